This design comes from an exercise in tuning for small area on the open sky130 flow, not from production work.
At most, simulation tests tie the RTL to the original design; equivalence was not proved.
Runs are listed by start time; runs that overlapped did not see each other's results, and the first one shown may already differ from the original design.
Some runs may be left out. An edit can pass the tests and still lose a function that they never use.
Only the layout flow was run in runs 1 to 3; the RTL was not checked for function there.
Power and IR drop assume default switching activity.

<file path="flow/design.v">
module ecm_fce (
    input  logic        clk,
    input  logic        rst,       
    input  logic        req,
    input  logic        we,
    input  logic [7:0]  addr,
    input  logic [31:0] wdata,
    output logic        ack,
    output logic        err,
    output logic [31:0] rdata
);
    localparam int NM = 25;          
    localparam int NSCAN = 5;        
    localparam logic [4:0] S_CAN   = 5'd0;
    localparam logic [4:0] S_DG0   = 5'd1;
    localparam logic [4:0] S_BUS   = 5'd2;
    localparam logic [4:0] S_LEN   = 5'd3;
    localparam logic [4:0] S_DG1   = 5'd4;
    localparam logic [4:0] S_DG2   = 5'd9;
    localparam logic [4:0] S_DG3   = 5'd14;
    localparam logic [4:0] S_DGLEN = 5'd23;
    localparam logic [4:0] S_LL    = 5'd24;
    function automatic logic [4:0] dslot(input logic [3:0] i);
        dslot = 5'd5 + {1'b0, i} + {4'd0, i >= 4'd4} + {4'd0, i >= 4'd8};
    endfunction
    logic [NM-1:0][31:0] m;
    logic [63:0][7:0]    lr;
    logic [4:0]  pos;      
    logic [5:0]  lpos;     
    wire  [31:0] H  = m[NM-1];
    wire  [7:0]  LB = lr[63];
    logic [2:0]  st_err;
    logic [2:0]  st_cause;
    logic [4:0]  st_index;
    logic [17:0] wide;
    typedef enum logic [3:0] {
        T_CLR, T_IDLE, T_DONE,
        T_EWAIT, T_ECHK, T_EWR,
        T_DWAIT, T_DEC,
        T_PLL, T_PWAIT, T_PVAL, T_PCAP, T_PGAP, T_PFIN, T_SWAIT
    } state_t;
    state_t state;
    logic        clr_cmd;      
    logic        cmd_v;        
    logic        cmd_pe;       
    logic        lw_go;        
    logic [6:0]  ll;           
    logic [3:0]  lenlo;        
    logic        lenbig;       
    logic [5:0]  ntok;         
    logic [5:0]  tcnt;         
    logic [2:0]  scan;         
    logic        intok;
    logic        capturing;    
    logic        pending;      
    logic [31:0] acc;
    logic        accw;
    logic [4:0]  tslot;        
    logic [4:0]  tbit;         
    wire addr_bad = (addr[1:0] != 2'b00) || (addr >= 8'hC0);
    wire is_line  = addr[7];
    logic       is_main;
    logic [4:0] aslot;
    always_comb begin
        is_main = 1'b1;
        aslot   = 5'd0;
        if (addr[6:5] == 2'b11) begin                  
            is_main = !addr[4];
            case (addr[3:2])
                2'd0: aslot = S_DG0;
                2'd1: aslot = S_DG1;
                2'd2: aslot = S_DG2;
                default: aslot = S_DG3;
            endcase
        end else if (addr[6:5] != 2'b00) begin         
            aslot = dslot({addr[6], addr[4:2]});
        end else begin
            case (addr[4:2])
                3'd2: aslot = S_CAN;
                3'd3: aslot = S_BUS;
                3'd4: aslot = S_LEN;
                3'd6: aslot = S_DGLEN;
                3'd7: aslot = S_LL;
                default: is_main = 1'b0;
            endcase
        end
    end
    wire idle      = (state == T_IDLE);
    wire acc_ok    = req && idle && !addr_bad;
    wire main_hit  = acc_ok && !is_line && is_main && (pos == aslot);
    wire main_wr   = main_hit && we;
    wire line_rhit = acc_ok && is_line && !we && (lpos == {addr[5:2], 2'b00});
    wire line_wsel = acc_ok && is_line && we && (lpos[5:2] == addr[5:2]);
    wire line_wr   = line_wsel && (lpos[1:0] == 2'd0 || lw_go);
    wire line_wack = line_wr && (lpos[1:0] == 2'd3);
    wire is_cmd    = !is_line && (addr[6:2] == 5'd0);
    wire imm       = !is_line && !is_main && !(we && is_cmd);
    wire cmd_wr    = acc_ok && we && is_cmd;
    wire cmd_legal = (wdata == 32'h11) || (wdata == 32'h01) || (wdata == 32'h02) ||
                     (wdata == 32'h03) || (wdata == 32'h14) || (wdata == 32'h04) ||
                     (wdata == 32'h0F);
    assign err = req && addr_bad;
    assign ack = req && ((idle && (addr_bad || imm || main_hit || line_rhit || line_wack ||
                                   (cmd_wr && !cmd_legal)))
                         || state == T_DONE);
    always_comb begin
        if (is_line)
            rdata = {lr[60], lr[61], lr[62], lr[63]};
        else if (is_main)
            rdata = H;
        else begin
            case (addr[6:2])
                5'h01:   rdata = {11'd0, st_index, 8'h00, 1'b0, st_cause, 1'b0, st_err};
                5'h05:   rdata = {14'd0, wide};
                5'h1C:   rdata = 32'd64;
                default: rdata = 32'd0;
            endcase
        end
    end
    logic       h_data;      
    logic [3:0] h_di;
    always_comb begin
        h_data = 1'b1;
        h_di   = 4'd0;
        if (pos >= 5'd5 && pos <= 5'd8)        h_di = 4'(pos - 5'd5);
        else if (pos >= 5'd10 && pos <= 5'd13) h_di = 4'(pos - 5'd6);
        else if (pos >= 5'd15 && pos <= 5'd22) h_di = 4'(pos - 5'd7);
        else h_data = 1'b0;
    end
    wire       b_in  = ({1'b0, lpos} < ll);
    wire       b_ws  = !b_in || (LB == 8'h20) || (LB >= 8'h09 && LB <= 8'h0D);
    wire [7:0] LBl   = LB | 8'h20;
    wire       b_hex = (LB >= 8'h30 && LB <= 8'h39) || (LBl >= 8'h61 && LBl <= 8'h66);
    wire [3:0] b_hv  = LB[6] ? (LB[3:0] + 4'd9) : LB[3:0];
    wire       last  = (lpos == 6'd63);
    wire scanning  = (state == T_PCAP);
    wire cap_start = scanning && !b_ws && !intok && (tcnt <= 6'd16) &&
                     (3'(tcnt % NSCAN) == scan);
    wire ready     = pending || (capturing && b_ws);
    wire [4:0] ts8  = (tslot >= 5'd17) ? tslot - 5'd17 : tslot + 5'd8;
    wire [4:0] ts16 = (tslot >= 5'd9)  ? tslot - 5'd9  : tslot + 5'd16;
    wire wr_p0  = ready && (pos == tslot);
    wire wr_p8  = ready && !wr_p0 && (pos == ts8);
    wire wr_p16 = ready && !wr_p0 && !wr_p8 && (pos == ts16);
    wire tok_wr = wr_p0 || wr_p8 || wr_p16;
    wire capph  = (state == T_PCAP) || (state == T_PGAP) || (state == T_PFIN);
    wire pend_n = (pending && !tok_wr) || (capturing && (b_ws ? !tok_wr : last)) ||
                  (cap_start && last);
    logic [31:0] m0_d;
    wire        e_hi = (pos == S_DG3);
    logic [3:0] e_keep;
    always_comb
        for (int k = 0; k < 4; k++)
            e_keep[k] = lenbig || ({1'b0, e_hi, 2'(k)} < lenlo);
    wire [31:0] e_word = {m[0][7:0] & {8{e_keep[3]}}, m[1][7:0] & {8{e_keep[2]}},
                          m[2][7:0] & {8{e_keep[1]}}, m[3][7:0] & {8{e_keep[0]}}};
    logic [7:0] d_byte;
    always_comb
        case (h_di[1:0])
            2'd0: d_byte = m[NM-5][7:0];
            2'd1: d_byte = m[NM-4][15:8];
            2'd2: d_byte = m[NM-3][23:16];
            default: d_byte = m[NM-2][31:24];
        endcase
    wire [3:0] dec_L    = m[NM-5][3:0];             
    wire       dec_f1   = (m[1] != 32'd16);         
    wire       dec_f2   = (dec_L > 4'd8);
    wire       dec_chk  = (state == T_DEC) && (pos == S_CAN);
    wire       dec_fail = dec_chk && (dec_f1 || dec_f2);
    always_comb begin
        m0_d = H;
        if (state == T_CLR)
            m0_d = 32'd0;
        else if (main_wr)
            m0_d = wdata;
        else if (state == T_EWR) begin
            case (pos)
                S_DG0:         m0_d = {m[0][10:0], 21'd0};
                S_DG1:         m0_d = {m[1][27:0], m[0][3:0]};
                S_DG2, S_DG3:  m0_d = e_word;
                S_DGLEN:       m0_d = 32'd16;
                default: ;
            endcase
        end else if (state == T_DEC && !dec_fail) begin
            if (pos == S_CAN)      m0_d = {21'd0, m[NM-2][31:21]};
            else if (pos == S_BUS) m0_d = {4'd0, m[NM-3][31:4]};
            else if (pos == S_LEN) m0_d = {28'd0, lenlo};
            else if (h_data) begin
                m0_d = 32'd0;
                if (!h_di[3] && {1'b0, h_di[2:0]} < lenlo)
                    m0_d[7:0] = d_byte;
            end
        end else if (capph) begin
            if (wr_p0)
                m0_d = acc;
            else if (pos == S_LEN)
                m0_d = {26'd0, ntok - 6'd1};
            else if (h_data && ({2'd0, h_di} >= ntok - 6'd1))
                m0_d = 32'd0;
        end
    end
    always_ff @(posedge clk) begin
        for (int i = 1; i < NM; i++)
            m[i] <= m[i-1];
        m[0] <= m0_d;
        if (wr_p8)  m[8]  <= acc;
        if (wr_p16) m[16] <= acc;
        for (int i = 1; i < 64; i++)
            lr[i] <= lr[i-1];
        if (state == T_CLR)
            lr[0] <= 8'h00;
        else if (line_wr)
            lr[0] <= wdata[8*lpos[1:0] +: 8];
        else
            lr[0] <= LB;
    end
    logic       e_fail;
    logic [2:0] e_cause;
    always_comb begin
        e_fail  = 1'b0;
        e_cause = 3'd4;
        if (pos == S_CAN) begin
            e_fail  = wide[0] || (H[31:11] != 0);
            e_cause = 3'd1;
        end else if (pos == S_BUS) begin
            e_fail  = wide[1] || (H[31:28] != 0);
            e_cause = 3'd2;
        end else if (pos == S_LEN) begin
            e_fail  = (H[31:4] != 0);
            e_cause = 3'd3;
        end else if (h_data) begin
            e_fail  = !lenbig && (h_di < lenlo) && (wide[2 + h_di] || (H[31:8] != 0));
        end
    end
    always_ff @(posedge clk) begin
        pos  <= (pos == 5'(NM-1)) ? 5'd0 : pos + 5'd1;
        lpos <= lpos + 6'd1;
        if (line_wr)
            lw_go <= !line_wack;
        if ((state == T_ECHK || state == T_EWR) && pos == S_LEN) begin
            lenlo  <= H[3:0];
            lenbig <= (H[31:4] != 0);
        end
        if (acc_ok && we && !is_line && addr[6:2] == 5'h05)
            wide <= wdata[17:0];
        case (state)
            T_CLR: begin
                if (last) begin
                    if (clr_cmd) state <= T_DONE;
                    else         state <= T_IDLE;
                end
            end
            T_IDLE: begin
                if (cmd_wr) begin
                    cmd_v   <= wdata[4];
                    cmd_pe  <= (wdata[3:0] == 4'h4);
                    clr_cmd <= 1'b1;
                    st_err   <= 3'd0;
                    st_cause <= 3'd0;
                    st_index <= 5'd0;
                    case (wdata)
                        32'h11, 32'h01: state <= T_EWAIT;
                        32'h02:         state <= T_DWAIT;
                        32'h03, 32'h14, 32'h04: state <= T_PLL;
                        32'h0F: begin
                            state <= T_SWAIT;
                            wide  <= 18'd0;
                        end
                        default: st_err <= 3'd4;
                    endcase
                end
            end
            T_DONE:
                state <= T_IDLE;
            T_SWAIT:
                if (last) state <= T_CLR;
            T_EWAIT:
                if (pos == 5'(NM-1))
                    state <= cmd_v ? T_ECHK : T_EWR;
            T_ECHK: begin
                if (e_fail && st_err == 3'd0) begin
                    st_err   <= 3'd1;
                    st_cause <= e_cause;
                    st_index <= (e_cause == 3'd4) ? {1'b0, h_di} : 5'd0;
                end
                if (pos == 5'(NM-1))
                    state <= (st_err != 3'd0) ? T_DONE : T_EWR;
            end
            T_EWR:
                if (pos == 5'(NM-1))
                    state <= T_DONE;
            T_DWAIT:
                if (pos == 5'(NM-1))
                    state <= T_DEC;
            T_DEC: begin
                if (dec_chk) begin
                    lenlo <= dec_L;
                    if (dec_f1) begin
                        st_err <= 3'd3; st_cause <= 3'd1;
                        state  <= T_DONE;
                    end else if (dec_f2) begin
                        st_err <= 3'd3; st_cause <= 3'd2; st_index <= {1'b0, dec_L};
                        state  <= T_DONE;
                    end else
                        wide <= 18'd0;
                end
                if (pos == 5'(NM-1))
                    state <= T_DONE;
            end
            T_PLL:
                if (pos == S_LL) begin
                    ll <= H[6:0];
                    if (H > 32'd64) begin
                        st_err <= 3'd2; st_cause <= 3'd3;
                        state  <= T_DONE;
                    end else
                        state <= T_PWAIT;
                end
            T_PWAIT:
                if (last) begin
                    state <= T_PVAL;
                    intok <= 1'b0;
                    tcnt  <= 6'd0;
                end
            T_PVAL: begin
                intok <= !b_ws && !last;
                if (b_ws && intok)
                    tcnt <= tcnt + 6'd1;
                if (!b_ws && !b_hex && st_err == 3'd0) begin
                    st_err <= 3'd2; st_cause <= 3'd2; st_index <= tcnt[4:0];
                end
                if (last) begin
                    ntok  <= tcnt + {5'd0, (b_ws && intok) || !b_ws};
                    tcnt  <= 6'd0;
                    scan  <= 3'd0;
                    if (tcnt == 6'd0 && b_ws && !intok) begin
                        st_err <= 3'd2; st_cause <= 3'd1; st_index <= 5'd0;
                        state  <= T_DONE;
                    end else if (st_err != 3'd0 || !b_hex && !b_ws)
                        state <= T_DONE;
                    else begin
                        state   <= T_PCAP;
                        wide[0] <= 1'b0;
                        wide[17:2] <= 16'd0;
                    end
                end
            end
            T_PCAP: begin
                intok <= !b_ws && !last;
                if (b_ws && intok)
                    tcnt <= tcnt + 6'd1;
                if (last) begin
                    tcnt <= 6'd0;
                    scan <= scan + 3'd1;
                    if (scan == 3'(NSCAN-1)) state <= T_PFIN;
                    else if (pend_n)         state <= T_PGAP;
                end
            end
            T_PGAP:
                if (last) state <= T_PCAP;
            T_PFIN:
                if (!pend_n)
                    state <= cmd_pe ? T_EWAIT : T_DONE;
            default:
                state <= T_IDLE;
        endcase
        if (cap_start) begin
            acc       <= {28'd0, b_hv};
            accw      <= 1'b0;
            capturing <= !last;
            tslot     <= (tcnt == 6'd0) ? S_CAN : dslot(4'(tcnt - 6'd1));
            tbit      <= (tcnt == 6'd0) ? 5'd0 : 5'(tcnt + 6'd1);
        end else if (capturing) begin
            if (!b_ws) begin
                acc  <= {acc[27:0], b_hv};
                accw <= accw || (acc[31:28] != 4'd0);
            end
            if (b_ws || last)
                capturing <= 1'b0;
        end
        pending <= capph && pend_n;
        if (tok_wr)
            wide[tbit] <= accw;
        if (rst) begin
            state    <= T_CLR;
            clr_cmd  <= 1'b0;
            pos      <= 5'd0;
            lpos     <= 6'd0;
            lw_go    <= 1'b0;
            capturing <= 1'b0;
            pending  <= 1'b0;
            st_err   <= 3'd0;
            st_cause <= 3'd0;
            st_index <= 5'd0;
            wide     <= 18'd0;
        end
    end
endmodule
</file>
<file path="flow/run.sh">
#!/bin/bash
# synth_recipe.tcl (not shown) runs the flow's synth.tcl, then flattens the netlist and writes it again
# the make line also repeats each setting of config.mk as NAME=value (left out here)
make -C /OpenROAD-flow-scripts/flow DESIGN_CONFIG=/design/flow/config.mk WORK_HOME=/design/flow/orfs CLKGATE_MAP_FILE= SYNTH_SCRIPT=/design/flow/synth_recipe.tcl finish
</file>
<file path="flow/config.mk">
export PLATFORM = sky130hd
export DESIGN_NAME = ecm_fce
export DESIGN_NICKNAME = ecm_fce
export VERILOG_FILES = /design/flow/design.v
export SDC_FILE = /design/flow/constraint.sdc
export NUM_CORES = 4
export LEC_CHECK = 0
export CAP_MARGIN = 30
export CORE_MARGIN = 2
export CORE_UTILIZATION = 35
export SLEW_MARGIN = 40
</file>
<file path="flow/constraint.sdc">
create_clock -name core_clock -period 8.0 [get_ports {clk}]
set_input_delay 1.6000 -clock core_clock [delete_from_list [all_inputs] [get_ports {clk}]]
set_output_delay 1.6000 -clock core_clock [all_outputs]
set_load 0.01 [all_outputs]
</file>
==> impl_table.tex, run 1 <==
\begin{tabular}{lr}
\hline
Metric & Value \\
\hline
\multicolumn{2}{l}{\textbf{Outcome}} \\
Result of the run & finished clean \\
\multicolumn{2}{l}{\textbf{Yosys}} \\
Area fraction of the dominant cell type after synthesis & 0.6973 \\
Sequential fraction of the synthesis area & 0.7274 \\
Synthesized-area fraction occupied by adder cells & 0.02071 \\
Distinct cell type count after synthesis & 100 \\
Largest family of logic cells by synthesized area & compound AO/OA/AOI/OAI gates \\
Net Count, Synth & 3205 \\
Flip-flop cell with the highest count after synthesis & sky130\_fd\_sc\_hd\_\_dfxtp\_1 \\
Synthesis-stage register bit count & 1433 \\
Post-synthesis async set-or-reset flop share & 0 \\
Post-synth EDFFs & 40 \\
Largest area contributor in the synthesized netlist & sky130\_fd\_sc\_hd\_\_dfxtp\_1 \\
Post-synthesis compound-gate area fraction & 0.09880 \\
Post-synthesis share of cell area spent on and, or, nand and nor gates & 0.07969 \\
Mean cell area of the mapped netlist & approximately 13 sq um \\
Mux share of post-synthesis cell area & 0.03977 \\
Netlist Area Pre-Place & 0.03999 sq mm \\
Cells after synthesis & $\sim$3100 \\
Warning count from the yosys run & 1 \\
XOR/XNOR Fraction of Synth Area & 0.01201 \\
Dominant cells by area after synthesis & sky130\_fd\_sc\_hd\_\_dfxtp\_1 70\%, sky130\_fd\_sc\_hd\_\_edfxtp\_1 3.0\%, sky130\_fd\_sc\_hd\_\_nand2\_1 2.1\% \\
\multicolumn{2}{l}{\textbf{Drt}} \\
Detailed-route via count & 23920 \\
Ratio of routed vias to standard cells & $\sim$5.0 \\
Routed wirelength normalized by instance count & 20.67 microns \\
1st-iter DRT viols & $\sim$2400 \\
Number of routed nets with antenna violations & 0 \\
WL final & $\sim$100000 microns \\
DRC errors left & 0 \\
Iteration count of the initial detailed-routing pass & 6 \\
\multicolumn{2}{l}{\textbf{CTS}} \\
Sinks on Clock Net & about 1400 \\
TritonCTS clock tree & built \\
Count of hold buffers inserted by post-cts repair & 0 \\
Number of gates resized after CTS & 0 \\
Clock transition at path regs & roughly 0.070 ns \\
Max H-tree Level & 4 \\
Clk Latency, worst-skew pair & about 0.73 ns \\
CTS buffer count & approximately 130 \\
Buffers inserted by post-CTS timing repair & 0 \\
Maximum root-to-sink buffer count & 3 \\
Clock root buffer & sky130\_fd\_sc\_hd\_\_clkbuf\_16 \\
\multicolumn{2}{l}{\textbf{Timing}} \\
Achievable frequency & between 100 and 150 MHz \\
Fin. max-slew vios & 0 \\
Max\_slew headroom & 0.4173 \\
Unrepaired setup endpoints after global routing & false \\
Final hold violations & 0 \\
Worst clock skew & roughly 0.037 ns \\
Final setup viols & 0 \\
Transition time of the tightest slew-check pin & between 0.8 and 0.9 ns \\
Sum of negative setup slack & 0 ns \\
Final worst path period share & 0.8554 \\
Smallest setup slack after layout & 1.157 ns \\
Minimum clock period & about 6.8 ns \\
\multicolumn{2}{l}{\textbf{Final layout}} \\
Count of filler cells inserted in the layout & approximately 11000 \\
Proportion of layout cells with a drive suffix above 1 & 0.1170 \\
Layout area overhead & 17.20\% \\
Most common cell after layout, fill and taps aside & sky130\_fd\_sc\_hd\_\_dfxtp\_1 \\
Post-route cell area & approximately 0.047 sq mm \\
Utilization after layout & 0.4116 \\
Commonest non-fill, non-tap cells in the layout & 1391 x sky130\_fd\_sc\_hd\_\_dfxtp\_1, 228 x sky130\_fd\_sc\_hd\_\_nand2\_1, 135 x sky130\_fd\_sc\_hd\_\_clkbuf\_16 \\
Layout net count & around 3300 \\
\multicolumn{2}{l}{\textbf{Global route}} \\
Overall overflow remaining after global route & 0 \\
Global-route wire length before repair & between 100000 and 150000 microns \\
Gr usage total & 0.1677 \\
Vias in the first global route & around 22000 \\
Largest net degree at the start of global routing & 68 \\
Number of antenna violations at the first check in global routing & 8 \\
\multicolumn{2}{l}{\textbf{Pwr}} \\
VDD IR-drop max & about 0.21 mV \\
Leak Pwr & 17.71 nW \\
PD cells & just over 300 mW/mm\^{}2 \\
\multicolumn{2}{l}{\textbf{Floorplan}} \\
Area of the core region & 0.1139 sq mm \\
DIE WIDTH & around 340 microns \\
Initial cell density of the core & 0.3512 \\
Vertical extent of the die & about 340 microns \\
Core Rows & between 100 and 150 \\
Number of primary I/O pins & 78 \\
Overall die area & approximately 0.12 sq mm \\
\multicolumn{2}{l}{\textbf{Hold path}} \\
Hold Path Depth & 0 \\
HP Class & reg -> reg \\
\multicolumn{2}{l}{\textbf{Placed design}} \\
Worst slack, placed & 1.106 ns \\
Post-DP HPWL & 69580 microns \\
GPL Wtd Cong & approximately 0.97 \\
Post-placement cell area & 0.04244 sq mm \\
PortBufs & 77 \\
\multicolumn{2}{l}{\textbf{Run}} \\
Number of max-cap violations & 0 \\
\multicolumn{2}{l}{\textbf{Critical path}} \\
Type of destination of the critical path & primary output \\
Required arrival time at the worst endpoint & about 6.4 ns \\
Worst-case reg-to-reg path depth & 17 \\
Critical setup path kind & in -> out \\
Crit path DAT & 5.24 ns \\
Critical Path Fanout Max & 4 \\
CP Launch Type & primary input \\
\hline
\end{tabular}
==> metrics by stage <==
| step | hold slack [ns] | total power [mW] | std cells |
|---|---|---|---|
| floorplan | 0.3096 | 7.963 | 3096 |
| global route | 0.3142 | 14.85 | 4821 |
| finish | 0.3050 | 14.35 | 4822 |
| detailed placement | 0.3121 | 8.239 | 4586 |
| global placement | 0.3095 | 8.239 | 4585 |
| CTS | 0.3101 | 14.49 | 4820 |
==> where the power goes <==
group	internal [mW]	switching [mW]	total, mW
combinational	0.260	0.448	0.708
sequential	7.28	0.116	7.40
clock	3.65	2.59	6.24
total	11.2	3.15	14.4
==> sequential cells by signal, indices dropped and copies added, names as in the netlist, 3 cells and up <==
signal and cells:
m 800, pos 5, st_cause 3, tbit 5, lr 512, ntok 6, wide 18, ll 7
st_index 5, state 4, acc 32, scan 3, lenlo 4, tslot 5, st_err 3, lpos 6
tcnt 6
==> cells by family after synthesis <==
group	after synthesis
flops	1433
simple gates	656
compound gates	552
buf+inv	208
mux	128
fa+ha+maj	65
xor+xnor	54
==> path summary, 6_finish.rpt <==
kind / startpoint / endpoint / slack, ns
worst max-delay path: addr[6] / ack / 1.16
worst min-delay path: m[25]$_SDFF_PN0_ / m[57]$_DFF_P_ / 0.30
worst max register to register: pos[2]$_SDFF_PP0_ / m[30]$_SDFF_PN0_ / 2.22
worst min register to register: m[25]$_SDFF_PN0_ / m[57]$_DFF_P_ / 0.30
==> routing by layer <==
metal / GRT usage / share of wire
met4: 0.06835 / 0.034
met5: 0 / 0
met2: 0.2484 / 0.43
met1: 0.2353 / 0.46
met3: 0.03906 / 0.085
==> Yosys cell counts (all sizes together), types with 14 or more instances <==
cell and instances:
o221ai 29, a22oi 64, nand3 72, a211o 14
nor2 132, nand2b 22, inv 68, o21ai 85
clkbuf 95, a31oi 15, xor2 18, nor2b 23
nor4 27, a222oi 17, buf 45, ha 63
nor3 49, nand2 229, edfxtp 40, or3 14
dfxtp 1393, a211oi 26, o211ai 17, mux2 67
and2 17, a21oi 128, a221oi 28, xnor2 36
a221o 34, and3 18, mux2i 43, mux4 18
==> area by class of cell <==
cell class              count  area (sq um)  share of cell area
multi-input cells        1455         10120              0.2160
repair buffers            119          1105             0.02357
clock buffers             188          3797             0.08102
diodes                      1         2.502          0.00005339
clock inverters            46         605.6             0.01292
flip-flops and latches   1433         29090              0.6206
inverters                  68         255.2            0.005446
well taps                1512          1892             0.04036
==> worst max-delay path: stages <==
cell	delay [ns]
sky130_fd_sc_hd__clkdlybuf4s50_1	0.49
sky130_fd_sc_hd__inv_1	0.11
sky130_fd_sc_hd__ha_1	0.28
sky130_fd_sc_hd__inv_1	0.07
sky130_fd_sc_hd__ha_1	0.16
sky130_fd_sc_hd__inv_1	0.05
sky130_fd_sc_hd__fa_1	0.39
sky130_fd_sc_hd__nor2b_1	0.12
sky130_fd_sc_hd__o21ai_0	0.08
sky130_fd_sc_hd__o21ai_0	0.13
sky130_fd_sc_hd__xnor2_1	0.15
sky130_fd_sc_hd__nand4b_1	0.11
sky130_fd_sc_hd__nor4_1	0.40
sky130_fd_sc_hd__buf_4	0.20
sky130_fd_sc_hd__o21ai_0	0.08
sky130_fd_sc_hd__a21oi_1	0.21
sky130_fd_sc_hd__clkdlybuf4s50_1	0.59
==> inputs of run 2 (changes only) <==
==> flow/design.v (replaced) <==
module ecm_fce (
    input  logic        clk,
    input  logic        rst,       
    input  logic        req,
    input  logic        we,
    input  logic [7:0]  addr,
    input  logic [31:0] wdata,
    output logic        ack,
    output logic        err,
    output logic [31:0] rdata
);
    localparam int NM = 25;          
    localparam int NSCAN = 5;        
    localparam logic [4:0] S_DG2   = 5'd16;
    localparam logic [4:0] S_DG0   = 5'd17;
    localparam logic [4:0] S_DG1   = 5'd18;
    localparam logic [4:0] S_DGLEN = 5'd19;
    localparam logic [4:0] S_DG3   = 5'd20;
    localparam logic [4:0] S_LL    = 5'd21;
    localparam logic [4:0] S_BUS   = 5'd22;
    localparam logic [4:0] S_LEN   = 5'd23;
    localparam logic [4:0] S_CAN   = 5'd24;
    logic [NM-1:0][32:0] m;
    logic [63:0][7:0]    lr;
    logic [4:0]  pos;      
    logic [5:0]  lpos;     
    wire  [32:0] H  = m[NM-1];
    wire  [7:0]  LB = lr[63];
    wire         h_data = !pos[4];       
    logic [2:0]  st_err;
    logic [2:0]  st_cause;
    logic [4:0]  st_index;
    typedef enum logic [3:0] {
        T_CLR, T_IDLE, T_DONE,
        T_EWAIT, T_ECHK, T_EWR,
        T_DWAIT, T_DEC,
        T_PLL, T_PWAIT, T_PVAL, T_PCAP, T_PGAP, T_PFIN, T_SWAIT
    } state_t;
    state_t state;
    logic        clr_cmd;      
    logic        cmd_v;        
    logic        cmd_pe;       
    logic        w_go;         
    logic [6:0]  ll;           
    logic [3:0]  lenlo;        
    logic        lenbig;       
    logic [5:0]  ntok;         
    logic [5:0]  tcnt;         
    logic [2:0]  scan;         
    logic        intok;
    logic        capturing;    
    logic        pending;      
    logic [31:0] acc;
    logic        accw;
    logic [4:0]  tslot;        
    wire addr_bad = (addr[1:0] != 2'b00) || (addr >= 8'hC0);
    wire is_line  = addr[7];
    logic       is_main;
    logic [4:0] aslot;
    always_comb begin
        is_main = 1'b1;
        aslot   = {1'b0, addr[6], addr[4:2]};        
        if (addr[6:5] == 2'b11) begin                  
            is_main = !addr[4];
            case (addr[3:2])
                2'd0: aslot = S_DG0;
                2'd1: aslot = S_DG1;
                2'd2: aslot = S_DG2;
                default: aslot = S_DG3;
            endcase
        end else if (addr[6:5] == 2'b00) begin
            case (addr[4:2])
                3'd2: aslot = S_CAN;
                3'd3: aslot = S_BUS;
                3'd4: aslot = S_LEN;
                3'd6: aslot = S_DGLEN;
                3'd7: aslot = S_LL;
                default: is_main = 1'b0;
            endcase
        end
    end
    wire idle      = (state == T_IDLE);
    wire acc_ok    = req && idle && !addr_bad;
    wire main_hit  = acc_ok && !is_line && is_main && (pos == aslot);
    wire main_wr   = main_hit && we;
    wire line_rhit = acc_ok && is_line && !we && (lpos == {addr[5:2], 2'b00});
    wire line_wsel = acc_ok && is_line && we && (lpos[5:2] == addr[5:2]);
    wire line_wr   = line_wsel && (lpos[1:0] == 2'd0 || w_go);
    wire line_wack = line_wr && (lpos[1:0] == 2'd3);
    wire is_wide   = !is_line && (addr[6:2] == 5'h05);
    wire wide_rhit = acc_ok && is_wide && !we && (pos == 5'd0);
    wire wide_wr   = acc_ok && is_wide && we && (pos == 5'd0 || w_go);
    wire wide_wack = wide_wr && (pos == S_CAN);
    wire is_cmd    = !is_line && (addr[6:2] == 5'd0);
    wire imm       = !is_line && !is_main && !is_wide && !(we && is_cmd);
    wire cmd_wr    = acc_ok && we && is_cmd;
    wire cmd_legal = (wdata == 32'h11) || (wdata == 32'h01) || (wdata == 32'h02) ||
                     (wdata == 32'h03) || (wdata == 32'h14) || (wdata == 32'h04) ||
                     (wdata == 32'h0F);
    assign err = req && addr_bad;
    assign ack = req && ((idle && (addr_bad || imm || main_hit || line_rhit || line_wack ||
                                   wide_rhit || wide_wack || (cmd_wr && !cmd_legal)))
                         || state == T_DONE);
    logic [17:0] wide_rd;
    always_comb begin
        wide_rd[0] = m[0][32];
        wide_rd[1] = m[2][32];
        for (int i = 0; i < 16; i++)
            wide_rd[2+i] = m[NM-1-i][32];
    end
    always_comb begin
        if (is_line)
            rdata = {lr[60], lr[61], lr[62], lr[63]};
        else if (is_main)
            rdata = H[31:0];
        else begin
            case (addr[6:2])
                5'h01:   rdata = {11'd0, st_index, 8'h00, 1'b0, st_cause, 1'b0, st_err};
                5'h05:   rdata = {14'd0, wide_rd};
                5'h1C:   rdata = 32'd64;
                default: rdata = 32'd0;
            endcase
        end
    end
    wire       b_in  = ({1'b0, lpos} < ll);
    wire       b_ws  = !b_in || (LB == 8'h20) || (LB >= 8'h09 && LB <= 8'h0D);
    wire [7:0] LBl   = LB | 8'h20;
    wire       b_hex = (LB >= 8'h30 && LB <= 8'h39) || (LBl >= 8'h61 && LBl <= 8'h66);
    wire [3:0] b_hv  = LB[6] ? (LB[3:0] + 4'd9) : LB[3:0];
    wire       last  = (lpos == 6'd63);
    wire scanning  = (state == T_PCAP);
    wire cap_start = scanning && !b_ws && !intok && (tcnt <= 6'd16) &&
                     (3'(tcnt % NSCAN) == scan);
    wire ready     = pending || (capturing && b_ws);
    wire [4:0] tdl = (pos >= tslot) ? pos - tslot : pos + 5'(NM) - tslot;
    wire wr_p0  = ready && (tdl == 5'd0);
    wire wr_p8  = ready && (tdl == 5'd8);
    wire wr_p16 = ready && (tdl == 5'd16);
    wire tok_wr = wr_p0 || wr_p8 || wr_p16;
    wire capph  = (state == T_PCAP) || (state == T_PGAP) || (state == T_PFIN);
    wire pend_n = (pending && !tok_wr) || (capturing && (b_ws ? !tok_wr : last)) ||
                  (cap_start && last);
    wire        e_hi = (pos == S_DG3);
    logic [3:0] e_keep;
    always_comb
        for (int k = 0; k < 4; k++)
            e_keep[k] = lenbig || ({1'b0, e_hi, 2'(k)} < lenlo);
    wire [31:0] e_word = {m[12][7:0] & {8{e_keep[3]}}, m[13][7:0] & {8{e_keep[2]}},
                          m[14][7:0] & {8{e_keep[1]}}, m[15][7:0] & {8{e_keep[0]}}};
    logic [7:0] d_byte;
    always_comb
        case (pos[1:0])
            2'd0: d_byte = m[8][7:0];
            2'd1: d_byte = m[9][15:8];
            2'd2: d_byte = m[10][23:16];
            default: d_byte = m[11][31:24];
        endcase
    wire [3:0] dec_L    = m[3][3:0];                
    wire       dec_f1   = (m[2][31:0] != 32'd16);
    wire       dec_f2   = (dec_L > 4'd8);
    wire       dec_chk  = (state == T_DEC) && (pos == S_BUS);
    wire       dec_fail = dec_chk && (dec_f1 || dec_f2);
    logic [32:0] m0_d;
    always_comb begin
        m0_d = H;
        if (state == T_CLR)
            m0_d = 33'd0;
        else if (main_wr)
            m0_d[31:0] = wdata;
        else if (wide_wr) begin
            if (h_data)            m0_d[32] = wdata[2 + pos[3:0]];
            else if (pos == S_BUS) m0_d[32] = wdata[1];
            else if (pos == S_CAN) m0_d[32] = wdata[0];
        end else if (state == T_EWR) begin
            case (pos)
                S_DG0:         m0_d[31:0] = {m[17][10:0], 21'd0};
                S_DG1:         m0_d[31:0] = {m[20][27:0], m[19][3:0]};
                S_DG2, S_DG3:  m0_d[31:0] = e_word;
                S_DGLEN:       m0_d[31:0] = 32'd16;
                default: ;
            endcase
        end else if (state == T_DEC && !dec_fail) begin
            if (pos == S_BUS)      m0_d = {5'd0, m[3][31:4]};
            else if (pos == S_LEN) m0_d = {H[32], 28'd0, lenlo};
            else if (pos == S_CAN) m0_d = {22'd0, m[6][31:21]};
            else if (h_data) begin
                m0_d = 33'd0;
                if (!pos[3] && {1'b0, pos[2:0]} < lenlo)
                    m0_d[7:0] = d_byte;
            end
        end else if (capph) begin
            if (wr_p0)
                m0_d = {accw, acc};
            else if (pos == S_LEN)
                m0_d[31:0] = {26'd0, ntok - 6'd1};
            else if (h_data && ({1'b0, pos} >= ntok - 6'd1))
                m0_d = 33'd0;
        end
    end
    always_ff @(posedge clk) begin
        for (int i = 1; i < NM; i++)
            m[i] <= m[i-1];
        m[0] <= m0_d;
        if (wr_p8)  m[8]  <= {accw, acc};
        if (wr_p16) m[16] <= {accw, acc};
        for (int i = 1; i < 64; i++)
            lr[i] <= lr[i-1];
        if (state == T_CLR)
            lr[0] <= 8'h00;
        else if (line_wr)
            lr[0] <= wdata[8*lpos[1:0] +: 8];
        else
            lr[0] <= LB;
    end
    logic       e_fail;
    logic [2:0] e_cause;
    always_comb begin
        e_fail  = 1'b0;
        e_cause = 3'd4;
        if (pos == S_CAN) begin
            e_fail  = H[32] || (H[31:11] != 0);
            e_cause = 3'd1;
        end else if (pos == S_BUS) begin
            e_fail  = H[32] || (H[31:28] != 0);
            e_cause = 3'd2;
        end else if (pos == S_LEN) begin
            e_fail  = (H[31:4] != 0);
            e_cause = 3'd3;
        end else if (h_data) begin
            e_fail  = !lenbig && (pos[3:0] < lenlo) && (H[32] || (H[31:8] != 0));
        end
    end
    always_ff @(posedge clk) begin
        pos  <= (pos == 5'(NM-1)) ? 5'd0 : pos + 5'd1;
        lpos <= lpos + 6'd1;
        if (line_wr || wide_wr)
            w_go <= !(line_wack || wide_wack);
        if ((state == T_ECHK || state == T_EWR) && pos == S_LEN) begin
            lenlo  <= H[3:0];
            lenbig <= (H[31:4] != 0);
        end
        case (state)
            T_CLR: begin
                if (last) begin
                    if (clr_cmd) state <= T_DONE;
                    else         state <= T_IDLE;
                end
            end
            T_IDLE: begin
                if (cmd_wr) begin
                    cmd_v   <= wdata[4];
                    cmd_pe  <= (wdata[3:0] == 4'h4);
                    clr_cmd <= 1'b1;
                    st_err   <= 3'd0;
                    st_cause <= 3'd0;
                    st_index <= 5'd0;
                    case (wdata)
                        32'h11, 32'h01: state <= T_EWAIT;
                        32'h02:         state <= T_DWAIT;
                        32'h03, 32'h14, 32'h04: state <= T_PLL;
                        32'h0F:         state <= T_SWAIT;
                        default: st_err <= 3'd4;
                    endcase
                end
            end
            T_DONE:
                state <= T_IDLE;
            T_SWAIT:
                if (last) state <= T_CLR;
            T_EWAIT:
                if (pos == S_LL)
                    state <= cmd_v ? T_ECHK : T_EWR;
            T_ECHK: begin
                if (e_fail && (st_err == 3'd0 || pos == S_CAN)) begin
                    st_err   <= 3'd1;
                    st_cause <= e_cause;
                    st_index <= (e_cause == 3'd4) ? {1'b0, pos[3:0]} : 5'd0;
                end
                if (pos == S_LL)
                    state <= (st_err != 3'd0) ? T_DONE : T_EWR;
            end
            T_EWR:
                if (pos == S_LL)
                    state <= T_DONE;
            T_DWAIT:
                if (pos == S_LL)
                    state <= T_DEC;
            T_DEC: begin
                if (dec_chk) begin
                    lenlo <= dec_L;
                    if (dec_f1) begin
                        st_err <= 3'd3; st_cause <= 3'd1;
                        state  <= T_DONE;
                    end else if (dec_f2) begin
                        st_err <= 3'd3; st_cause <= 3'd2; st_index <= {1'b0, dec_L};
                        state  <= T_DONE;
                    end
                end
                if (pos == S_LL)
                    state <= T_DONE;
            end
            T_PLL:
                if (pos == S_LL) begin
                    ll <= H[6:0];
                    if (H[31:0] > 32'd64) begin
                        st_err <= 3'd2; st_cause <= 3'd3;
                        state  <= T_DONE;
                    end else
                        state <= T_PWAIT;
                end
            T_PWAIT:
                if (last) begin
                    state <= T_PVAL;
                    intok <= 1'b0;
                    tcnt  <= 6'd0;
                end
            T_PVAL: begin
                intok <= !b_ws && !last;
                if (b_ws && intok)
                    tcnt <= tcnt + 6'd1;
                if (!b_ws && !b_hex && st_err == 3'd0) begin
                    st_err <= 3'd2; st_cause <= 3'd2; st_index <= tcnt[4:0];
                end
                if (last) begin
                    ntok  <= tcnt + {5'd0, (b_ws && intok) || !b_ws};
                    tcnt  <= 6'd0;
                    scan  <= 3'd0;
                    if (tcnt == 6'd0 && b_ws && !intok) begin
                        st_err <= 3'd2; st_cause <= 3'd1; st_index <= 5'd0;
                        state  <= T_DONE;
                    end else if (st_err != 3'd0 || !b_hex && !b_ws)
                        state <= T_DONE;
                    else
                        state <= T_PCAP;
                end
            end
            T_PCAP: begin
                intok <= !b_ws && !last;
                if (b_ws && intok)
                    tcnt <= tcnt + 6'd1;
                if (last) begin
                    tcnt <= 6'd0;
                    scan <= scan + 3'd1;
                    if (scan == 3'(NSCAN-1)) state <= T_PFIN;
                    else if (pend_n)         state <= T_PGAP;
                end
            end
            T_PGAP:
                if (last) state <= T_PCAP;
            T_PFIN:
                if (!pend_n)
                    state <= cmd_pe ? T_EWAIT : T_DONE;
            default:
                state <= T_IDLE;
        endcase
        if (cap_start) begin
            acc       <= {28'd0, b_hv};
            accw      <= 1'b0;
            capturing <= !last;
            tslot     <= (tcnt == 6'd0) ? S_CAN : 5'(tcnt - 6'd1);
        end else if (capturing) begin
            if (!b_ws) begin
                acc  <= {acc[27:0], b_hv};
                accw <= accw || (acc[31:28] != 4'd0);
            end
            if (b_ws || last)
                capturing <= 1'b0;
        end
        pending <= capph && pend_n;
        if (rst) begin
            state    <= T_CLR;
            clr_cmd  <= 1'b0;
            pos      <= 5'd0;
            lpos     <= 6'd0;
            w_go     <= 1'b0;
            capturing <= 1'b0;
            pending  <= 1'b0;
            st_err   <= 3'd0;
            st_cause <= 3'd0;
            st_index <= 5'd0;
        end
    end
endmodule
--- a/flow/config.mk
+++ b/flow/config.mk
@@ -8,4 +8,5 @@
 export CAP_MARGIN = 30
 export CORE_MARGIN = 2
 export CORE_UTILIZATION = 35
+export CTS_BUF_LIST = sky130_fd_sc_hd__clkbuf_4
 export SLEW_MARGIN = 40
==> impl_table.tex, run 2 <==
\begin{tabular}{lr}
\hline
Metric & Value \\
\hline
\multicolumn{2}{l}{\textbf{Yosys}} \\
Post-synthesis async set-or-reset flop share & 0 (unchanged) \\
Flip-flop cell with the highest count after synthesis & sky130\_fd\_sc\_hd\_\_dfxtp\_1 \\
Area fraction of the dominant cell type after synthesis & 0.7306 (+0.03331) \\
Warning count from the yosys run & 1 (unchanged) \\
Distinct cell type count after synthesis & 88 (-12\%) \\
Synthesis-stage register bit count & 1435 (+0.14\%) \\
Most frequent cells after synthesis & 1400 x sky130\_fd\_sc\_hd\_\_dfxtp\_1, 184 x sky130\_fd\_sc\_hd\_\_nand2\_1, 136 x sky130\_fd\_sc\_hd\_\_nor2\_1 \\
Cells after synthesis & 2853 (-7.8\%) \\
Most instantiated library cell after synthesis & sky130\_fd\_sc\_hd\_\_dfxtp\_1 \\
Netlist Area Pre-Place & 0.03836 sq mm (-4.1\%) \\
Mean cell area of the mapped netlist & 13.45 sq um (+4.1\%) \\
Dominant cells by area after synthesis & sky130\_fd\_sc\_hd\_\_dfxtp\_1 73\%, sky130\_fd\_sc\_hd\_\_edfxtp\_1 2.7\%, sky130\_fd\_sc\_hd\_\_mux2\_2 2.2\% \\
Net Count, Synth & 2951 (-7.9\%) \\
Sequential fraction of the synthesis area & 0.7580 (+0.03068) \\
Post-synth EDFFs & 35 (-13\%) \\
Largest area contributor in the synthesized netlist & sky130\_fd\_sc\_hd\_\_dfxtp\_1 \\
\multicolumn{2}{l}{\textbf{Critical path}} \\
Required arrival time at the worst endpoint & 6.40 ns (about the same) \\
Max stage delay cell, worst path & sky130\_fd\_sc\_hd\_\_or4\_1 \\
Reg2reg end & tslot[3]\$\_SDFFCE\_PN1P\_ \\
Buf+Inv Stages, Crit Path & 3 (-3) \\
Type of destination of the critical path & primary output \\
Crit path DAT & 5.41 ns (+0.17 ns) \\
Startpoint of the most critical register-to-register path & tcnt[4]\$\_SDFFCE\_PP0P\_ \\
Largest stage delay, worst path & 0.78 ns (+0.19 ns) \\
Critical Path Fanout Max & 13 (+9) \\
Critical path's top delay family & simple AND/OR/NAND/NOR gates \\
CP Launch Type & primary input \\
Worst-case reg-to-reg path depth & 21 (+4) \\
Critical Path, Cell by Cell & clkdlybuf4s50\_1 > or3\_1 > nor2\_1 > buf\_4 > nand2\_1 > or4\_1 > o21ai\_0 > nor4b\_1 > nor3\_1 > a21oi\_1 > nor2\_1 > clkdlybuf4s50\_1 \\
R2R setup slack & 1.26 ns (-0.96 ns) \\
Critical setup path kind & in -> out \\
Launch point of the critical path & addr[5] \\
\multicolumn{2}{l}{\textbf{Floorplan}} \\
DIE WIDTH & 335.1 microns (-2.0\%) \\
Core Rows & 121 (-2.4\%) \\
Overall die area & 0.1123 sq mm (-4.0\%) \\
Number of primary I/O pins & 78 (unchanged) \\
Vertical extent of the die & 335.1 microns (-2.0\%) \\
Area of the core region & 0.1089 sq mm (-4.4\%) \\
Initial cell density of the core & 0.3524 (+0.001226) \\
\multicolumn{2}{l}{\textbf{Run}} \\
Number of max-cap violations & 0 (unchanged) \\
\multicolumn{2}{l}{\textbf{Drt}} \\
DRC errors left & 0 (unchanged) \\
Detailed-route via count & 23540 (-1.6\%) \\
Routed met2 length & 41780 microns (-1.7\%) \\
1st-iter DRT viols & 2408 (+0.88\%) \\
WL final & 100200 microns (+0.56\%) \\
Number of routed nets with antenna violations & 0 (unchanged) \\
Top routing layer in use & met5 \\
Iteration count of the initial detailed-routing pass & 7 (+1) \\
Routed wirelength normalized by instance count & 20.60 microns (-0.33\%) \\
Wl on met1 & 44950 microns (-0.91\%) \\
Total met3 wirelength after detailed routing & 9355 microns (+11\%) \\
Ratio of routed vias to standard cells & 4.839 (-2.4\%) \\
\multicolumn{2}{l}{\textbf{Final layout}} \\
Area occupied by multi-input gates & 0.008716 sq mm (-14\%) \\
Largest regs & m: 825 flops, lr: 512 flops, acc: 32 flops \\
Layout area overhead & 17.92\% \\
Proportion of layout cells with a drive suffix above 1 & 0.2064 (+0.08943) \\
Register containing the most flip-flops in the final layout & m \\
Layout net count & 3309 (-0.27\%) \\
Sequential standard cell area & 0.02908 sq mm (about the same) \\
Count of filler cells inserted in the layout & 10130 (-4.7\%) \\
Commonest non-fill, non-tap cells in the layout & 1400 x sky130\_fd\_sc\_hd\_\_dfxtp\_1, 526 x sky130\_fd\_sc\_hd\_\_clkbuf\_4, 183 x sky130\_fd\_sc\_hd\_\_nand2\_1 \\
Most common cell after layout, fill and taps aside & sky130\_fd\_sc\_hd\_\_dfxtp\_1 \\
Max FFs per register & 825 (+3.1\%) \\
\multicolumn{2}{l}{\textbf{Pwr}} \\
Relative contribution of combinational cells to total power & 0.069 (+0.020) \\
Switching power summed over all nets & 3.377 mW (+7.1\%) \\
VDD IR-drop max & 0.1696 mV (-19\%) \\
Cell internal pwr & 10.72 mW (-4.3\%) \\
Net switching share of the total power & 0.2396 (+0.01985) \\
PD cells & 311.7 mW/mm\^{}2 (+1.8\%) \\
Clock power frac & 0.406 (-0.029) \\
Sequential cell fraction of total power & 0.525 (+0.009) \\
Leak Pwr & 18.11 nW (+2.3\%) \\
\multicolumn{2}{l}{\textbf{CTS}} \\
Max H-tree Level & 5 (+1) \\
TritonCTS clock tree & built \\
Clock transition at path regs & 0.07 ns (about the same) \\
Maximum root-to-sink buffer count & 4 (+1) \\
Number of gates resized after CTS & 0 (unchanged) \\
Buffers inserted by post-CTS timing repair & 0 (unchanged) \\
Count of hold buffers inserted by post-cts repair & 0 (unchanged) \\
Clock root buffer & sky130\_fd\_sc\_hd\_\_clkbuf\_4 \\
Sinks on Clock Net & 1435 (+0.14\%) \\
CTS buffer count & 346 (+160\%) \\
Clk Latency, worst-skew pair & 1.16 ns (+0.43 ns) \\
\multicolumn{2}{l}{\textbf{Placed design}} \\
Post-DP HPWL & 68790 microns (-1.1\%) \\
GPL Wtd Cong & 0.9594 (-1.6\%) \\
PortBufs & 77 (unchanged) \\
\multicolumn{2}{l}{\textbf{Timing}} \\
Unrepaired setup endpoints after global routing & false \\
Transition time of the tightest slew-check pin & 0.8680 ns (-0.002913 ns) \\
Fin. max-slew vios & 0 (unchanged) \\
Max\_slew headroom & 0.4160 (-0.001338) \\
Worst hold slack across all endpoints & 0.2224 ns (-0.08255 ns) \\
Final worst path period share & 0.8766 (+0.02120) \\
Final setup viols & 0 (unchanged) \\
Worst clock skew & 0.1742 ns (+0.1371 ns) \\
Minimum clock period & 7.012 ns (+0.1696 ns) \\
Sum of negative setup slack & 0 ns (unchanged) \\
Final hold violations & 0 (unchanged) \\
Achievable frequency & 142.6 MHz (-2.4\%) \\
\multicolumn{2}{l}{\textbf{Hold path}} \\
HP Class & reg -> reg \\
Worst hold path endpoint & lr[393]\$\_DFF\_P\_ \\
Min-delay src & lr[385]\$\_DFF\_P\_ \\
Hold Path Depth & 0 (unchanged) \\
\multicolumn{2}{l}{\textbf{Global route}} \\
Gr usage total & 0.1777 (+0.009935) \\
Largest net degree at the start of global routing & 73 (+7.4\%) \\
Overall overflow remaining after global route & 0 (unchanged) \\
Number of antenna violations at the first check in global routing & 18 (+10) \\
Vias in the first global route & 23070 (+2.6\%) \\
Global-route wire length before repair & 146900 microns (+0.99\%) \\
\multicolumn{2}{l}{\textbf{Outcome}} \\
Result of the run & finished clean \\
\hline
\end{tabular}
## run 2: cell types whose count changed in the layout (fill, tap and decap cells not counted), sizes merged, moves of 21 or more
cell / previous run / this run
a222oi: 17 / 38
nand2: 229 / 184
o21ai: 85 / 109
o221ai: 29 / 3
clkbuf: 188 / 526
nand3: 72 / 28
a22oi: 64 / 39
a221o: 34 / 8
a21oi: 128 / 85
clkinv: 25 / 48
## run 2: logic make-up after synthesis
family | count (synthesis) | synth area share
flops | 1435 | 0.7580
simple gates | 532 | 0.06550
compound gates | 485 | 0.09074
buf+inv | 176 | 0.01765
mux | 128 | 0.04005
fa+ha+maj | 54 | 0.01820
xor+xnor | 43 | 0.009818
## run 2: how the worst max path moves through the flow
| stage | end | slack (ns) | cells after the start |
|---|---|---|---|
| 2_1_floorplan | ack | 2.47 | 11 |
| 3_3_place_gp | ack | 1.09 | 12 |
| 4_1_cts | ack | 1.05 | 12 |
| 6_report | ack | 0.99 | 12 |
| 3_5_place_dp | ack | 1.07 | 12 |
| 5_1_grt | tslot[1]$_SDFFCE_PN0P_ | 0.75 | 23 |
## run 2: power groups by stage
stage	sequential, mW	clock [mW]	combinational, mW
after floorplan	7.44	0	0.605
after global placement	7.56	0	0.941
after detailed placement	7.56	0	0.937
after CTS	7.39	5.91	0.942
after global routing	7.40	6.30	1.03
final	7.40	5.72	0.973
## run 2: area by class of cell
class	count	area share
Clock inverter	56	0.007911
Clock buffer	526	0.08730
Multi-Input combinational cell	1242	0.1927
Timing Repair Buffer	121	0.02440
Inverter	65	0.005394
Tap cell	1414	0.03911
Sequential cell	1435	0.6429
Antenna cell	6	0.0003319
## run 2: stage by stage
stage / cell area [sq um] / setup slack [ns] / utilization / cells / power, mW
after floorplan: 38360 / 2.469 / - / 2853 / 8.046
after global placement: 40840 / 1.088 / 0.3752 / 4275 / 8.499
after detailed placement: 40880 / 1.071 / 0.3755 / 4276 / 8.493
after CTS: 45180 / 1.054 / 0.4151 / 4858 / 14.24
after global routing: 45230 / 0.7452 / 0.4155 / 4863 / 14.73
final: 45230 / 0.9875 / 0.4155 / 4865 / 14.10
## run 2: layer usage
metal | up-vias | GRT usage
met5 | - | 0
met4 | 14 | 0.09598
met2 | 1106 | 0.2517
met3 | 235 | 0.05122
li1 | 10890 | -
met1 | 11300 | 0.2433
==> inputs of run 3 (changes only) <==
--- a/flow/config.mk
+++ b/flow/config.mk
@@ -7,6 +7,6 @@
 export LEC_CHECK = 0
 export CAP_MARGIN = 30
 export CORE_MARGIN = 2
-export CORE_UTILIZATION = 35
+export CORE_UTILIZATION = 60
 export CTS_BUF_LIST = sky130_fd_sc_hd__clkbuf_4
 export SLEW_MARGIN = 40
==> impl_table.tex, run 3 <==
\begin{tabular}{lr}
\hline
Metric & Value \\
\hline
\multicolumn{2}{l}{\textbf{Pwr}} \\
PD cells & 318.9 mW/mm\^{}2 (+2.3\%) \\
Clock power frac & 0.405 (about the same) \\
Cell internal pwr & 10.61 mW (-1.0\%) \\
Switching power summed over all nets & 3.506 mW (+3.8\%) \\
Leak Pwr & 17.97 nW (-0.81\%) \\
Relative contribution of combinational cells to total power & 0.074 (+0.005) \\
Sequential cell fraction of total power & 0.521 (-0.004) \\
Net switching share of the total power & 0.2484 (+0.008819) \\
VDD IR-drop max & 0.2947 mV (+74\%) \\
\multicolumn{2}{l}{\textbf{CTS}} \\
Clock root buffer & sky130\_fd\_sc\_hd\_\_clkbuf\_4 \\
Maximum root-to-sink buffer count & 4 (unchanged) \\
Sinks on Clock Net & 1435 (unchanged) \\
Clk Latency, worst-skew pair & 1.15 ns (about the same) \\
Clock transition at path regs & 0.07 ns (about the same) \\
CTS buffer count & 335 (-3.2\%) \\
Buffers inserted by post-CTS timing repair & 0 (unchanged) \\
Number of gates resized after CTS & 0 (unchanged) \\
Max H-tree Level & 5 (unchanged) \\
Count of hold buffers inserted by post-cts repair & 0 (unchanged) \\
TritonCTS clock tree & built \\
\multicolumn{2}{l}{\textbf{Timing}} \\
Sum of negative setup slack & 0 ns (unchanged) \\
Final hold violations & 0 (unchanged) \\
Unrepaired setup endpoints after global routing & false \\
Achievable frequency & 139.5 MHz (-2.2\%) \\
Final worst path period share & 0.8962 (+0.01963) \\
Smallest setup slack after layout & 0.8305 ns (-0.1570 ns) \\
Final setup viols & 0 (unchanged) \\
Transition time of the tightest slew-check pin & 0.9358 ns (+0.06776 ns) \\
Minimum clock period & 7.169 ns (+0.1570 ns) \\
Worst clock skew & 0.1342 ns (-0.04001 ns) \\
Max\_slew headroom & 0.3761 (-0.03984) \\
Fin. max-slew vios & 0 (unchanged) \\
\multicolumn{2}{l}{\textbf{Yosys}} \\
Area fraction of the dominant cell type after synthesis & 0.7306 (unchanged) \\
Post-synth EDFFs & 35 (unchanged) \\
Sequential fraction of the synthesis area & 0.7580 (unchanged) \\
Distinct cell type count after synthesis & 88 (unchanged) \\
Mean cell area of the mapped netlist & 13.45 sq um (unchanged) \\
Synthesis-stage register bit count & 1435 (unchanged) \\
Post-synthesis async set-or-reset flop share & 0 (unchanged) \\
Netlist Area Pre-Place & 0.03836 sq mm (unchanged) \\
Dominant cells by area after synthesis & sky130\_fd\_sc\_hd\_\_dfxtp\_1 73\%, sky130\_fd\_sc\_hd\_\_edfxtp\_1 2.7\%, sky130\_fd\_sc\_hd\_\_mux2\_2 2.2\% \\
Most instantiated library cell after synthesis & sky130\_fd\_sc\_hd\_\_dfxtp\_1 \\
Cells after synthesis & 2853 (unchanged) \\
Most frequent cells after synthesis & 1400 x sky130\_fd\_sc\_hd\_\_dfxtp\_1, 184 x sky130\_fd\_sc\_hd\_\_nand2\_1, 136 x sky130\_fd\_sc\_hd\_\_nor2\_1 \\
Flip-flop cell with the highest count after synthesis & sky130\_fd\_sc\_hd\_\_dfxtp\_1 \\
Warning count from the yosys run & 1 (unchanged) \\
Largest area contributor in the synthesized netlist & sky130\_fd\_sc\_hd\_\_dfxtp\_1 \\
Net Count, Synth & 2951 (unchanged) \\
\multicolumn{2}{l}{\textbf{Global route}} \\
Largest net degree at the start of global routing & 73 (unchanged) \\
Vias in the first global route & 25240 (+9.4\%) \\
Overall overflow remaining after global route & 0 (unchanged) \\
Met1 track demand over resource & 0.4348 (+0.1914) \\
Number of antenna violations at the first check in global routing & 13 (-5) \\
GR Layer Usage met3 & 0.08422 (+0.03300) \\
Layer with the highest usage & met2 \\
Met2 Use GR & 0.5203 (+0.2686) \\
Gr usage total & 0.3334 (+0.1557) \\
Global-route wire length before repair & 160700 microns (+9.4\%) \\
\multicolumn{2}{l}{\textbf{Final layout}} \\
Count of filler cells inserted in the layout & 4100 (-60\%) \\
Layout net count & 3297 (-0.36\%) \\
Area occupied by multi-input gates & 0.008691 sq mm (-0.29\%) \\
Most common cell after layout, fill and taps aside & sky130\_fd\_sc\_hd\_\_dfxtp\_1 \\
Largest regs & m: 825 flops, lr: 512 flops, acc: 32 flops \\
Layout area overhead & 15.40\% \\
Sequential standard cell area & 0.02908 sq mm (unchanged) \\
Max FFs per register & 825 (unchanged) \\
Commonest non-fill, non-tap cells in the layout & 1400 x sky130\_fd\_sc\_hd\_\_dfxtp\_1, 485 x sky130\_fd\_sc\_hd\_\_clkbuf\_4, 183 x sky130\_fd\_sc\_hd\_\_nand2\_1 \\
Proportion of layout cells with a drive suffix above 1 & 0.1974 (-0.008967) \\
Post-route insts no fill & 4264 (-12\%) \\
Register containing the most flip-flops in the final layout & m \\
Utilization after layout & 0.7004 (+0.2849) \\
\multicolumn{2}{l}{\textbf{Drt}} \\
1st-iter DRT viols & 2989 (+24\%) \\
Iteration count of the initial detailed-routing pass & 12 (+5) \\
Ratio of routed vias to standard cells & 5.667 (+17\%) \\
Detailed-route via count & 24160 (+2.6\%) \\
Number of routed nets with antenna violations & 0 (unchanged) \\
WL final & 109700 microns (+9.5\%) \\
DRC errors left & 0 (unchanged) \\
Routed wirelength normalized by instance count & 25.74 microns (+25\%) \\
\multicolumn{2}{l}{\textbf{Critical path}} \\
Type of destination of the critical path & primary output \\
R2R setup slack & 1.45 ns (+0.19 ns) \\
Max stage delay cell, worst path & sky130\_fd\_sc\_hd\_\_or4\_1 \\
Worst-case reg-to-reg path depth & 23 (+9.5\%) \\
Startpoint of the most critical register-to-register path & tcnt[3]\$\_SDFFCE\_PP0P\_ \\
Critical setup path kind & in -> out \\
CP Launch Type & primary input \\
Critical Path, Cell by Cell & clkdlybuf4s50\_1 > or3\_1 > nor2\_1 > nand2\_1 > or4\_1 > o21ai\_0 > nor4b\_1 > nor3\_1 > a21oi\_1 > nor2\_1 > clkdlybuf4s50\_1 \\
Largest stage delay, worst path & 0.70 ns (-0.08 ns) \\
Reg2reg end & tslot[4]\$\_SDFFCE\_PN1P\_ \\
Required arrival time at the worst endpoint & 6.40 ns (about the same) \\
Critical Path Fanout Max & 13 (unchanged) \\
Crit path DAT & 5.57 ns (+0.16 ns) \\
\multicolumn{2}{l}{\textbf{Hold path}} \\
HP Class & reg -> reg \\
Min-delay src & lr[368]\$\_DFF\_P\_ \\
Hold Path Depth & 0 (unchanged) \\
Worst hold path endpoint & lr[376]\$\_DFF\_P\_ \\
\multicolumn{2}{l}{\textbf{Placed design}} \\
PortBufs & 77 (unchanged) \\
GPL Wtd Cong & 0.9494 (-1.0\%) \\
Post-DP HPWL & 71420 microns (+3.8\%) \\
Worst slack, placed & 0.8552 ns (-0.2162 ns) \\
Dpl cells & 3707 (-13\%) \\
\multicolumn{2}{l}{\textbf{Run}} \\
Number of max-cap violations & 0 (unchanged) \\
\multicolumn{2}{l}{\textbf{Outcome}} \\
Result of the run & finished clean \\
\multicolumn{2}{l}{\textbf{Floorplan}} \\
Core Rows & 92 (-24\%) \\
Area of the core region & 0.06320 sq mm (-42\%) \\
Number of primary I/O pins & 78 (unchanged) \\
DIE WIDTH & 256.9 microns (-23\%) \\
Vertical extent of the die & 256.9 microns (-23\%) \\
Initial cell density of the core & 0.6070 (+0.2546) \\
Overall die area & 0.06597 sq mm (-41\%) \\
\hline
\end{tabular}
==> run 3: changes by cell type in the layout (fill, tap and decap cells not counted), sizes merged <==
| cell | change |
|---|---|
| clkbuf | -40 |
| clkinv | +2 |
| clkdlybuf4s50 | -2 |
| inv | +1 |
| bufinv | +3 |
| diode | +3 |
==> run 3: critical path: cells and delay by family <==
family,cells,cell delay (ns)
AND/OR/NAND/NOR,7,2.37
buffers and inverters,2,1.20
AO/OA/AOI/OAI,2,0.39
==> run 3: how the worst max path moves through the flow <==
stage | startpoint | end
6_report | addr[5] | ack
5_1_grt | addr[5] | ack
4_1_cts | addr[5] | ack
2_1_floorplan | addr[3] | ack
3_5_place_dp | addr[5] | ack
3_3_place_gp | addr[5] | ack
==> run 3: cell type report <==
cell class	instances	share of cell area
flip-flops and latches	1435	0.6569
inverters	65	0.005512
clock inverters	62	0.01026
multi-input cells	1242	0.1963
clock buffers	485	0.08225
well taps	846	0.02391
repair buffers	120	0.02431
diodes	9	0.0005088
==> run 3: metrics by stage <==
| step | total power, mW | hold slack [ns] | cell area, sq um |
|---|---|---|---|
| after global placement | 8.518 | 0.3096 | 40110 |
| after CTS | 14.19 | 0.2393 | 44230 |
| after detailed placement | 8.516 | 0.3121 | 40130 |
| after global routing | 14.64 | 0.2394 | 44250 |
| after floorplan | 8.046 | 0.3096 | 38360 |
| final | 14.12 | 0.2489 | 44270 |
==> run 3: cells by family after synthesis <==
kind of cell	count (synthesis)	synth area share
compound gates	485	0.09074
xor+xnor	43	0.009818
fa+ha+maj	54	0.01820
buf+inv	176	0.01765
flops	1435	0.7580
mux	128	0.04005
simple gates	532	0.06550
==> run 3: power by group through the flow <==
stage | Sequential [mW] | Clock (mW) | Combinational, mW
2_1_floorplan | 7.44 | 0 | 0.605
3_3_place_gp | 7.51 | 0 | 1.01
3_5_place_dp | 7.51 | 0 | 1.01
4_1_cts | 7.34 | 5.83 | 1.01
5_1_grt | 7.35 | 6.18 | 1.11
6_report | 7.35 | 5.72 | 1.05
==> run 3: routing by layer <==
layer | vias up | wire length [microns]
li1 | 10810 | -
met1 | 11710 | 44570
met2 | 1329 | 50310
met3 | 314 | 10090
met4 | 4 | 4731
met5 | - | 34
==> inputs of run 4 (changes only) <==
--- a/flow/design.v
+++ b/flow/design.v
@@ -34,17 +34,17 @@
         T_CLR, T_IDLE, T_DONE,
         T_EWAIT, T_ECHK, T_EWR,
         T_DWAIT, T_DEC,
-        T_PLL, T_PWAIT, T_PVAL, T_PCAP, T_PGAP, T_PFIN, T_SWAIT
+        T_PLL, T_PWAIT, T_PVAL, T_PCAP, T_PGAP, T_PFIN, T_PFILL, T_SWAIT
     } state_t;
     state_t state;
     logic        clr_cmd;      
     logic        cmd_v;        
     logic        cmd_pe;       
     logic        w_go;         
-    logic [6:0]  ll;           
-    logic [3:0]  lenlo;        
-    logic        lenbig;       
-    logic [5:0]  ntok;         
+    logic [6:0]  ln;           
+    wire  [6:0]  ll     = ln;
+    wire  [3:0]  lenlo  = ln[3:0];
+    wire         lenbig = ln[4];
     logic [5:0]  tcnt;         
     logic [2:0]  scan;         
     logic        intok;
@@ -137,7 +137,8 @@
     wire wr_p8  = ready && (tdl == 5'd8);
     wire wr_p16 = ready && (tdl == 5'd16);
     wire tok_wr = wr_p0 || wr_p8 || wr_p16;
-    wire capph  = (state == T_PCAP) || (state == T_PGAP) || (state == T_PFIN);
+    wire capph  = (state == T_PCAP) || (state == T_PGAP) || (state == T_PFIN) ||
+                  (state == T_PFILL);
     wire pend_n = (pending && !tok_wr) || (capturing && (b_ws ? !tok_wr : last)) ||
                   (cap_start && last);
     wire        e_hi = (pos == S_DG3);
@@ -160,42 +161,48 @@
     wire       dec_f2   = (dec_L > 4'd8);
     wire       dec_chk  = (state == T_DEC) && (pos == S_BUS);
     wire       dec_fail = dec_chk && (dec_f1 || dec_f2);
+    wire st_ewr  = (state == T_EWR);
+    wire dec_ok  = (state == T_DEC) && !dec_fail;
+    wire s_clr   = (state == T_CLR);
+    wire s_dg0   = st_ewr && (pos == S_DG0);
+    wire s_dg1   = st_ewr && (pos == S_DG1);
+    wire s_ew    = st_ewr && (pos == S_DG2 || pos == S_DG3);
+    wire s_dgl   = st_ewr && (pos == S_DGLEN);
+    wire s_dbus  = dec_ok && (pos == S_BUS);
+    wire s_dlen  = dec_ok && (pos == S_LEN);
+    wire s_dcan  = dec_ok && (pos == S_CAN);
+    wire s_ddat  = dec_ok && h_data;
+    wire s_dd    = s_ddat && !pos[3] && ({1'b0, pos[2:0]} < lenlo);
+    wire s_acc   = wr_p0;
+    wire s_fill  = (state == T_PFILL) && !wr_p0;
+    wire s_plen  = s_fill && (pos == S_LEN);
+    wire s_zero  = s_fill && h_data && ({1'b0, pos} >= tcnt - 6'd1);
+    wire s_keep  = !(s_clr || main_wr || s_dg0 || s_dg1 || s_ew || s_dgl || s_dbus ||
+                     s_dlen || s_dcan || s_ddat || s_acc || s_plen || s_zero);
+    wire s_keep32 = !(s_clr || wide_wr || s_dbus || s_dcan || s_ddat || s_acc || s_zero);
+    logic ww_bit;        
+    always_comb begin
+        ww_bit = 1'b0;
+        if (h_data)            ww_bit = wdata[2 + pos[3:0]];
+        else if (pos == S_BUS) ww_bit = wdata[1];
+        else if (pos == S_CAN) ww_bit = wdata[0];
+    end
+    wire [31:0] tm1 = {26'd0, tcnt - 6'd1};
     logic [32:0] m0_d;
     always_comb begin
-        m0_d = H;
-        if (state == T_CLR)
-            m0_d = 33'd0;
-        else if (main_wr)
-            m0_d[31:0] = wdata;
-        else if (wide_wr) begin
-            if (h_data)            m0_d[32] = wdata[2 + pos[3:0]];
-            else if (pos == S_BUS) m0_d[32] = wdata[1];
-            else if (pos == S_CAN) m0_d[32] = wdata[0];
-        end else if (state == T_EWR) begin
-            case (pos)
-                S_DG0:         m0_d[31:0] = {m[17][10:0], 21'd0};
-                S_DG1:         m0_d[31:0] = {m[20][27:0], m[19][3:0]};
-                S_DG2, S_DG3:  m0_d[31:0] = e_word;
-                S_DGLEN:       m0_d[31:0] = 32'd16;
-                default: ;
-            endcase
-        end else if (state == T_DEC && !dec_fail) begin
-            if (pos == S_BUS)      m0_d = {5'd0, m[3][31:4]};
-            else if (pos == S_LEN) m0_d = {H[32], 28'd0, lenlo};
-            else if (pos == S_CAN) m0_d = {22'd0, m[6][31:21]};
-            else if (h_data) begin
-                m0_d = 33'd0;
-                if (!pos[3] && {1'b0, pos[2:0]} < lenlo)
-                    m0_d[7:0] = d_byte;
-            end
-        end else if (capph) begin
-            if (wr_p0)
-                m0_d = {accw, acc};
-            else if (pos == S_LEN)
-                m0_d[31:0] = {26'd0, ntok - 6'd1};
-            else if (h_data && ({1'b0, pos} >= ntok - 6'd1))
-                m0_d = 33'd0;
-        end
+        m0_d[31:0] = (H[31:0]                & {32{s_keep}})
+                   | (wdata                  & {32{main_wr}})
+                   | (acc                    & {32{s_acc}})
+                   | ({m[17][10:0], 21'd0}   & {32{s_dg0}})
+                   | ({m[20][27:0], m[19][3:0]} & {32{s_dg1}})
+                   | (e_word                 & {32{s_ew}})
+                   | ({27'd0, s_dgl, 4'd0})
+                   | ({4'd0, m[3][31:4]}     & {32{s_dbus}})
+                   | ({28'd0, lenlo}         & {32{s_dlen}})
+                   | ({21'd0, m[6][31:21]}   & {32{s_dcan}})
+                   | ({24'd0, d_byte}        & {32{s_dd}})
+                   | (tm1                    & {32{s_plen}});
+        m0_d[32]   = (H[32] && s_keep32) || (ww_bit && wide_wr) || (accw && s_acc);
     end
     always_ff @(posedge clk) begin
         for (int i = 1; i < NM; i++)
@@ -235,10 +242,8 @@
         lpos <= lpos + 6'd1;
         if (line_wr || wide_wr)
             w_go <= !(line_wack || wide_wack);
-        if ((state == T_ECHK || state == T_EWR) && pos == S_LEN) begin
-            lenlo  <= H[3:0];
-            lenbig <= (H[31:4] != 0);
-        end
+        if ((state == T_ECHK || state == T_EWR) && pos == S_LEN)
+            ln <= {2'd0, H[31:4] != 0, H[3:0]};
         case (state)
             T_CLR: begin
                 if (last) begin
@@ -287,7 +292,7 @@
                     state <= T_DEC;
             T_DEC: begin
                 if (dec_chk) begin
-                    lenlo <= dec_L;
+                    ln[3:0] <= dec_L;
                     if (dec_f1) begin
                         st_err <= 3'd3; st_cause <= 3'd1;
                         state  <= T_DONE;
@@ -301,7 +306,7 @@
             end
             T_PLL:
                 if (pos == S_LL) begin
-                    ll <= H[6:0];
+                    ln <= H[6:0];
                     if (H[31:0] > 32'd64) begin
                         st_err <= 3'd2; st_cause <= 3'd3;
                         state  <= T_DONE;
@@ -322,7 +327,6 @@
                     st_err <= 3'd2; st_cause <= 3'd2; st_index <= tcnt[4:0];
                 end
                 if (last) begin
-                    ntok  <= tcnt + {5'd0, (b_ws && intok) || !b_ws};
                     tcnt  <= 6'd0;
                     scan  <= 3'd0;
                     if (tcnt == 6'd0 && b_ws && !intok) begin
@@ -339,16 +343,23 @@
                 if (b_ws && intok)
                     tcnt <= tcnt + 6'd1;
                 if (last) begin
-                    tcnt <= 6'd0;
                     scan <= scan + 3'd1;
-                    if (scan == 3'(NSCAN-1)) state <= T_PFIN;
-                    else if (pend_n)         state <= T_PGAP;
+                    if (scan == 3'(NSCAN-1)) begin
+                        tcnt  <= tcnt + {5'd0, (b_ws && intok) || !b_ws};
+                        state <= T_PFIN;
+                    end else begin
+                        tcnt <= 6'd0;
+                        if (pend_n) state <= T_PGAP;
+                    end
                 end
             end
             T_PGAP:
                 if (last) state <= T_PCAP;
             T_PFIN:
-                if (!pend_n)
+                if (pos == S_LL)
+                    state <= T_PFILL;
+            T_PFILL:
+                if (pos == S_LL && !pend_n)
                     state <= cmd_pe ? T_EWAIT : T_DONE;
             default:
                 state <= T_IDLE;
--- a/flow/config.mk
+++ b/flow/config.mk
@@ -7,6 +7,8 @@
 export LEC_CHECK = 0
 export CAP_MARGIN = 30
 export CORE_MARGIN = 2
-export CORE_UTILIZATION = 60
-export CTS_BUF_LIST = sky130_fd_sc_hd__clkbuf_4
+export CORE_UTILIZATION = 50
+export CTS_BUF_LIST = sky130_fd_sc_hd__clkbuf_16
+export CTS_CLUSTER_DIAMETER = 80
+export CTS_CLUSTER_SIZE = 28
 export SLEW_MARGIN = 40
==> impl_table.tex, run 4 <==
\begin{tabular}{lr}
\hline
Metric & Value \\
\hline
\multicolumn{2}{l}{\textbf{Floorplan}} \\
Core Rows & 100 (+8.7\%) \\
DIE WIDTH & 277.0 microns (+7.8\%) \\
Area of the core region & 0.07407 sq mm (+17\%) \\
Number of primary I/O pins & 78 (unchanged) \\
Overall die area & 0.07672 sq mm (+16\%) \\
Vertical extent of the die & 277.0 microns (+7.8\%) \\
Initial cell density of the core & 0.5030 (-0.1040) \\
\multicolumn{2}{l}{\textbf{Pwr}} \\
VDD IR-drop max & 0.2071 mV (-30\%) \\
Sequential cell fraction of total power & 0.628 (+0.107) \\
Relative contribution of combinational cells to total power & 0.075 (about the same) \\
Switching power summed over all nets & 2.793 mW (-20\%) \\
Clock power frac & 0.298 (-0.107) \\
Leak Pwr & 15.88 nW (-12\%) \\
Cell internal pwr & 8.928 mW (-16\%) \\
PD cells & 286.9 mW/mm\^{}2 (-10\%) \\
Net switching share of the total power & 0.2383 (-0.01013) \\
\multicolumn{2}{l}{\textbf{CTS}} \\
Max H-tree Level & 2 (-3) \\
Clk Latency, worst-skew pair & 0.68 ns (-0.47 ns) \\
TritonCTS clock tree & built \\
Sinks on Clock Net & 1424 (-0.77\%) \\
Clock root buffer & sky130\_fd\_sc\_hd\_\_clkbuf\_16 \\
Clock transition at path regs & 0.10 ns (+0.03 ns) \\
Count of hold buffers inserted by post-cts repair & 0 (unchanged) \\
CTS buffer count & 59 (-82\%) \\
Maximum root-to-sink buffer count & 3 (-1) \\
Number of gates resized after CTS & 0 (unchanged) \\
Buffers inserted by post-CTS timing repair & 0 (unchanged) \\
\multicolumn{2}{l}{\textbf{Placed design}} \\
Post-DP HPWL & 64840 microns (-9.2\%) \\
GPL Wtd Cong & 0.9580 (+0.91\%) \\
PortBufs & 77 (unchanged) \\
Post-placement cell area & 0.03915 sq mm (-2.4\%) \\
\multicolumn{2}{l}{\textbf{Timing}} \\
Sum of negative setup slack & 0 ns (unchanged) \\
Unrepaired setup endpoints after global routing & false \\
Achievable frequency & 146.1 MHz (+4.8\%) \\
Minimum clock period & 6.844 ns (-0.3257 ns) \\
Worst clock skew & 0.05114 ns (-0.08302 ns) \\
Transition time of the tightest slew-check pin & 0.8409 ns (-0.09487 ns) \\
Fin. max-slew vios & 0 (unchanged) \\
Max\_slew headroom & 0.4373 (+0.06118) \\
Final setup viols & 0 (unchanged) \\
Final hold violations & 0 (unchanged) \\
Final worst path period share & 0.8555 (-0.04071) \\
\multicolumn{2}{l}{\textbf{Critical path}} \\
Critical Path, Cell by Cell & clkdlybuf4s50\_1 > a211oi\_1 > nand3\_1 > nor2\_1 > nand2\_1 > or4\_1 > inv\_1 > nand2\_1 > o21ai\_0 > or3\_1 > o21ai\_0 > a21oi\_1 > clkdlybuf4s50\_1 \\
Largest stage delay, worst path & 0.62 ns (-0.08 ns) \\
Required arrival time at the worst endpoint & 6.40 ns (about the same) \\
Critical setup path kind & in -> out \\
Max stage delay cell, worst path & sky130\_fd\_sc\_hd\_\_clkdlybuf4s50\_1 \\
Critical Path Fanout Max & 13 (unchanged) \\
Type of destination of the critical path & primary output \\
R2R setup slack & 1.70 ns (+0.25 ns) \\
Buf+Inv Stages, Crit Path & 3 (+1) \\
Crit path DAT & 5.24 ns (-0.33 ns) \\
CP Launch Type & primary input \\
Critical path's top delay family & buffers and inverters \\
\multicolumn{2}{l}{\textbf{Yosys}} \\
Most instantiated library cell after synthesis & sky130\_fd\_sc\_hd\_\_dfxtp\_1 \\
Distinct cell type count after synthesis & 85 (-3.4\%) \\
Net Count, Synth & 2865 (-2.9\%) \\
Cells after synthesis & 2766 (-3.0\%) \\
Synthesis-stage register bit count & 1424 (-0.77\%) \\
Largest area contributor in the synthesized netlist & sky130\_fd\_sc\_hd\_\_dfxtp\_1 \\
Post-synthesis async set-or-reset flop share & 0 (unchanged) \\
Most frequent cells after synthesis & 1403 x sky130\_fd\_sc\_hd\_\_dfxtp\_1, 263 x sky130\_fd\_sc\_hd\_\_nand2\_1, 98 x sky130\_fd\_sc\_hd\_\_a21oi\_1 \\
Flip-flop cell with the highest count after synthesis & sky130\_fd\_sc\_hd\_\_dfxtp\_1 \\
Area fraction of the dominant cell type after synthesis & 0.7538 (+0.02318) \\
Mean cell area of the mapped netlist & 13.47 sq um (+0.19\%) \\
Netlist Area Pre-Place & 0.03726 sq mm (-2.9\%) \\
Dominant cells by area after synthesis & sky130\_fd\_sc\_hd\_\_dfxtp\_1 75\%, sky130\_fd\_sc\_hd\_\_nand2\_1 2.6\%, sky130\_fd\_sc\_hd\_\_mux2\_2 2.0\% \\
Warning count from the yosys run & 1 (unchanged) \\
Sequential fraction of the synthesis area & 0.7707 (+0.01270) \\
Post-synth EDFFs & 21 (-40\%) \\
\multicolumn{2}{l}{\textbf{Final layout}} \\
Most common cell after layout, fill and taps aside & sky130\_fd\_sc\_hd\_\_dfxtp\_1 \\
Register containing the most flip-flops in the final layout & m \\
Largest regs & m: 825 flops, lr: 512 flops, acc: 32 flops \\
Layout net count & 2936 (-11\%) \\
Layout area overhead & 9.631\% \\
Post-route cell area & 0.04085 sq mm (-7.7\%) \\
Proportion of layout cells with a drive suffix above 1 & 0.07619 (-0.1212) \\
Max FFs per register & 825 (unchanged) \\
Commonest non-fill, non-tap cells in the layout & 1403 x sky130\_fd\_sc\_hd\_\_dfxtp\_1, 263 x sky130\_fd\_sc\_hd\_\_nand2\_1, 96 x sky130\_fd\_sc\_hd\_\_a21oi\_1 \\
\multicolumn{2}{l}{\textbf{Drt}} \\
1st-iter DRT viols & 2123 (-29\%) \\
Routed wirelength normalized by instance count & 24.07 microns (-6.5\%) \\
WL final & 91970 microns (-16\%) \\
Ratio of routed vias to standard cells & 5.342 (-5.7\%) \\
Number of routed nets with antenna violations & 0 (unchanged) \\
Top routing layer in use & met5 \\
Detailed-route via count & 20410 (-16\%) \\
Total met3 wirelength after detailed routing & 5097 microns (-49\%) \\
Routed met2 length & 41690 microns (-17\%) \\
Iteration count of the initial detailed-routing pass & 9 (-3) \\
DRC errors left & 0 (unchanged) \\
Wl on met1 & 41710 microns (-6.4\%) \\
\multicolumn{2}{l}{\textbf{Hold path}} \\
HP Class & reg -> reg \\
\multicolumn{2}{l}{\textbf{Global route}} \\
Number of antenna violations at the first check in global routing & 5 (-8) \\
Vias in the first global route & 20220 (-20\%) \\
Largest net degree at the start of global routing & 62 (-15\%) \\
Overall overflow remaining after global route & 0 (unchanged) \\
Global-route wire length before repair & 135200 microns (-16\%) \\
Gr usage total & 0.2380 (-0.09540) \\
\multicolumn{2}{l}{\textbf{Run}} \\
Number of max-cap violations & 0 (unchanged) \\
\multicolumn{2}{l}{\textbf{Outcome}} \\
Result of the run & finished clean \\
\hline
\end{tabular}
-- run 4: final timing paths --
check | startpoint | to | depth (start not counted)
setup / recovery | addr[6] | ack | 13
hold / removal | m[161]$_DFF_P_ | m[194]$_DFF_P_ | 0
setup reg to reg | tcnt[3]$_DFFE_PP_ | acc[1]$_DFFE_PP_ | 25
hold reg to reg | m[161]$_DFF_P_ | m[194]$_DFF_P_ | 0
-- run 4: layer usage --
metal / vias up / global-route usage
met5: - / 0
met3: 153 / 0.03670
li1: 9560 / -
met1: 10030 / 0.3293
met2: 667 / 0.3817
met4: 4 / 0.08375
-- run 4: power groups by stage --
stage	Sequential [mW]	Combinational, mW	Clock, mW
floorplan	7.40	0.527	0
global placement	7.53	0.862	0
global route	7.36	0.940	3.81
detailed placement	7.53	0.864	0
CTS	7.37	0.868	3.56
finish	7.36	0.876	3.49
-- run 4: cell type report --
class	count	area, sq um
Sequential cell	1424	28720
Tap cell	969	1212
Timing Repair Buffer	109	1008
Clock inverter	13	210.2
Inverter	64	240.2
Multi-Input combinational cell	1179	7973
Antenna cell	4	10.01
Clock buffer	59	1476
Fill cell	6147	33220
-- run 4: metrics by stage --
stage          cells  power [mW]  setup slack [ns]  utilization  hold slack, ns
2_1_floorplan   2766       7.928             2.719            -          0.3096
3_3_place_gp    3745       8.394             1.300       0.5282          0.3095
3_5_place_dp    3745       8.392             1.181       0.5286          0.3121
4_1_cts         3817       11.80             1.164       0.5513          0.2926
5_1_grt         3817       12.12            0.8693       0.5513          0.3042
6_report        3821       11.72             1.156       0.5515          0.3051
-- run 4: kinds of logic (layout without fill, tap and decap cells) --
kind of cell,count (synthesis),after routing,synth area share
AOI/OAI and AO/OA,410,410,0.07865
xor gates and xnor gates,36,36,0.008463
adders and majority gates,56,56,0.01934
buffers and inverters,163,245,0.01682
DFF,1424,1424,0.7707
muxes,103,103,0.03466
other,0,4,0
and+or+nand+nor,574,574,0.07133
-- run 4: worst register-to-register path, delay by kind of cell, from the launching register on --
kind	cells	cell delay, ns
buf+inv	7	1.30
compound gates	7	1.58
fa+ha+maj	4	0.98
simple gates	6	1.37
xor+xnor	1	0.37
flops	1	0.39
==> inputs of run 5 (changes only) <==
--- a/flow/config.mk
+++ b/flow/config.mk
@@ -8,7 +8,7 @@
 export CAP_MARGIN = 30
 export CORE_MARGIN = 2
 export CORE_UTILIZATION = 50
-export CTS_BUF_LIST = sky130_fd_sc_hd__clkbuf_16
-export CTS_CLUSTER_DIAMETER = 80
-export CTS_CLUSTER_SIZE = 28
+export CTS_BUF_LIST = sky130_fd_sc_hd__clkbuf_8
+export CTS_CLUSTER_DIAMETER = 60
+export CTS_CLUSTER_SIZE = 18
 export SLEW_MARGIN = 40
==> impl_table.tex, run 5 <==
\begin{tabular}{lr}
\hline
Metric & Value \\
\hline
\multicolumn{2}{l}{\textbf{Outcome}} \\
Result of the run & finished clean \\
\multicolumn{2}{l}{\textbf{Drt}} \\
Detailed-route via count & 20620 (+1.0\%) \\
Routed wirelength normalized by instance count & 23.84 microns (-0.94\%) \\
Number of routed nets with antenna violations & 0 (unchanged) \\
1st-iter DRT viols & 2277 (+7.3\%) \\
WL final & 92270 microns (+0.33\%) \\
Iteration count of the initial detailed-routing pass & 7 (-2) \\
Ratio of routed vias to standard cells & 5.329 (-0.25\%) \\
DRC errors left & 0 (unchanged) \\
\multicolumn{2}{l}{\textbf{Critical path}} \\
Crit path DAT & 5.26 ns (+0.02 ns) \\
Reg2reg end & acc[1]\$\_DFFE\_PP\_ \\
Startpoint of the most critical register-to-register path & tcnt[3]\$\_DFFE\_PP\_ \\
Type of destination of the critical path & primary output \\
Critical setup path kind & in -> out \\
CP Launch Type & primary input \\
Largest stage delay, worst path & 0.62 ns (about the same) \\
Worst-case reg-to-reg path depth & 25 (unchanged) \\
Critical Path, Cell by Cell & clkdlybuf4s50\_1 > a211oi\_1 > nand3\_1 > nor2\_1 > nand2\_1 > or4\_1 > inv\_1 > nand2\_1 > o21ai\_0 > or3\_1 > o21ai\_0 > a21oi\_1 > clkdlybuf4s50\_1 \\
Critical Path Fanout Max & 13 (unchanged) \\
Max stage delay cell, worst path & sky130\_fd\_sc\_hd\_\_clkdlybuf4s50\_1 \\
Required arrival time at the worst endpoint & 6.40 ns (about the same) \\
R2R setup slack & 1.73 ns (+0.03 ns) \\
\multicolumn{2}{l}{\textbf{Timing}} \\
Sum of negative setup slack & 0 ns (unchanged) \\
Unrepaired setup endpoints after global routing & false \\
Final hold violations & 0 (unchanged) \\
Minimum clock period & 6.858 ns (+0.01470 ns) \\
Transition time of the tightest slew-check pin & 0.8281 ns (-0.01282 ns) \\
Fin. max-slew vios & 0 (unchanged) \\
Worst clock skew & 0.04417 ns (-0.006971 ns) \\
Final setup viols & 0 (unchanged) \\
Achievable frequency & 145.8 MHz (-0.21\%) \\
Max\_slew headroom & 0.4437 (+0.006369) \\
Final worst path period share & 0.8573 (+0.001837) \\
\multicolumn{2}{l}{\textbf{Hold path}} \\
Worst hold path endpoint & m[70]\$\_DFF\_P\_ \\
Min-delay src & m[37]\$\_DFF\_P\_ \\
HP Class & reg -> reg \\
Hold Path Depth & 0 (unchanged) \\
\multicolumn{2}{l}{\textbf{CTS}} \\
Number of gates resized after CTS & 0 (unchanged) \\
Clk Latency, worst-skew pair & 0.75 ns (+0.07 ns) \\
Max H-tree Level & 3 (+1) \\
Count of hold buffers inserted by post-cts repair & 0 (unchanged) \\
Maximum root-to-sink buffer count & 3 (unchanged) \\
Clock transition at path regs & 0.11 ns (about the same) \\
CTS buffer count & 97 (+64\%) \\
Sinks on Clock Net & 1424 (unchanged) \\
TritonCTS clock tree & built \\
Clock root buffer & sky130\_fd\_sc\_hd\_\_clkbuf\_8 \\
Buffers inserted by post-CTS timing repair & 0 (unchanged) \\
\multicolumn{2}{l}{\textbf{Final layout}} \\
Register containing the most flip-flops in the final layout & m \\
Max FFs per register & 825 (unchanged) \\
Layout net count & 2974 (+1.3\%) \\
Commonest non-fill, non-tap cells in the layout & 1403 x sky130\_fd\_sc\_hd\_\_dfxtp\_1, 263 x sky130\_fd\_sc\_hd\_\_nand2\_1, 97 x sky130\_fd\_sc\_hd\_\_clkbuf\_8 \\
Layout area overhead & 9.591\% (about the same) \\
Most common cell after layout, fill and taps aside & sky130\_fd\_sc\_hd\_\_dfxtp\_1 \\
Largest regs & m: 825 flops, lr: 512 flops, acc: 32 flops \\
Utilization after layout & 0.5513 (about the same) \\
Proportion of layout cells with a drive suffix above 1 & 0.09245 (+0.01625) \\
\multicolumn{2}{l}{\textbf{Yosys}} \\
Dominant cells by area after synthesis & sky130\_fd\_sc\_hd\_\_dfxtp\_1 75\%, sky130\_fd\_sc\_hd\_\_nand2\_1 2.6\%, sky130\_fd\_sc\_hd\_\_mux2\_2 2.0\% \\
Area fraction of the dominant cell type after synthesis & 0.7538 (unchanged) \\
Mean cell area of the mapped netlist & 13.47 sq um (unchanged) \\
Largest area contributor in the synthesized netlist & sky130\_fd\_sc\_hd\_\_dfxtp\_1 \\
Cells after synthesis & 2766 (unchanged) \\
Flip-flop cell with the highest count after synthesis & sky130\_fd\_sc\_hd\_\_dfxtp\_1 \\
Synthesis-stage register bit count & 1424 (unchanged) \\
Warning count from the yosys run & 1 (unchanged) \\
Net Count, Synth & 2865 (unchanged) \\
Post-synthesis async set-or-reset flop share & 0 (unchanged) \\
Netlist Area Pre-Place & 0.03726 sq mm (unchanged) \\
Sequential fraction of the synthesis area & 0.7707 (unchanged) \\
Most frequent cells after synthesis & 1403 x sky130\_fd\_sc\_hd\_\_dfxtp\_1, 263 x sky130\_fd\_sc\_hd\_\_nand2\_1, 98 x sky130\_fd\_sc\_hd\_\_a21oi\_1 \\
Post-synth EDFFs & 21 (unchanged) \\
Most instantiated library cell after synthesis & sky130\_fd\_sc\_hd\_\_dfxtp\_1 \\
Distinct cell type count after synthesis & 85 (unchanged) \\
\multicolumn{2}{l}{\textbf{Placed design}} \\
Post-DP HPWL & 64840 microns (unchanged) \\
PortBufs & 77 (unchanged) \\
GPL Wtd Cong & 0.9580 (unchanged) \\
\multicolumn{2}{l}{\textbf{Floorplan}} \\
Core Rows & 100 (unchanged) \\
Number of primary I/O pins & 78 (unchanged) \\
Initial cell density of the core & 0.5030 (unchanged) \\
DIE WIDTH & 277.0 microns (unchanged) \\
Overall die area & 0.07672 sq mm (unchanged) \\
Vertical extent of the die & 277.0 microns (unchanged) \\
Area of the core region & 0.07407 sq mm (unchanged) \\
\multicolumn{2}{l}{\textbf{Global route}} \\
Gr usage total & 0.2399 (+0.001902) \\
Global-route wire length before repair & 136000 microns (+0.57\%) \\
Largest net degree at the start of global routing & 62 (unchanged) \\
Number of antenna violations at the first check in global routing & 8 (+3) \\
Vias in the first global route & 20660 (+2.2\%) \\
Overall overflow remaining after global route & 0 (unchanged) \\
\multicolumn{2}{l}{\textbf{Pwr}} \\
VDD IR-drop max & 0.1766 mV (-15\%) \\
PD cells & 285.2 mW/mm\^{}2 (-0.61\%) \\
Leak Pwr & 15.91 nW (+0.21\%) \\
\multicolumn{2}{l}{\textbf{Run}} \\
Number of max-cap violations & 0 (unchanged) \\
\hline
\end{tabular}
-- run 5: cell counts after synthesis --
No cell type changed its count.
-- run 5: worst max path at each step --
stage / endpoint / from / cells after the start
finish: ack / addr[6] / 13
CTS: ack / addr[6] / 13
floorplan: state[0]$_SDFFE_PP0P_ / tcnt[4]$_DFFE_PP_ / 25
global route: ack / addr[6] / 13
detailed placement: ack / addr[6] / 13
global placement: ack / addr[6] / 13
-- run 5: cell type report --
type / count / area [sq um]
repair buffers: 109 / 1008
fillers: 6185 / 33240
clock buffers: 97 / 1335
multi-input cells: 1179 / 7973
well taps: 969 / 1212
flip-flops and latches: 1424 / 28720
diodes: 2 / 5.005
inverters: 64 / 240.2
clock inverters: 26 / 341.6
-- run 5: where the power goes --
| part | internal, mW | total, mW | switching (mW) |
|---|---|---|---|
| sequential | 7.19 | 7.36 | 0.170 |
| clock | 1.24 | 3.42 | 2.18 |
| combinational | 0.341 | 0.873 | 0.532 |
-- run 5: metal layers --
layer | vias up | global-route usage | wire length [microns]
li1 | 9630 | - | -
met1 | 10060 | 0.3248 | 40940
met2 | 748 | 0.3866 | 41990
met3 | 175 | 0.04421 | 5923
met4 | 8 | 0.08626 | 3374
met5 | - | 0 | 43
-- run 5: cells by family after synthesis --
kind of cell    count (synthesis)  synth area share
compound gates                410           0.07865
xor+xnor                       36          0.008463
fa+ha+maj                      56           0.01934
buf+inv                       163           0.01682
flops                        1424            0.7707
mux                           103           0.03466
simple gates                  574           0.07133
-- run 5: per-stage QoR --
stage                     hold slack [ns]  total power, mW  setup WS (ns)  area, sq um  std cells
after global placement             0.3095            8.394          1.300        39130       3745
after CTS                          0.2976            11.73          1.162        40830       3868
after detailed placement           0.3121            8.392          1.181        39150       3745
final                              0.3016            11.65          1.142        40830       3870
after global routing               0.3040            12.06         0.8719        40830       3869
after floorplan                    0.3096            7.928          2.719        37260       2766
-- run 5: worst max-delay path: cells and delay by family --
| kind | cells | cell delay, ns |
|---|---|---|
| buf+inv | 3 | 1.40 |
| simple gates | 6 | 1.33 |
| compound gates | 4 | 0.93 |
==> inputs of run 6 (changes only) <==
==> flow/flow/run.sh (new file) <==
#!/bin/bash
# Own layout flow: the standard flow (standard.sh) with two changes made
# through ORFS's own variables:
#  - the port buffers that buffer_ports inserts are buf_1 cells;
#  - clock tree synthesis runs without dummy loads.
# Each tool's full output goes to standard.log in the work folder.
set -euo pipefail
export BUFFER_PORTS_ARGS="-buffer_cell sky130_fd_sc_hd__buf_1"
export CTS_ARGS="-sink_clustering_enable -repair_clock_nets -dont_use_dummy_load -buf_list sky130_fd_sc_hd__clkbuf_8 -sink_clustering_size 18 -sink_clustering_max_diameter 60"
bash standard.sh > standard.log 2>&1
==> flow/standard.sh (new file) <==
#!/bin/bash
# synth_recipe.tcl (not shown) runs the flow's synth.tcl, then flattens the netlist and writes it again
# the make line also repeats each setting of config.mk as NAME=value (left out here)
make -C /OpenROAD-flow-scripts/flow DESIGN_CONFIG=/design/flow/config.mk WORK_HOME=/design/flow/orfs CLKGATE_MAP_FILE= SYNTH_SCRIPT=/design/flow/synth_recipe.tcl "${@:-finish}"
removed: flow/run.sh
==> impl_table.tex, run 6 <==
\begin{tabular}{lr}
\hline
Metric & Value \\
\hline
\multicolumn{2}{l}{\textbf{Outcome}} \\
Result of the run & finished clean \\
\multicolumn{2}{l}{\textbf{Drt}} \\
DRC errors left & 0 (unchanged) \\
WL final & 91730 microns (-0.59\%) \\
Iteration count of the initial detailed-routing pass & 8 (+1) \\
1st-iter DRT viols & 2100 (-7.8\%) \\
Number of routed nets with antenna violations & 0 (unchanged) \\
Ratio of routed vias to standard cells & 5.374 (+0.86\%) \\
Detailed-route via count & 20650 (+0.16\%) \\
Routed wirelength normalized by instance count & 23.87 microns (+0.11\%) \\
\multicolumn{2}{l}{\textbf{Final layout}} \\
Most common cell after layout, fill and taps aside & sky130\_fd\_sc\_hd\_\_dfxtp\_1 \\
Layout net count & 2972 (-0.067\%) \\
Layout area overhead & 7.274\% \\
Proportion of layout cells with a drive suffix above 1 & 0.08394 (-0.008503) \\
Largest regs & m: 825 flops, lr: 512 flops, acc: 32 flops \\
Count of filler cells inserted in the layout & 6259 (+1.2\%) \\
Max FFs per register & 825 (unchanged) \\
Utilization after layout & 0.5396 (-0.01166) \\
Commonest non-fill, non-tap cells in the layout & 1403 x sky130\_fd\_sc\_hd\_\_dfxtp\_1, 263 x sky130\_fd\_sc\_hd\_\_nand2\_1, 96 x sky130\_fd\_sc\_hd\_\_a21oi\_1 \\
Register containing the most flip-flops in the final layout & m \\
\multicolumn{2}{l}{\textbf{Timing}} \\
Fin. max-slew vios & 0 (unchanged) \\
Final worst path period share & 0.7967 (-0.06060) \\
Sum of negative setup slack & 0 ns (unchanged) \\
Final setup viols & 0 (unchanged) \\
Final hold violations & 0 (unchanged) \\
Worst hold slack across all endpoints & 0.2415 ns (-0.06016 ns) \\
Minimum clock period & 6.374 ns (-0.4848 ns) \\
Achievable frequency & 156.9 MHz (+7.6\%) \\
Worst clock skew & 0.1060 ns (+0.06179 ns) \\
Unrepaired setup endpoints after global routing & false \\
Max\_slew headroom & 0.3902 (-0.05352) \\
Transition time of the tightest slew-check pin & 0.9148 ns (+0.08666 ns) \\
\multicolumn{2}{l}{\textbf{CTS}} \\
CTS buffer count & 94 (-3.1\%) \\
Clock transition at path regs & 0.10 ns (about the same) \\
Clk Latency, worst-skew pair & 0.73 ns (-0.02 ns) \\
Buffers inserted by post-CTS timing repair & 0 (unchanged) \\
Clock root buffer & sky130\_fd\_sc\_hd\_\_clkbuf\_8 \\
TritonCTS clock tree & built \\
Sinks on Clock Net & 1424 (unchanged) \\
Maximum root-to-sink buffer count & 3 (unchanged) \\
Count of hold buffers inserted by post-cts repair & 0 (unchanged) \\
Max H-tree Level & 3 (unchanged) \\
Number of gates resized after CTS & 0 (unchanged) \\
\multicolumn{2}{l}{\textbf{Global route}} \\
Gr usage total & 0.2378 (-0.002062) \\
Layer with the highest usage & met2 \\
Vias in the first global route & 20620 (-0.19\%) \\
Number of antenna violations at the first check in global routing & 8 (unchanged) \\
Global-route wire length before repair & 134700 microns (-0.94\%) \\
Met2 Use GR & 0.3796 (-0.007022) \\
Met1 track demand over resource & 0.3193 (-0.005545) \\
Largest net degree at the start of global routing & 62 (unchanged) \\
Overall overflow remaining after global route & 0 (unchanged) \\
GR Layer Usage met3 & 0.04961 (+0.005399) \\
\multicolumn{2}{l}{\textbf{Yosys}} \\
Post-synth EDFFs & 21 (unchanged) \\
Dominant cells by area after synthesis & sky130\_fd\_sc\_hd\_\_dfxtp\_1 75\%, sky130\_fd\_sc\_hd\_\_nand2\_1 2.6\%, sky130\_fd\_sc\_hd\_\_mux2\_2 2.0\% \\
Sequential fraction of the synthesis area & 0.7707 (unchanged) \\
Largest area contributor in the synthesized netlist & sky130\_fd\_sc\_hd\_\_dfxtp\_1 \\
Net Count, Synth & 2865 (unchanged) \\
Netlist Area Pre-Place & 0.03726 sq mm (unchanged) \\
Most frequent cells after synthesis & 1403 x sky130\_fd\_sc\_hd\_\_dfxtp\_1, 263 x sky130\_fd\_sc\_hd\_\_nand2\_1, 98 x sky130\_fd\_sc\_hd\_\_a21oi\_1 \\
Most instantiated library cell after synthesis & sky130\_fd\_sc\_hd\_\_dfxtp\_1 \\
Warning count from the yosys run & 1 (unchanged) \\
Synthesis-stage register bit count & 1424 (unchanged) \\
Cells after synthesis & 2766 (unchanged) \\
Distinct cell type count after synthesis & 85 (unchanged) \\
Mean cell area of the mapped netlist & 13.47 sq um (unchanged) \\
Post-synthesis async set-or-reset flop share & 0 (unchanged) \\
Flip-flop cell with the highest count after synthesis & sky130\_fd\_sc\_hd\_\_dfxtp\_1 \\
Area fraction of the dominant cell type after synthesis & 0.7538 (unchanged) \\
\multicolumn{2}{l}{\textbf{Pwr}} \\
VDD IR-drop max & 0.2057 mV (+16\%) \\
PD cells & 280.3 mW/mm\^{}2 (-1.7\%) \\
Leak Pwr & 15.53 nW (-2.4\%) \\
\multicolumn{2}{l}{\textbf{Floorplan}} \\
Area of the core region & 0.07407 sq mm (unchanged) \\
Overall die area & 0.07672 sq mm (unchanged) \\
Initial cell density of the core & 0.5030 (unchanged) \\
Number of primary I/O pins & 78 (unchanged) \\
Core Rows & 100 (unchanged) \\
Vertical extent of the die & 277.0 microns (unchanged) \\
DIE WIDTH & 277.0 microns (unchanged) \\
\multicolumn{2}{l}{\textbf{Placed design}} \\
GPL Wtd Cong & 0.9666 (+0.90\%) \\
Post-DP HPWL & 65020 microns (+0.28\%) \\
PortBufs & 77 (unchanged) \\
\multicolumn{2}{l}{\textbf{Critical path}} \\
Required arrival time at the worst endpoint & 8.58 ns (+2.18 ns) \\
Type of destination of the critical path & flip-flop \\
Crit path DAT & 6.95 ns (+1.69 ns) \\
Critical Path Fanout Max & 23 (+10) \\
Critical setup path kind & reg -> reg \\
CP Launch Type & flip-flop \\
\multicolumn{2}{l}{\textbf{Hold path}} \\
HP Class & reg -> reg \\
\multicolumn{2}{l}{\textbf{Run}} \\
Number of max-cap violations & 0 (unchanged) \\
\hline
\end{tabular}
[run 6: cell type report]
class	instances	area, sq um	area share
inverter	64	240.2	0.006010
multi-input combinational	1179	7963	0.1992
sequential	1424	28720	0.7185
timing repair buffer	110	535.5	0.01340
clock buffer	94	1294	0.03237
antenna	3	7.507	0.0001878
tap	969	1212	0.03033
[run 6: final timing paths]
path                     startpoint                   end  slack [ns]  cells past startpoint
setup / recovery  tcnt[3]$_DFFE_PP_  acc[14]$_SDFFE_PP0P_        1.63                     24
hold / removal       m[768]$_DFF_P_        m[801]$_DFF_P_        0.24                      0
setup reg to reg  tcnt[3]$_DFFE_PP_  acc[14]$_SDFFE_PP0P_        1.63                     24
hold reg to reg      m[768]$_DFF_P_        m[801]$_DFF_P_        0.24                      0
[run 6: per-layer routing]
layer | routed length (microns) | up-vias
met5 | 51 | -
met4 | 3717 | 8
met3 | 6066 | 189
met2 | 41540 | 750
met1 | 40350 | 10120
li1 | - | 9592
[run 6: per-stage QoR]
stage | cell area (sq um) | total power, mW | instances | worst slack [ns]
floorplan | 37260 | 7.928 | 2766 | 2.719
global placement | 38640 | 8.339 | 3745 | 1.914
detailed placement | 38660 | 8.338 | 3745 | 1.678
CTS | 39960 | 11.29 | 3839 | 1.679
global route | 39960 | 11.62 | 3841 | 1.103
finish | 39970 | 11.20 | 3843 | 1.626
[run 6: cells by family (layout without fill, tap and decap cells)]
kind of cell | Yosys count | after routing | share of synthesized area
buffers and inverters | 163 | 268 | 0.01682
DFF | 1424 | 1424 | 0.7707
AOI/OAI and AO/OA | 410 | 410 | 0.07865
other | 0 | 3 | 0
and+or+nand+nor | 574 | 574 | 0.07133
xor gates and xnor gates | 36 | 36 | 0.008463
adders and majority gates | 56 | 56 | 0.01934
muxes | 103 | 103 | 0.03466
[run 6: worst max-delay path: stages (launching register included)]
cell                       delay [ns]
sky130_fd_sc_hd__edfxtp_1        0.85
sky130_fd_sc_hd__inv_2           0.18
sky130_fd_sc_hd__ha_1            0.27
sky130_fd_sc_hd__inv_1           0.06
sky130_fd_sc_hd__ha_1            0.29
sky130_fd_sc_hd__nand4b_2        0.28
sky130_fd_sc_hd__o211a_1         0.25
sky130_fd_sc_hd__a31oi_1         0.24
sky130_fd_sc_hd__inv_1           0.13
sky130_fd_sc_hd__ha_1            0.19
sky130_fd_sc_hd__inv_1           0.06
sky130_fd_sc_hd__o211a_2         0.26
sky130_fd_sc_hd__nand3_1         0.23
sky130_fd_sc_hd__xnor2_1         0.39
sky130_fd_sc_hd__inv_1           0.16
sky130_fd_sc_hd__ha_1            0.22
sky130_fd_sc_hd__o21ai_0         0.13
sky130_fd_sc_hd__nand2_1         0.09
sky130_fd_sc_hd__a221o_1         0.37
sky130_fd_sc_hd__nor3_1          0.21
sky130_fd_sc_hd__and2_1          0.18
sky130_fd_sc_hd__a21oi_1         0.08
sky130_fd_sc_hd__a21oi_2         0.68
sky130_fd_sc_hd__buf_4           0.40
sky130_fd_sc_hd__a21oi_1         0.07
[run 6: where the power goes]
part           internal (mW)  switching [mW]
Clock                   1.06            1.96
Sequential              7.19           0.173
Combinational          0.286           0.539
Total                   8.53            2.67
==> inputs of run 7 (changes only) <==
--- a/flow/design.v
+++ b/flow/design.v
@@ -32,7 +32,7 @@
     logic [4:0]  st_index;
     typedef enum logic [3:0] {
         T_CLR, T_IDLE, T_DONE,
-        T_EWAIT, T_ECHK, T_EWR,
+        T_EWAIT, T_EWR,
         T_DWAIT, T_DEC,
         T_PLL, T_PWAIT, T_PVAL, T_PCAP, T_PGAP, T_PFIN, T_PFILL, T_SWAIT
     } state_t;
@@ -161,7 +161,7 @@
     wire       dec_f2   = (dec_L > 4'd8);
     wire       dec_chk  = (state == T_DEC) && (pos == S_BUS);
     wire       dec_fail = dec_chk && (dec_f1 || dec_f2);
-    wire st_ewr  = (state == T_EWR);
+    wire st_ewr  = (state == T_EWR) && (st_err == 3'd0);
     wire dec_ok  = (state == T_DEC) && !dec_fail;
     wire s_clr   = (state == T_CLR);
     wire s_dg0   = st_ewr && (pos == S_DG0);
@@ -242,7 +242,7 @@
         lpos <= lpos + 6'd1;
         if (line_wr || wide_wr)
             w_go <= !(line_wack || wide_wack);
-        if ((state == T_ECHK || state == T_EWR) && pos == S_LEN)
+        if (state == T_EWR && pos == S_LEN)
             ln <= {2'd0, H[31:4] != 0, H[3:0]};
         case (state)
             T_CLR: begin
@@ -274,19 +274,16 @@
                 if (last) state <= T_CLR;
             T_EWAIT:
                 if (pos == S_LL)
-                    state <= cmd_v ? T_ECHK : T_EWR;
-            T_ECHK: begin
-                if (e_fail && (st_err == 3'd0 || pos == S_CAN)) begin
+                    state <= T_EWR;
+            T_EWR: begin
+                if (cmd_v && e_fail && (st_err == 3'd0 || pos == S_CAN)) begin
                     st_err   <= 3'd1;
                     st_cause <= e_cause;
                     st_index <= (e_cause == 3'd4) ? {1'b0, pos[3:0]} : 5'd0;
                 end
                 if (pos == S_LL)
-                    state <= (st_err != 3'd0) ? T_DONE : T_EWR;
-            end
-            T_EWR:
-                if (pos == S_LL)
                     state <= T_DONE;
+            end
             T_DWAIT:
                 if (pos == S_LL)
                     state <= T_DEC;
==> impl_table.tex, run 7 <==
\begin{tabular}{lr}
\hline
Metric & Value \\
\hline
\multicolumn{2}{l}{\textbf{Final layout}} \\
Layout area overhead & 7.461\% \\
Register containing the most flip-flops in the final layout & m \\
Max FFs per register & 825 (unchanged) \\
Commonest non-fill, non-tap cells in the layout & 1403 x sky130\_fd\_sc\_hd\_\_dfxtp\_1, 235 x sky130\_fd\_sc\_hd\_\_nand2\_1, 95 x sky130\_fd\_sc\_hd\_\_nor2\_1, 95 x sky130\_fd\_sc\_hd\_\_clkbuf\_8, 91 x sky130\_fd\_sc\_hd\_\_a21oi\_1 \\
Largest regs & m: 825 flops, lr: 512 flops, acc: 32 flops \\
Most common cell after layout, fill and taps aside & sky130\_fd\_sc\_hd\_\_dfxtp\_1 \\
Proportion of layout cells with a drive suffix above 1 & 0.08426 (+0.0003167) \\
Layout net count & 2890 (-2.8\%) \\
\multicolumn{2}{l}{\textbf{Hold path}} \\
HP Class & reg -> reg \\
Min-delay src & m[767]\$\_DFF\_P\_ \\
Hold Path Depth & 0 (unchanged) \\
Worst hold path endpoint & m[800]\$\_DFF\_P\_ \\
\multicolumn{2}{l}{\textbf{Yosys}} \\
Mean cell area of the mapped netlist & 13.75 sq um (+2.1\%) \\
Cells after synthesis & 2683 (-3.0\%) \\
Post-synthesis async set-or-reset flop share & 0 (unchanged) \\
Dominant cells by area after synthesis & sky130\_fd\_sc\_hd\_\_dfxtp\_1 76\%, sky130\_fd\_sc\_hd\_\_nand2\_1 2.4\%, sky130\_fd\_sc\_hd\_\_mux2\_2 2.1\% \\
Post-synth EDFFs & 21 (unchanged) \\
Largest area contributor in the synthesized netlist & sky130\_fd\_sc\_hd\_\_dfxtp\_1 \\
Area fraction of the dominant cell type after synthesis & 0.7613 (+0.007491) \\
Distinct cell type count after synthesis & 82 (-3.5\%) \\
Net Count, Synth & 2782 (-2.9\%) \\
Most frequent cells after synthesis & 1403 x sky130\_fd\_sc\_hd\_\_dfxtp\_1, 236 x sky130\_fd\_sc\_hd\_\_nand2\_1, 97 x sky130\_fd\_sc\_hd\_\_nor2\_1 \\
Sequential fraction of the synthesis area & 0.7784 (+0.007659) \\
Netlist Area Pre-Place & 0.03689 sq mm (-0.98\%) \\
Synthesis-stage register bit count & 1424 (unchanged) \\
Flip-flop cell with the highest count after synthesis & sky130\_fd\_sc\_hd\_\_dfxtp\_1 \\
Warning count from the yosys run & 1 (unchanged) \\
Most instantiated library cell after synthesis & sky130\_fd\_sc\_hd\_\_dfxtp\_1 \\
\multicolumn{2}{l}{\textbf{Pwr}} \\
Power after layout & 10.97 mW (-2.1\%) \\
PD cells & 276.7 mW/mm\^{}2 (-1.3\%) \\
VDD IR-drop max & 0.1897 mV (-7.7\%) \\
Leak Pwr & 15.38 nW (-1.0\%) \\
\multicolumn{2}{l}{\textbf{Critical path}} \\
Critical setup path kind & reg -> reg \\
Crit path DAT & 6.88 ns (-0.07 ns) \\
Critical Path, Cell by Cell & inv\_1 > ha\_1 > nor2\_2 > inv\_2 > ha\_1 > o31ai\_4 > o21ai\_2 > xnor2\_2 > ha\_1 > inv\_1 > o32ai\_2 > a2111oi\_4 > xnor2\_1 > inv\_1 > ha\_1 > xor2\_1 > xnor2\_1 > a2111o\_1 > a22oi\_2 > buf\_4 > nand2b\_1 \\
Reg2reg end & acc[2]\$\_DFFE\_PP\_ \\
Type of destination of the critical path & flip-flop \\
Worst-case reg-to-reg path depth & 21 (-13\%) \\
Critical Path Fanout Max & 35 (+52\%) \\
CP Launch Type & flip-flop \\
Critical path's top delay family & compound AO/OA/AOI/OAI gates \\
R2R setup slack & 1.48 ns (-0.15 ns) \\
Max stage delay cell, worst path & sky130\_fd\_sc\_hd\_\_edfxtp\_1 \\
Buf+Inv Stages, Crit Path & 5 (-1) \\
Largest stage delay, worst path & 0.65 ns (-0.20 ns) \\
Number of cells on the critical path & 21 (-13\%) \\
Startpoint of the most critical register-to-register path & tcnt[4]\$\_DFFE\_PP\_ \\
Required arrival time at the worst endpoint & 8.36 ns (-0.22 ns) \\
Most used cell, CP & sky130\_fd\_sc\_hd\_\_ha\_1 \\
\multicolumn{2}{l}{\textbf{Timing}} \\
Final worst path period share & 0.8153 (+0.01863) \\
Unrepaired setup endpoints after global routing & false \\
Fin. max-slew vios & 0 (unchanged) \\
Max\_slew headroom & 0.4168 (+0.02667) \\
Final setup viols & 0 (unchanged) \\
Minimum clock period & 6.523 ns (+0.1490 ns) \\
Transition time of the tightest slew-check pin & 0.8748 ns (-0.04000 ns) \\
Worst clock skew & 0.1423 ns (+0.03637 ns) \\
Sum of negative setup slack & 0 ns (unchanged) \\
Final hold violations & 0 (unchanged) \\
Achievable frequency & 153.3 MHz (-2.3\%) \\
\multicolumn{2}{l}{\textbf{Drt}} \\
1st-iter DRT viols & 1447 (-31\%) \\
Ratio of routed vias to standard cells & 5.317 (-1.1\%) \\
Detailed-route via count & 19970 (-3.3\%) \\
WL final & 89760 microns (-2.1\%) \\
DRC errors left & 0 (unchanged) \\
Iteration count of the initial detailed-routing pass & 6 (-2) \\
Number of routed nets with antenna violations & 0 (unchanged) \\
Routed wirelength normalized by instance count & 23.90 microns (+0.14\%) \\
\multicolumn{2}{l}{\textbf{CTS}} \\
Clk Latency, worst-skew pair & 0.76 ns (+0.03 ns) \\
Count of hold buffers inserted by post-cts repair & 0 (unchanged) \\
Clock root buffer & sky130\_fd\_sc\_hd\_\_clkbuf\_8 \\
TritonCTS clock tree & built \\
CTS buffer count & 95 (+1.1\%) \\
Sinks on Clock Net & 1424 (unchanged) \\
Maximum root-to-sink buffer count & 3 (unchanged) \\
Max H-tree Level & 3 (unchanged) \\
Buffers inserted by post-CTS timing repair & 0 (unchanged) \\
Number of gates resized after CTS & 0 (unchanged) \\
Clock transition at path regs & 0.11 ns (about the same) \\
\multicolumn{2}{l}{\textbf{Floorplan}} \\
DIE WIDTH & 275.6 microns (-0.49\%) \\
Vertical extent of the die & 275.6 microns (-0.49\%) \\
Initial cell density of the core & 0.5057 (+0.002644) \\
Area of the core region & 0.07296 sq mm (-1.5\%) \\
Number of primary I/O pins & 78 (unchanged) \\
Overall die area & 0.07597 sq mm (-0.97\%) \\
Core Rows & 99 (-1.0\%) \\
\multicolumn{2}{l}{\textbf{Global route}} \\
Vias in the first global route & 19690 (-4.5\%) \\
Overall overflow remaining after global route & 0 (unchanged) \\
Gr usage total & 0.2362 (-0.001622) \\
Number of antenna violations at the first check in global routing & 10 (+2) \\
Largest net degree at the start of global routing & 63 (+1.6\%) \\
Global-route wire length before repair & 129600 microns (-3.8\%) \\
\multicolumn{2}{l}{\textbf{Placed design}} \\
PortBufs & 77 (unchanged) \\
GPL Wtd Cong & 0.9661 (about the same) \\
Post-DP HPWL & 63210 microns (-2.8\%) \\
\multicolumn{2}{l}{\textbf{Run}} \\
Number of max-cap violations & 0 (unchanged) \\
\multicolumn{2}{l}{\textbf{Outcome}} \\
Result of the run & finished clean \\
\hline
\end{tabular}
## run 7: changes by cell type in the layout (fill, tap and decap cells not counted), moves of 6 or more
cell / before / now
sky130_fd_sc_hd__nand2b_1: 18 / 28
sky130_fd_sc_hd__nand2_1: 263 / 235
sky130_fd_sc_hd__nor3_1: 36 / 25
sky130_fd_sc_hd__nand3_1: 43 / 34
sky130_fd_sc_hd__o21ai_0: 86 / 65
sky130_fd_sc_hd__nor2b_1: 10 / 16
sky130_fd_sc_hd__a31oi_1: 11 / 5
sky130_fd_sc_hd__inv_1: 62 / 51
## run 7: report_power, final
part | internal (mW) | switching [mW]
registers | 7.18 | 0.197
logic | 0.195 | 0.348
clock network | 1.07 | 1.99
total | 8.44 | 2.53
## run 7: cells by family after synthesis
kind of cell | count (synthesis) | synth area share
AO/OA/AOI/OAI | 385 | 0.07678
AND/OR/NAND/NOR | 536 | 0.06790
buffers and inverters | 147 | 0.01523
XOR/XNOR | 34 | 0.008275
adder cells (fa/ha/maj) | 55 | 0.01926
multiplexers | 102 | 0.03415
flip-flops | 1424 | 0.7784
## run 7: cell type report
cell class / instances / area, sq um
inverter: 52 / 195.2
timing repair buffer: 106 / 531.8
fill: 6176 / 33310
tap: 959 / 1200
clock buffer: 95 / 1308
sequential: 1424 / 28720
antenna: 7 / 17.52
multi-input combinational: 1112 / 7676
## run 7: worst max path at each step
stage,start,endpoint,slack (ns)
2_1_floorplan,addr[7],ack,2.58
3_3_place_gp,tcnt[4]$_DFFE_PP_,acc[0]$_DFFE_PP_,1.68
3_5_place_dp,tcnt[4]$_DFFE_PP_,acc[0]$_DFFE_PP_,1.53
4_1_cts,tcnt[4]$_DFFE_PP_,acc[2]$_DFFE_PP_,1.49
5_1_grt,tcnt[4]$_DFFE_PP_,acc[2]$_DFFE_PP_,1.07
6_report,tcnt[4]$_DFFE_PP_,acc[2]$_DFFE_PP_,1.48
## run 7: metrics by stage
stage	instances	utilization	area [sq um]	hold slack, ns	setup WS [ns]
final	3755	0.5434	39650	0.2709	1.477
after CTS	3747	0.5430	39610	0.2747	1.494
after detailed placement	3652	0.5250	38310	0.3121	1.532
after floorplan	2683	-	36890	0.3096	2.578
after global placement	3651	0.5243	38250	0.3096	1.685
after global routing	3750	0.5432	39630	0.2742	1.066
## run 7: per-layer routing
metal,routed length [microns],up-vias,share of wire,GRT usage
li1,-,9325,-,-
met1,40010,9785,0.45,0.3183
met2,40650,643,0.45,0.3781
met3,5521,200,0.062,0.04472
met4,3500,12,0.039,0.09232
met5,75,-,0.00084,0
## run 7: worst register-to-register path, cell delays in order, from the launching register on
cell,delay (ns)
sky130_fd_sc_hd__edfxtp_1,0.65
sky130_fd_sc_hd__inv_1,0.26
sky130_fd_sc_hd__ha_1,0.33
sky130_fd_sc_hd__nor2_2,0.22
sky130_fd_sc_hd__inv_2,0.13
sky130_fd_sc_hd__ha_1,0.39
sky130_fd_sc_hd__o31ai_4,0.42
sky130_fd_sc_hd__o21ai_2,0.13
sky130_fd_sc_hd__xnor2_2,0.37
sky130_fd_sc_hd__ha_1,0.23
sky130_fd_sc_hd__inv_1,0.06
sky130_fd_sc_hd__o32ai_2,0.44
sky130_fd_sc_hd__a2111oi_4,0.15
sky130_fd_sc_hd__xnor2_1,0.28
sky130_fd_sc_hd__inv_1,0.11
sky130_fd_sc_hd__ha_1,0.21
sky130_fd_sc_hd__xor2_1,0.16
sky130_fd_sc_hd__xnor2_1,0.16
sky130_fd_sc_hd__a2111o_1,0.41
sky130_fd_sc_hd__a22oi_2,0.23
sky130_fd_sc_hd__buf_4,0.50
sky130_fd_sc_hd__nand2b_1,0.38
==> inputs of run 8 (changes only) <==
==> flow/flow/run.sh (replaced) <==
#!/bin/bash
# Own layout flow: the standard flow (standard.sh) with two changes made
# through ORFS's own variables:
#  - the port buffers that buffer_ports inserts are buf_1 cells;
#  - clock tree synthesis runs without dummy loads.
# Each tool's full output goes to standard.log in the work folder.
set -euo pipefail
export BUFFER_PORTS_ARGS="-buffer_cell sky130_fd_sc_hd__buf_1"
export CTS_ARGS="-sink_clustering_enable -repair_clock_nets -dont_use_dummy_load -buf_list sky130_fd_sc_hd__clkbuf_8 -sink_clustering_size 20 -sink_clustering_max_diameter 50"
bash standard.sh > standard.log 2>&1
==> flow/config.mk (replaced) <==
export PLATFORM = sky130hd
export DESIGN_NAME = ecm_fce
export DESIGN_NICKNAME = ecm_fce
export VERILOG_FILES = /design/flow/design.v
export SDC_FILE = /design/flow/constraint.sdc
export NUM_CORES = 4
export LEC_CHECK = 0
export CAP_MARGIN = 15
export CORE_MARGIN = 2
export CORE_UTILIZATION = 70
export SLEW_MARGIN = 15
==> impl_table.tex, run 8 <==
\begin{tabular}{lr}
\hline
Metric & Value \\
\hline
\multicolumn{2}{l}{\textbf{Placed design}} \\
PortBufs & 77 (unchanged) \\
Post-DP HPWL & 68070 microns (+7.7\%) \\
GPL Wtd Cong & 1.019 (+5.5\%) \\
\multicolumn{2}{l}{\textbf{Timing}} \\
Fin. max-slew vios & 0 (unchanged) \\
Final worst path period share & 0.7994 (-0.01591) \\
Final hold violations & 0 (unchanged) \\
Sum of negative setup slack & 0 ns (unchanged) \\
Max\_slew headroom & 0.2316 (-0.1852) \\
Worst clock skew & 0.1200 ns (-0.02236 ns) \\
Final setup viols & 0 (unchanged) \\
Transition time of the tightest slew-check pin & 1.144 ns (+0.2690 ns) \\
Minimum clock period & 6.395 ns (-0.1273 ns) \\
Unrepaired setup endpoints after global routing & false \\
Achievable frequency & 156.4 MHz (+2.0\%) \\
\multicolumn{2}{l}{\textbf{CTS}} \\
Count of hold buffers inserted by post-cts repair & 0 (unchanged) \\
CTS buffer count & 89 (-6.3\%) \\
TritonCTS clock tree & built \\
Max H-tree Level & 3 (unchanged) \\
Clock transition at path regs & 0.09 ns (-0.02 ns) \\
Buffers inserted by post-CTS timing repair & 0 (unchanged) \\
Number of gates resized after CTS & 0 (unchanged) \\
Maximum root-to-sink buffer count & 3 (unchanged) \\
Clock root buffer & sky130\_fd\_sc\_hd\_\_clkbuf\_8 \\
Clk Latency, worst-skew pair & 0.76 ns (about the same) \\
Sinks on Clock Net & 1424 (unchanged) \\
\multicolumn{2}{l}{\textbf{Final layout}} \\
Layout net count & 2880 (-0.35\%) \\
Count of filler cells inserted in the layout & 2907 (-53\%) \\
Largest regs & m: 825 flops, lr: 512 flops, acc: 32 flops \\
Register containing the most flip-flops in the final layout & m \\
Max FFs per register & 825 (unchanged) \\
Most common cell after layout, fill and taps aside & sky130\_fd\_sc\_hd\_\_dfxtp\_1 \\
Proportion of layout cells with a drive suffix above 1 & 0.07988 (-0.004375) \\
Layout area overhead & 6.104\% \\
Commonest non-fill, non-tap cells in the layout & 1403 x sky130\_fd\_sc\_hd\_\_dfxtp\_1, 235 x sky130\_fd\_sc\_hd\_\_nand2\_1, 96 x sky130\_fd\_sc\_hd\_\_nor2\_1 \\
\multicolumn{2}{l}{\textbf{Drt}} \\
Number of routed nets with antenna violations & 0 (unchanged) \\
Routed wirelength normalized by instance count & 28.66 microns (+20\%) \\
Iteration count of the initial detailed-routing pass & 10 (+4) \\
DRC errors left & 0 (unchanged) \\
WL final & 99480 microns (+11\%) \\
1st-iter DRT viols & 2679 (+85\%) \\
Detailed-route via count & 21300 (+6.7\%) \\
Ratio of routed vias to standard cells & 6.137 (+15\%) \\
\multicolumn{2}{l}{\textbf{Critical path}} \\
Worst-case reg-to-reg path depth & 21 (unchanged) \\
Type of destination of the critical path & flip-flop \\
Max stage delay cell, worst path & sky130\_fd\_sc\_hd\_\_edfxtp\_1 \\
Reg2reg end & acc[3]\$\_DFFE\_PP\_ \\
Critical Path, Cell by Cell & inv\_1 > ha\_1 > nor2\_2 > inv\_2 > ha\_1 > o31ai\_4 > o21ai\_2 > xnor2\_2 > ha\_1 > inv\_1 > o32ai\_2 > a2111oi\_4 > xnor2\_1 > inv\_1 > ha\_1 > xor2\_1 > xnor2\_1 > a2111o\_1 > a22oi\_2 > buf\_4 > nand2b\_1 \\
Critical Path Fanout Max & 35 (unchanged) \\
CP Launch Type & flip-flop \\
Required arrival time at the worst endpoint & 8.34 ns (-0.02 ns) \\
R2R setup slack & 1.60 ns (+0.13 ns) \\
Largest stage delay, worst path & 0.63 ns (-0.02 ns) \\
Crit path DAT & 6.73 ns (-0.15 ns) \\
Most used cell, CP & sky130\_fd\_sc\_hd\_\_ha\_1 \\
Startpoint of the most critical register-to-register path & tcnt[4]\$\_DFFE\_PP\_ \\
Critical setup path kind & reg -> reg \\
\multicolumn{2}{l}{\textbf{Global route}} \\
Overall overflow remaining after global route & 0 (unchanged) \\
Largest net degree at the start of global routing & 63 (unchanged) \\
Number of antenna violations at the first check in global routing & 9 (-1) \\
Vias in the first global route & 21280 (+8.0\%) \\
Global-route wire length before repair & 141500 microns (+9.2\%) \\
Gr usage total & 0.3670 (+0.1308) \\
\multicolumn{2}{l}{\textbf{Floorplan}} \\
Vertical extent of the die & 233.6 microns (-15\%) \\
Initial cell density of the core & 0.7049 (+0.1992) \\
Overall die area & 0.05456 sq mm (-28\%) \\
Number of primary I/O pins & 78 (unchanged) \\
Core Rows & 84 (-15\%) \\
Area of the core region & 0.05234 sq mm (-28\%) \\
DIE WIDTH & 233.6 microns (-15\%) \\
\multicolumn{2}{l}{\textbf{Hold path}} \\
Min-delay src & m[758]\$\_DFF\_P\_ \\
HP Class & reg -> reg \\
Hold Path Depth & 0 (unchanged) \\
Worst hold path endpoint & m[791]\$\_DFF\_P\_ \\
\multicolumn{2}{l}{\textbf{Yosys}} \\
Most instantiated library cell after synthesis & sky130\_fd\_sc\_hd\_\_dfxtp\_1 \\
Dominant cells by area after synthesis & sky130\_fd\_sc\_hd\_\_dfxtp\_1 76\%, sky130\_fd\_sc\_hd\_\_nand2\_1 2.4\%, sky130\_fd\_sc\_hd\_\_mux2\_2 2.1\% \\
Distinct cell type count after synthesis & 82 (unchanged) \\
Cells after synthesis & 2683 (unchanged) \\
Netlist Area Pre-Place & 0.03689 sq mm (unchanged) \\
Post-synthesis async set-or-reset flop share & 0 (unchanged) \\
Warning count from the yosys run & 1 (unchanged) \\
Flip-flop cell with the highest count after synthesis & sky130\_fd\_sc\_hd\_\_dfxtp\_1 \\
Post-synth EDFFs & 21 (unchanged) \\
Sequential fraction of the synthesis area & 0.7784 (unchanged) \\
Most frequent cells after synthesis & 1403 x sky130\_fd\_sc\_hd\_\_dfxtp\_1, 236 x sky130\_fd\_sc\_hd\_\_nand2\_1, 97 x sky130\_fd\_sc\_hd\_\_nor2\_1 \\
Net Count, Synth & 2782 (unchanged) \\
Mean cell area of the mapped netlist & 13.75 sq um (unchanged) \\
Largest area contributor in the synthesized netlist & sky130\_fd\_sc\_hd\_\_dfxtp\_1 \\
Area fraction of the dominant cell type after synthesis & 0.7613 (unchanged) \\
Synthesis-stage register bit count & 1424 (unchanged) \\
\multicolumn{2}{l}{\textbf{Pwr}} \\
Power after layout & 10.94 mW (-0.21\%) \\
Leak Pwr & 15.32 nW (-0.39\%) \\
PD cells & 279.6 mW/mm\^{}2 (+1.1\%) \\
VDD IR-drop max & 0.2490 mV (+31\%) \\
\multicolumn{2}{l}{\textbf{Outcome}} \\
Result of the run & finished clean \\
\multicolumn{2}{l}{\textbf{Run}} \\
Number of max-cap violations & 0 (unchanged) \\
\hline
\end{tabular}
==> run 8: cell count changes in the layout (fill, tap and decap cells not counted), moves of 2 or more <==
cell,delta
sky130_fd_sc_hd__clkbuf_8,-6
sky130_fd_sc_hd__diode_2,-3
sky130_fd_sc_hd__and3_4,-2
sky130_fd_sc_hd__buf_4,-2
==> run 8: area by class of cell <==
type,instances,area [sq um],area share
diodes,4,10.01,0.0002557
clock buffers,89,1225,0.03129
inverters,52,195.2,0.004986
multi-input cells,1112,7659,0.1956
flip-flops and latches,1424,28720,0.7336
well taps,688,860.8,0.02199
repair buffers,102,478.0,0.01221
==> run 8: worst max-delay path: cells and delay by family (launching register included) <==
| family | cells | cell delay, ns |
|---|---|---|
| AOI/OAI and AO/OA | 6 | 1.73 |
| DFF | 1 | 0.63 |
| adders and majority gates | 4 | 1.19 |
| buffers and inverters | 5 | 1.06 |
| and+or+nand+nor | 2 | 0.53 |
| xor gates and xnor gates | 4 | 0.93 |
==> run 8: report_power, final <==
part / internal, mW / leakage, nW / switching (mW)
clock network: 1.00 / 0.640 / 2.00
registers: 7.18 / 11.5 / 0.210
logic: 0.194 / 3.21 / 0.356
==> run 8: cells by family (layout without fill, tap and decap cells) <==
kind of cell,after synthesis,in the layout,share of synthesized area
flops,1424,1424,0.7784
simple gates,536,536,0.06790
compound gates,385,385,0.07678
buf+inv,147,243,0.01523
mux,102,102,0.03415
fa+ha+maj,55,55,0.01926
xor+xnor,34,34,0.008275
other cells,0,4,0
==> run 8: worst max-delay path by stage <==
stage / end / slack, ns / depth (start not counted) / from
finish: acc[3]$_DFFE_PP_ / 1.60 / 21 / tcnt[4]$_DFFE_PP_
global route: acc[2]$_DFFE_PP_ / 1.23 / 21 / tcnt[4]$_DFFE_PP_
detailed placement: ack / 1.46 / 11 / addr[7]
global placement: ack / 1.75 / 11 / addr[7]
CTS: ack / 1.47 / 11 / addr[7]
floorplan: ack / 2.58 / 9 / addr[7]
==> run 8: layer usage <==
metal,track usage,part of all wire
met2,0.5767,0.45
met4,0.2411,0.079
met1,0.4548,0.36
met3,0.08716,0.10
met5,0,0.00046
==> run 8: stage by stage <==
stage | instance area [sq um] | hold slack (ns) | worst slack (ns) | cells | util
floorplan | 36890 | 0.3096 | 2.578 | 2683 | -
global placement | 37900 | 0.3095 | 1.751 | 3378 | 0.7241
detailed placement | 37900 | 0.3121 | 1.460 | 3378 | 0.7242
CTS | 39130 | 0.2826 | 1.468 | 3467 | 0.7476
global route | 39140 | 0.2775 | 1.235 | 3467 | 0.7477
finish | 39150 | 0.2816 | 1.605 | 3471 | 0.7479
==> inputs of run 9 (changes only) <==
--- a/flow/design.v
+++ b/flow/design.v
@@ -10,7 +10,7 @@
     output logic [31:0] rdata
 );
     localparam int NM = 25;          
-    localparam int NSCAN = 5;        
+    localparam int NSCAN = 7;        
     localparam logic [4:0] S_DG2   = 5'd16;
     localparam logic [4:0] S_DG0   = 5'd17;
     localparam logic [4:0] S_DG1   = 5'd18;
@@ -27,8 +27,18 @@
     wire  [32:0] H  = m[NM-1];
     wire  [7:0]  LB = lr[63];
     wire         h_data = !pos[4];       
+    logic [3:0]  st_code;
     logic [2:0]  st_err;
     logic [2:0]  st_cause;
+    always_comb begin
+        st_err   = 3'd0;
+        st_cause = 3'd0;
+        if (st_code == 4'd10) st_err = 3'd4;
+        else if (st_code >= 4'd8) begin st_err = 3'd3; st_cause = 3'(st_code - 4'd7); end
+        else if (st_code >= 4'd5) begin st_err = 3'd2; st_cause = 3'(st_code - 4'd4); end
+        else if (st_code != 4'd0) begin st_err = 3'd1; st_cause = st_code[2:0]; end
+    end
+    wire st_fail = (st_code != 4'd0);
     logic [4:0]  st_index;
     typedef enum logic [3:0] {
         T_CLR, T_IDLE, T_DONE,
@@ -47,6 +57,7 @@
     wire         lenbig = ln[4];
     logic [5:0]  tcnt;         
     logic [2:0]  scan;         
+    logic [2:0]  tres;         
     logic        intok;
     logic        capturing;    
     logic        pending;      
@@ -109,34 +120,32 @@
             wide_rd[2+i] = m[NM-1-i][32];
     end
     always_comb begin
-        if (is_line)
-            rdata = {lr[60], lr[61], lr[62], lr[63]};
-        else if (is_main)
-            rdata = H[31:0];
-        else begin
-            case (addr[6:2])
-                5'h01:   rdata = {11'd0, st_index, 8'h00, 1'b0, st_cause, 1'b0, st_err};
-                5'h05:   rdata = {14'd0, wide_rd};
-                5'h1C:   rdata = 32'd64;
-                default: rdata = 32'd0;
-            endcase
-        end
+        rdata = ({lr[60], lr[61], lr[62], lr[63]} & {32{is_line}})
+              | (H[31:0] & {32{!is_line && is_main}})
+              | ({11'd0, st_index, 8'h00, 1'b0, st_cause, 1'b0, st_err}
+                 & {32{!is_line && addr[6:2] == 5'h01}})
+              | ({14'd0, wide_rd} & {32{!is_line && addr[6:2] == 5'h05}})
+              | ({25'd0, !is_line && addr[6:2] == 5'h1C, 6'd0});
     end
-    wire       b_in  = ({1'b0, lpos} < ll);
-    wire       b_ws  = !b_in || (LB == 8'h20) || (LB >= 8'h09 && LB <= 8'h0D);
-    wire [7:0] LBl   = LB | 8'h20;
-    wire       b_hex = (LB >= 8'h30 && LB <= 8'h39) || (LBl >= 8'h61 && LBl <= 8'h66);
-    wire [3:0] b_hv  = LB[6] ? (LB[3:0] + 4'd9) : LB[3:0];
-    wire       last  = (lpos == 6'd63);
+    logic      tap;
+    wire [7:0] PB    = tap ? lr[31] : lr[63];
+    wire [5:0] jpos  = {lpos[5] ^ tap, lpos[4:0]};
+    wire       b_in  = ({1'b0, jpos} < ll);
+    wire       b_ws  = !b_in || (PB == 8'h20) || (PB >= 8'h09 && PB <= 8'h0D);
+    wire [7:0] PBl   = PB | 8'h20;
+    wire       b_hex = (PB >= 8'h30 && PB <= 8'h39) || (PBl >= 8'h61 && PBl <= 8'h66);
+    wire [3:0] b_hv  = PB[6] ? (PB[3:0] + 4'd9) : PB[3:0];
+    wire       last  = (jpos == 6'd63);           
+    wire       half  = (lpos[4:0] == 5'd31);      
+    wire       llast = (lpos == 6'd63);           
     wire scanning  = (state == T_PCAP);
     wire cap_start = scanning && !b_ws && !intok && (tcnt <= 6'd16) &&
-                     (3'(tcnt % NSCAN) == scan);
+                     (tres == scan);
     wire ready     = pending || (capturing && b_ws);
-    wire [4:0] tdl = (pos >= tslot) ? pos - tslot : pos + 5'(NM) - tslot;
-    wire wr_p0  = ready && (tdl == 5'd0);
-    wire wr_p8  = ready && (tdl == 5'd8);
-    wire wr_p16 = ready && (tdl == 5'd16);
-    wire tok_wr = wr_p0 || wr_p8 || wr_p16;
+    wire [4:0] ts12 = (tslot >= 5'd13) ? tslot - 5'd13 : tslot + 5'd12;
+    wire wr_p0  = ready && (pos == tslot);
+    wire wr_p12 = ready && (pos == ts12);
+    wire tok_wr = wr_p0 || wr_p12;
     wire capph  = (state == T_PCAP) || (state == T_PGAP) || (state == T_PFIN) ||
                   (state == T_PFILL);
     wire pend_n = (pending && !tok_wr) || (capturing && (b_ws ? !tok_wr : last)) ||
@@ -161,7 +170,7 @@
     wire       dec_f2   = (dec_L > 4'd8);
     wire       dec_chk  = (state == T_DEC) && (pos == S_BUS);
     wire       dec_fail = dec_chk && (dec_f1 || dec_f2);
-    wire st_ewr  = (state == T_EWR) && (st_err == 3'd0);
+    wire st_ewr  = (state == T_EWR) && !st_fail;
     wire dec_ok  = (state == T_DEC) && !dec_fail;
     wire s_clr   = (state == T_CLR);
     wire s_dg0   = st_ewr && (pos == S_DG0);
@@ -208,8 +217,7 @@
         for (int i = 1; i < NM; i++)
             m[i] <= m[i-1];
         m[0] <= m0_d;
-        if (wr_p8)  m[8]  <= {accw, acc};
-        if (wr_p16) m[16] <= {accw, acc};
+        if (wr_p12) m[12] <= {accw, acc};
         for (int i = 1; i < 64; i++)
             lr[i] <= lr[i-1];
         if (state == T_CLR)
@@ -246,7 +254,7 @@
             ln <= {2'd0, H[31:4] != 0, H[3:0]};
         case (state)
             T_CLR: begin
-                if (last) begin
+                if (llast) begin
                     if (clr_cmd) state <= T_DONE;
                     else         state <= T_IDLE;
                 end
@@ -256,29 +264,27 @@
                     cmd_v   <= wdata[4];
                     cmd_pe  <= (wdata[3:0] == 4'h4);
                     clr_cmd <= 1'b1;
-                    st_err   <= 3'd0;
-                    st_cause <= 3'd0;
+                    st_code  <= 4'd0;
                     st_index <= 5'd0;
                     case (wdata)
                         32'h11, 32'h01: state <= T_EWAIT;
                         32'h02:         state <= T_DWAIT;
                         32'h03, 32'h14, 32'h04: state <= T_PLL;
                         32'h0F:         state <= T_SWAIT;
-                        default: st_err <= 3'd4;
+                        default: st_code <= 4'd10;
                     endcase
                 end
             end
             T_DONE:
                 state <= T_IDLE;
             T_SWAIT:
-                if (last) state <= T_CLR;
+                if (llast) state <= T_CLR;
             T_EWAIT:
                 if (pos == S_LL)
                     state <= T_EWR;
             T_EWR: begin
-                if (cmd_v && e_fail && (st_err == 3'd0 || pos == S_CAN)) begin
-                    st_err   <= 3'd1;
-                    st_cause <= e_cause;
+                if (cmd_v && e_fail && (!st_fail || pos == S_CAN)) begin
+                    st_code  <= {1'b0, e_cause};
                     st_index <= (e_cause == 3'd4) ? {1'b0, pos[3:0]} : 5'd0;
                 end
                 if (pos == S_LL)
@@ -291,10 +297,10 @@
                 if (dec_chk) begin
                     ln[3:0] <= dec_L;
                     if (dec_f1) begin
-                        st_err <= 3'd3; st_cause <= 3'd1;
+                        st_code <= 4'd8;
                         state  <= T_DONE;
                     end else if (dec_f2) begin
-                        st_err <= 3'd3; st_cause <= 3'd2; st_index <= {1'b0, dec_L};
+                        st_code <= 4'd9; st_index <= {1'b0, dec_L};
                         state  <= T_DONE;
                     end
                 end
@@ -305,31 +311,33 @@
                 if (pos == S_LL) begin
                     ln <= H[6:0];
                     if (H[31:0] > 32'd64) begin
-                        st_err <= 3'd2; st_cause <= 3'd3;
+                        st_code <= 4'd7;
                         state  <= T_DONE;
                     end else
                         state <= T_PWAIT;
                 end
             T_PWAIT:
-                if (last) begin
+                if (half) begin
+                    tap   <= !lpos[5];
                     state <= T_PVAL;
                     intok <= 1'b0;
                     tcnt  <= 6'd0;
+                    tres  <= 3'd0;
                 end
             T_PVAL: begin
                 intok <= !b_ws && !last;
                 if (b_ws && intok)
                     tcnt <= tcnt + 6'd1;
-                if (!b_ws && !b_hex && st_err == 3'd0) begin
-                    st_err <= 3'd2; st_cause <= 3'd2; st_index <= tcnt[4:0];
+                if (!b_ws && !b_hex && !st_fail) begin
+                    st_code <= 4'd6; st_index <= tcnt[4:0];
                 end
                 if (last) begin
                     tcnt  <= 6'd0;
                     scan  <= 3'd0;
                     if (tcnt == 6'd0 && b_ws && !intok) begin
-                        st_err <= 3'd2; st_cause <= 3'd1; st_index <= 5'd0;
+                        st_code <= 4'd5; st_index <= 5'd0;
                         state  <= T_DONE;
-                    end else if (st_err != 3'd0 || !b_hex && !b_ws)
+                    end else if (st_fail || !b_hex && !b_ws)
                         state <= T_DONE;
                     else
                         state <= T_PCAP;
@@ -337,8 +345,11 @@
             end
             T_PCAP: begin
                 intok <= !b_ws && !last;
-                if (b_ws && intok)
+                if (b_ws && intok) begin
                     tcnt <= tcnt + 6'd1;
+                    tres <= (tres == 3'(NSCAN-1)) ? 3'd0 : tres + 3'd1;
+                end
+                if (last) tres <= 3'd0;
                 if (last) begin
                     scan <= scan + 3'd1;
                     if (scan == 3'(NSCAN-1)) begin
@@ -351,7 +362,10 @@
                 end
             end
             T_PGAP:
-                if (last) state <= T_PCAP;
+                if (half) begin
+                    tap   <= !lpos[5];
+                    state <= T_PCAP;
+                end
             T_PFIN:
                 if (pos == S_LL)
                     state <= T_PFILL;
@@ -383,8 +397,7 @@
             w_go     <= 1'b0;
             capturing <= 1'b0;
             pending  <= 1'b0;
-            st_err   <= 3'd0;
-            st_cause <= 3'd0;
+            st_code  <= 4'd0;
             st_index <= 5'd0;
         end
     end
==> flow/flow/run.sh (replaced) <==
#!/bin/bash
# Own layout flow: the standard flow (standard.sh) with two changes made
# through ORFS's own variables:
#  - the port buffers that buffer_ports inserts are buf_1 cells;
#  - clock tree synthesis runs without dummy loads.
# Each tool's full output goes to standard.log in the work folder.
set -euo pipefail
export BUFFER_PORTS_ARGS="-buffer_cell sky130_fd_sc_hd__buf_1"
export CTS_ARGS="-sink_clustering_enable -repair_clock_nets -dont_use_dummy_load -buf_list sky130_fd_sc_hd__clkbuf_8 -sink_clustering_size 18 -sink_clustering_max_diameter 60"
bash standard.sh > standard.log 2>&1
==> impl_table.tex, run 9 <==
\begin{tabular}{lr}
\hline
Metric & Value \\
\hline
\multicolumn{2}{l}{\textbf{Placed design}} \\
GPL Wtd Cong & 0.9926 (-2.6\%) \\
PortBufs & 77 (unchanged) \\
Post-DP HPWL & 65330 microns (-4.0\%) \\
\multicolumn{2}{l}{\textbf{Yosys}} \\
Mean cell area of the mapped netlist & 14.21 sq um (+3.3\%) \\
Flip-flop cell with the highest count after synthesis & sky130\_fd\_sc\_hd\_\_dfxtp\_1 \\
Largest area contributor in the synthesized netlist & sky130\_fd\_sc\_hd\_\_dfxtp\_1 \\
Warning count from the yosys run & 1 (unchanged) \\
Net Count, Synth & 2640 (-5.1\%) \\
Area fraction of the dominant cell type after synthesis & 0.7731 (+0.01182) \\
Netlist Area Pre-Place & 0.03628 sq mm (-1.7\%) \\
Most instantiated library cell after synthesis & sky130\_fd\_sc\_hd\_\_dfxtp\_1 \\
Dominant cells by area after synthesis & sky130\_fd\_sc\_hd\_\_dfxtp\_1 77\%, sky130\_fd\_sc\_hd\_\_edfxtp\_1 2.1\%, sky130\_fd\_sc\_hd\_\_nand2\_1 1.7\% \\
Cells after synthesis & 2553 (-4.8\%) \\
Post-synth EDFFs & 25 (+19\%) \\
Post-synthesis async set-or-reset flop share & 0 (unchanged) \\
Sequential fraction of the synthesis area & 0.7938 (+0.01542) \\
Most frequent cells after synthesis & 1401 x sky130\_fd\_sc\_hd\_\_dfxtp\_1, 166 x sky130\_fd\_sc\_hd\_\_nand2\_1, 80 x sky130\_fd\_sc\_hd\_\_nor2\_1 \\
Synthesis-stage register bit count & 1426 (+0.14\%) \\
Distinct cell type count after synthesis & 87 (+6.1\%) \\
\multicolumn{2}{l}{\textbf{Timing}} \\
Achievable frequency & 165.7 MHz (+6.0\%) \\
Final hold violations & 0 (unchanged) \\
Sum of negative setup slack & 0 ns (unchanged) \\
Minimum clock period & 6.036 ns (-0.3592 ns) \\
Max\_slew headroom & 0.1149 (-0.1168) \\
Final worst path period share & 0.7545 (-0.04490) \\
Worst clock skew & 0.1118 ns (-0.008119 ns) \\
Transition time of the tightest slew-check pin & 1.322 ns (+0.1778 ns) \\
Fin. max-slew vios & 0 (unchanged) \\
Final setup viols & 0 (unchanged) \\
Unrepaired setup endpoints after global routing & false \\
\multicolumn{2}{l}{\textbf{Floorplan}} \\
Core Rows & 83 (-1.2\%) \\
Vertical extent of the die & 231.7 microns (-0.82\%) \\
DIE WIDTH & 231.7 microns (-0.82\%) \\
Number of primary I/O pins & 78 (unchanged) \\
Overall die area & 0.05366 sq mm (-1.6\%) \\
Area of the core region & 0.05130 sq mm (-2.0\%) \\
Initial cell density of the core & 0.7071 (+0.002269) \\
\multicolumn{2}{l}{\textbf{CTS}} \\
TritonCTS clock tree & built \\
Count of hold buffers inserted by post-cts repair & 0 (unchanged) \\
Maximum root-to-sink buffer count & 3 (unchanged) \\
CTS buffer count & 92 (+3.4\%) \\
Number of gates resized after CTS & 0 (unchanged) \\
Sinks on Clock Net & 1426 (+0.14\%) \\
Clock root buffer & sky130\_fd\_sc\_hd\_\_clkbuf\_8 \\
Clk Latency, worst-skew pair & 0.78 ns (+0.02 ns) \\
Clock transition at path regs & 0.10 ns (about the same) \\
Buffers inserted by post-CTS timing repair & 0 (unchanged) \\
Max H-tree Level & 3 (unchanged) \\
\multicolumn{2}{l}{\textbf{Pwr}} \\
Power after layout & 11.04 mW (+0.83\%) \\
Leak Pwr & 15.08 nW (-1.5\%) \\
PD cells & 286.4 mW/mm\^{}2 (+2.4\%) \\
VDD IR-drop max & 0.2746 mV (+10\%) \\
\multicolumn{2}{l}{\textbf{Critical path}} \\
Crit path DAT & 4.44 ns (-2.29 ns) \\
Largest stage delay, worst path & 0.69 ns (+0.06 ns) \\
Type of destination of the critical path & primary output \\
Critical Path, Cell by Cell & clkbuf\_2 > a211oi\_1 > and3\_1 > o2111a\_1 > a22oi\_1 > nand2\_1 > or3\_1 > a32o\_1 > buf\_1 \\
Critical Path Fanout Max & 39 (+11\%) \\
CP Launch Type & primary input \\
Required arrival time at the worst endpoint & 6.40 ns (-1.94 ns) \\
Critical setup path kind & in -> out \\
Max stage delay cell, worst path & sky130\_fd\_sc\_hd\_\_a211oi\_1 \\
Worst-case reg-to-reg path depth & 12 (-43\%) \\
\multicolumn{2}{l}{\textbf{Outcome}} \\
Result of the run & finished clean \\
\multicolumn{2}{l}{\textbf{Final layout}} \\
Count of filler cells inserted in the layout & 2886 (-0.72\%) \\
Proportion of layout cells with a drive suffix above 1 & 0.07576 (-0.004122) \\
Layout net count & 2742 (-4.8\%) \\
Sequential standard cell area & 0.02880 sq mm (+0.28\%) \\
Register containing the most flip-flops in the final layout & m \\
Largest regs & m: 825 flops, lr: 512 flops, acc: 32 flops \\
Area occupied by multi-input gates & 0.006929 sq mm (-9.5\%) \\
Max FFs per register & 825 (unchanged) \\
Most common cell after layout, fill and taps aside & sky130\_fd\_sc\_hd\_\_dfxtp\_1 \\
Utilization after layout & 0.7511 (+0.003238) \\
Commonest non-fill, non-tap cells in the layout & 1401 x sky130\_fd\_sc\_hd\_\_dfxtp\_1, 166 x sky130\_fd\_sc\_hd\_\_nand2\_1, 92 x sky130\_fd\_sc\_hd\_\_clkbuf\_8 \\
Layout area overhead & 6.222\% \\
\multicolumn{2}{l}{\textbf{Global route}} \\
Layer with the highest usage & met2 \\
Met2 Use GR & 0.5581 (-0.01864) \\
Gr usage total & 0.3573 (-0.009696) \\
GR Layer Usage met3 & 0.09117 (+0.004008) \\
Vias in the first global route & 20520 (-3.5\%) \\
Overall overflow remaining after global route & 0 (unchanged) \\
Global-route wire length before repair & 137000 microns (-3.2\%) \\
Met1 track demand over resource & 0.4588 (+0.004064) \\
Number of antenna violations at the first check in global routing & 9 (unchanged) \\
Largest net degree at the start of global routing & 40 (-37\%) \\
\multicolumn{2}{l}{\textbf{Hold path}} \\
Hold Path Depth & 0 (unchanged) \\
HP Class & reg -> reg \\
\multicolumn{2}{l}{\textbf{Drt}} \\
1st-iter DRT viols & 2623 (-2.1\%) \\
WL final & 95350 microns (-4.2\%) \\
Detailed-route via count & 20640 (-3.1\%) \\
DRC errors left & 0 (unchanged) \\
Ratio of routed vias to standard cells & 6.173 (+0.58\%) \\
Iteration count of the initial detailed-routing pass & 6 (-4) \\
Routed wirelength normalized by instance count & 28.52 microns (-0.48\%) \\
Number of routed nets with antenna violations & 0 (unchanged) \\
\multicolumn{2}{l}{\textbf{Run}} \\
Number of max-cap violations & 0 (unchanged) \\
\hline
\end{tabular}
run 9: cell types whose count changed after synthesis, sizes merged, moves of 19 or more:
cell	delta
nand3	+35
a21oi	-39
nand2	-70
clkbuf	-22
buf	+19
mux2	-27
run 9: power by group:
group	total (mW)	internal (mW)	switching [mW]
registers	7.43	7.19	0.243
clock network	3.05	1.03	2.01
logic	0.557	0.199	0.358
total	11.0	8.42	2.61
run 9: through the flow:
stage / std cells / area [sq um] / setup WS (ns) / hold slack [ns]
2_1_floorplan: 2553 / 36280 / 2.975 / 0.3096
3_3_place_gp: 3241 / 37240 / 2.066 / 0.3095
3_5_place_dp: 3241 / 37240 / 1.992 / 0.3121
4_1_cts: 3333 / 38510 / 1.995 / 0.2715
5_1_grt: 3337 / 38520 / 1.750 / 0.2696
6_report: 3343 / 38530 / 1.964 / 0.2707
run 9: layout make-up:
| type | count | share of cell area |
|---|---|---|
| sequential | 1426 | 0.7473 |
| multi-input combinational | 981 | 0.1798 |
| clock buffer | 92 | 0.03286 |
| tap | 680 | 0.02208 |
| timing repair buffer | 100 | 0.01201 |
| inverter | 54 | 0.005260 |
| antenna | 10 | 0.0006494 |
run 9: cell families after synthesis:
kind of cell / after synthesis / share of synthesized area
flip-flops: 1426 / 0.7938
adder cells (fa/ha/maj): 43 / 0.01483
buffers and inverters: 146 / 0.01662
multiplexers: 72 / 0.02587
AND/OR/NAND/NOR: 491 / 0.06857
XOR/XNOR: 38 / 0.009174
AO/OA/AOI/OAI: 337 / 0.07112
run 9: path summary, 6_finish.rpt:
kind,startpoint,end,slack [ns]
max,addr[7],ack,1.96
min,m[617]$_DFF_P_,m[650]$_DFF_P_,0.27
max reg2reg,tap$_DFFE_PP_,m[26]$_DFF_P_,3.53
min reg2reg,m[617]$_DFF_P_,m[650]$_DFF_P_,0.27
run 9: routing by layer:
metal	up-vias	routed length, microns	share of wire
met5	-	36	0.00038
met4	6	6100	0.064
met3	370	9909	0.10
met2	1374	43350	0.45
met1	9959	35950	0.38
li1	8926	-	-
run 9: critical path: cells and delay by family:
| kind | cells | cell delay (ns) |
|---|---|---|
| AOI/OAI and AO/OA | 4 | 1.66 |
| buffers and inverters | 2 | 0.63 |
| and+or+nand+nor | 3 | 0.54 |
==> inputs of run 10 (changes only) <==
--- a/flow/design.v
+++ b/flow/design.v
@@ -112,13 +112,11 @@
     assign ack = req && ((idle && (addr_bad || imm || main_hit || line_rhit || line_wack ||
                                    wide_rhit || wide_wack || (cmd_wr && !cmd_legal)))
                          || state == T_DONE);
-    logic [17:0] wide_rd;
-    always_comb begin
-        wide_rd[0] = m[0][32];
-        wide_rd[1] = m[2][32];
-        for (int i = 0; i < 16; i++)
-            wide_rd[2+i] = m[NM-1-i][32];
-    end
+    wire [17:0] wide_rd = {m[9][32],  m[10][32], m[11][32], m[12][32],
+                           m[13][32], m[14][32], m[15][32], m[16][32],
+                           m[17][32], m[18][32], m[19][32], m[20][32],
+                           m[21][32], m[22][32], m[23][32], m[24][32],
+                           m[2][32],  m[0][32]};
     always_comb begin
         rdata = ({lr[60], lr[61], lr[62], lr[63]} & {32{is_line}})
               | (H[31:0] & {32{!is_line && is_main}})
--- a/flow/config.mk
+++ b/flow/config.mk
@@ -8,4 +8,5 @@
 export CAP_MARGIN = 15
 export CORE_MARGIN = 2
 export CORE_UTILIZATION = 70
+export GPL_TIMING_DRIVEN = 0
 export SLEW_MARGIN = 15
==> impl_table.tex, run 10 <==
\begin{tabular}{lr}
\hline
Metric & Value \\
\hline
\multicolumn{2}{l}{\textbf{CTS}} \\
Clock root buffer & sky130\_fd\_sc\_hd\_\_clkbuf\_8 \\
Max H-tree Level & 3 (unchanged) \\
Clock transition at path regs & 0.12 ns (+0.02 ns) \\
Clk Latency, worst-skew pair & 0.74 ns (-0.04 ns) \\
CTS buffer count & 91 (-1.1\%) \\
Count of hold buffers inserted by post-cts repair & 0 (unchanged) \\
TritonCTS clock tree & built \\
Number of gates resized after CTS & 0 (unchanged) \\
Maximum root-to-sink buffer count & 3 (unchanged) \\
Buffers inserted by post-CTS timing repair & 0 (unchanged) \\
Sinks on Clock Net & 1426 (unchanged) \\
\multicolumn{2}{l}{\textbf{Yosys}} \\
Most instantiated library cell after synthesis & sky130\_fd\_sc\_hd\_\_dfxtp\_1 \\
Dominant cells by area after synthesis & sky130\_fd\_sc\_hd\_\_dfxtp\_1 77\%, sky130\_fd\_sc\_hd\_\_edfxtp\_1 2.1\%, sky130\_fd\_sc\_hd\_\_nand2\_1 1.7\% \\
Most frequent cells after synthesis & 1401 x sky130\_fd\_sc\_hd\_\_dfxtp\_1, 162 x sky130\_fd\_sc\_hd\_\_nand2\_1, 92 x sky130\_fd\_sc\_hd\_\_nor2\_1 \\
Largest family of logic cells by synthesized area & compound AO/OA/AOI/OAI gates \\
Area fraction of the dominant cell type after synthesis & 0.7734 (about the same) \\
Post-synthesis async set-or-reset flop share & 0 (unchanged) \\
Mean cell area of the mapped netlist & 14.25 sq um (+0.28\%) \\
Post-synthesis compound-gate area fraction & 0.07059 (-0.0005299) \\
XOR/XNOR Fraction of Synth Area & 0.008453 (-0.0007217) \\
Sequential fraction of the synthesis area & 0.7941 (about the same) \\
Netlist Area Pre-Place & 0.03627 sq mm (about the same) \\
Distinct cell type count after synthesis & 86 (-1.1\%) \\
Post-synth EDFFs & 25 (unchanged) \\
Synthesis-stage register bit count & 1426 (unchanged) \\
Warning count from the yosys run & 1 (unchanged) \\
Flip-flop cell with the highest count after synthesis & sky130\_fd\_sc\_hd\_\_dfxtp\_1 \\
Cells after synthesis & 2545 (-0.31\%) \\
Post-synthesis share of cell area spent on and, or, nand and nor gates & 0.06693 (-0.001635) \\
Mux share of post-synthesis cell area & 0.02912 (+0.003251) \\
Largest area contributor in the synthesized netlist & sky130\_fd\_sc\_hd\_\_dfxtp\_1 \\
Synthesized-area fraction occupied by adder cells & 0.01484 (about the same) \\
Net Count, Synth & 2632 (-0.30\%) \\
\multicolumn{2}{l}{\textbf{Timing}} \\
Worst clock skew & 0.06129 ns (-0.05056 ns) \\
Fin. max-slew vios & 0 (unchanged) \\
Final setup viols & 0 (unchanged) \\
Sum of negative setup slack & 0 ns (unchanged) \\
Achievable frequency & 164.3 MHz (-0.85\%) \\
Final hold violations & 0 (unchanged) \\
Unrepaired setup endpoints after global routing & false \\
Transition time of the tightest slew-check pin & 1.296 ns (-0.02522 ns) \\
Minimum clock period & 6.088 ns (+0.05159 ns) \\
Max\_slew headroom & 0.1326 (+0.01773) \\
Final worst path period share & 0.7610 (+0.006449) \\
\multicolumn{2}{l}{\textbf{Floorplan}} \\
DIE WIDTH & 231.6 microns (about the same) \\
Overall die area & 0.05365 sq mm (about the same) \\
Core Rows & 83 (unchanged) \\
Number of primary I/O pins & 78 (unchanged) \\
Initial cell density of the core & 0.7069 (about the same) \\
Vertical extent of the die & 231.6 microns (about the same) \\
Area of the core region & 0.05130 sq mm (unchanged) \\
\multicolumn{2}{l}{\textbf{Global route}} \\
Overall overflow remaining after global route & 0 (unchanged) \\
Vias in the first global route & 20870 (+1.7\%) \\
Global-route wire length before repair & 138300 microns (+0.98\%) \\
Largest net degree at the start of global routing & 19 (-53\%) \\
Gr usage total & 0.3632 (+0.005919) \\
Number of antenna violations at the first check in global routing & 13 (+4) \\
\multicolumn{2}{l}{\textbf{Hold path}} \\
Min-delay src & m[555]\$\_DFF\_P\_ \\
HP Class & reg -> reg \\
\multicolumn{2}{l}{\textbf{Drt}} \\
Ratio of routed vias to standard cells & 6.163 (-0.15\%) \\
Iteration count of the initial detailed-routing pass & 9 (+3) \\
1st-iter DRT viols & 3010 (+15\%) \\
WL final & 96600 microns (+1.3\%) \\
Detailed-route via count & 20920 (+1.4\%) \\
Number of routed nets with antenna violations & 0 (unchanged) \\
Routed wirelength normalized by instance count & 28.46 microns (-0.21\%) \\
DRC errors left & 0 (unchanged) \\
\multicolumn{2}{l}{\textbf{Placed design}} \\
GPL Wtd Cong & 1.047 (+5.5\%) \\
PortBufs & 73 (-5.2\%) \\
Dpl cells & 3300 (+1.8\%) \\
Post-DP HPWL & 69780 microns (+6.8\%) \\
Post-placement cell area & 0.03742 sq mm (+0.48\%) \\
\multicolumn{2}{l}{\textbf{Final layout}} \\
Layout area overhead & 6.662\% \\
Post-route cell area & 0.03868 sq mm (+0.38\%) \\
Post-route insts no fill & 3394 (+1.5\%) \\
Most common cell after layout, fill and taps aside & sky130\_fd\_sc\_hd\_\_dfxtp\_1 \\
Largest regs & m: 825 flops, lr: 512 flops, acc: 32 flops \\
Proportion of layout cells with a drive suffix above 1 & 0.07377 (-0.001990) \\
Layout net count & 2800 (+2.1\%) \\
Register containing the most flip-flops in the final layout & m \\
Max FFs per register & 825 (unchanged) \\
Count of filler cells inserted in the layout & 2833 (-1.8\%) \\
Commonest non-fill, non-tap cells in the layout & 1401 x sky130\_fd\_sc\_hd\_\_dfxtp\_1, 162 x sky130\_fd\_sc\_hd\_\_nand2\_1, 92 x sky130\_fd\_sc\_hd\_\_nor2\_1 \\
\multicolumn{2}{l}{\textbf{Critical path}} \\
Critical setup path kind & reg -> out \\
Critical Path Fanout Max & 10 (-74\%) \\
Launch point of the critical path & pos[1]\$\_SDFF\_PP0\_ \\
Type of destination of the critical path & primary output \\
CP Launch Type & flip-flop \\
Startpoint of the most critical register-to-register path & tap\$\_DFFE\_PP\_ \\
Crit path DAT & 4.49 ns (+0.05 ns) \\
Required arrival time at the worst endpoint & 6.40 ns (about the same) \\
\multicolumn{2}{l}{\textbf{Pwr}} \\
PD cells & 286.0 mW/mm\^{}2 (-0.13\%) \\
VDD IR-drop max & 0.2854 mV (+4.0\%) \\
Leak Pwr & 15.27 nW (+1.3\%) \\
Power after layout & 11.06 mW (+0.25\%) \\
\multicolumn{2}{l}{\textbf{Outcome}} \\
Result of the run & finished clean \\
\multicolumn{2}{l}{\textbf{Run}} \\
Number of max-cap violations & 0 (unchanged) \\
\hline
\end{tabular}
-- run 10: cell count changes after synthesis, moves of 9 or more --
cell                       change
sky130_fd_sc_hd__nand3_1       -9
sky130_fd_sc_hd__buf_1        -11
sky130_fd_sc_hd__clkbuf_1     -14
sky130_fd_sc_hd__a211o_1       -9
sky130_fd_sc_hd__nor3_1       +24
sky130_fd_sc_hd__nor2_1       +12
sky130_fd_sc_hd__mux2i_1      +17
sky130_fd_sc_hd__buf_2        +15
-- run 10: per-stage QoR --
step	setup WS (ns)	util	hold WS (ns)
CTS	2.012	0.7539	0.2860
global placement	2.070	0.7288	0.3096
global route	1.741	0.7539	0.3025
detailed placement	2.099	0.7295	0.3121
floorplan	3.122	-	0.3096
finish	1.912	0.7540	0.3000
-- run 10: cell families after synthesis --
group,Yosys count
simple gates,493
fa+ha+maj,43
buf+inv,136
compound gates,329
xor+xnor,35
flops,1426
mux,83
-- run 10: area by class of cell --
cell class / instances / area (sq um) / area share
diodes: 3 / 7.507 / 0.0001941
multi-input cells: 983 / 6903 / 0.1785
repair buffers: 75 / 290.3 / 0.007504
well taps: 680 / 850.8 / 0.02200
flip-flops and latches: 1426 / 28800 / 0.7445
plain buffers: 81 / 374.1 / 0.009671
inverters: 55 / 206.4 / 0.005337
clock buffers: 91 / 1252 / 0.03238
-- run 10: metal layers --
layer | GRT usage | wire length [microns] | up-vias
met2 | 0.5533 | 42410 | 1448
met1 | 0.4889 | 38080 | 10140
met5 | 0 | 32 | -
met3 | 0.1022 | 11520 | 321
met4 | 0.1609 | 4554 | 4
li1 | - | - | 9008
-- run 10: power breakdown --
part | internal, mW | switching (mW)
logic | 0.242 | 0.439
clock network | 1.03 | 2.01
registers | 7.20 | 0.144
-- run 10: worst paths after layout --
| path | endpoint | slack (ns) | cells past startpoint |
|---|---|---|---|
| setup reg to reg | acc[12]$_SDFFE_PP0P_ | 3.07 | 13 |
| hold reg to reg | m[588]$_DFF_P_ | 0.30 | 0 |
| setup / recovery | ack | 1.91 | 12 |
| hold / removal | m[588]$_DFF_P_ | 0.30 | 0 |
-- run 10: critical path, cell delays in order (launching register included) --
cell	delay, ns
sky130_fd_sc_hd__dfxtp_1	0.48
sky130_fd_sc_hd__clkbuf_1	0.49
sky130_fd_sc_hd__inv_1	0.20
sky130_fd_sc_hd__ha_1	0.23
sky130_fd_sc_hd__inv_1	0.07
sky130_fd_sc_hd__nor4_1	0.76
sky130_fd_sc_hd__o21ai_0	0.16
sky130_fd_sc_hd__nor2_1	0.35
sky130_fd_sc_hd__a22oi_1	0.18
sky130_fd_sc_hd__or3b_2	0.26
sky130_fd_sc_hd__o21ai_0	0.13
sky130_fd_sc_hd__a21oi_1	0.25
sky130_fd_sc_hd__buf_1	0.17
==> inputs of run 11 (changes only) <==
==> flow/flow/run.sh (replaced) <==
#!/bin/bash
# Own layout flow: the standard flow (standard.sh) with two changes made
# through ORFS's own variables:
#  - the port buffers that buffer_ports inserts are buf_1 cells;
#  - clock tree synthesis runs without dummy loads.
# Each tool's full output goes to standard.log in the work folder.
set -euo pipefail
export BUFFER_PORTS_ARGS="-buffer_cell sky130_fd_sc_hd__buf_1"
export CTS_ARGS="-sink_clustering_enable -repair_clock_nets -dont_use_dummy_load -buf_list sky130_fd_sc_hd__clkbuf_8 -sink_clustering_size 16 -sink_clustering_max_diameter 50"
bash standard.sh > standard.log 2>&1
--- a/flow/config.mk
+++ b/flow/config.mk
@@ -8,5 +8,4 @@
 export CAP_MARGIN = 15
 export CORE_MARGIN = 2
 export CORE_UTILIZATION = 70
-export GPL_TIMING_DRIVEN = 0
 export SLEW_MARGIN = 15
==> impl_table.tex, run 11 <==
\begin{tabular}{lr}
\hline
Metric & Value \\
\hline
\multicolumn{2}{l}{\textbf{Yosys}} \\
Sequential fraction of the synthesis area & 0.7941 (unchanged) \\
Synthesis-stage register bit count & 1426 (unchanged) \\
Flip-flop cell with the highest count after synthesis & sky130\_fd\_sc\_hd\_\_dfxtp\_1 \\
Largest area contributor in the synthesized netlist & sky130\_fd\_sc\_hd\_\_dfxtp\_1 \\
Net Count, Synth & 2632 (unchanged) \\
Most frequent cells after synthesis & 1401 x sky130\_fd\_sc\_hd\_\_dfxtp\_1, 162 x sky130\_fd\_sc\_hd\_\_nand2\_1, 92 x sky130\_fd\_sc\_hd\_\_nor2\_1 \\
Most instantiated library cell after synthesis & sky130\_fd\_sc\_hd\_\_dfxtp\_1 \\
Distinct cell type count after synthesis & 86 (unchanged) \\
Post-synthesis async set-or-reset flop share & 0 (unchanged) \\
Post-synth EDFFs & 25 (unchanged) \\
Netlist Area Pre-Place & 0.03627 sq mm (unchanged) \\
Mean cell area of the mapped netlist & 14.25 sq um (unchanged) \\
Dominant cells by area after synthesis & sky130\_fd\_sc\_hd\_\_dfxtp\_1 77\%, sky130\_fd\_sc\_hd\_\_edfxtp\_1 2.1\%, sky130\_fd\_sc\_hd\_\_nand2\_1 1.7\% \\
Cells after synthesis & 2545 (unchanged) \\
Area fraction of the dominant cell type after synthesis & 0.7734 (unchanged) \\
Warning count from the yosys run & 1 (unchanged) \\
\multicolumn{2}{l}{\textbf{Pwr}} \\
Leak Pwr & 15.29 nW (+0.14\%) \\
Switching power summed over all nets & 2.620 mW (+1.0\%) \\
Cell internal pwr & 8.598 mW (+1.5\%) \\
VDD IR-drop max & 0.2606 mV (-8.7\%) \\
Sequential cell fraction of total power & 0.658 (-0.006) \\
PD cells & 289.6 mW/mm\^{}2 (+1.3\%) \\
Net switching share of the total power & 0.2335 (-0.0008760) \\
Clock power frac & 0.288 (+0.014) \\
Relative contribution of combinational cells to total power & 0.054 (-0.008) \\
\multicolumn{2}{l}{\textbf{Outcome}} \\
Result of the run & finished clean \\
\multicolumn{2}{l}{\textbf{Timing}} \\
Final setup viols & 0 (unchanged) \\
Final hold violations & 0 (unchanged) \\
Final worst path period share & 0.8023 (+0.04136) \\
Fin. max-slew vios & 0 (unchanged) \\
Minimum clock period & 6.419 ns (+0.3308 ns) \\
Achievable frequency & 155.8 MHz (-5.2\%) \\
Worst clock skew & 0.1016 ns (+0.04033 ns) \\
Max\_slew headroom & 0.2043 (+0.07164) \\
Transition time of the tightest slew-check pin & 1.189 ns (-0.1071 ns) \\
Unrepaired setup endpoints after global routing & false \\
Sum of negative setup slack & 0 ns (unchanged) \\
\multicolumn{2}{l}{\textbf{Critical path}} \\
Required arrival time at the worst endpoint & 6.40 ns (about the same) \\
Buf+Inv Stages, Crit Path & 2 (-2) \\
Critical Path Fanout Max & 39 (+29) \\
Max stage delay cell, worst path & sky130\_fd\_sc\_hd\_\_nor3b\_2 \\
CP Launch Type & primary input \\
Crit path DAT & 4.82 ns (+0.33 ns) \\
Critical path's top delay family & simple AND/OR/NAND/NOR gates \\
Critical setup path kind & in -> out \\
Critical Path, Cell by Cell & clkbuf\_2 > a211oi\_1 > nand4\_1 > nor3b\_2 > a22oi\_1 > or3b\_2 > o21ai\_0 > a21oi\_1 > buf\_1 \\
Largest stage delay, worst path & 0.88 ns (+0.12 ns) \\
Type of destination of the critical path & primary output \\
\multicolumn{2}{l}{\textbf{Drt}} \\
Number of routed nets with antenna violations & 0 (unchanged) \\
Detailed-route via count & 20610 (-1.5\%) \\
WL final & 94260 microns (-2.4\%) \\
DRC errors left & 0 (unchanged) \\
Routed wirelength normalized by instance count & 28.06 microns (-1.4\%) \\
Ratio of routed vias to standard cells & 6.137 (-0.43\%) \\
Iteration count of the initial detailed-routing pass & 7 (-2) \\
1st-iter DRT viols & 2883 (-4.2\%) \\
\multicolumn{2}{l}{\textbf{Final layout}} \\
Commonest non-fill, non-tap cells in the layout & 1401 x sky130\_fd\_sc\_hd\_\_dfxtp\_1, 162 x sky130\_fd\_sc\_hd\_\_nand2\_1, 105 x sky130\_fd\_sc\_hd\_\_clkbuf\_8 \\
Layout net count & 2762 (-1.4\%) \\
Layout area overhead & 6.807\% \\
Proportion of layout cells with a drive suffix above 1 & 0.07969 (+0.005912) \\
Most common cell after layout, fill and taps aside & sky130\_fd\_sc\_hd\_\_dfxtp\_1 \\
Largest regs & m: 825 flops, lr: 512 flops, acc: 32 flops \\
Max FFs per register & 825 (unchanged) \\
Post-route cell area & 0.03873 sq mm (+0.14\%) \\
Register containing the most flip-flops in the final layout & m \\
\multicolumn{2}{l}{\textbf{CTS}} \\
Maximum root-to-sink buffer count & 3 (unchanged) \\
Number of gates resized after CTS & 0 (unchanged) \\
Clock transition at path regs & 0.10 ns (-0.02 ns) \\
Sinks on Clock Net & 1426 (unchanged) \\
Clock root buffer & sky130\_fd\_sc\_hd\_\_clkbuf\_8 \\
CTS buffer count & 105 (+15\%) \\
Max H-tree Level & 3 (unchanged) \\
TritonCTS clock tree & built \\
Count of hold buffers inserted by post-cts repair & 0 (unchanged) \\
Clk Latency, worst-skew pair & 0.75 ns (about the same) \\
Buffers inserted by post-CTS timing repair & 0 (unchanged) \\
\multicolumn{2}{l}{\textbf{Run}} \\
Number of max-cap violations & 0 (unchanged) \\
\multicolumn{2}{l}{\textbf{Floorplan}} \\
Area of the core region & 0.05130 sq mm (unchanged) \\
Number of primary I/O pins & 78 (unchanged) \\
Core Rows & 83 (unchanged) \\
Vertical extent of the die & 231.6 microns (unchanged) \\
Initial cell density of the core & 0.7069 (unchanged) \\
Overall die area & 0.05365 sq mm (unchanged) \\
DIE WIDTH & 231.6 microns (unchanged) \\
\multicolumn{2}{l}{\textbf{Global route}} \\
Gr usage total & 0.3542 (-0.009019) \\
Overall overflow remaining after global route & 0 (unchanged) \\
Largest net degree at the start of global routing & 40 (+21) \\
Number of antenna violations at the first check in global routing & 17 (+4) \\
Global-route wire length before repair & 135500 microns (-2.0\%) \\
Vias in the first global route & 20370 (-2.4\%) \\
\multicolumn{2}{l}{\textbf{Placed design}} \\
PortBufs & 77 (+5.5\%) \\
Post-DP HPWL & 64650 microns (-7.4\%) \\
Post-placement cell area & 0.03727 sq mm (-0.39\%) \\
GPL Wtd Cong & 0.9660 (-7.8\%) \\
\multicolumn{2}{l}{\textbf{Hold path}} \\
HP Class & reg -> reg \\
\hline
\end{tabular}
==> run 11: logic make-up after synthesis <==
logic type | Yosys count | synth area share
buffers and inverters | 136 | 0.01601
flip-flops | 1426 | 0.7941
AND/OR/NAND/NOR | 493 | 0.06693
adder cells (fa/ha/maj) | 43 | 0.01484
multiplexers | 83 | 0.02912
XOR/XNOR | 35 | 0.008453
AO/OA/AOI/OAI | 329 | 0.07059
==> run 11: area by class of cell <==
cell class	instances	area, sq um
diodes	6	15.01
clock buffers	105	1445
fillers	2803	12570
inverters	55	206.4
multi-input cells	983	6927
flip-flops and latches	1426	28800
well taps	680	850.8
repair buffers	104	493.0
==> run 11: through the flow <==
stage          hold slack (ns)  utilization  total power, mW  setup slack (ns)  cells
2_1_floorplan           0.3096            -            7.844             3.122   2545
3_3_place_gp            0.3095       0.7266            8.109             1.711   3248
3_5_place_dp            0.3121       0.7266            8.115             1.662   3248
4_1_cts                 0.2674       0.7547            11.22             1.631   3353
5_1_grt                 0.2839       0.7548            11.52             1.409   3355
6_report                0.2763       0.7550            11.22             1.581   3359
==> run 11: worst register-to-register path: stages, from the launching register on <==
cell	delay (ns)
sky130_fd_sc_hd__edfxtp_1	0.33
sky130_fd_sc_hd__buf_4	0.29
sky130_fd_sc_hd__mux2i_1	0.59
sky130_fd_sc_hd__inv_1	0.19
sky130_fd_sc_hd__ha_1	0.27
sky130_fd_sc_hd__inv_1	0.11
sky130_fd_sc_hd__a311o_1	0.30
sky130_fd_sc_hd__a211oi_2	0.16
sky130_fd_sc_hd__a311oi_2	0.45
sky130_fd_sc_hd__o21bai_1	0.29
sky130_fd_sc_hd__a2111oi_4	0.37
sky130_fd_sc_hd__buf_4	0.46
sky130_fd_sc_hd__a221o_1	0.27
==> run 11: worst paths after layout <==
kind                                       from               to  slack (ns)  cells after the start
worst min register to register  lr[199]$_DFF_P_  lr[207]$_DFF_P_        0.28                      0
worst max register to register    tap$_DFFE_PP_     m[7]$_DFF_P_        3.84                     12
worst min-delay path            lr[199]$_DFF_P_  lr[207]$_DFF_P_        0.28                      0
worst max-delay path                    addr[7]              ack        1.58                      9
==> run 11: per-layer routing <==
metal	vias up	wire, microns	track usage
met5	-	58	0
met3	295	10600	0.08846
li1	8947	-	-
met1	9970	37230	0.4806
met2	1392	42000	0.5475
met4	10	4380	0.1486
==> run 11: power by group through the flow <==
| stage | sequential (mW) | clock (mW) | combinational (mW) |
|---|---|---|---|
| 6_report | 7.38 | 3.23 | 0.610 |
| 5_1_grt | 7.38 | 3.49 | 0.651 |
| 4_1_cts | 7.36 | 3.26 | 0.592 |
| 3_5_place_dp | 7.53 | 0 | 0.588 |
| 3_3_place_gp | 7.52 | 0 | 0.585 |
| 2_1_floorplan | 7.41 | 0 | 0.430 |
==> inputs of run 12 (changes only) <==
==> flow/flow/run.sh (replaced) <==
#!/bin/bash
# Own layout flow: the standard flow (standard.sh) with two changes made
# through ORFS's own variables:
#  - the port buffers that buffer_ports inserts are buf_1 cells;
#  - clock tree synthesis runs without dummy loads.
# Each tool's full output goes to standard.log in the work folder.
set -euo pipefail
export BUFFER_PORTS_ARGS="-buffer_cell sky130_fd_sc_hd__buf_1"
export CTS_ARGS="-sink_clustering_enable -repair_clock_nets -dont_use_dummy_load -buf_list sky130_fd_sc_hd__clkbuf_8 -sink_clustering_size 17 -sink_clustering_max_diameter 55"
bash standard.sh > standard.log 2>&1
--- a/flow/config.mk
+++ b/flow/config.mk
@@ -7,5 +7,5 @@
 export LEC_CHECK = 0
 export CAP_MARGIN = 15
 export CORE_MARGIN = 2
-export CORE_UTILIZATION = 70
+export CORE_UTILIZATION = 60
 export SLEW_MARGIN = 15
==> impl_table.tex, run 12 <==
\begin{tabular}{lr}
\hline
Metric & Value \\
\hline
\multicolumn{2}{l}{\textbf{Timing}} \\
Worst clock skew & 0.1138 ns (+0.01217 ns) \\
Final setup viols & 0 (unchanged) \\
Minimum clock period & 6.246 ns (-0.1723 ns) \\
Unrepaired setup endpoints after global routing & false \\
Max\_slew headroom & 0.2050 (+0.0007290) \\
Final worst path period share & 0.7808 (-0.02154) \\
Worst hold slack across all endpoints & 0.2869 ns (+0.01067 ns) \\
Transition time of the tightest slew-check pin & 1.183 ns (-0.006546 ns) \\
Final hold violations & 0 (unchanged) \\
Fin. max-slew vios & 0 (unchanged) \\
Sum of negative setup slack & 0 ns (unchanged) \\
Achievable frequency & 160.1 MHz (+2.8\%) \\
\multicolumn{2}{l}{\textbf{Drt}} \\
Detailed-route via count & 19400 (-5.9\%) \\
DRC errors left & 0 (unchanged) \\
1st-iter DRT viols & 2152 (-25\%) \\
Iteration count of the initial detailed-routing pass & 9 (+2) \\
WL final & 84660 microns (-10\%) \\
Routed wirelength normalized by instance count & 24.50 microns (-13\%) \\
Ratio of routed vias to standard cells & 5.615 (-8.5\%) \\
Number of routed nets with antenna violations & 0 (unchanged) \\
\multicolumn{2}{l}{\textbf{Critical path}} \\
Critical setup path kind & in -> out \\
CP Launch Type & primary input \\
Critical Path Fanout Max & 39 (unchanged) \\
Crit path DAT & 4.65 ns (-0.17 ns) \\
Required arrival time at the worst endpoint & 6.40 ns (about the same) \\
Worst-case reg-to-reg path depth & 11 (-1) \\
Type of destination of the critical path & primary output \\
\multicolumn{2}{l}{\textbf{Pwr}} \\
Leak Pwr & 15.25 nW (-0.32\%) \\
Net switching share of the total power & 0.2284 (-0.005183) \\
Sequential cell fraction of total power & 0.668 (+0.010) \\
Switching power summed over all nets & 2.526 mW (-3.6\%) \\
Relative contribution of combinational cells to total power & 0.053 (about the same) \\
Clock power frac & 0.280 (-0.008) \\
PD cells & 285.3 mW/mm\^{}2 (-1.5\%) \\
Cell internal pwr & 8.536 mW (-0.72\%) \\
VDD IR-drop max & 0.2085 mV (-20\%) \\
\multicolumn{2}{l}{\textbf{Floorplan}} \\
Number of primary I/O pins & 78 (unchanged) \\
Initial cell density of the core & 0.6042 (-0.1027) \\
Vertical extent of the die & 249.9 microns (+7.9\%) \\
DIE WIDTH & 249.9 microns (+7.9\%) \\
Overall die area & 0.06243 sq mm (+16\%) \\
Core Rows & 90 (+8.4\%) \\
Area of the core region & 0.06002 sq mm (+17\%) \\
\multicolumn{2}{l}{\textbf{Final layout}} \\
Post-route cell area & 0.03877 sq mm (about the same) \\
Register containing the most flip-flops in the final layout & m \\
Count of filler cells inserted in the layout & 4434 (+58\%) \\
Layout area overhead & 6.911\% (about the same) \\
Max FFs per register & 825 (unchanged) \\
Most common cell after layout, fill and taps aside & sky130\_fd\_sc\_hd\_\_dfxtp\_1 \\
Commonest non-fill, non-tap cells in the layout & 1401 x sky130\_fd\_sc\_hd\_\_dfxtp\_1, 161 x sky130\_fd\_sc\_hd\_\_nand2\_1, 100 x sky130\_fd\_sc\_hd\_\_clkbuf\_8 \\
Largest regs & m: 825 flops, lr: 512 flops, acc: 32 flops \\
Layout net count & 2755 (-0.25\%) \\
Proportion of layout cells with a drive suffix above 1 & 0.07689 (-0.002792) \\
\multicolumn{2}{l}{\textbf{Yosys}} \\
Dominant cells by area after synthesis & sky130\_fd\_sc\_hd\_\_dfxtp\_1 77\%, sky130\_fd\_sc\_hd\_\_edfxtp\_1 2.1\%, sky130\_fd\_sc\_hd\_\_nand2\_1 1.7\% \\
Flip-flop cell with the highest count after synthesis & sky130\_fd\_sc\_hd\_\_dfxtp\_1 \\
Area fraction of the dominant cell type after synthesis & 0.7734 (unchanged) \\
Synthesis-stage register bit count & 1426 (unchanged) \\
Post-synth EDFFs & 25 (unchanged) \\
Warning count from the yosys run & 1 (unchanged) \\
Net Count, Synth & 2632 (unchanged) \\
Mean cell area of the mapped netlist & 14.25 sq um (unchanged) \\
Largest area contributor in the synthesized netlist & sky130\_fd\_sc\_hd\_\_dfxtp\_1 \\
Distinct cell type count after synthesis & 86 (unchanged) \\
Most frequent cells after synthesis & 1401 x sky130\_fd\_sc\_hd\_\_dfxtp\_1, 162 x sky130\_fd\_sc\_hd\_\_nand2\_1, 92 x sky130\_fd\_sc\_hd\_\_nor2\_1 \\
Cells after synthesis & 2545 (unchanged) \\
Netlist Area Pre-Place & 0.03627 sq mm (unchanged) \\
Most instantiated library cell after synthesis & sky130\_fd\_sc\_hd\_\_dfxtp\_1 \\
Post-synthesis async set-or-reset flop share & 0 (unchanged) \\
Sequential fraction of the synthesis area & 0.7941 (unchanged) \\
\multicolumn{2}{l}{\textbf{Run}} \\
Number of max-cap violations & 0 (unchanged) \\
\multicolumn{2}{l}{\textbf{CTS}} \\
Clock root buffer & sky130\_fd\_sc\_hd\_\_clkbuf\_8 \\
Clock transition at path regs & 0.11 ns (about the same) \\
Maximum root-to-sink buffer count & 3 (unchanged) \\
Max H-tree Level & 3 (unchanged) \\
Count of hold buffers inserted by post-cts repair & 0 (unchanged) \\
TritonCTS clock tree & built \\
Number of gates resized after CTS & 0 (unchanged) \\
Sinks on Clock Net & 1426 (unchanged) \\
Clk Latency, worst-skew pair & 0.74 ns (about the same) \\
Buffers inserted by post-CTS timing repair & 0 (unchanged) \\
CTS buffer count & 100 (-4.8\%) \\
\multicolumn{2}{l}{\textbf{Global route}} \\
Global-route wire length before repair & 122600 microns (-9.6\%) \\
Number of antenna violations at the first check in global routing & 19 (+2) \\
Largest net degree at the start of global routing & 40 (unchanged) \\
Overall overflow remaining after global route & 0 (unchanged) \\
Gr usage total & 0.2705 (-0.08369) \\
Vias in the first global route & 18670 (-8.3\%) \\
\multicolumn{2}{l}{\textbf{Hold path}} \\
Hold Path Depth & 0 (unchanged) \\
HP Class & reg -> reg \\
\multicolumn{2}{l}{\textbf{Placed design}} \\
Post-placement cell area & 0.03738 sq mm (+0.28\%) \\
GPL Wtd Cong & 0.9517 (-1.5\%) \\
PortBufs & 77 (unchanged) \\
Post-DP HPWL & 61080 microns (-5.5\%) \\
\multicolumn{2}{l}{\textbf{Outcome}} \\
Result of the run & finished clean \\
\hline
\end{tabular}
-- run 12: stage by stage --
| stage | power (mW) | instances | util | setup WS, ns |
|---|---|---|---|---|
| 2_1_floorplan | 7.844 | 2545 | - | 3.122 |
| 3_3_place_gp | 8.103 | 3348 | 0.6228 | 1.835 |
| 3_5_place_dp | 8.109 | 3348 | 0.6228 | 1.802 |
| 4_1_cts | 11.12 | 3448 | 0.6457 | 1.792 |
| 5_1_grt | 11.43 | 3450 | 0.6458 | 1.475 |
| 6_report | 11.06 | 3455 | 0.6460 | 1.754 |
-- run 12: cells by family after synthesis --
| group | after synthesis | synth area share |
|---|---|---|
| buf+inv | 136 | 0.01601 |
| mux | 83 | 0.02912 |
| fa+ha+maj | 43 | 0.01484 |
| simple gates | 493 | 0.06693 |
| xor+xnor | 35 | 0.008453 |
| compound gates | 329 | 0.07059 |
| flops | 1426 | 0.7941 |
-- run 12: power by group through the flow --
stage               logic [mW]  clock network, mW  registers, mW
finish                   0.582               3.09           7.39
global placement         0.561                  0           7.54
floorplan                0.430                  0           7.41
CTS                      0.570               3.18           7.38
global route             0.621               3.41           7.39
detailed placement       0.568                  0           7.54
-- run 12: routing by layer --
| layer | track usage | wire length [microns] | up-vias |
|---|---|---|---|
| met4 | 0.09053 | 2509 | 8 |
| met2 | 0.3838 | 34590 | 913 |
| met5 | 0 | 49 | - |
| li1 | - | - | 8936 |
| met1 | 0.4057 | 38600 | 9365 |
| met3 | 0.06612 | 8903 | 179 |
-- run 12: worst paths after layout --
| kind | from | endpoint | slack [ns] |
|---|---|---|---|
| max | addr[7] | ack | 1.75 |
| min | m[728]$_DFF_P_ | m[761]$_DFF_P_ | 0.29 |
| max reg2reg | tap$_DFFE_PP_ | m[16]$_DFF_P_ | 3.65 |
| min reg2reg | m[728]$_DFF_P_ | m[761]$_DFF_P_ | 0.29 |
-- run 12: cell type report --
class / count / area (sq um) / share of cell area
multi-input combinational: 983 / 6918 / 0.1784
clock buffer: 100 / 1376 / 0.03550
sequential: 1426 / 28800 / 0.7427
tap: 782 / 978.4 / 0.02524
timing repair buffer: 102 / 478.0 / 0.01233
antenna: 7 / 17.52 / 0.0004518
inverter: 55 / 206.4 / 0.005325
-- run 12: critical path, cell delays in order --
cell and delay, ns:
sky130_fd_sc_hd__clkbuf_2 0.48, sky130_fd_sc_hd__nor3_1 0.39, sky130_fd_sc_hd__and3_1 0.77, sky130_fd_sc_hd__o21ai_0 0.20, sky130_fd_sc_hd__nor2_1 0.31, sky130_fd_sc_hd__a22oi_1 0.15
sky130_fd_sc_hd__or3b_2 0.21, sky130_fd_sc_hd__o21ai_0 0.11, sky130_fd_sc_hd__a21oi_1 0.23, sky130_fd_sc_hd__buf_1 0.17

-- static timing again, ports no longer ideal --
The flow's constraints put no driver on any port. The routed layouts listed below were extracted and timed again, unchanged, in two steps.
Step 1, drivers: a clkbuf_16 drives clk and a buf_2 each remaining input, both assumed.
Step 2 moves the port delays by t, midway between the first and last clock arrival at a register: inputs arrive t later, outputs are due t later. That takes back most of the time a late clock gives input paths.
Three values: ideal, step 1, step 2; two values: the first two.
| run | shift t [ns] | setup slack, ns | worst setup path at the end | worst register clock-pin slew, ns | worst slew at a driven data input, ns |
|---|---|---|---|---|---|
| run 1 | 0.784 | 1.157 / 1.132 / 1.132 | input to output | 0.07 / 0.07 | 0.05 |
| run 2 | 1.136 | 0.988 / 0.956 / 0.956 | input to output | 0.08 / 0.08 | 0.15 |
| run 3 | 1.142 | 0.831 / 0.805 / 0.805 | input to output | 0.09 / 0.09 | 0.05 |
| run 4 | 0.718 | 1.156 / 1.131 / 1.131 | input to output | 0.11 / 0.11 | 0.04 |
| run 5 | 0.794 | 1.142 / 1.116 / 1.116 | input to output | 0.11 / 0.11 | 0.04 |
| run 6 | 0.741 | 1.626 / 1.626 / 1.626 | register to register | 0.11 / 0.11 | 0.14 |
| run 7 | 0.755 | 1.477 / 1.477 / 1.477 | register to register | 0.11 / 0.11 | 0.12 |
| run 8 | 0.768 | 1.605 / 1.605 / 1.605 | register to register | 0.12 / 0.12 | 0.15 |
| run 9 | 0.782 | 1.964 / 1.941 / 1.941 | input to output | 0.12 / 0.12 | 0.11 |
| run 10 | 0.772 | 1.912 / 1.851 / 2.072 | input to output | 0.12 / 0.12 | 0.10 |
| run 11 | 0.760 | 1.581 / 1.556 / 1.556 | input to output | 0.10 / 0.10 | 0.11 |
| run 12 | 0.743 | 1.754 / 1.727 / 1.727 | input to output | 0.11 / 0.11 | 0.11 |
After both steps every run listed still meets setup and hold. For run 2, which loses most, drivers alone change the setup slack by -0.032 ns; drivers and shift together by -0.032 ns.
